Context: an optimization exercise on an open-source flow, tuned for small area, a short achievable clock period and few clock cycles. The choices shown serve that exercise and are no tape-out recipe.
RTL that was checked went through simulation tests only; none was proved equivalent to the original.
The runs stand in the order in which they began. Some may have run side by side, so a run need not build on the results above it, and the first need not be the original design.
Not every run is shown, and edits may drop behaviour that the tests do not exercise.
No functional check of the RTL was part of runs 5, 7 to 9 and 14 to 16.
Power is estimated from default activity; no workload was simulated.

$ cat flow/config.mk
export PLATFORM = sky130hd
export DESIGN_NAME = ddp_core
export DESIGN_NICKNAME = ddp_core
export VERILOG_FILES = /design/flow/design.v
export SDC_FILE = /design/flow/constraint.sdc
export NUM_CORES = 4
export LEC_CHECK = 0
export CAP_MARGIN = 20
export CORE_MARGIN = 2
export CORE_UTILIZATION = 40
export PLACE_DENSITY = 0.6
export SLEW_MARGIN = 20
$ cat flow/constraint.sdc
create_clock -name core_clock -period 10.0 [get_ports {clk}]
set_input_delay 2.0000 -clock core_clock [delete_from_list [all_inputs] [get_ports {clk}]]
set_output_delay 2.0000 -clock core_clock [all_outputs]
set_load 0.01 [all_outputs]
$ cat flow/design.v
module ddp_divider (
    input  wire        clk,
    input  wire        rst,
    input  wire        start,
    input  wire [63:0] dividend,
    input  wire [31:0] divisor,
    output reg         done,
    output reg  [63:0] quotient,
    output reg  [31:0] remainder
);
    reg        busy;
    reg [6:0]  count;
    reg [63:0] dvd;
    reg [32:0] rem;
    reg [31:0] dvs;
    wire [32:0] rem_shift = {rem[31:0], dvd[63]};
    wire [32:0] rem_sub   = rem_shift - {1'b0, dvs};
    wire        fits      = !rem_sub[32];
    always @(posedge clk) begin
        if (rst) begin
            busy      <= 1'b0;
            done      <= 1'b0;
            count     <= 7'd0;
            dvd       <= 64'd0;
            rem       <= 33'd0;
            dvs       <= 32'd0;
            quotient  <= 64'd0;
            remainder <= 32'd0;
        end else begin
            done <= 1'b0;
            if (start) begin
                busy  <= 1'b1;
                count <= 7'd64;
                dvd   <= dividend;
                rem   <= 33'd0;
                dvs   <= divisor;
            end else if (busy) begin
                rem   <= fits ? rem_sub : rem_shift;
                dvd   <= {dvd[62:0], fits};
                count <= count - 7'd1;
                if (count == 7'd1) begin
                    busy      <= 1'b0;
                    done      <= 1'b1;
                    quotient  <= {dvd[62:0], fits};
                    remainder <= fits ? rem_sub[31:0] : rem_shift[31:0];
                end
            end
        end
    end
endmodule
module ddp_hdr_codec (
    input  wire [108:0] ser_hdr,
    output wire [111:0] ser_bytes,    
    output wire [4:0]   ser_len,      
    input  wire [111:0] par_bytes,
    input  wire [15:0]  par_buflen,   
    output wire [108:0] par_hdr,      
    output wire [4:0]   par_len,      
    output wire         par_bad       
);
    wire       s_t      = ser_hdr[108];
    wire [7:0] s_flags  = {3'b010, ser_hdr[108:104]};
    assign ser_bytes = {s_flags, ser_hdr[103:32], s_t ? ser_hdr[31:0] : 32'd0};
    assign ser_len   = s_t ? 5'd14 : 5'd10;
    wire p_t = par_bytes[108];           
    assign par_len = p_t ? 5'd14 : 5'd10;
    assign par_bad = (par_buflen < 16'd10) || (p_t && par_buflen < 16'd14);
    assign par_hdr = {par_bytes[108:104],         
                      par_bytes[103:96],          
                      par_bytes[95:88],           
                      par_bytes[87:80],           
                      par_bytes[79:48],           
                      par_bytes[47:32],           
                      p_t ? par_bytes[31:0] : 32'd0};
endmodule
module ddp_core (
    input  wire         clk,
    input  wire         rst,           
    input  wire         cmd_valid,
    output wire         cmd_ready,
    input  wire [7:0]   cmd_op,
    input  wire [111:0] cmd_data,
    input  wire [15:0]  cmd_len,
    input  wire         cmd_txfail,    
    input  wire [63:0]  cmd_now_sec,   
    input  wire [29:0]  cmd_now_nanos,
    output reg          rsp_valid,
    output reg  [2:0]   rsp_status,
    output reg  [111:0] rsp_data,
    output reg  [15:0]  rsp_len,
    output reg          rsp_mism
);
    localparam [7:0] OP_FLAGS_ENC = 8'h10, OP_FLAGS_DEC = 8'h11,
                     OP_PF_ENC    = 8'h12, OP_PF_DEC    = 8'h13,
                     OP_HDR_SER   = 8'h14, OP_HDR_PARSE = 8'h15,
                     OP_PKT_PARSE = 8'h16,
                     OP_TX_CONFIG = 8'h20, OP_TX_SETDEST = 8'h21,
                     OP_TX_SETOFF = 8'h22, OP_TX_TCON    = 8'h23,
                     OP_TX_TCOFF  = 8'h24, OP_TX_WRITE   = 8'h25,
                     OP_TX_WRITEAT = 8'h26,
                     OP_TC_INSTANT = 8'h40, OP_TC_DELAY  = 8'h41;
    localparam [2:0] ST_OK = 3'd0, ST_MALFORMED = 3'd1, ST_TOO_LARGE = 3'd2,
                     ST_RESERVED = 3'd3, ST_TRANSPORT = 3'd4, ST_ILLEGAL = 3'd5;
    localparam [15:0] MAX_PAYLOAD   = 16'd1440;
    localparam [63:0] EPOCH_OFFSET  = 64'd2208988800;    
    localparam [31:0] NS_PER_SEC    = 32'd1000000000;
    localparam [31:0] FRAC_DIVISOR  = 32'd1953125;        
    reg [4:0]  hdr_flags;     
    reg [7:0]  hdr_seq;
    reg [7:0]  hdr_pf;
    reg [7:0]  hdr_dest;
    reg [31:0] hdr_offset;
    reg [15:0] hdr_length;
    reg [31:0] hdr_tc;
    localparam [1:0] S_IDLE = 2'd0, S_NORM = 2'd1, S_FRAC = 2'd2;
    reg [1:0]  state;
    reg        tc_neg;         
    reg [15:0] tc_sec;         
    assign cmd_ready = (state == S_IDLE);
    wire accept = cmd_valid && cmd_ready;
    wire [7:0] seq_next = (hdr_seq == 8'd0)  ? 8'd0 :
                          (hdr_seq <= 8'd15) ? hdr_seq + 8'd1 : 8'd1;
    wire [31:0] wr_offset = (cmd_op == OP_TX_WRITEAT) ? cmd_data[31:0] : hdr_offset;
    wire [108:0] wr_hdr = {hdr_flags, seq_next, hdr_pf, hdr_dest,
                           wr_offset, cmd_len, hdr_tc};
    wire [108:0] ser_in = (cmd_op == OP_HDR_SER) ? cmd_data[108:0] : wr_hdr;
    wire [111:0] ser_bytes;
    wire [4:0]   ser_len;
    wire [108:0] par_hdr;
    wire [4:0]   par_len;
    wire         par_bad;
    ddp_hdr_codec u_codec (
        .ser_hdr    (ser_in),
        .ser_bytes  (ser_bytes),
        .ser_len    (ser_len),
        .par_bytes  (cmd_data),
        .par_buflen (cmd_len),
        .par_hdr    (par_hdr),
        .par_len    (par_len),
        .par_bad    (par_bad)
    );
    wire [15:0] pkt_avail    = cmd_len - {11'd0, par_len};
    wire [15:0] pkt_declared = par_hdr[47:32];
    wire        pkt_mism     = pkt_avail < pkt_declared;
    wire [15:0] pkt_paylen   = pkt_mism ? pkt_avail : pkt_declared;
    reg         div_start;
    reg  [63:0] div_dividend;
    reg  [31:0] div_divisor;
    wire        div_done;
    wire [63:0] div_quot;
    wire [31:0] div_rem;
    ddp_divider u_div (
        .clk       (clk),
        .rst       (rst),
        .start     (div_start),
        .dividend  (div_dividend),
        .divisor   (div_divisor),
        .done      (div_done),
        .quotient  (div_quot),
        .remainder (div_rem)
    );
    wire [64:0] delay_total = {35'd0, cmd_now_nanos} + {cmd_data[63], cmd_data[63:0]};
    wire        delay_neg   = delay_total[64];
    wire [64:0] delay_mag   = delay_neg ? (65'd0 - delay_total) : delay_total;
    wire [63:0] norm_q   = tc_neg ? ((div_rem == 32'd0) ? (64'd0 - div_quot)
                                                        : (64'd0 - div_quot - 64'd1))
                                  : div_quot;
    wire [31:0] norm_r   = (tc_neg && div_rem != 32'd0) ? (NS_PER_SEC - div_rem) : div_rem;
    always @(posedge clk) begin
        if (rst) begin
            hdr_flags    <= 5'b00001;      
            hdr_seq      <= 8'd1;
            hdr_pf       <= 8'h0D;         
            hdr_dest     <= 8'd1;
            hdr_offset   <= 32'd0;
            hdr_length   <= 16'd0;
            hdr_tc       <= 32'd0;
            state        <= S_IDLE;
            tc_neg       <= 1'b0;
            tc_sec       <= 16'd0;
            div_start    <= 1'b0;
            div_dividend <= 64'd0;
            div_divisor  <= 32'd0;
            rsp_valid    <= 1'b0;
            rsp_status   <= ST_OK;
            rsp_data     <= 112'd0;
            rsp_len      <= 16'd0;
            rsp_mism     <= 1'b0;
        end else begin
            rsp_valid  <= 1'b0;
            rsp_status <= ST_OK;
            rsp_data   <= 112'd0;
            rsp_len    <= 16'd0;
            rsp_mism   <= 1'b0;
            div_start  <= 1'b0;
            case (state)
            S_IDLE: if (accept) begin
                rsp_valid <= 1'b1;
                case (cmd_op)
                OP_FLAGS_ENC: rsp_data[7:0] <= {3'b010, cmd_data[4:0]};
                OP_FLAGS_DEC: rsp_data[4:0] <= cmd_data[4:0];
                OP_PF_ENC:    rsp_data[7:0] <= cmd_data[7:0];
                OP_PF_DEC:    rsp_data[7:0] <= cmd_data[7:0];
                OP_HDR_SER: begin
                    rsp_data <= ser_bytes;
                    rsp_len  <= {11'd0, ser_len};
                end
                OP_HDR_PARSE, OP_PKT_PARSE: begin
                    if (par_bad) begin
                        rsp_status     <= ST_MALFORMED;
                        rsp_data[15:0] <= cmd_len;
                    end else begin
                        rsp_data[108:0] <= par_hdr;
                        if (cmd_op == OP_HDR_PARSE) begin
                            rsp_len <= {11'd0, par_len};
                        end else begin
                            rsp_len  <= pkt_paylen;
                            rsp_mism <= pkt_mism;
                        end
                    end
                end
                OP_TX_CONFIG: begin
                    hdr_flags  <= cmd_data[108:104];
                    hdr_seq    <= cmd_data[103:96];
                    hdr_pf     <= cmd_data[95:88];
                    hdr_dest   <= cmd_data[87:80];
                    hdr_offset <= cmd_data[79:48];
                    hdr_length <= cmd_data[47:32];
                    hdr_tc     <= cmd_data[31:0];
                end
                OP_TX_SETDEST: begin
                    if (cmd_data[7:0] == 8'd0)
                        rsp_status <= ST_RESERVED;
                    else
                        hdr_dest <= cmd_data[7:0];
                end
                OP_TX_SETOFF: hdr_offset <= cmd_data[31:0];
                OP_TX_TCON: begin
                    hdr_flags[4] <= 1'b1;
                    hdr_tc       <= cmd_data[31:0];
                end
                OP_TX_TCOFF: begin
                    hdr_flags[4] <= 1'b0;
                    hdr_tc       <= 32'd0;
                end
                OP_TX_WRITE, OP_TX_WRITEAT: begin
                    if (cmd_op == OP_TX_WRITEAT)
                        hdr_offset <= cmd_data[31:0];
                    if (cmd_len > MAX_PAYLOAD) begin
                        rsp_status     <= ST_TOO_LARGE;
                        rsp_data[15:0] <= cmd_len;
                    end else begin
                        hdr_seq    <= seq_next;
                        hdr_length <= cmd_len;
                        if (cmd_txfail) begin
                            rsp_status <= ST_TRANSPORT;
                        end else begin
                            rsp_data <= ser_bytes;
                            rsp_len  <= cmd_len + {11'd0, ser_len};
                        end
                    end
                end
                OP_TC_INSTANT: begin
                    rsp_valid    <= 1'b0;
                    tc_sec       <= cmd_data[15:0] + EPOCH_OFFSET[15:0];
                    div_dividend <= {27'd0, cmd_data[93:64], 7'd0};    
                    div_divisor  <= FRAC_DIVISOR;
                    div_start    <= 1'b1;
                    state        <= S_FRAC;
                end
                OP_TC_DELAY: begin
                    rsp_valid    <= 1'b0;
                    tc_neg       <= delay_neg;
                    tc_sec       <= cmd_now_sec[15:0] + EPOCH_OFFSET[15:0];
                    div_dividend <= delay_mag[63:0];
                    div_divisor  <= NS_PER_SEC;
                    div_start    <= 1'b1;
                    state        <= S_NORM;
                end
                default: begin
                    rsp_status    <= ST_ILLEGAL;
                    rsp_data[7:0] <= cmd_op;
                end
                endcase
            end
            S_NORM: if (div_done) begin
                tc_sec       <= tc_sec + norm_q[15:0];
                div_dividend <= {25'd0, norm_r, 7'd0};
                div_divisor  <= FRAC_DIVISOR;
                div_start    <= 1'b1;
                state        <= S_FRAC;
            end
            S_FRAC: if (div_done) begin
                rsp_valid      <= 1'b1;
                rsp_data[31:0] <= {tc_sec, div_quot[15:0]};
                state          <= S_IDLE;
            end
            default: state <= S_IDLE;
            endcase
        end
    end
endmodule
$ cat flow/run.sh
#!/bin/bash
# synth_recipe.tcl (not shown) runs the flow's synth.tcl, then flattens the netlist and writes it again
# the make line also repeats each setting of config.mk as NAME=value (left out here)
make -C /OpenROAD-flow-scripts/flow DESIGN_CONFIG=/design/flow/config.mk WORK_HOME=/design/flow/orfs CLKGATE_MAP_FILE= SYNTH_SCRIPT=/design/flow/synth_recipe.tcl finish
==> results of run 1 <==
==> path summary, 6_finish.rpt <==
check / cells past startpoint / slack (ps) / from / endpoint
hold / removal: 2 / 440 / u_div.dvd[14]$_SDFFE_PP0P_ / u_div.quotient[15]$_SDFFE_PP0P_
hold reg to reg: 2 / 440 / u_div.dvd[14]$_SDFFE_PP0P_ / u_div.quotient[15]$_SDFFE_PP0P_
setup / recovery: 16 / 3100 / cmd_data[0] / div_dividend[61]$_SDFFE_PP0P_
setup reg to reg: 21 / 4970 / u_div.remainder[21]$_SDFFE_PP0P_ / tc_sec[14]$_SDFFE_PP0P_
==> power breakdown <==
group	internal, W	switching [W]
Combinational	0.000230	0.000400
Clock	0.00115	0.000858
Sequential	0.00186	0.00000279
Total	0.00325	0.00126
==> per-layer routing <==
layer | GRT usage | wire [um] | up-vias
li1 | - | - | 13630
met1 | 0.4032 | 48340 | 13390
met2 | 0.4432 | 47870 | 1213
met3 | 0.04730 | 9457 | 222
met4 | 0.1403 | 5656 | 4
met5 | 0 | 27 | -
==> flip-flops by register name (all words and copies together), names as in the netlist, 5 cells and up <==
register,flops
hdr_seq,8
u_div.quotient,16
u_div.remainder,32
u_div.dvd,64
hdr_tc,32
tc_sec,16
rsp_data,110
hdr_offset,32
div_dividend,64
hdr_flags,5
hdr_dest,8
rsp_len,16
u_div.rem,32
hdr_pf,8
u_div.count,7
==> logic make-up (layout without fill, tap and decap cells) <==
kind of cell / after synthesis / count (layout)
simple gates: 1420 / 1420
flops: 467 / 467
other cells: 1 / 4
xor+xnor: 228 / 228
mux: 127 / 127
fa+ha+maj: 97 / 97
buf+inv: 349 / 549
compound gates: 1044 / 1044
==> cells in the final DEF (no fill, tap or decap), types with 11 or more instances in the layout <==
cell	instances
o211ai_1	30
clkbuf_16	54
buf_4	58
o21a_1	23
and3_1	67
inv_1	80
clkbuf_8	15
a21oi_1	365
a22oi_1	102
xor2_1	86
nand2b_1	27
nor2_1	606
ha_1	93
nor4_1	22
and2_1	16
dfxtp_1	465
o21ai_0	148
nand4_1	29
xnor2_1	140
a31oi_1	35
nor2b_1	12
a211oi_1	132
mux2i_1	125
a211o_1	11
nor3_1	75
or2_2	16
clkdlybuf4s50_1	313
a21o_1	40
nand3_1	115
or3_1	23
o22ai_1	14
a311oi_1	14
a222oi_1	13
nand2_1	342
clkbuf_1	11
==> tightest hold or removal path, delay by kind of cell (launching register included) <==
kind / cells / cell delay (ps)
compound gates: 1 / 50
flops: 1 / 320
simple gates: 1 / 60
==> layout make-up <==
class                      count  area (um^2)  share of cell area
clock buffer                  79         1585             0.04663
timing repair buffer         374         3621              0.1065
tap                          940         1176             0.03460
clock inverter                16        186.4            0.005484
multi-input combinational   2918        17770              0.5226
sequential                   467         9356              0.2752
antenna                        2        5.005           0.0001472
inverter                      80        300.3            0.008833
==> per-stage QoR <==
stage,worst slack (ps),instance area [um^2],hold slack [ps]
after floorplan,4335,28360,415.9
after global placement,2639,32180,436.8
after detailed placement,2598,32180,438.9
after CTS,3246,33950,449.3
after global routing,2736,33990,467.0
final,3097,34000,444.2
==> flow_summary_export.csv, run 1 <==
group,metric,value,unit
sta,slew_violations,0,
yosys,synth_comb_area_leader,"compound AO/OA/AOI/OAI gates",
floorplanning,rows,97,
sta,setup-tns-final,0,ps
min_path,hp-class,"flip-flop to flip-flop",
yosys,syn_area_per_cell,7.597,um^2
cells_and_area,drive_gt1_frac,0.05363,
yosys,yosys.area_share.simple,0.2261,
floorplanning,core,70150,um^2
yosys,synth_seq_area_share,0.3296,
cts,cts-resized-gates,0,
floorplanning,die_w,270.3,um
floorplanning,start_util,0.4043,
drt,drtIter0Drc,2761,
sta,setup_violations,0,
job,cap_violations,0,
grt,grt_pass1_vias,25830,
grt,grt_max_degree,81,
yosys,synth_seq_cells,467,
critical_path,critPathTopFamily,"compound AO/OA/AOI/OAI gates",
grt,antenna_found_initial,3,
status,status,"finished clean",
sta,max_freq,144.9,MHz
cells_and_area,final_core_util,0.4846,
power_and_ir_drop,ir_worst_vdd,0.0001218,V
drt,viasPerCell,5.836,
critical_path,required,10460,ps
drt,dr.pass1.iters,7,
sta,final_hold_viol_count,0,
yosys,synth_compound_area_frac,0.2368,
yosys,synthAdderAreaFrac,0.04385,
yosys,syn_area,28360,um^2
cts,htree_levels,2,
yosys,netlist_instances,3733,
cts,cts_root_buf,"clkbuf_16",
critical_path,startpoint_type,"input port",
floorplanning,io_pins,368,
sta,tightest_slew,1103,ps
drt,ant_nets,0,
yosys,synth_top_area_share,0.3296,
critical_path,crit_buf_inv,2,
sta,rsz0062_at_grt,"false",
drt,route.vias.total,28460,
cts,postCtsSetupRepairBufs,0,
critical_path,cp_max_fo,11,
drt,route.detailed.drc,0,
placed_design,finalWeightedCongestion,0.9732,
grt,grt-ovfl-total,0,
yosys,yosysMostFrequentCell,"nor2_1",
yosys,synth_common_cells,"609 x nor2_1, 467 x dfxtp_1, 366 x a21oi_1, 344 x nand2_1, 227 x clkbuf_1",
critical_path,crit_top_cell,"xnor2_1",
yosys,synth-xor-area-share,0.07068,
power_and_ir_drop,p_leak,12.47,nW
cts,cts_made_buffers,54,
cells_and_area,nets,4226,
yosys,yosys_most_used_dff,"dfxtp_1",
sta,timing.final.crit_share,0.6903,
drt,drt_wl_total,111.3,mm
cts,clock_latency,650,ps
placed_design,hpwl,82.43,mm
cts,clkTransAtPathRegs,70,ps
sta,period_needed,6903,ps
cells_and_area,syn2layout_area_growth,19.87,%
cells_and_area,nFillCells,7048,
cts,holdBufCountCts,0,
yosys,synth_cell_types,95,
placed_design,dp_cells,4777,
cts,cts_tree,"done",
critical_path,cp.arrival,7370,ps
yosys,yosysTopAreaCell,"dfxtp_1",
grt,gr-usage-all-layers,0.2923,
drt,drt-wirelength-per-cell,22.84,um
critical_path,path_cells,"clkdlybuf4s50_1, ha_1, inv_1, fa_1, nor2b_1, o31a_2, o21a_1, o211ai_2, a211oi_4, nand3_1, xnor2_1, o311ai_1, nor4b_2, a31oi_1, xnor2_1, o21ai_0",
yosys,synth_mux_area_frac,0.04491,
yosys,yosys_warnings,2,
yosys,synth_edf_count,0,
power_and_ir_drop,power.density,132.6,nW/um^2
floorplanning,die_h,270.3,um
yosys,async_flop_share,0,
power_and_ir_drop,p_total,0.004508,W
placed_design,portBuffers,314,
cells_and_area,stdcell_count,4876,
cts,clock-sinks,467,
floorplanning,dieArea,73050,um^2
critical_path,cpPeakStageDelay,860,ps
sta,relSlewSlack,0.2647,
critical_path,setup.worst_path.end_class,"flip-flop",
grt,grt_pass1_wl,165.4,mm
sta,fin_worst_skew,48.26,ps
critical_path,cp_slowest_cell,"clkdlybuf4s50_1",
cts,cts_buffer_depth,3,
critical_path,worstSetupPathType,"input port to flip-flop",
yosys,synth.area.top_cells,"dfxtp_1 33%, nor2_1 8.1%, a21oi_1 6.5%",
Testbench counts, summed over its fixed seeds: cycles 42,357.
==> run 2: changes to the inputs <==
--- a/flow/design.v
+++ b/flow/design.v
@@ -1,52 +1,14 @@
 module ddp_divider (
-    input  wire        clk,
-    input  wire        rst,
-    input  wire        start,
-    input  wire [63:0] dividend,
-    input  wire [31:0] divisor,
-    output reg         done,
-    output reg  [63:0] quotient,
-    output reg  [31:0] remainder
+    input  wire [29:0] rem,
+    input  wire        bit_in,
+    output wire [29:0] rem_next,
+    output wire        fits
 );
-    reg        busy;
-    reg [6:0]  count;
-    reg [63:0] dvd;
-    reg [32:0] rem;
-    reg [31:0] dvs;
-    wire [32:0] rem_shift = {rem[31:0], dvd[63]};
-    wire [32:0] rem_sub   = rem_shift - {1'b0, dvs};
-    wire        fits      = !rem_sub[32];
-    always @(posedge clk) begin
-        if (rst) begin
-            busy      <= 1'b0;
-            done      <= 1'b0;
-            count     <= 7'd0;
-            dvd       <= 64'd0;
-            rem       <= 33'd0;
-            dvs       <= 32'd0;
-            quotient  <= 64'd0;
-            remainder <= 32'd0;
-        end else begin
-            done <= 1'b0;
-            if (start) begin
-                busy  <= 1'b1;
-                count <= 7'd64;
-                dvd   <= dividend;
-                rem   <= 33'd0;
-                dvs   <= divisor;
-            end else if (busy) begin
-                rem   <= fits ? rem_sub : rem_shift;
-                dvd   <= {dvd[62:0], fits};
-                count <= count - 7'd1;
-                if (count == 7'd1) begin
-                    busy      <= 1'b0;
-                    done      <= 1'b1;
-                    quotient  <= {dvd[62:0], fits};
-                    remainder <= fits ? rem_sub[31:0] : rem_shift[31:0];
-                end
-            end
-        end
-    end
+    localparam [30:0] NS_PER_SEC = 31'd1000000000;
+    wire [30:0] rem_shift = {rem, bit_in};
+    wire [31:0] rem_sub   = {1'b0, rem_shift} - {1'b0, NS_PER_SEC};
+    assign fits     = !rem_sub[31];
+    assign rem_next = fits ? rem_sub[29:0] : rem_shift[29:0];
 endmodule
 module ddp_hdr_codec (
     input  wire [108:0] ser_hdr,
@@ -102,9 +64,7 @@
     localparam [2:0] ST_OK = 3'd0, ST_MALFORMED = 3'd1, ST_TOO_LARGE = 3'd2,
                      ST_RESERVED = 3'd3, ST_TRANSPORT = 3'd4, ST_ILLEGAL = 3'd5;
     localparam [15:0] MAX_PAYLOAD   = 16'd1440;
-    localparam [63:0] EPOCH_OFFSET  = 64'd2208988800;    
-    localparam [31:0] NS_PER_SEC    = 32'd1000000000;
-    localparam [31:0] FRAC_DIVISOR  = 32'd1953125;        
+    localparam [15:0] EPOCH_LO      = 16'h7E80;    
     reg [4:0]  hdr_flags;     
     reg [7:0]  hdr_seq;
     reg [7:0]  hdr_pf;
@@ -112,11 +72,13 @@
     reg [31:0] hdr_offset;
     reg [15:0] hdr_length;
     reg [31:0] hdr_tc;
-    localparam [1:0] S_IDLE = 2'd0, S_NORM = 2'd1, S_FRAC = 2'd2;
-    reg [1:0]  state;
-    reg        tc_neg;         
-    reg [15:0] tc_sec;         
-    assign cmd_ready = (state == S_IDLE);
+    reg        tc_busy;        
+    reg [6:0]  tc_cnt;         
+    reg [29:0] tc_rem;         
+    reg [63:0] tc_dvd;         
+    reg [15:0] tc_base;        
+    reg        tc_carry;       
+    assign cmd_ready = !tc_busy;
     wire accept = cmd_valid && cmd_ready;
     wire [7:0] seq_next = (hdr_seq == 8'd0)  ? 8'd0 :
                           (hdr_seq <= 8'd15) ? hdr_seq + 8'd1 : 8'd1;
@@ -143,29 +105,18 @@
     wire [15:0] pkt_declared = par_hdr[47:32];
     wire        pkt_mism     = pkt_avail < pkt_declared;
     wire [15:0] pkt_paylen   = pkt_mism ? pkt_avail : pkt_declared;
-    reg         div_start;
-    reg  [63:0] div_dividend;
-    reg  [31:0] div_divisor;
-    wire        div_done;
-    wire [63:0] div_quot;
-    wire [31:0] div_rem;
+    wire [64:0] dly_t    = {cmd_data[63], cmd_data[63:0]} + {35'd0, cmd_now_nanos};
+    wire        dly_fast = (dly_t[64:38] == 27'd0);
+    wire        tc_bit = (tc_cnt > 7'd16) && tc_dvd[63];
+    wire [29:0] tc_rem_next;
+    wire        tc_fits;
     ddp_divider u_div (
-        .clk       (clk),
-        .rst       (rst),
-        .start     (div_start),
-        .dividend  (div_dividend),
-        .divisor   (div_divisor),
-        .done      (div_done),
-        .quotient  (div_quot),
-        .remainder (div_rem)
+        .rem      (tc_rem),
+        .bit_in   (tc_bit),
+        .rem_next (tc_rem_next),
+        .fits     (tc_fits)
     );
-    wire [64:0] delay_total = {35'd0, cmd_now_nanos} + {cmd_data[63], cmd_data[63:0]};
-    wire        delay_neg   = delay_total[64];
-    wire [64:0] delay_mag   = delay_neg ? (65'd0 - delay_total) : delay_total;
-    wire [63:0] norm_q   = tc_neg ? ((div_rem == 32'd0) ? (64'd0 - div_quot)
-                                                        : (64'd0 - div_quot - 64'd1))
-                                  : div_quot;
-    wire [31:0] norm_r   = (tc_neg && div_rem != 32'd0) ? (NS_PER_SEC - div_rem) : div_rem;
+    wire [15:0] tc_sec = tc_base + (tc_carry ? tc_dvd[30:15] : 16'd0);
     always @(posedge clk) begin
         if (rst) begin
             hdr_flags    <= 5'b00001;      
@@ -175,26 +126,25 @@
             hdr_offset   <= 32'd0;
             hdr_length   <= 16'd0;
             hdr_tc       <= 32'd0;
-            state        <= S_IDLE;
-            tc_neg       <= 1'b0;
-            tc_sec       <= 16'd0;
-            div_start    <= 1'b0;
-            div_dividend <= 64'd0;
-            div_divisor  <= 32'd0;
+            tc_busy      <= 1'b0;
             rsp_valid    <= 1'b0;
-            rsp_status   <= ST_OK;
-            rsp_data     <= 112'd0;
-            rsp_len      <= 16'd0;
-            rsp_mism     <= 1'b0;
         end else begin
             rsp_valid  <= 1'b0;
             rsp_status <= ST_OK;
             rsp_data   <= 112'd0;
             rsp_len    <= 16'd0;
             rsp_mism   <= 1'b0;
-            div_start  <= 1'b0;
-            case (state)
-            S_IDLE: if (accept) begin
+            if (tc_busy) begin
+                tc_rem <= tc_rem_next;
+                tc_dvd <= {tc_dvd[62:0], tc_fits};
+                tc_cnt <= tc_cnt - 7'd1;
+                if (tc_cnt == 7'd1) begin
+                    tc_busy        <= 1'b0;
+                    rsp_valid      <= 1'b1;
+                    rsp_data[31:0] <= {tc_sec, tc_dvd[14:0], tc_fits};
+                end
+            end
+            if (accept) begin
                 rsp_valid <= 1'b1;
                 case (cmd_op)
                 OP_FLAGS_ENC: rsp_data[7:0] <= {3'b010, cmd_data[4:0]};
@@ -261,21 +211,28 @@
                     end
                 end
                 OP_TC_INSTANT: begin
-                    rsp_valid    <= 1'b0;
-                    tc_sec       <= cmd_data[15:0] + EPOCH_OFFSET[15:0];
-                    div_dividend <= {27'd0, cmd_data[93:64], 7'd0};    
-                    div_divisor  <= FRAC_DIVISOR;
-                    div_start    <= 1'b1;
-                    state        <= S_FRAC;
+                    rsp_valid <= 1'b0;
+                    tc_busy   <= 1'b1;
+                    tc_cnt    <= 7'd17;
+                    tc_rem    <= {1'b0, cmd_data[93:65]};
+                    tc_dvd    <= {cmd_data[64], 63'd0};
+                    tc_base   <= cmd_data[15:0] + EPOCH_LO;
+                    tc_carry  <= 1'b0;
                 end
                 OP_TC_DELAY: begin
-                    rsp_valid    <= 1'b0;
-                    tc_neg       <= delay_neg;
-                    tc_sec       <= cmd_now_sec[15:0] + EPOCH_OFFSET[15:0];
-                    div_dividend <= delay_mag[63:0];
-                    div_divisor  <= NS_PER_SEC;
-                    div_start    <= 1'b1;
-                    state        <= S_NORM;
+                    rsp_valid <= 1'b0;
+                    tc_busy   <= 1'b1;
+                    tc_base   <= cmd_now_sec[15:0] + EPOCH_LO;
+                    tc_carry  <= 1'b1;
+                    if (dly_fast) begin
+                        tc_cnt <= 7'd25;
+                        tc_rem <= {1'b0, dly_t[37:9]};
+                        tc_dvd <= {dly_t[8:0], 55'd0};
+                    end else begin
+                        tc_cnt <= 7'd80;
+                        tc_rem <= dly_t[64] ? 30'd999999999 : 30'd0;
+                        tc_dvd <= dly_t[63:0];
+                    end
                 end
                 default: begin
                     rsp_status    <= ST_ILLEGAL;
@@ -283,20 +240,6 @@
                 end
                 endcase
             end
-            S_NORM: if (div_done) begin
-                tc_sec       <= tc_sec + norm_q[15:0];
-                div_dividend <= {25'd0, norm_r, 7'd0};
-                div_divisor  <= FRAC_DIVISOR;
-                div_start    <= 1'b1;
-                state        <= S_FRAC;
-            end
-            S_FRAC: if (div_done) begin
-                rsp_valid      <= 1'b1;
-                rsp_data[31:0] <= {tc_sec, div_quot[15:0]};
-                state          <= S_IDLE;
-            end
-            default: state <= S_IDLE;
-            endcase
         end
     end
 endmodule
==> flow_summary_export.csv, run 2 <==
group,metric,value,unit
yosys,synth_seq_cells,343,
sta,relSlewSlack,0.2547,
cts,cts-resized-gates,0,
cts,holdBufCountCts,0,
grt,antenna_found_initial,2,
cells_and_area,register_area,9353,um^2
critical_path,cp_max_fo,39,
critical_path,r2r-start,"tc_carry$_DFFE_PP_",
critical_path,crit_buf_inv,2,
drt,drtIter0Drc,2060,
sta,max_freq,131.5,MHz
sta,timing.final.crit_share,0.7605,
placed_design,finalWeightedCongestion,0.8888,
critical_path,reg2reg_depth,14,
floorplanning,die_w,236.3,um
sta,period_needed,7605,ps
sta,slew_violations,0,
grt,grtUsageMet3,0.05477,
drt,ant_nets,0,
drt,drt-wirelength-per-cell,25.17,um
power_and_ir_drop,p_leak,9.252,nW
sta,setup_violations,0,
cells_and_area,n_antenna_cell,0,
grt,grt_pass1_vias,19360,
floorplanning,start_util,0.4025,
sta,setup_ws,2395,ps
yosys,syn_area,21580,um^2
critical_path,cp.depth,14,
min_path,whs_path_depth,2,
sta,rsz0062_at_grt,"false",
cells_and_area,max_flop_register,"rsp_data",
critical_path,cp_slowest_cell,"a2111oi_4",
placed_design,place_ws,1952,ps
critical_path,path_cells,"clkdlybuf4s50_1, inv_1, fa_1, nand2b_1, a21oi_1, nor3b_1, o21ai_1, a21oi_2, nor3_1, xnor2_1, o2111ai_1, a2111oi_4, and2_4, o22ai_1",
floorplanning,core,53600,um^2
critical_path,cpPeakStageDelay,990,ps
cts,clkTransAtPathRegs,60,ps
yosys,syn_area_per_cell,9.169,um^2
power_and_ir_drop,ir_worst_vdd,0.00009994,V
yosys,synth_edf_count,248,
sta,setup-tns-final,0,ps
critical_path,required,10280,ps
cells_and_area,multi_input_area,11380,um^2
status,status,"finished clean",
yosys,yosys_warnings,1,
cells_and_area,nets,2885,
cts,cts_root_buf,"clkbuf_16",
yosys,synth_top_area_share,0.3452,
yosys,synth_seq_area_share,0.4333,
yosys,yosysTopAreaCell,"edfxtp_1",
yosys,synth.area.top_cells,"edfxtp_1 35%, dfxtp_1 8.8%, mux2i_1 5.6%",
sta,fin_worst_skew,12.30,ps
critical_path,worstSetupPathType,"input port to flip-flop",
cts,postCtsSetupRepairBufs,0,
yosys,synth_cell_types,87,
grt,grt-ovfl-total,0,
cells_and_area,largest_reg_flops,110,
yosys,yosys_most_used_dff,"edfxtp_1",
power_and_ir_drop,power.density,136.3,nW/um^2
critical_path,setup.worst_path.end_class,"flip-flop",
critical_path,critPathTopFamily,"compound AO/OA/AOI/OAI gates",
cells_and_area,reg_top3,"rsp_data x110, tc_dvd x64",
sta,final_hold_viol_count,0,
grt,grt_pass1_wl,122.1,mm
drt,drt_wl_total,83.18,mm
floorplanning,rows,85,
floorplanning,io_pins,368,
drt,viasPerCell,6.110,
placed_design,hpwl,57.41,mm
critical_path,crit_path_start,"cmd_data[1]",
yosys,synth_common_cells,"305 x nor2_1, 248 x edfxtp_1, 211 x nand2_1, 183 x a21oi_1, 153 x clkbuf_1",
placed_design,portBuffers,314,
floorplanning,dieArea,55810,um^2
grt,grt_max_degree,148,
drt,route.detailed.drc,0,
grt,gr-usage-all-layers,0.2871,
cells_and_area,final_common_cell,"clkdlybuf4s50_1",
yosys,netlist_instances,2353,
grt,use_met2,0.4393,
min_path,hp-class,"flip-flop to flip-flop",
yosys,async_flop_share,0,
job,cap_violations,0,
cts,clock-sinks,343,
cells_and_area,nFillCells,5062,
cts,cts_buffer_depth,3,
min_path,worstHoldStart,"hdr_flags[2]$_SDFFE_PP0P_",
yosys,yosysMostFrequentCell,"nor2_1",
floorplanning,die_h,236.3,um
cts,htree_levels,2,
cells_and_area,drive_gt1_frac,0.06248,
critical_path,cp.arrival,7880,ps
drt,route.vias.total,20200,
cells_and_area,final_cell_mix,"313 x clkdlybuf4s50_1, 299 x nor2_1, 248 x edfxtp_1, 210 x nand2_1, 183 x a21oi_1",
sta,tightest_slew,1118,ps
cts,cts_tree,"done",
drt,dr.pass1.iters,6,
cts,cts_made_buffers,40,
cts,clock_latency,570,ps
critical_path,startpoint_type,"input port",
grt,grt-busiest-layer,"met2",
grt,grt_use_met1,0.4035,
cells_and_area,syn2layout_area_growth,23.45,%
==> run 2: cell types whose count changed after synthesis, moves of 27 or more <==
cell | before | now
dfxtp_1 | 467 | 95
nor2_1 | 609 | 305
edfxtp_1 | 0 | 248
a21oi_1 | 366 | 183
nand2_1 | 344 | 211
a211oi_1 | 132 | 10
nand3_1 | 115 | 37
clkbuf_1 | 227 | 153
xnor2_1 | 141 | 78
o22ai_1 | 15 | 72
and3_1 | 67 | 13
a221oi_1 | 4 | 50
xor2_1 | 86 | 50
nor3_1 | 78 | 51
==> run 2: per-stage QoR <==
step / utilization / instance area, um^2 / total power [W] / hold slack (ps) / cells
6_report: 0.4969 / 26630 / 0.003630 / 456.8 / 3305
2_1_floorplan: - / 21580 / 0.001901 / 436.8 / 2354
5_1_grt: 0.4969 / 26630 / 0.003742 / 472.1 / 3305
3_5_place_dp: 0.4719 / 25300 / 0.002154 / 446.9 / 3230
3_3_place_gp: 0.4719 / 25300 / 0.002147 / 441.9 / 3230
4_1_cts: 0.4964 / 26610 / 0.003649 / 455.5 / 3303
==> run 2: report_power, final <==
group / switching, W / total, W / internal [W]
combinational: 0.000308 / 0.000533 / 0.000224
sequential: 0.0000285 / 0.00160 / 0.00157
clock: 0.000624 / 0.00149 / 0.000870
==> run 2: final cells by class <==
class / instances / area share
multi-input combinational: 1778 / 0.4274
clock inverter: 12 / 0.004792
clock buffer: 61 / 0.04435
inverter: 56 / 0.008174
tap: 696 / 0.03270
timing repair buffer: 359 / 0.1314
sequential: 343 / 0.3512
==> run 2: path summary, 6_finish.rpt <==
path | endpoint | slack, ps
setup / recovery | tc_dvd[15]$_DFFE_PN_ | 2400
hold / removal | hdr_flags[2]$_SDFFE_PP0P_ | 460
setup reg to reg | rsp_data[30]$_DFFE_PN_ | 5970
hold reg to reg | hdr_flags[2]$_SDFFE_PP0P_ | 460
==> run 2: cells by family after synthesis <==
kind of cell | after synthesis | synth area share
AND/OR/NAND/NOR | 758 | 0.1596
XOR/XNOR | 128 | 0.05196
multiplexers | 133 | 0.06240
flip-flops | 343 | 0.4333
adder cells (fa/ha/maj) | 75 | 0.04465
other | 1 | 0.0001738
AO/OA/AOI/OAI | 682 | 0.2049
buffers and inverters | 233 | 0.04297
==> run 2: layer usage <==
metal,vias to the layer above,part of all wire
met5,-,0.00013
met4,2,0.034
met3,141,0.089
met2,1059,0.44
met1,9824,0.44
li1,9169,-
==> run 2: worst min-delay path: stages (launching register included) <==
cell	delay, ps
dfxtp_1	310
nand2_1	50
a21oi_1	50
Testbench counts for the RTL of run 2, summed over its fixed seeds: cycles 10,484.
==> run 3: changes to the inputs <==
--- a/flow/design.v
+++ b/flow/design.v
@@ -73,11 +73,6 @@
     reg [15:0] hdr_length;
     reg [31:0] hdr_tc;
     reg        tc_busy;        
-    reg [6:0]  tc_cnt;         
-    reg [29:0] tc_rem;         
-    reg [63:0] tc_dvd;         
-    reg [15:0] tc_base;        
-    reg        tc_carry;       
     assign cmd_ready = !tc_busy;
     wire accept = cmd_valid && cmd_ready;
     wire [7:0] seq_next = (hdr_seq == 8'd0)  ? 8'd0 :
@@ -105,9 +100,17 @@
     wire [15:0] pkt_declared = par_hdr[47:32];
     wire        pkt_mism     = pkt_avail < pkt_declared;
     wire [15:0] pkt_paylen   = pkt_mism ? pkt_avail : pkt_declared;
-    wire [64:0] dly_t    = {cmd_data[63], cmd_data[63:0]} + {35'd0, cmd_now_nanos};
-    wire        dly_fast = (dly_t[64:38] == 27'd0);
+    wire [63:0] tc_dvd   = rsp_data[63:0];
+    wire [29:0] tc_rem   = rsp_data[93:64];
+    wire [6:0]  tc_cnt   = rsp_data[100:94];
+    wire        tc_carry = rsp_data[101];
+    wire [15:0] tc_base  = rsp_len;
+    wire [38:0] dly_lo   = {1'b0, cmd_data[37:0]} + {9'd0, cmd_now_nanos};
+    wire [25:0] dly_hi   = cmd_data[63:38] + {25'd0, dly_lo[38]};
+    wire        dly_neg  = cmd_data[63] && !(dly_lo[38] && cmd_data[62:38] == 25'h1FFFFFF);
+    wire        dly_fast = (cmd_data[63:38] == 26'd0) && (cmd_data[37:30] != 8'hFF);
     wire        tc_bit = (tc_cnt > 7'd16) && tc_dvd[63];
+    wire        tc_last = (tc_cnt == 7'd1);
     wire [29:0] tc_rem_next;
     wire        tc_fits;
     ddp_divider u_div (
@@ -116,8 +119,88 @@
         .rem_next (tc_rem_next),
         .fits     (tc_fits)
     );
-    wire [15:0] tc_sec = tc_base + (tc_carry ? tc_dvd[30:15] : 16'd0);
+    wire [15:0] tc_sec = tc_base + EPOCH_LO + (tc_carry ? tc_dvd[30:15] : 16'd0);
     always @(posedge clk) begin
+        rsp_status <= ST_OK;
+        rsp_data   <= 112'd0;
+        rsp_len    <= 16'd0;
+        rsp_mism   <= 1'b0;
+        if (tc_busy) begin
+            if (tc_last) begin
+                rsp_data[31:0] <= {tc_sec, tc_dvd[14:0], tc_fits};
+            end else begin
+                rsp_data[63:0]   <= {tc_dvd[62:0], tc_fits};
+                rsp_data[93:64]  <= tc_rem_next;
+                rsp_data[100:94] <= tc_cnt - 7'd1;
+                rsp_data[101]    <= tc_carry;
+                rsp_len          <= tc_base;
+            end
+        end else begin
+            case (cmd_op)
+            OP_FLAGS_ENC: rsp_data[7:0] <= {3'b010, cmd_data[4:0]};
+            OP_FLAGS_DEC: rsp_data[4:0] <= cmd_data[4:0];
+            OP_PF_ENC:    rsp_data[7:0] <= cmd_data[7:0];
+            OP_PF_DEC:    rsp_data[7:0] <= cmd_data[7:0];
+            OP_HDR_SER: begin
+                rsp_data <= ser_bytes;
+                rsp_len  <= {11'd0, ser_len};
+            end
+            OP_HDR_PARSE, OP_PKT_PARSE: begin
+                if (par_bad) begin
+                    rsp_status     <= ST_MALFORMED;
+                    rsp_data[15:0] <= cmd_len;
+                end else begin
+                    rsp_data[108:0] <= par_hdr;
+                    if (cmd_op == OP_HDR_PARSE) begin
+                        rsp_len <= {11'd0, par_len};
+                    end else begin
+                        rsp_len  <= pkt_paylen;
+                        rsp_mism <= pkt_mism;
+                    end
+                end
+            end
+            OP_TX_CONFIG, OP_TX_SETOFF, OP_TX_TCON, OP_TX_TCOFF: ;
+            OP_TX_SETDEST: begin
+                if (cmd_data[7:0] == 8'd0)
+                    rsp_status <= ST_RESERVED;
+            end
+            OP_TX_WRITE, OP_TX_WRITEAT: begin
+                if (cmd_len > MAX_PAYLOAD) begin
+                    rsp_status     <= ST_TOO_LARGE;
+                    rsp_data[15:0] <= cmd_len;
+                end else if (cmd_txfail) begin
+                    rsp_status <= ST_TRANSPORT;
+                end else begin
+                    rsp_data <= ser_bytes;
+                    rsp_len  <= cmd_len + {11'd0, ser_len};
+                end
+            end
+            OP_TC_INSTANT: begin
+                rsp_data[100:94] <= 7'd17;
+                rsp_data[101]    <= 1'b0;
+                rsp_data[93:64]  <= {1'b0, cmd_data[93:65]};
+                rsp_data[63]     <= cmd_data[64];
+                rsp_len          <= cmd_data[15:0];
+            end
+            OP_TC_DELAY: begin
+                rsp_data[101] <= 1'b1;
+                rsp_len       <= cmd_now_sec[15:0];
+                if (dly_fast) begin
+                    rsp_data[100:94] <= 7'd25;
+                    rsp_data[93:64]  <= {1'b0, dly_lo[37:9]};
+                    rsp_data[63:55]  <= dly_lo[8:0];
+                end else begin
+                    rsp_data[100:94] <= 7'd80;
+                    rsp_data[93:64]  <= dly_neg ? 30'd999999999 : 30'd0;
+                    rsp_data[63:0]   <= {dly_hi, dly_lo[37:0]};
+                end
+            end
+            default: begin
+                rsp_status    <= ST_ILLEGAL;
+                rsp_data[7:0] <= cmd_op;
+            end
+            endcase
+        end
         if (rst) begin
             hdr_flags    <= 5'b00001;      
             hdr_seq      <= 8'd1;
@@ -129,46 +212,12 @@
             tc_busy      <= 1'b0;
             rsp_valid    <= 1'b0;
         end else begin
-            rsp_valid  <= 1'b0;
-            rsp_status <= ST_OK;
-            rsp_data   <= 112'd0;
-            rsp_len    <= 16'd0;
-            rsp_mism   <= 1'b0;
-            if (tc_busy) begin
-                tc_rem <= tc_rem_next;
-                tc_dvd <= {tc_dvd[62:0], tc_fits};
-                tc_cnt <= tc_cnt - 7'd1;
-                if (tc_cnt == 7'd1) begin
-                    tc_busy        <= 1'b0;
-                    rsp_valid      <= 1'b1;
-                    rsp_data[31:0] <= {tc_sec, tc_dvd[14:0], tc_fits};
-                end
-            end
+            rsp_valid <= accept && cmd_op != OP_TC_INSTANT && cmd_op != OP_TC_DELAY
+                      || tc_busy && tc_last;
+            if (tc_busy && tc_last)
+                tc_busy <= 1'b0;
             if (accept) begin
-                rsp_valid <= 1'b1;
                 case (cmd_op)
-                OP_FLAGS_ENC: rsp_data[7:0] <= {3'b010, cmd_data[4:0]};
-                OP_FLAGS_DEC: rsp_data[4:0] <= cmd_data[4:0];
-                OP_PF_ENC:    rsp_data[7:0] <= cmd_data[7:0];
-                OP_PF_DEC:    rsp_data[7:0] <= cmd_data[7:0];
-                OP_HDR_SER: begin
-                    rsp_data <= ser_bytes;
-                    rsp_len  <= {11'd0, ser_len};
-                end
-                OP_HDR_PARSE, OP_PKT_PARSE: begin
-                    if (par_bad) begin
-                        rsp_status     <= ST_MALFORMED;
-                        rsp_data[15:0] <= cmd_len;
-                    end else begin
-                        rsp_data[108:0] <= par_hdr;
-                        if (cmd_op == OP_HDR_PARSE) begin
-                            rsp_len <= {11'd0, par_len};
-                        end else begin
-                            rsp_len  <= pkt_paylen;
-                            rsp_mism <= pkt_mism;
-                        end
-                    end
-                end
                 OP_TX_CONFIG: begin
                     hdr_flags  <= cmd_data[108:104];
                     hdr_seq    <= cmd_data[103:96];
@@ -179,9 +228,7 @@
                     hdr_tc     <= cmd_data[31:0];
                 end
                 OP_TX_SETDEST: begin
-                    if (cmd_data[7:0] == 8'd0)
-                        rsp_status <= ST_RESERVED;
-                    else
+                    if (cmd_data[7:0] != 8'd0)
                         hdr_dest <= cmd_data[7:0];
                 end
                 OP_TX_SETOFF: hdr_offset <= cmd_data[31:0];
@@ -196,48 +243,13 @@
                 OP_TX_WRITE, OP_TX_WRITEAT: begin
                     if (cmd_op == OP_TX_WRITEAT)
                         hdr_offset <= cmd_data[31:0];
-                    if (cmd_len > MAX_PAYLOAD) begin
-                        rsp_status     <= ST_TOO_LARGE;
-                        rsp_data[15:0] <= cmd_len;
-                    end else begin
+                    if (cmd_len <= MAX_PAYLOAD) begin
                         hdr_seq    <= seq_next;
                         hdr_length <= cmd_len;
-                        if (cmd_txfail) begin
-                            rsp_status <= ST_TRANSPORT;
-                        end else begin
-                            rsp_data <= ser_bytes;
-                            rsp_len  <= cmd_len + {11'd0, ser_len};
-                        end
                     end
                 end
-                OP_TC_INSTANT: begin
-                    rsp_valid <= 1'b0;
-                    tc_busy   <= 1'b1;
-                    tc_cnt    <= 7'd17;
-                    tc_rem    <= {1'b0, cmd_data[93:65]};
-                    tc_dvd    <= {cmd_data[64], 63'd0};
-                    tc_base   <= cmd_data[15:0] + EPOCH_LO;
-                    tc_carry  <= 1'b0;
-                end
-                OP_TC_DELAY: begin
-                    rsp_valid <= 1'b0;
-                    tc_busy   <= 1'b1;
-                    tc_base   <= cmd_now_sec[15:0] + EPOCH_LO;
-                    tc_carry  <= 1'b1;
-                    if (dly_fast) begin
-                        tc_cnt <= 7'd25;
-                        tc_rem <= {1'b0, dly_t[37:9]};
-                        tc_dvd <= {dly_t[8:0], 55'd0};
-                    end else begin
-                        tc_cnt <= 7'd80;
-                        tc_rem <= dly_t[64] ? 30'd999999999 : 30'd0;
-                        tc_dvd <= dly_t[63:0];
-                    end
-                end
-                default: begin
-                    rsp_status    <= ST_ILLEGAL;
-                    rsp_data[7:0] <= cmd_op;
-                end
+                OP_TC_INSTANT, OP_TC_DELAY: tc_busy <= 1'b1;
+                default: ;
                 endcase
             end
         end
==> flow_summary_export.csv, run 3 <==
group,metric,value,unit
status,status,"finished clean",
yosys,synth_common_cells,"251 x nand2_1, 208 x dfxtp_1, 201 x nor2_1, 191 x a21oi_1, 129 x o21ai_0",
sta,tightest_slew,1168,ps
cells_and_area,nets,2619,
yosys,synth_seq_area_share,0.2938,
critical_path,cp_max_fo,8,
min_path,whs_path_depth,2,
cts,cts-resized-gates,0,
floorplanning,die_w,203.5,um
floorplanning,io_pins,368,
cts,cts_buffer_depth,3,
cts,clock_latency,580,ps
critical_path,reg2reg_to,"rsp_data[31]$_DFF_P_",
grt,grt_max_degree,96,
cts,postCtsSetupRepairBufs,0,
cells_and_area,final_cell_mix,"313 x clkdlybuf4s50_1, 251 x nand2_1, 208 x dfxtp_1, 197 x nor2_1, 191 x a21oi_1",
min_path,hp-class,"flip-flop to flip-flop",
yosys,synth_top_area_share,0.2617,
cells_and_area,multi_input_area,10430,um^2
yosys,yosys_most_used_dff,"dfxtp_1",
cells_and_area,max_flop_register,"rsp_data",
yosys,synth_cell_types,84,
min_path,hold_end,"hdr_tc[2]$_SDFFE_PP0P_",
critical_path,r2r_slack,5550,ps
cells_and_area,final_common_cell,"clkdlybuf4s50_1",
critical_path,worstSetupPathType,"input port to flip-flop",
placed_design,dp_cells,2789,
grt,antenna_found_initial,5,
cells_and_area,drive_gt1_frac,0.04834,
yosys,syn_area,15910,um^2
drt,drt-wirelength-per-cell,26.67,um
cells_and_area,largest_reg_flops,110,
critical_path,cp.arrival,7750,ps
cells_and_area,register_area,4674,um^2
yosys,synth_seq_cells,225,
cells_and_area,syn2layout_area_growth,27.83,%
floorplanning,dieArea,41390,um^2
grt,grt-ovfl-total,0,
drt,route.vias.total,17820,
cts,htree_levels,1,
drt,route.detailed.drc,0,
cts,cts_root_buf,"clkbuf_16",
job,cap_violations,0,
sta,fin_worst_skew,12.55,ps
floorplanning,rows,73,
sta,period_needed,7286,ps
cts,cts_tree,"done",
sta,timing.final.crit_share,0.7286,
yosys,yosys_warnings,1,
drt,ant_nets,0,
yosys,yosysMostFrequentCell,"nand2_1",
drt,dr.pass1.iters,6,
critical_path,startpoint_type,"input port",
sta,slew_violations,0,
yosys,synth.area.top_cells,"dfxtp_1 26%, ha_1 6.7%, a21oi_1 6.0%",
yosys,yosysTopAreaCell,"dfxtp_1",
drt,drtIter0Drc,2204,
yosys,synth_edf_count,17,
grt,gr-usage-all-layers,0.3555,
drt,drt_wl_total,75.85,mm
min_path,worstHoldStart,"hdr_tc[2]$_SDFFE_PP0P_",
grt,grt_pass1_vias,16410,
sta,final_hold_viol_count,0,
sta,setup_violations,0,
cts,clock-sinks,225,
yosys,syn_area_per_cell,7.669,um^2
critical_path,setup.worst_path.end_class,"flip-flop",
cts,holdBufCountCts,0,
sta,rsz0062_at_grt,"false",
floorplanning,start_util,0.4033,
power_and_ir_drop,ir_worst_vdd,0.0001359,V
grt,grt_pass1_wl,109.5,mm
floorplanning,core,39460,um^2
sta,setup-tns-final,0,ps
cts,cts_made_buffers,29,
sta,relSlewSlack,0.2212,
critical_path,required,10470,ps
placed_design,portBuffers,314,
critical_path,r2r-start,"rsp_data[101]$_SDFFCE_PP0P_",
sta,max_freq,137.2,MHz
yosys,netlist_instances,2075,
drt,viasPerCell,6.265,
placed_design,hpwl,57.93,mm
power_and_ir_drop,power.density,120.0,nW/um^2
cells_and_area,stdcell_count,2844,
critical_path,reg2reg_depth,13,
power_and_ir_drop,p_leak,7.540,nW
cells_and_area,nFillCells,3827,
cts,clkTransAtPathRegs,60,ps
placed_design,finalWeightedCongestion,0.9586,
cells_and_area,reg_top3,"rsp_data x110, hdr_offset x32, hdr_tc x32",
yosys,async_flop_share,0,
floorplanning,die_h,203.5,um
-- run 3: cell count changes after synthesis, moves of 26 or more --
cell      delta
a22o_1      +27
clkbuf_1    -39
dfxtp_1    +113
edfxtp_1   -231
mux2i_1     -70
nand2_1     +40
nand3_1     +26
nor2_1     -104
o22ai_1     -38
-- run 3: area by class of cell --
cell class	instances	share of cell area
antenna	2	0.0002460
clock buffer	39	0.03998
clock inverter	13	0.008304
inverter	66	0.01218
multi-input combinational	1633	0.5126
sequential	225	0.2298
tap	525	0.03229
timing repair buffer	341	0.1646
-- run 3: cells by family after synthesis --
family / after synthesis / share of synthesized area
XOR/XNOR: 95 / 0.05229
AND/OR/NAND/NOR: 679 / 0.1934
other: 1 / 0.0002357
AO/OA/AOI/OAI: 710 / 0.2952
buffers and inverters: 218 / 0.05622
adder cells (fa/ha/maj): 89 / 0.07187
multiplexers: 58 / 0.03703
flip-flops: 225 / 0.2938
-- run 3: report_power, final --
part           leakage, nW  switching [W]  internal (W)  total, W
clock                0.483       0.000446      0.000668   0.00111
combinational         5.17       0.000250      0.000161  0.000411
sequential            1.89     0.00000388      0.000912  0.000915
total                 7.54       0.000699       0.00174   0.00244
-- run 3: how the worst max path moves through the flow --
stage / startpoint / to / slack (ps) / cells past startpoint
after floorplan: cmd_data[108] / rsp_len[11]$_SDFFCE_PP0P_ / 4470 / 17
after global placement: cmd_data[0] / rsp_data[58]$_DFF_P_ / 2380 / 19
after detailed placement: cmd_data[0] / rsp_data[60]$_DFF_P_ / 2310 / 20
after CTS: cmd_data[0] / rsp_data[60]$_DFF_P_ / 2880 / 20
after global routing: cmd_data[0] / rsp_data[60]$_DFF_P_ / 2420 / 20
final: cmd_data[0] / rsp_data[60]$_DFF_P_ / 2710 / 20
-- run 3: metal layers --
layer,track usage,wire length (um)
met1,0.4946,31950
met2,0.5333,32520
met3,0.08054,8318
met4,0.1361,3043
met5,0,13
-- run 3: critical path, cell delays in order --
cell	delay [ps]
clkdlybuf4s50_1	810
ha_1	300
fa_1	220
a21oi_1	90
o21ai_1	220
nand4_1	360
a2111oi_1	720
o21ai_1	120
o211a_1	310
nor2_1	280
ha_1	280
ha_1	210
nand3_1	310
nor4_1	650
nand3_1	200
and2_1	200
o21ai_0	150
o31ai_1	90
o21ai_0	170
nand2_1	60
-- run 3: through the flow --
step	util	power (W)	area [um^2]	setup WS, ps	hold slack [ps]
floorplan	-	0.001129	15920	4472	429.7
global placement	0.4901	0.001333	19340	2383	437.2
detailed placement	0.4901	0.001333	19340	2307	442.7
CTS	0.5150	0.002433	20320	2883	450.7
global route	0.5155	0.002504	20340	2421	465.6
finish	0.5155	0.002441	20340	2714	450.2
Testbench counts for the RTL of run 3, summed over its fixed seeds: cycles 10,484.
==> run 4: changes to the inputs <==
--- a/flow/config.mk
+++ b/flow/config.mk
@@ -9,4 +9,5 @@
 export CORE_MARGIN = 2
 export CORE_UTILIZATION = 40
 export PLACE_DENSITY = 0.6
+export SETUP_SLACK_MARGIN = 5
 export SLEW_MARGIN = 20
==> flow_summary_export.csv, run 4 <==
group,metric,value,unit
status,status,"finished clean",
cells_and_area,drive_gt1_frac,0.1258,
yosys,synth_top_area_share,0.2617,
floorplanning,io_pins,368,
floorplanning,die_h,203.5,um
critical_path,worstSetupPathType,"input port to flip-flop",
grt,antenna_found_initial,2,
grt,grt-ovfl-total,0,
power_and_ir_drop,p_leak,8.232,nW
critical_path,reg2reg_to,"rsp_data[31]$_DFF_P_",
critical_path,reg2reg_depth,13,
sta,tightest_slew,1115,ps
floorplanning,rows,73,
yosys,syn_area,15910,um^2
cells_and_area,max_flop_register,"rsp_data",
min_path,whs_path_depth,2,
critical_path,cp_slowest_cell,"dlygate4sd2_1",
placed_design,place_ws,2929,ps
floorplanning,die_w,203.5,um
critical_path,r2r_slack,5530,ps
min_path,hp-class,"flip-flop to flip-flop",
critical_path,crit_top_cell,"a21o_1",
cts,cts_root_buf,"clkbuf_16",
critical_path,cp_max_fo,11,
yosys,synth_seq_area_share,0.2938,
yosys,synth_common_cells,"251 x nand2_1, 208 x dfxtp_1, 201 x nor2_1, 191 x a21oi_1, 129 x o21ai_0",
power_and_ir_drop,p_total,0.002503,W
cts,htree_levels,1,
grt,grt_pass1_vias,16700,
critical_path,critPathTopFamily,"compound AO/OA/AOI/OAI gates",
cts,cts_tree,"done",
yosys,yosysMostFrequentCell,"nand2_1",
floorplanning,start_util,0.4033,
yosys,async_flop_share,0,
grt,grt_pass1_wl,112.3,mm
sta,timing.final.crit_share,0.4985,
drt,drtIter0Drc,2053,
yosys,netlist_instances,2075,
critical_path,setup.worst_path.end_class,"flip-flop",
critical_path,crit_path_start,"cmd_len[3]",
sta,max_freq,200.6,MHz
cells_and_area,largest_reg_flops,110,
sta,period_needed,4985,ps
cts,clkTransAtPathRegs,60,ps
yosys,yosysTopAreaCell,"dfxtp_1",
placed_design,finalWeightedCongestion,0.9556,
sta,fin_worst_skew,61.08,ps
yosys,syn_area_per_cell,7.669,um^2
drt,route.detailed.drc,0,
cts,clock-sinks,225,
placed_design,hpwl,58.15,mm
cells_and_area,syn2layout_area_growth,36.68,%
placed_design,portBuffers,314,
cells_and_area,reg_top3,"rsp_data x110, hdr_offset x32, hdr_tc x32",
cts,clock_latency,610,ps
yosys,synth_edf_count,17,
grt,grt_max_degree,96,
yosys,yosys_warnings,1,
yosys,synth_cell_types,84,
floorplanning,dieArea,41390,um^2
critical_path,critPathCapture,"rsp_len[3]$_SDFFCE_PP0P_",
power_and_ir_drop,ir_worst_vdd,0.0001293,V
yosys,synth.area.top_cells,"dfxtp_1 26%, ha_1 6.7%, a21oi_1 6.0%",
drt,route.vias.total,18140,
sta,setup_ws,5015,ps
drt,ant_nets,0,
sta,final_hold_viol_count,0,
critical_path,cpPeakStageDelay,600,ps
critical_path,cp.arrival,5250,ps
cells_and_area,final_cell_mix,"248 x nand2_1, 248 x clkdlybuf4s50_1, 208 x dfxtp_1, 194 x nor2_1, 188 x a21oi_1",
sta,setup-tns-final,0,ps
drt,drt_wl_total,78.26,mm
drt,dr.pass1.iters,7,
drt,viasPerCell,6.235,
sta,setup_violations,0,
critical_path,r2r-start,"rsp_data[101]$_SDFFCE_PP0P_",
cells_and_area,nets,2686,
cells_and_area,n_antenna_cell,0,
cells_and_area,nFillCells,3781,
cells_and_area,multi_input_area,11280,um^2
critical_path,crit_buf_inv,1,
floorplanning,core,39460,um^2
sta,relSlewSlack,0.2526,
critical_path,required,10260,ps
cts,cts_made_buffers,28,
cts,cts_buffer_depth,3,
cells_and_area,register_area,4674,um^2
critical_path,cp.depth,14,
grt,gr-usage-all-layers,0.3630,
sta,rsz0062_at_grt,"true",
critical_path,path_cells,"dlygate4sd2_1, nor2b_2, nor2_1, xor2_1, ha_1, a21o_1, a21o_1, a211o_1, o211ai_1, a21oi_1, a211o_4, mux2_4, o21ai_2, a31oi_2",
critical_path,startpoint_type,"input port",
yosys,synth_seq_cells,225,
job,cap_violations,0,
sta,slew_violations,0,
yosys,yosys_most_used_dff,"dfxtp_1",
power_and_ir_drop,power.density,115.1,nW/um^2
drt,drt-wirelength-per-cell,26.89,um
run 4: power breakdown:
group	leakage, nW	switching [W]	internal [W]
Combinational	5.86	0.000268	0.000192
Clock	0.485	0.000457	0.000670
Sequential	1.89	0.00000372	0.000911
Total	8.23	0.000729	0.00177
run 4: area by class of cell:
type / instances / area share
clock buffer: 34 / 0.03463
clock inverter: 18 / 0.01202
inverter: 66 / 0.01139
timing repair buffer: 408 / 0.1780
sequential: 225 / 0.2149
tap: 525 / 0.03020
multi-input combinational: 1634 / 0.5188
run 4: stage by stage:
stage               instance area (um^2)  std cells    util  hold slack (ps)
floorplan                          16070       2076       -            429.7
global placement                   19490       2795  0.4940            437.4
detailed placement                 19490       2795  0.4940            442.5
CTS                                21180       2876  0.5367            452.4
global route                       21750       2910  0.5512            463.8
finish                             21750       2910  0.5512            451.9
run 4: kinds of logic after synthesis:
kind of cell             synth area share
other                           0.0002357
AND/OR/NAND/NOR                    0.1934
XOR/XNOR                          0.05229
buffers and inverters             0.05622
AO/OA/AOI/OAI                      0.2952
multiplexers                      0.03703
flip-flops                         0.2938
adder cells (fa/ha/maj)           0.07187
run 4: worst min-delay path by stage:
| stage | startpoint | to | slack (ps) |
|---|---|---|---|
| after global placement | hdr_tc[23]$_SDFFE_PP0P_ | hdr_tc[23]$_SDFFE_PP0P_ | 440 |
| after CTS | hdr_flags[2]$_SDFFE_PP0P_ | hdr_flags[2]$_SDFFE_PP0P_ | 450 |
| after detailed placement | rsp_data[59]$_DFF_P_ | rsp_data[60]$_DFF_P_ | 440 |
| after global routing | hdr_tc[31]$_SDFFE_PP0P_ | hdr_tc[31]$_SDFFE_PP0P_ | 460 |
| after floorplan | hdr_pf[4]$_SDFFE_PP0P_ | hdr_pf[4]$_SDFFE_PP0P_ | 430 |
| final | hdr_flags[2]$_SDFFE_PP0P_ | hdr_flags[2]$_SDFFE_PP0P_ | 450 |
run 4: worst reg2reg max path, cell delays in order (launching register included):
cell,delay [ps]
edfxtp_1,760
and2_1,230
ha_1,230
ha_1,240
fa_1,450
a211oi_1,310
o21bai_1,190
a2111oi_0,820
o31ai_1,160
a21oi_1,210
xnor2_1,230
nor3_1,90
a311oi_1,270
o221ai_1,160
run 4: metal layers:
layer,up-vias,GRT usage,share of wire
met5,-,0,0.00029
met4,4,0.09359,0.029
met3,145,0.05769,0.097
met2,998,0.5541,0.44
met1,8793,0.5297,0.44
li1,8203,-,-
run 4: timing repair:
item,CTS,global route
gates cloned,0,1
hold buffers,0,0
pin swaps,30,33
setup buffers,29,32
endpoints found under the setup margin,132,72
resized for setup,190,109
==> run 5: changes to the inputs <==
--- a/flow/design.v
+++ b/flow/design.v
@@ -73,14 +73,35 @@
     reg [15:0] hdr_length;
     reg [31:0] hdr_tc;
     reg        tc_busy;        
-    assign cmd_ready = !tc_busy;
-    wire accept = cmd_valid && cmd_ready;
+    reg        rdy;            
+    assign cmd_ready = rdy;
+    wire accept = cmd_valid && rdy;
+    reg         s1_valid;
+    reg [7:0]   s1_op;
+    reg [108:0] s1_data;
+    reg [15:0]  s1_len;
+    reg         s1_fail;
+    reg [15:0]  s1_now_sec;
+    reg [29:0]  s1_now_nanos;
+    always @(posedge clk) begin
+        s1_op        <= cmd_op;
+        s1_data      <= cmd_data[108:0];
+        s1_len       <= cmd_len;
+        s1_fail      <= cmd_txfail;
+        s1_now_sec   <= cmd_now_sec[15:0];
+        s1_now_nanos <= cmd_now_nanos;
+        if (rst)
+            s1_valid <= 1'b0;
+        else
+            s1_valid <= accept;
+    end
+    wire op_tc = (s1_op == OP_TC_INSTANT) || (s1_op == OP_TC_DELAY);
     wire [7:0] seq_next = (hdr_seq == 8'd0)  ? 8'd0 :
                           (hdr_seq <= 8'd15) ? hdr_seq + 8'd1 : 8'd1;
-    wire [31:0] wr_offset = (cmd_op == OP_TX_WRITEAT) ? cmd_data[31:0] : hdr_offset;
+    wire [31:0] wr_offset = (s1_op == OP_TX_WRITEAT) ? s1_data[31:0] : hdr_offset;
     wire [108:0] wr_hdr = {hdr_flags, seq_next, hdr_pf, hdr_dest,
-                           wr_offset, cmd_len, hdr_tc};
-    wire [108:0] ser_in = (cmd_op == OP_HDR_SER) ? cmd_data[108:0] : wr_hdr;
+                           wr_offset, s1_len, hdr_tc};
+    wire [108:0] ser_in = (s1_op == OP_HDR_SER) ? s1_data[108:0] : wr_hdr;
     wire [111:0] ser_bytes;
     wire [4:0]   ser_len;
     wire [108:0] par_hdr;
@@ -90,13 +111,13 @@
         .ser_hdr    (ser_in),
         .ser_bytes  (ser_bytes),
         .ser_len    (ser_len),
-        .par_bytes  (cmd_data),
-        .par_buflen (cmd_len),
+        .par_bytes  ({3'd0, s1_data}),
+        .par_buflen (s1_len),
         .par_hdr    (par_hdr),
         .par_len    (par_len),
         .par_bad    (par_bad)
     );
-    wire [15:0] pkt_avail    = cmd_len - {11'd0, par_len};
+    wire [15:0] pkt_avail    = s1_len - {11'd0, par_len};
     wire [15:0] pkt_declared = par_hdr[47:32];
     wire        pkt_mism     = pkt_avail < pkt_declared;
     wire [15:0] pkt_paylen   = pkt_mism ? pkt_avail : pkt_declared;
@@ -105,10 +126,10 @@
     wire [6:0]  tc_cnt   = rsp_data[100:94];
     wire        tc_carry = rsp_data[101];
     wire [15:0] tc_base  = rsp_len;
-    wire [38:0] dly_lo   = {1'b0, cmd_data[37:0]} + {9'd0, cmd_now_nanos};
-    wire [25:0] dly_hi   = cmd_data[63:38] + {25'd0, dly_lo[38]};
-    wire        dly_neg  = cmd_data[63] && !(dly_lo[38] && cmd_data[62:38] == 25'h1FFFFFF);
-    wire        dly_fast = (cmd_data[63:38] == 26'd0) && (cmd_data[37:30] != 8'hFF);
+    wire [38:0] dly_lo   = {1'b0, s1_data[37:0]} + {9'd0, s1_now_nanos};
+    wire [25:0] dly_hi   = s1_data[63:38] + {25'd0, dly_lo[38]};
+    wire        dly_neg  = s1_data[63] && !(dly_lo[38] && s1_data[62:38] == 25'h1FFFFFF);
+    wire        dly_fast = (s1_data[63:38] == 26'd0) && (s1_data[37:30] != 8'hFF);
     wire        tc_bit = (tc_cnt > 7'd16) && tc_dvd[63];
     wire        tc_last = (tc_cnt == 7'd1);
     wire [29:0] tc_rem_next;
@@ -136,11 +157,11 @@
                 rsp_len          <= tc_base;
             end
         end else begin
-            case (cmd_op)
-            OP_FLAGS_ENC: rsp_data[7:0] <= {3'b010, cmd_data[4:0]};
-            OP_FLAGS_DEC: rsp_data[4:0] <= cmd_data[4:0];
-            OP_PF_ENC:    rsp_data[7:0] <= cmd_data[7:0];
-            OP_PF_DEC:    rsp_data[7:0] <= cmd_data[7:0];
+            case (s1_op)
+            OP_FLAGS_ENC: rsp_data[7:0] <= {3'b010, s1_data[4:0]};
+            OP_FLAGS_DEC: rsp_data[4:0] <= s1_data[4:0];
+            OP_PF_ENC:    rsp_data[7:0] <= s1_data[7:0];
+            OP_PF_DEC:    rsp_data[7:0] <= s1_data[7:0];
             OP_HDR_SER: begin
                 rsp_data <= ser_bytes;
                 rsp_len  <= {11'd0, ser_len};
@@ -148,10 +169,10 @@
             OP_HDR_PARSE, OP_PKT_PARSE: begin
                 if (par_bad) begin
                     rsp_status     <= ST_MALFORMED;
-                    rsp_data[15:0] <= cmd_len;
+                    rsp_data[15:0] <= s1_len;
                 end else begin
                     rsp_data[108:0] <= par_hdr;
-                    if (cmd_op == OP_HDR_PARSE) begin
+                    if (s1_op == OP_HDR_PARSE) begin
                         rsp_len <= {11'd0, par_len};
                     end else begin
                         rsp_len  <= pkt_paylen;
@@ -161,30 +182,30 @@
             end
             OP_TX_CONFIG, OP_TX_SETOFF, OP_TX_TCON, OP_TX_TCOFF: ;
             OP_TX_SETDEST: begin
-                if (cmd_data[7:0] == 8'd0)
+                if (s1_data[7:0] == 8'd0)
                     rsp_status <= ST_RESERVED;
             end
             OP_TX_WRITE, OP_TX_WRITEAT: begin
-                if (cmd_len > MAX_PAYLOAD) begin
+                if (s1_len > MAX_PAYLOAD) begin
                     rsp_status     <= ST_TOO_LARGE;
-                    rsp_data[15:0] <= cmd_len;
-                end else if (cmd_txfail) begin
+                    rsp_data[15:0] <= s1_len;
+                end else if (s1_fail) begin
                     rsp_status <= ST_TRANSPORT;
                 end else begin
                     rsp_data <= ser_bytes;
-                    rsp_len  <= cmd_len + {11'd0, ser_len};
+                    rsp_len  <= s1_len + {11'd0, ser_len};
                 end
             end
             OP_TC_INSTANT: begin
                 rsp_data[100:94] <= 7'd17;
                 rsp_data[101]    <= 1'b0;
-                rsp_data[93:64]  <= {1'b0, cmd_data[93:65]};
-                rsp_data[63]     <= cmd_data[64];
-                rsp_len          <= cmd_data[15:0];
+                rsp_data[93:64]  <= {1'b0, s1_data[93:65]};
+                rsp_data[63]     <= s1_data[64];
+                rsp_len          <= s1_data[15:0];
             end
             OP_TC_DELAY: begin
                 rsp_data[101] <= 1'b1;
-                rsp_len       <= cmd_now_sec[15:0];
+                rsp_len       <= s1_now_sec;
                 if (dly_fast) begin
                     rsp_data[100:94] <= 7'd25;
                     rsp_data[93:64]  <= {1'b0, dly_lo[37:9]};
@@ -197,7 +218,7 @@
             end
             default: begin
                 rsp_status    <= ST_ILLEGAL;
-                rsp_data[7:0] <= cmd_op;
+                rsp_data[7:0] <= s1_op;
             end
             endcase
         end
@@ -210,42 +231,46 @@
             hdr_length   <= 16'd0;
             hdr_tc       <= 32'd0;
             tc_busy      <= 1'b0;
+            rdy          <= 1'b1;
             rsp_valid    <= 1'b0;
         end else begin
-            rsp_valid <= accept && cmd_op != OP_TC_INSTANT && cmd_op != OP_TC_DELAY
-                      || tc_busy && tc_last;
+            rsp_valid <= s1_valid && !op_tc || tc_busy && tc_last;
             if (tc_busy && tc_last)
                 tc_busy <= 1'b0;
-            if (accept) begin
-                case (cmd_op)
+            if (accept && (cmd_op == OP_TC_INSTANT || cmd_op == OP_TC_DELAY))
+                rdy <= 1'b0;
+            else if (tc_busy && tc_cnt == 7'd2)
+                rdy <= 1'b1;
+            if (s1_valid) begin
+                case (s1_op)
                 OP_TX_CONFIG: begin
-                    hdr_flags  <= cmd_data[108:104];
-                    hdr_seq    <= cmd_data[103:96];
-                    hdr_pf     <= cmd_data[95:88];
-                    hdr_dest   <= cmd_data[87:80];
-                    hdr_offset <= cmd_data[79:48];
-                    hdr_length <= cmd_data[47:32];
-                    hdr_tc     <= cmd_data[31:0];
+                    hdr_flags  <= s1_data[108:104];
+                    hdr_seq    <= s1_data[103:96];
+                    hdr_pf     <= s1_data[95:88];
+                    hdr_dest   <= s1_data[87:80];
+                    hdr_offset <= s1_data[79:48];
+                    hdr_length <= s1_data[47:32];
+                    hdr_tc     <= s1_data[31:0];
                 end
                 OP_TX_SETDEST: begin
-                    if (cmd_data[7:0] != 8'd0)
-                        hdr_dest <= cmd_data[7:0];
-                end
-                OP_TX_SETOFF: hdr_offset <= cmd_data[31:0];
+                    if (s1_data[7:0] != 8'd0)
+                        hdr_dest <= s1_data[7:0];
+                end
+                OP_TX_SETOFF: hdr_offset <= s1_data[31:0];
                 OP_TX_TCON: begin
                     hdr_flags[4] <= 1'b1;
-                    hdr_tc       <= cmd_data[31:0];
+                    hdr_tc       <= s1_data[31:0];
                 end
                 OP_TX_TCOFF: begin
                     hdr_flags[4] <= 1'b0;
                     hdr_tc       <= 32'd0;
                 end
                 OP_TX_WRITE, OP_TX_WRITEAT: begin
-                    if (cmd_op == OP_TX_WRITEAT)
-                        hdr_offset <= cmd_data[31:0];
-                    if (cmd_len <= MAX_PAYLOAD) begin
+                    if (s1_op == OP_TX_WRITEAT)
+                        hdr_offset <= s1_data[31:0];
+                    if (s1_len <= MAX_PAYLOAD) begin
                         hdr_seq    <= seq_next;
-                        hdr_length <= cmd_len;
+                        hdr_length <= s1_len;
                     end
                 end
                 OP_TC_INSTANT, OP_TC_DELAY: tc_busy <= 1'b1;
==> flow_summary_export.csv, run 5 <==
group,metric,value,unit
cts,clkTransAtPathRegs,60,ps
grt,grt_max_degree,82,
placed_design,dp_cells,3191,
critical_path,path_cells,"inv_1, fa_1, a21oi_1, nand2_1, nor2_1, xor2_1, ha_1, a21o_1, a21o_1, a21oi_1, o21ai_0, a21oi_2, buf_4, mux2_2, o31ai_1",
critical_path,crit_path_start,"s1_data[108]$_DFF_P_",
yosys,synth_seq_area_share,0.4150,
cts,postCtsSetupRepairBufs,0,
min_path,hp-class,"flip-flop to flip-flop",
cts,htree_levels,2,
cells_and_area,reg_top3,"rsp_data x110, s1_data x109",
drt,dr.pass1.iters,6,
power_and_ir_drop,p_leak,9.873,nW
placed_design,finalWeightedCongestion,0.9982,
sta,rsz0062_at_grt,"false",
power_and_ir_drop,power.density,157.3,nW/um^2
status,status,"finished clean",
yosys,synth_common_cells,"390 x dfxtp_1, 231 x nand2_1, 206 x nor2_1, 188 x a21oi_1, 133 x clkbuf_1",
critical_path,crit_buf_inv,2,
floorplanning,rows,82,
critical_path,reg2reg_depth,15,
sta,tightest_slew,1255,ps
floorplanning,start_util,0.4028,
floorplanning,dieArea,51920,um^2
grt,grt_pass1_wl,127.2,mm
critical_path,critPathTopFamily,"compound AO/OA/AOI/OAI gates",
sta,final_hold_viol_count,0,
cts,clock_latency,610,ps
cts,cts_root_buf,"clkbuf_16",
cells_and_area,final_cell_mix,"389 x dfxtp_1, 313 x clkdlybuf4s50_1, 230 x nand2_1, 203 x nor2_1, 187 x a21oi_1",
drt,ant_nets,0,
floorplanning,core,49760,um^2
cells_and_area,max_flop_register,"rsp_data",
drt,viasPerCell,6.109,
yosys,synth_edf_count,17,
yosys,syn_area,20040,um^2
yosys,synth.area.top_cells,"dfxtp_1 39%, ha_1 5.4%, a21oi_1 4.7%",
critical_path,cp_slowest_cell,"dfxtp_1",
critical_path,setup.worst_path.end_class,"flip-flop",
yosys,yosys_most_used_dff,"dfxtp_1",
grt,grt-ovfl-total,0,
drt,route.vias.total,20030,
critical_path,worstSetupPathType,"flip-flop to flip-flop",
yosys,netlist_instances,2324,
sta,relSlewSlack,0.1600,
cts,cts_buffer_depth,3,
sta,fin_worst_skew,24.53,ps
critical_path,r2r-start,"s1_data[108]$_DFF_P_",
cells_and_area,drive_gt1_frac,0.06488,
cts,cts_made_buffers,47,
cells_and_area,final_common_cell,"dfxtp_1",
yosys,async_flop_share,0,
drt,drt_wl_total,87.98,mm
critical_path,startpoint_type,"flip-flop",
cells_and_area,final_core_util,0.5128,
cells_and_area,syn2layout_area_growth,27.32,%
grt,gr-usage-all-layers,0.3257,
sta,max_freq,212.1,MHz
floorplanning,die_w,227.9,um
floorplanning,io_pins,368,
placed_design,hpwl,64.98,mm
critical_path,cp.depth,15,
yosys,yosys_warnings,1,
yosys,yosysTopAreaCell,"dfxtp_1",
grt,grt_use_met1,0.4348,
cells_and_area,largest_reg_flops,110,
min_path,worstHoldStart,"hdr_flags[2]$_SDFFE_PP0P_",
sta,period_needed,4715,ps
power_and_ir_drop,ir_worst_vdd,0.0001069,V
grt,use_met2,0.5162,
critical_path,cp.arrival,5120,ps
yosys,yosysMostFrequentCell,"dfxtp_1",
cts,clock-sinks,407,
placed_design,portBuffers,314,
grt,antenna_found_initial,3,
drt,route.detailed.drc,0,
yosys,syn_area_per_cell,8.625,um^2
job,cap_violations,0,
floorplanning,die_h,227.9,um
yosys,synth_top_area_share,0.3895,
cts,cts_tree,"done",
drt,drtIter0Drc,2612,
sta,timing.final.crit_share,0.4715,
critical_path,cpPeakStageDelay,590,ps
yosys,synth_cell_types,87,
sta,slew_violations,0,
min_path,whs_path_depth,2,
sta,setup-tns-final,0,ps
grt,grt_pass1_vias,19200,
grt,grt-busiest-layer,"met2",
cells_and_area,nets,2894,
grt,grtUsageMet3,0.05863,
drt,drt-wirelength-per-cell,26.84,um
cells_and_area,stdcell_count,3278,
critical_path,required,10410,ps
cells_and_area,nFillCells,4672,
yosys,synth_seq_cells,407,
critical_path,cp_max_fo,10,
sta,setup_violations,0,
## run 5: layout make-up
class / instances / area [um^2] / share of cell area
Multi-Input combinational cell: 1692 / 10940 / 0.4287
Sequential cell: 407 / 8319 / 0.3260
Timing Repair Buffer: 357 / 3488 / 0.1367
Clock buffer: 67 / 1393 / 0.05457
Tap cell: 672 / 840.8 / 0.03295
Clock inverter: 17 / 292.8 / 0.01147
Inverter: 65 / 244.0 / 0.009561
Antenna cell: 1 / 2.502 / 0.00009806
## run 5: what timing repair did
| action | 4_1_cts | 5_1_grt |
|---|---|---|
| resized for setup | 4 | 3 |
| hold buffers | 0 | 0 |
| pin swaps | 0 | 0 |
| endpoints found under the hold margin | 0 | 0 |
| endpoints found under the setup margin | 6 | 2 |
## run 5: kinds of logic after synthesis
group / Yosys count / synth area share
AOI/OAI and AO/OA: 733 / 0.2445
xor gates and xnor gates: 88 / 0.03845
adders and majority gates: 90 / 0.05768
buffers and inverters: 226 / 0.04488
DFF: 407 / 0.4150
muxes: 67 / 0.03371
other: 1 / 0.0001871
and+or+nand+nor: 712 / 0.1656
## run 5: per-layer routing
layer  vias to the layer above  wire [um]
met2                      1073      39660
li1                       9003          -
met5                         -         31
met1                      9744      37170
met4                         4       3750
met3                       201       7376
## run 5: power breakdown
part,leakage [nW],switching (W),internal [W]
clock,0.831,0.000728,0.00115
sequential,3.42,0.0000781,0.00168
combinational,5.62,0.000217,0.000163
total,9.87,0.00102,0.00299
## run 5: per-stage QoR
stage | power, W | worst slack [ps] | hold slack [ps] | cell area (um^2)
detailed placement | 0.002154 | 4510 | 445.0 | 23770
finish | 0.004014 | 5285 | 454.3 | 25520
global placement | 0.002150 | 4546 | 437.8 | 23750
floorplan | 0.001936 | 5923 | 431.5 | 20050
global route | 0.004119 | 5067 | 465.0 | 25520
CTS | 0.004018 | 5176 | 451.4 | 25470
## run 5: path summary, 6_finish.rpt
| check | end | slack [ps] |
|---|---|---|
| worst max-delay path | rsp_len[2]$_SDFFCE_PP0P_ | 5290 |
| worst min-delay path | hdr_flags[2]$_SDFFE_PP0P_ | 450 |
| worst max register to register | rsp_len[2]$_SDFFCE_PP0P_ | 5290 |
| worst min register to register | hdr_flags[2]$_SDFFE_PP0P_ | 450 |
## run 5: worst register-to-register path, cell delays in order, from the launching register on
cell	delay [ps]
dfxtp_1	590
inv_1	250
fa_1	490
a21oi_1	300
nand2_1	140
nor2_1	130
xor2_1	290
ha_1	310
a21o_1	160
a21o_1	160
a21oi_1	130
o21ai_0	120
a21oi_2	510
buf_4	330
mux2_2	360
o31ai_1	260
==> run 6: changes to the inputs <==
==> flow/design.v: back to that of run 3 <==
==> flow/flow/run.sh (new file) <==
#!/bin/bash
# The standard layout, with a tighter setup target for timing repair
# (the constraints are unchanged) and the smallest buffer on the ports.
bash standard.sh SETUP_SLACK_MARGIN=7 "BUFFER_PORTS_ARGS=-buffer_cell sky130_fd_sc_hd__buf_1" finish > standard.log 2>&1
==> flow/standard.sh (new file) <==
#!/bin/bash
# synth_recipe.tcl (not shown) runs the flow's synth.tcl, then flattens the netlist and writes it again
# the make line also repeats each setting of config.mk as NAME=value (left out here)
make -C /OpenROAD-flow-scripts/flow DESIGN_CONFIG=/design/flow/config.mk WORK_HOME=/design/flow/orfs CLKGATE_MAP_FILE= SYNTH_SCRIPT=/design/flow/synth_recipe.tcl "${@:-finish}"
--- a/flow/config.mk
+++ b/flow/config.mk
@@ -9,5 +9,4 @@
 export CORE_MARGIN = 2
 export CORE_UTILIZATION = 40
 export PLACE_DENSITY = 0.6
-export SETUP_SLACK_MARGIN = 5
 export SLEW_MARGIN = 20
removed: flow/run.sh
==> flow_summary_export.csv, run 6 <==
group,metric,value,unit
status,status,"finished clean",
yosys,async_flop_share,0,
drt,drt_wl_total,86.69,mm
cells_and_area,multi_input_area,13730,um^2
placed_design,place_ws,3433,ps
cells_and_area,register_area,4895,um^2
floorplanning,die_h,203.5,um
drt,drt-wirelength-per-cell,27.56,um
grt,grt_pass1_vias,18860,
floorplanning,io_pins,368,
sta,fin_worst_skew,24.77,ps
cells_and_area,final_core_util,0.6675,
sta,rsz0062_at_grt,"true",
critical_path,cp_max_fo,3,
cts,clock_latency,590,ps
yosys,netlist_instances,2075,
min_path,hp-class,"flip-flop to flip-flop",
cells_and_area,nets,2914,
sta,timing.final.crit_share,0.5148,
cts,cts_made_buffers,28,
drt,dr.pass1.iters,9,
cts,htree_levels,1,
cts,holdBufCountCts,0,
sta,tightest_slew,1091,ps
cells_and_area,final_cell_mix,"209 x nand2_1, 184 x buf_6, 180 x buf_4, 167 x nor2_1, 136 x buf_1",
placed_design,portBuffers,314,
yosys,synth_top_area_share,0.2617,
yosys,yosysTopAreaCell,"dfxtp_1",
sta,whs,442.8,ps
sta,max_freq,194.3,MHz
sta,setup-tns-final,0,ps
drt,route.detailed.drc,0,
grt,gr-usage-all-layers,0.3912,
floorplanning,dieArea,41390,um^2
yosys,syn_area_per_cell,7.669,um^2
critical_path,worstSetupPathType,"input port to flip-flop",
cts,clock-sinks,225,
yosys,syn_area,15910,um^2
floorplanning,die_w,203.5,um
drt,drtIter0Drc,2700,
yosys,synth_cell_types,84,
cts,cts_root_buf,"clkbuf_16",
cts,clkTransAtPathRegs,60,ps
placed_design,hpwl,54.12,mm
cells_and_area,final_common_cell,"nand2_1",
critical_path,required,10460,ps
cells_and_area,reg_top3,"rsp_data x110, hdr_offset x32, hdr_tc x32",
yosys,yosysMostFrequentCell,"nand2_1",
yosys,synth_seq_area_share,0.2938,
floorplanning,start_util,0.4033,
sta,final_hold_viol_count,0,
yosys,yosys_warnings,1,
critical_path,startpoint_type,"input port",
cells_and_area,nFillCells,3133,
cts,cts_buffer_depth,3,
grt,grt_pass1_wl,121.6,mm
sta,period_needed,5148,ps
cells_and_area,syn2layout_area_growth,65.52,%
critical_path,cp.arrival,5600,ps
cells_and_area,max_flop_register,"rsp_data",
floorplanning,core,39460,um^2
cells_and_area,largest_reg_flops,110,
floorplanning,rows,73,
grt,antenna_found_initial,8,
sta,slew_violations,0,
yosys,yosys_most_used_dff,"dfxtp_1",
cts,cts_tree,"done",
yosys,synth_common_cells,"251 x nand2_1, 208 x dfxtp_1, 201 x nor2_1, 191 x a21oi_1, 129 x o21ai_0",
placed_design,finalWeightedCongestion,0.9657,
yosys,synth_edf_count,17,
grt,grt_max_degree,96,
job,cap_violations,0,
sta,setup_ws,4852,ps
grt,grt-ovfl-total,0,
critical_path,setup.worst_path.end_class,"flip-flop",
yosys,synth.area.top_cells,"dfxtp_1 26%, ha_1 6.7%, a21oi_1 6.0%",
cells_and_area,drive_gt1_frac,0.4455,
drt,route.vias.total,20410,
sta,relSlewSlack,0.2714,
power_and_ir_drop,p_leak,10.13,nW
yosys,synth_seq_cells,225,
power_and_ir_drop,ir_worst_vdd,0.0001260,V
power_and_ir_drop,power.density,98.07,nW/um^2
sta,setup_violations,0,
drt,viasPerCell,6.489,
cells_and_area,stdcell_count,3146,
drt,ant_nets,0,
placed_design,dp_cells,2799,
==> run 6: cell types whose count changed in the layout (fill, tap and decap cells not counted), moves of 40 or more <==
cell and change:
clkdlybuf4s50_1 -313, dfxtp_1 -289, buf_6 +184, buf_4 +140
buf_1 +136, a21oi_1 -86, a21oi_2 +82, dfxtp_2 +73
o21ai_0 -70, nand3_1 -51, o21ai_1 +51, buf_2 +40
==> run 6: path summary, 6_finish.rpt <==
kind,from,endpoint,slack (ps),cells past startpoint
worst max register to register,rsp_data[101]$_SDFFCE_PP0P_,rsp_data[31]$_DFF_P_,6060,13
worst min-delay path,rsp_data[59]$_DFF_P_,rsp_data[60]$_DFF_P_,440,2
worst min register to register,rsp_data[59]$_DFF_P_,rsp_data[60]$_DFF_P_,440,2
worst max-delay path,cmd_data[0],rsp_data[54]$_DFF_P_,4850,23
==> run 6: repair_timing <==
| item | in CTS | in global routing |
|---|---|---|
| setup endpoints to repair | 356 | 355 |
| pin swaps | 96 | 115 |
| setup buffers | 185 | 68 |
| cloned | 27 | 7 |
| resized for setup | 773 | 260 |
==> run 6: cell families (layout without fill, tap and decap cells) <==
kind of cell               count (synthesis)  count (layout)  share of synthesized area
adders and majority gates                 89              89                    0.07187
and+or+nand+nor                          679             684                     0.1934
AOI/OAI and AO/OA                        710             716                     0.2952
muxes                                     58              58                    0.03703
other                                      1              10                  0.0002357
buffers and inverters                    218             744                    0.05622
xor gates and xnor gates                  95              95                    0.05229
DFF                                      225             225                     0.2938
==> run 6: final cells by class <==
cell class	count	share of cell area
Antenna cell	8	0.0007601
Clock buffer	32	0.02836
Clock inverter	20	0.009691
Inverter	66	0.009928
Multi-Input combinational cell	1644	0.5214
Sequential cell	225	0.1858
Tap cell	525	0.02494
Timing Repair Buffer	625	0.2188
Timing Repair inverter	1	0.0003325
==> run 6: stage by stage <==
| step | cell area, um^2 | total power [W] |
|---|---|---|
| final | 26340 | 0.002583 |
| after global routing | 26330 | 0.002640 |
| after CTS | 24540 | 0.002512 |
| after detailed placement | 18670 | 0.001308 |
| after global placement | 18670 | 0.001306 |
| after floorplan | 17580 | 0.001160 |
==> run 6: worst max-delay path, cell delays in order <==
cell and delay (ps):
buf_1 80, buf_6 120, ha_4 140, fa_2 210, a21oi_2 70, o21ai_2 180
nand4_1 130, buf_6 170, a2111oi_4 470, o21ai_2 140, o211a_4 200, nor2_4 120
ha_4 200, buf_6 120, ha_4 140, nand3_4 100, nor4_4 270, nor2b_4 210
buf_6 110, o21ai_1 50, nand2_1 70, o221ai_2 100, a22o_1 200
==> run 6: layer usage <==
metal / global-route usage / part of all wire / vias up
li1: - / - / 8742
met1: 0.5026 / 0.37 / 9708
met2: 0.5969 / 0.42 / 1520
met3: 0.09460 / 0.13 / 444
met4: 0.2289 / 0.078 / 0
met5: 0 / 0 / -
==> run 6: power breakdown <==
group,internal (W),switching [W],total [W]
Combinational,0.000214,0.000332,0.000546
Clock,0.000688,0.000442,0.00113
Sequential,0.000903,0.00000415,0.000907
Total,0.00181,0.000778,0.00258
Testbench counts for the RTL of run 6, summed over its fixed seeds: cycles 10,484.
==> run 7: changes to the inputs <==
--- a/flow/design.v
+++ b/flow/design.v
@@ -73,14 +73,37 @@
     reg [15:0] hdr_length;
     reg [31:0] hdr_tc;
     reg        tc_busy;        
-    assign cmd_ready = !tc_busy;
-    wire accept = cmd_valid && cmd_ready;
+    reg        rdy;            
+    assign cmd_ready = rdy;
+    wire accept = cmd_valid && rdy;
+    reg         s1_valid;
+    reg [7:0]   s1_op;
+    reg [109:0] s1_data;
+    reg [15:0]  s1_len;
+    reg         s1_fail;
+    always @(posedge clk) begin
+        s1_op   <= cmd_op;
+        s1_data[63:0] <= cmd_data[63:0];
+        if (cmd_op[6] && cmd_op[0])
+            s1_data[109:64] <= {cmd_now_sec[15:0], cmd_now_nanos};
+        else
+            s1_data[109:64] <= {1'b0, cmd_data[108:64]};
+        s1_len  <= cmd_len;
+        s1_fail <= cmd_txfail;
+        if (rst)
+            s1_valid <= 1'b0;
+        else
+            s1_valid <= accept;
+    end
+    wire [15:0] s1_now_sec   = s1_data[109:94];
+    wire [29:0] s1_now_nanos = s1_data[93:64];
+    wire op_tc = (s1_op == OP_TC_INSTANT) || (s1_op == OP_TC_DELAY);
     wire [7:0] seq_next = (hdr_seq == 8'd0)  ? 8'd0 :
                           (hdr_seq <= 8'd15) ? hdr_seq + 8'd1 : 8'd1;
-    wire [31:0] wr_offset = (cmd_op == OP_TX_WRITEAT) ? cmd_data[31:0] : hdr_offset;
+    wire [31:0] wr_offset = (s1_op == OP_TX_WRITEAT) ? s1_data[31:0] : hdr_offset;
     wire [108:0] wr_hdr = {hdr_flags, seq_next, hdr_pf, hdr_dest,
-                           wr_offset, cmd_len, hdr_tc};
-    wire [108:0] ser_in = (cmd_op == OP_HDR_SER) ? cmd_data[108:0] : wr_hdr;
+                           wr_offset, s1_len, hdr_tc};
+    wire [108:0] ser_in = (s1_op == OP_HDR_SER) ? s1_data[108:0] : wr_hdr;
     wire [111:0] ser_bytes;
     wire [4:0]   ser_len;
     wire [108:0] par_hdr;
@@ -90,25 +113,30 @@
         .ser_hdr    (ser_in),
         .ser_bytes  (ser_bytes),
         .ser_len    (ser_len),
-        .par_bytes  (cmd_data),
-        .par_buflen (cmd_len),
+        .par_bytes  ({3'd0, s1_data[108:0]}),
+        .par_buflen (s1_len),
         .par_hdr    (par_hdr),
         .par_len    (par_len),
         .par_bad    (par_bad)
     );
-    wire [15:0] pkt_avail    = cmd_len - {11'd0, par_len};
     wire [15:0] pkt_declared = par_hdr[47:32];
-    wire        pkt_mism     = pkt_avail < pkt_declared;
-    wire [15:0] pkt_paylen   = pkt_mism ? pkt_avail : pkt_declared;
+    wire [15:0] pkt_avail10  = s1_len - 16'd10;
+    wire [15:0] pkt_avail14  = s1_len - 16'd14;
+    wire        pkt_mism10   = pkt_avail10 < pkt_declared;
+    wire        pkt_mism14   = pkt_avail14 < pkt_declared;
+    wire        pkt_mism     = s1_data[108] ? pkt_mism14 : pkt_mism10;
+    wire [15:0] pkt_paylen   = s1_data[108] ? (pkt_mism14 ? pkt_avail14 : pkt_declared)
+                                            : (pkt_mism10 ? pkt_avail10 : pkt_declared);
     wire [63:0] tc_dvd   = rsp_data[63:0];
     wire [29:0] tc_rem   = rsp_data[93:64];
     wire [6:0]  tc_cnt   = rsp_data[100:94];
     wire        tc_carry = rsp_data[101];
     wire [15:0] tc_base  = rsp_len;
-    wire [38:0] dly_lo   = {1'b0, cmd_data[37:0]} + {9'd0, cmd_now_nanos};
-    wire [25:0] dly_hi   = cmd_data[63:38] + {25'd0, dly_lo[38]};
-    wire        dly_neg  = cmd_data[63] && !(dly_lo[38] && cmd_data[62:38] == 25'h1FFFFFF);
-    wire        dly_fast = (cmd_data[63:38] == 26'd0) && (cmd_data[37:30] != 8'hFF);
+    wire [38:0] dly_lo   = {1'b0, s1_data[37:0]} + {9'd0, s1_now_nanos};
+    wire [25:0] dly_hi1  = s1_data[63:38] + 26'd1;       
+    wire [25:0] dly_hi   = dly_lo[38] ? dly_hi1 : s1_data[63:38];
+    wire        dly_neg  = s1_data[63] && !(dly_lo[38] && s1_data[62:38] == 25'h1FFFFFF);
+    wire        dly_fast = (s1_data[63:38] == 26'd0) && (s1_data[37:30] != 8'hFF);
     wire        tc_bit = (tc_cnt > 7'd16) && tc_dvd[63];
     wire        tc_last = (tc_cnt == 7'd1);
     wire [29:0] tc_rem_next;
@@ -136,11 +164,11 @@
                 rsp_len          <= tc_base;
             end
         end else begin
-            case (cmd_op)
-            OP_FLAGS_ENC: rsp_data[7:0] <= {3'b010, cmd_data[4:0]};
-            OP_FLAGS_DEC: rsp_data[4:0] <= cmd_data[4:0];
-            OP_PF_ENC:    rsp_data[7:0] <= cmd_data[7:0];
-            OP_PF_DEC:    rsp_data[7:0] <= cmd_data[7:0];
+            case (s1_op)
+            OP_FLAGS_ENC: rsp_data[7:0] <= {3'b010, s1_data[4:0]};
+            OP_FLAGS_DEC: rsp_data[4:0] <= s1_data[4:0];
+            OP_PF_ENC:    rsp_data[7:0] <= s1_data[7:0];
+            OP_PF_DEC:    rsp_data[7:0] <= s1_data[7:0];
             OP_HDR_SER: begin
                 rsp_data <= ser_bytes;
                 rsp_len  <= {11'd0, ser_len};
@@ -148,10 +176,10 @@
             OP_HDR_PARSE, OP_PKT_PARSE: begin
                 if (par_bad) begin
                     rsp_status     <= ST_MALFORMED;
-                    rsp_data[15:0] <= cmd_len;
+                    rsp_data[15:0] <= s1_len;
                 end else begin
                     rsp_data[108:0] <= par_hdr;
-                    if (cmd_op == OP_HDR_PARSE) begin
+                    if (s1_op == OP_HDR_PARSE) begin
                         rsp_len <= {11'd0, par_len};
                     end else begin
                         rsp_len  <= pkt_paylen;
@@ -161,30 +189,30 @@
             end
             OP_TX_CONFIG, OP_TX_SETOFF, OP_TX_TCON, OP_TX_TCOFF: ;
             OP_TX_SETDEST: begin
-                if (cmd_data[7:0] == 8'd0)
+                if (s1_data[7:0] == 8'd0)
                     rsp_status <= ST_RESERVED;
             end
             OP_TX_WRITE, OP_TX_WRITEAT: begin
-                if (cmd_len > MAX_PAYLOAD) begin
+                if (s1_len > MAX_PAYLOAD) begin
                     rsp_status     <= ST_TOO_LARGE;
-                    rsp_data[15:0] <= cmd_len;
-                end else if (cmd_txfail) begin
+                    rsp_data[15:0] <= s1_len;
+                end else if (s1_fail) begin
                     rsp_status <= ST_TRANSPORT;
                 end else begin
                     rsp_data <= ser_bytes;
-                    rsp_len  <= cmd_len + {11'd0, ser_len};
+                    rsp_len  <= s1_len + {11'd0, ser_len};
                 end
             end
             OP_TC_INSTANT: begin
                 rsp_data[100:94] <= 7'd17;
                 rsp_data[101]    <= 1'b0;
-                rsp_data[93:64]  <= {1'b0, cmd_data[93:65]};
-                rsp_data[63]     <= cmd_data[64];
-                rsp_len          <= cmd_data[15:0];
+                rsp_data[93:64]  <= {1'b0, s1_data[93:65]};
+                rsp_data[63]     <= s1_data[64];
+                rsp_len          <= s1_data[15:0];
             end
             OP_TC_DELAY: begin
                 rsp_data[101] <= 1'b1;
-                rsp_len       <= cmd_now_sec[15:0];
+                rsp_len       <= s1_now_sec;
                 if (dly_fast) begin
                     rsp_data[100:94] <= 7'd25;
                     rsp_data[93:64]  <= {1'b0, dly_lo[37:9]};
@@ -197,7 +225,7 @@
             end
             default: begin
                 rsp_status    <= ST_ILLEGAL;
-                rsp_data[7:0] <= cmd_op;
+                rsp_data[7:0] <= s1_op;
             end
             endcase
         end
@@ -210,42 +238,46 @@
             hdr_length   <= 16'd0;
             hdr_tc       <= 32'd0;
             tc_busy      <= 1'b0;
+            rdy          <= 1'b1;
             rsp_valid    <= 1'b0;
         end else begin
-            rsp_valid <= accept && cmd_op != OP_TC_INSTANT && cmd_op != OP_TC_DELAY
-                      || tc_busy && tc_last;
+            rsp_valid <= s1_valid && !op_tc || tc_busy && tc_last;
             if (tc_busy && tc_last)
                 tc_busy <= 1'b0;
-            if (accept) begin
-                case (cmd_op)
+            if (accept && (cmd_op == OP_TC_INSTANT || cmd_op == OP_TC_DELAY))
+                rdy <= 1'b0;
+            else if (tc_busy && tc_cnt == 7'd2)
+                rdy <= 1'b1;
+            if (s1_valid) begin
+                case (s1_op)
                 OP_TX_CONFIG: begin
-                    hdr_flags  <= cmd_data[108:104];
-                    hdr_seq    <= cmd_data[103:96];
-                    hdr_pf     <= cmd_data[95:88];
-                    hdr_dest   <= cmd_data[87:80];
-                    hdr_offset <= cmd_data[79:48];
-                    hdr_length <= cmd_data[47:32];
-                    hdr_tc     <= cmd_data[31:0];
+                    hdr_flags  <= s1_data[108:104];
+                    hdr_seq    <= s1_data[103:96];
+                    hdr_pf     <= s1_data[95:88];
+                    hdr_dest   <= s1_data[87:80];
+                    hdr_offset <= s1_data[79:48];
+                    hdr_length <= s1_data[47:32];
+                    hdr_tc     <= s1_data[31:0];
                 end
                 OP_TX_SETDEST: begin
-                    if (cmd_data[7:0] != 8'd0)
-                        hdr_dest <= cmd_data[7:0];
-                end
-                OP_TX_SETOFF: hdr_offset <= cmd_data[31:0];
+                    if (s1_data[7:0] != 8'd0)
+                        hdr_dest <= s1_data[7:0];
+                end
+                OP_TX_SETOFF: hdr_offset <= s1_data[31:0];
                 OP_TX_TCON: begin
                     hdr_flags[4] <= 1'b1;
-                    hdr_tc       <= cmd_data[31:0];
+                    hdr_tc       <= s1_data[31:0];
                 end
                 OP_TX_TCOFF: begin
                     hdr_flags[4] <= 1'b0;
                     hdr_tc       <= 32'd0;
                 end
                 OP_TX_WRITE, OP_TX_WRITEAT: begin
-                    if (cmd_op == OP_TX_WRITEAT)
-                        hdr_offset <= cmd_data[31:0];
-                    if (cmd_len <= MAX_PAYLOAD) begin
+                    if (s1_op == OP_TX_WRITEAT)
+                        hdr_offset <= s1_data[31:0];
+                    if (s1_len <= MAX_PAYLOAD) begin
                         hdr_seq    <= seq_next;
-                        hdr_length <= cmd_len;
+                        hdr_length <= s1_len;
                     end
                 end
                 OP_TC_INSTANT, OP_TC_DELAY: tc_busy <= 1'b1;
==> flow/flow/run.sh (replaced) <==
#!/bin/bash
# The standard layout, with a tighter setup target for timing repair
# (the constraints are unchanged) and the smallest buffer on the ports.
bash standard.sh SETUP_SLACK_MARGIN=6.5 "BUFFER_PORTS_ARGS=-buffer_cell sky130_fd_sc_hd__buf_1" finish > standard.log 2>&1
==> flow_summary_export.csv, run 7 <==
group,metric,value,unit
cts,cts_tree,"done",
drt,dr.pass1.iters,7,
yosys,yosys_warnings,1,
cells_and_area,nFillCells,4739,
cts,clkTransAtPathRegs,60,ps
critical_path,cp_max_fo,7,
yosys,synth_common_cells,"345 x dfxtp_1, 265 x nand2_1, 238 x nor2_1, 194 x a21oi_1, 108 x a22oi_1",
cells_and_area,final_cell_mix,"325 x dfxtp_1, 313 x buf_1, 256 x nand2_1, 226 x nor2_1, 175 x a21oi_1",
critical_path,cp.arrival,4140,ps
sta,setup_ws,6138,ps
power_and_ir_drop,switchingPower,0.001010,W
power_and_ir_drop,sequentialPowerShare,0.441,
critical_path,r2r_slack,6140,ps
critical_path,required,10280,ps
yosys,netlist_instances,2316,
sta,slew_violations,0,
power_and_ir_drop,pwr-share-comb,0.126,
grt,grt_max_degree,89,
yosys,syn_area_per_cell,8.486,um^2
sta,setup-tns-final,0,ps
placed_design,portBuffers,314,
power_and_ir_drop,swShare,0.2817,
sta,max_freq,258.9,MHz
grt,antenna_found_initial,1,
min_path,whs_path_depth,2,
sta,final_hold_viol_count,0,
cts,htree_levels,2,
cells_and_area,multi_input_area,12140,um^2
cts,cts_root_buf,"clkbuf_16",
sta,fin_worst_skew,25.07,ps
status,status,"finished clean",
yosys,synth.area.top_cells,"dfxtp_1 35%, ha_1 6.4%, nand2_1 5.1%",
sta,period_needed,3862,ps
cells_and_area,register_area,7467,um^2
drt,route.detailed.drc,0,
drt,viasPerCell,6.093,
floorplanning,rows,81,
drt,ant_nets,0,
critical_path,reg2reg_depth,18,
cells_and_area,n_antenna_cell,0,
cts,cts_made_buffers,42,
floorplanning,io_pins,368,
drt,route.vias.total,20350,
grt,gr-usage-all-layers,0.3287,
grt,grt_pass1_wl,124.1,mm
power_and_ir_drop,power.density,148.0,nW/um^2
cts,clock-sinks,362,
sta,setup_violations,0,
grt,grt_pass1_vias,18980,
yosys,synth_seq_cells,362,
critical_path,startpoint_type,"flip-flop",
min_path,hold_end,"hdr_flags[1]$_SDFFE_PP0P_",
cts,holdBufCountCts,0,
placed_design,hpwl,62.36,mm
sta,rsz0062_at_grt,"true",
floorplanning,start_util,0.4031,
yosys,synth_cell_types,90,
min_path,worstHoldStart,"hdr_flags[1]$_SDFFE_PP0P_",
power_and_ir_drop,pwr-share-clk,0.433,
floorplanning,core,48750,um^2
grt,grt-ovfl-total,0,
cts,clock_latency,590,ps
critical_path,r2r-start,"s1_len[9]$_DFF_P_",
sta,whs,462.1,ps
sta,relSlewSlack,0.2193,
power_and_ir_drop,ir_worst_vdd,0.0001114,V
yosys,synth_seq_area_share,0.3774,
critical_path,reg2reg_to,"rsp_len[10]$_SDFFCE_PP0P_",
cells_and_area,reg_top3,"rsp_data x110, s1_data x110",
critical_path,setup.worst_path.end_class,"flip-flop",
yosys,async_flop_share,0,
yosys,yosysTopAreaCell,"dfxtp_1",
drt,drt-wirelength-per-cell,25.89,um
floorplanning,dieArea,50920,um^2
placed_design,place_ws,5275,ps
cells_and_area,drive_gt1_frac,0.1457,
job,cap_violations,0,
min_path,hp-class,"flip-flop to flip-flop",
cells_and_area,final_core_util,0.4969,
yosys,yosys_most_used_dff,"dfxtp_1",
critical_path,crit_path_start,"s1_len[9]$_DFF_P_",
power_and_ir_drop,internal_power,0.002575,W
floorplanning,die_h,225.7,um
sta,tightest_slew,1171,ps
sta,timing.final.crit_share,0.3862,
drt,drtIter0Drc,2593,
yosys,synth_top_area_share,0.3514,
floorplanning,die_w,225.7,um
cells_and_area,final_common_cell,"dfxtp_1",
critical_path,worstSetupPathType,"flip-flop to flip-flop",
cells_and_area,nets,2982,
cells_and_area,syn2layout_area_growth,23.26,%
yosys,yosysMostFrequentCell,"dfxtp_1",
placed_design,finalWeightedCongestion,0.9698,
yosys,synth_edf_count,17,
drt,drt_wl_total,86.46,mm
cts,cts_buffer_depth,3,
power_and_ir_drop,p_leak,9.034,nW
yosys,syn_area,19650,um^2
-- run 7: changes by cell type after synthesis, moves of 14 or more --
cell      before  now
a222oi_1      11   50
nor2_1       201  238
dfxtp_1      208  345
o22ai_1       34   19
mux2_2         7   45
clkbuf_1     114   98
nand2_1      251  265
a22oi_1       83  108
a22o_1        27   11
ha_1          85  100
mux2i_1       51   18
o21ai_0      129   88
-- run 7: layer usage --
| metal | wire length [um] | global-route usage | up-vias | part of all wire |
|---|---|---|---|---|
| li1 | - | - | 9160 | - |
| met1 | 35360 | 0.4437 | 9770 | 0.41 |
| met2 | 37840 | 0.5037 | 1202 | 0.44 |
| met3 | 9345 | 0.07117 | 220 | 0.11 |
| met4 | 3910 | 0.1451 | 0 | 0.045 |
| met5 | 0 | 0 | - | 0 |
-- run 7: timing repair --
item,in CTS,in global routing
endpoints found under the setup margin,101,77
gates resized for setup,113,72
setup buffers,45,24
pin swaps,38,39
gates cloned,4,1
-- run 7: power groups by stage --
| stage | combinational (W) | sequential [W] | clock (W) |
|---|---|---|---|
| final | 0.000451 | 0.00158 | 0.00155 |
| after global routing | 0.000482 | 0.00158 | 0.00163 |
| after CTS | 0.000414 | 0.00158 | 0.00157 |
| after detailed placement | 0.000369 | 0.00161 | 0 |
| after global placement | 0.000368 | 0.00161 | 0 |
| after floorplan | 0.000248 | 0.00156 | 0 |
-- run 7: through the flow --
| stage | cells | cell area [um^2] | total power [W] |
|---|---|---|---|
| after floorplan | 2317 | 19680 | 0.001805 |
| after global placement | 3190 | 21390 | 0.001975 |
| after detailed placement | 3191 | 21400 | 0.001976 |
| after CTS | 3315 | 23700 | 0.003565 |
| after global routing | 3340 | 24220 | 0.003695 |
| final | 3340 | 24220 | 0.003585 |
-- run 7: worst max path at each step --
stage | to | slack, ps | cells after the start
finish | rsp_len[10]$_SDFFCE_PP0P_ | 6140 | 18
detailed placement | rsp_len[15]$_SDFFCE_PP0P_ | 5280 | 13
floorplan | rsp_len[3]$_SDFFCE_PP0P_ | 6440 | 15
CTS | rsp_len[10]$_SDFFCE_PP0P_ | 6190 | 19
global route | rsp_len[12]$_SDFFCE_PP0P_ | 6020 | 20
global placement | rsp_len[15]$_SDFFCE_PP0P_ | 5290 | 13
-- run 7: cell type report --
cell class                      instances  area share
Tap cell                              664     0.03430
Multi-Input combinational cell       1748      0.5013
Inverter                               66     0.01064
Sequential cell                       362      0.3082
Clock inverter                         21    0.009194
Timing Repair Buffer                  425     0.08853
Clock buffer                           54     0.04778
-- run 7: cells by family (layout without fill, tap and decap cells) --
logic type      count (synthesis)  in the layout  synth area share
flops                         362            362            0.3774
simple gates                  752            752            0.1753
xor+xnor                      120            120           0.05348
mux                            63             63           0.03495
fa+ha+maj                     103            103           0.06672
compound gates                704            708            0.2463
buf+inv                       211            566           0.04565
other cells                     1              2         0.0001908
-- run 7: critical path, stage by stage (launching register included) --
cell,delay (ps)
dfxtp_2,320
buf_8,120
nor4_4,350
buf_4,190
nand2b_4,70
nor3_4,180
buf_6,150
nand3_4,80
xnor2_2,150
ha_1,330
and3_4,180
a221o_1,390
a211oi_4,370
buf_4,190
buf_8,120
nor2b_1,130
nor2_1,60
o221ai_1,70
a21oi_1,100
==> run 8: changes to the inputs <==
==> flow/flow/run.sh (replaced) <==
#!/bin/bash
# The standard layout, with a tighter setup target for timing repair
# (the constraints are unchanged) and the smallest buffer on the ports.
bash standard.sh SETUP_SLACK_MARGIN=6.8 "BUFFER_PORTS_ARGS=-buffer_cell sky130_fd_sc_hd__buf_1" finish > standard.log 2>&1
==> flow_summary_export.csv, run 8 <==
group,metric,value,unit
status,status,"finished clean",
cts,cts_made_buffers,41,
min_path,whs_path_depth,2,
yosys,yosys.area_share.simple,0.1753,
grt,grt_pass1_wl,124.3,mm
drt,drt-wirelength-per-cell,26.06,um
drt,route.detailed.drc,0,
floorplanning,io_pins,368,
critical_path,worstSetupPathType,"flip-flop to flip-flop",
cts,clock-sinks,362,
critical_path,cpPeakStageDelay,380,ps
grt,grt_pass1_vias,19030,
drt,dr.pass1.iters,12,
yosys,async_flop_share,0,
drt,drtIter0Drc,2515,
power_and_ir_drop,p_total,0.003658,W
cells_and_area,final_cell_mix,"304 x buf_1, 295 x dfxtp_1, 254 x nand2_1, 221 x nor2_1, 174 x a21oi_1",
cells_and_area,nFillCells,4635,
yosys,synth.area.top_cells,"dfxtp_1 35%, ha_1 6.4%, nand2_1 5.1%",
drt,viasPerCell,6.114,
cts,htree_levels,2,
sta,relSlewSlack,0.3181,
floorplanning,start_util,0.4031,
grt,grt_max_degree,74,
yosys,synth_top_area_share,0.3514,
cts,holdBufCountCts,0,
cells_and_area,reg_top3,"rsp_data x110, s1_data x110",
critical_path,startpoint_type,"flip-flop",
grt,grt_use_met1,0.4424,
floorplanning,die_w,225.7,um
grt,grt-ovfl-total,0,
cts,clock_latency,600,ps
yosys,synth_comb_area_leader,"compound AO/OA/AOI/OAI gates",
cts,clkTransAtPathRegs,60,ps
floorplanning,dieArea,50920,um^2
critical_path,critPathTopFamily,"simple AND/OR/NAND/NOR gates",
critical_path,cp.arrival,4040,ps
sta,final_hold_viol_count,0,
yosys,yosys_warnings,1,
sta,period_needed,3722,ps
critical_path,reg2reg_depth,16,
yosys,synth_seq_cells,362,
critical_path,cp_slowest_cell,"a221o_1",
critical_path,path_cells,"buf_12, nor4_4, nand2b_1, nor3_4, and3b_2, xnor2_2, inv_2, ha_4, and3_4, a221o_1, a211oi_4, buf_6, nor2b_1, nor2_2, o221ai_4, a21oi_2",
placed_design,hpwl,62.52,mm
critical_path,crit_buf_inv,3,
yosys,synth_cell_types,90,
grt,gr-usage-all-layers,0.3297,
yosys,yosys_most_used_dff,"dfxtp_1",
sta,max_freq,268.7,MHz
drt,drt_wl_total,87.60,mm
yosys,synth_edf_count,17,
grt,grtUsageMet3,0.07741,
cts,cts_tree,"done",
yosys,synth_common_cells,"345 x dfxtp_1, 265 x nand2_1, 238 x nor2_1, 194 x a21oi_1, 108 x a22oi_1",
yosys,syn_area,19650,um^2
grt,grt-busiest-layer,"met2",
drt,ant_nets,0,
sta,setup_violations,0,
placed_design,portBuffers,314,
cells_and_area,syn2layout_area_growth,26.49,%
sta,fin_worst_skew,30.84,ps
yosys,yosysMostFrequentCell,"dfxtp_1",
critical_path,cp_max_fo,7,
yosys,synth_mux_area_frac,0.03495,
critical_path,reg2reg_to,"rsp_len[14]$_SDFFCE_PP0P_",
floorplanning,die_h,225.7,um
cts,cts_root_buf,"clkbuf_16",
sta,timing.final.crit_share,0.3722,
cells_and_area,final_common_cell,"buf_1",
min_path,hp-class,"flip-flop to flip-flop",
sta,setup-tns-final,0,ps
yosys,synth_seq_area_share,0.3774,
placed_design,finalWeightedCongestion,0.9495,
min_path,worstHoldStart,"hdr_pf[5]$_SDFFE_PP0P_",
yosys,synth_compound_area_frac,0.2463,
power_and_ir_drop,p_leak,9.286,nW
min_path,hold_end,"hdr_pf[5]$_SDFFE_PP0P_",
floorplanning,core,48750,um^2
sta,slew_violations,0,
critical_path,r2r-start,"s1_len[8]$_DFF_P_",
job,cap_violations,0,
grt,use_met2,0.5037,
critical_path,required,10320,ps
yosys,synthAdderAreaFrac,0.06672,
sta,tightest_slew,1018,ps
floorplanning,rows,81,
critical_path,setup.worst_path.end_class,"flip-flop",
yosys,syn_area_per_cell,8.486,um^2
cts,cts_buffer_depth,3,
cells_and_area,nets,3001,
power_and_ir_drop,power.density,147.1,nW/um^2
grt,antenna_found_initial,2,
yosys,synth-xor-area-share,0.05348,
yosys,netlist_instances,2316,
power_and_ir_drop,ir_worst_vdd,0.0001101,V
drt,route.vias.total,20550,
cells_and_area,drive_gt1_frac,0.1861,
yosys,yosysTopAreaCell,"dfxtp_1",
sta,rsz0062_at_grt,"true",
critical_path,r2r_slack,6280,ps
[run 8: cell counts after synthesis]
Identical to the previous run, type by type.
[run 8: logic make-up after synthesis]
| logic type | count (synthesis) |
|---|---|
| simple gates | 752 |
| compound gates | 704 |
| flops | 362 |
| buf+inv | 211 |
| xor+xnor | 120 |
| fa+ha+maj | 103 |
| mux | 63 |
| other cells | 1 |
[run 8: worst min-delay path, stage by stage (launching register included)]
cell and delay, ps:
dfxtp_1 310, nand2_1 50, a21oi_1 50
[run 8: layout make-up]
type	count	area, um^2	area share
antenna	1	2.502	0.0001007
clock buffer	54	1186	0.04772
clock inverter	22	264.0	0.01062
inverter	66	262.8	0.01057
multi-input combinational	1748	12400	0.4987
sequential	362	7515	0.3023
tap	664	830.8	0.03342
timing repair buffer	445	2401	0.09659
[run 8: worst max path at each step]
stage	startpoint	endpoint	slack (ps)	cells past startpoint
global placement	s1_len[9]$_DFF_P_	rsp_len[6]$_SDFFCE_PP0P_	5040	13
global route	s1_len[8]$_DFF_P_	rsp_len[10]$_SDFFCE_PP0P_	6090	16
detailed placement	s1_len[9]$_DFF_P_	rsp_len[6]$_SDFFCE_PP0P_	5040	13
floorplan	s1_len[9]$_DFF_P_	rsp_len[3]$_SDFFCE_PP0P_	6690	15
CTS	s1_len[7]$_DFF_P_	rsp_len[3]$_SDFFCE_PP0P_	6360	17
finish	s1_len[8]$_DFF_P_	rsp_len[14]$_SDFFCE_PP0P_	6280	16
[run 8: repair_timing]
action                     CTS  global route
pin swaps                   59            52
setup buffers               65            29
setup endpoints to repair  159           177
gates cloned                 4             2
resized for setup          160           124
hold endpoints to repair     0             0
[run 8: per-layer routing]
layer	wire, um	part of all wire	vias up
met5	30	0.00034	-
met4	4028	0.046	2
met3	9953	0.11	233
met2	38180	0.44	1300
met1	35410	0.40	9833
li1	-	-	9186
[run 8: stage by stage]
step | utilization | cell area (um^2) | setup slack (ps) | hold WS, ps | std cells
floorplan | - | 19800 | 6685 | 435.7 | 2317
global placement | 0.4396 | 21430 | 5038 | 444.1 | 3185
detailed placement | 0.4396 | 21430 | 5039 | 448.1 | 3185
CTS | 0.4939 | 24080 | 6355 | 455.7 | 3330
global route | 0.5099 | 24860 | 6089 | 475.4 | 3362
finish | 0.5099 | 24860 | 6278 | 456.3 | 3362
[run 8: report_power, final]
part	total, W	internal, W	switching (W)
combinational	0.000459	0.000189	0.000270
clock	0.00162	0.000949	0.000667
sequential	0.00158	0.00149	0.0000927
total	0.00366	0.00263	0.00103
==> run 9: changes to the inputs <==
--- a/flow/design.v
+++ b/flow/design.v
@@ -81,6 +81,9 @@
     reg [109:0] s1_data;
     reg [15:0]  s1_len;
     reg         s1_fail;
+    reg         s1_lt10, s1_lt14, s1_gt_max, s1_mism10, s1_mism14;
+    wire [16:0] pkt_diff10 = {1'b0, cmd_len} + {1'b1, ~cmd_data[47:32]} + 17'h1FFF7;
+    wire [16:0] pkt_diff14 = {1'b0, cmd_len} + {1'b1, ~cmd_data[47:32]} + 17'h1FFF3;
     always @(posedge clk) begin
         s1_op   <= cmd_op;
         s1_data[63:0] <= cmd_data[63:0];
@@ -90,6 +93,11 @@
             s1_data[109:64] <= {1'b0, cmd_data[108:64]};
         s1_len  <= cmd_len;
         s1_fail <= cmd_txfail;
+        s1_lt10   <= cmd_len < 16'd10;
+        s1_lt14   <= cmd_len < 16'd14;
+        s1_gt_max <= cmd_len > MAX_PAYLOAD;
+        s1_mism10 <= pkt_diff10[16];
+        s1_mism14 <= pkt_diff14[16];
         if (rst)
             s1_valid <= 1'b0;
         else
@@ -119,14 +127,11 @@
         .par_len    (par_len),
         .par_bad    (par_bad)
     );
+    wire        pkt_t        = s1_data[108];
     wire [15:0] pkt_declared = par_hdr[47:32];
-    wire [15:0] pkt_avail10  = s1_len - 16'd10;
-    wire [15:0] pkt_avail14  = s1_len - 16'd14;
-    wire        pkt_mism10   = pkt_avail10 < pkt_declared;
-    wire        pkt_mism14   = pkt_avail14 < pkt_declared;
-    wire        pkt_mism     = s1_data[108] ? pkt_mism14 : pkt_mism10;
-    wire [15:0] pkt_paylen   = s1_data[108] ? (pkt_mism14 ? pkt_avail14 : pkt_declared)
-                                            : (pkt_mism10 ? pkt_avail10 : pkt_declared);
+    wire        pkt_mism     = pkt_t ? s1_mism14 : s1_mism10;
+    wire [15:0] pkt_paylen   = !pkt_mism ? pkt_declared :
+                               pkt_t ? s1_len - 16'd14 : s1_len - 16'd10;
     wire [63:0] tc_dvd   = rsp_data[63:0];
     wire [29:0] tc_rem   = rsp_data[93:64];
     wire [6:0]  tc_cnt   = rsp_data[100:94];
@@ -174,7 +179,7 @@
                 rsp_len  <= {11'd0, ser_len};
             end
             OP_HDR_PARSE, OP_PKT_PARSE: begin
-                if (par_bad) begin
+                if (s1_lt10 || pkt_t && s1_lt14) begin
                     rsp_status     <= ST_MALFORMED;
                     rsp_data[15:0] <= s1_len;
                 end else begin
@@ -193,14 +198,14 @@
                     rsp_status <= ST_RESERVED;
             end
             OP_TX_WRITE, OP_TX_WRITEAT: begin
-                if (s1_len > MAX_PAYLOAD) begin
+                if (s1_gt_max) begin
                     rsp_status     <= ST_TOO_LARGE;
                     rsp_data[15:0] <= s1_len;
                 end else if (s1_fail) begin
                     rsp_status <= ST_TRANSPORT;
                 end else begin
                     rsp_data <= ser_bytes;
-                    rsp_len  <= s1_len + {11'd0, ser_len};
+                    rsp_len  <= hdr_flags[4] ? s1_len + 16'd14 : s1_len + 16'd10;
                 end
             end
             OP_TC_INSTANT: begin
@@ -275,7 +280,7 @@
                 OP_TX_WRITE, OP_TX_WRITEAT: begin
                     if (s1_op == OP_TX_WRITEAT)
                         hdr_offset <= s1_data[31:0];
-                    if (s1_len <= MAX_PAYLOAD) begin
+                    if (!s1_gt_max) begin
                         hdr_seq    <= seq_next;
                         hdr_length <= s1_len;
                     end
==> flow_summary_export.csv, run 9 <==
group,metric,value,unit
status,status,"finished clean",
power_and_ir_drop,ir_worst_vdd,0.0001034,V
grt,use_met2,0.4869,
power_and_ir_drop,switchingPower,0.001011,W
cells_and_area,nets,2987,
drt,drt_wl_total,81.76,mm
yosys,synth_cell_types,88,
grt,grt-busiest-layer,"met2",
yosys,synthAdderAreaFrac,0.05927,
power_and_ir_drop,p_total,0.003729,W
cells_and_area,syn2layout_area_growth,23.13,%
yosys,yosysTopAreaCell,"dfxtp_1",
grt,antenna_found_initial,4,
sta,timing.final.crit_share,0.3737,
critical_path,cp_slowest_cell,"fa_2",
critical_path,cpPeakStageDelay,370,ps
sta,setup_violations,0,
sta,tightest_slew,1038,ps
yosys,syn_area,19840,um^2
drt,route.detailed.drc,0,
critical_path,required,10450,ps
critical_path,crit_top_cell,"a21oi_2",
floorplanning,io_pins,368,
floorplanning,core,48950,um^2
floorplanning,rows,81,
cts,cts_root_buf,"clkbuf_16",
cts,clock-sinks,367,
cells_and_area,drive_gt1_frac,0.1573,
drt,dr.pass1.iters,8,
yosys,synth_seq_cells,367,
sta,slew_violations,0,
cts,clkTransAtPathRegs,60,ps
drt,route.vias.total,20300,
power_and_ir_drop,power.density,152.6,nW/um^2
drt,viasPerCell,6.043,
cells_and_area,n_antenna_cell,0,
cts,cts_made_buffers,41,
cells_and_area,final_common_cell,"dfxtp_1",
cells_and_area,stdcell_count,3359,
sta,final_hold_viol_count,0,
cts,cts_tree,"done",
power_and_ir_drop,sequentialPowerShare,0.432,
power_and_ir_drop,swShare,0.2710,
cells_and_area,final_core_util,0.4991,
yosys,yosys.area_share.simple,0.1747,
sta,max_freq,267.6,MHz
floorplanning,die_h,226.7,um
power_and_ir_drop,internal_power,0.002719,W
cts,holdBufCountCts,0,
yosys,synth_edf_count,17,
cts,cts_buffer_depth,3,
job,cap_violations,0,
yosys,async_flop_share,0,
grt,grt_pass1_wl,117.8,mm
critical_path,setup.worst_path.end_class,"flip-flop",
yosys,synth_common_cells,"350 x dfxtp_1, 293 x nand2_1, 244 x a21oi_1, 187 x nor2_1, 132 x clkbuf_1",
yosys,synth.area.top_cells,"dfxtp_1 35%, a21oi_1 6.2%, nand2_1 5.5%",
cells_and_area,multi_input_area,12270,um^2
placed_design,portBuffers,314,
yosys,synth_compound_area_frac,0.2494,
sta,rsz0062_at_grt,"true",
placed_design,dp_cells,3237,
grt,grt_max_degree,97,
sta,fin_worst_skew,25.44,ps
grt,grt_pass1_vias,18720,
grt,gr-usage-all-layers,0.3059,
yosys,netlist_instances,2383,
yosys,yosys_most_used_dff,"dfxtp_1",
sta,period_needed,3737,ps
power_and_ir_drop,pwr-share-clk,0.451,
yosys,syn_area_per_cell,8.327,um^2
cells_and_area,reg_top3,"rsp_data x110, s1_data x110",
grt,grt-ovfl-total,0,
yosys,synth_comb_area_leader,"compound AO/OA/AOI/OAI gates",
cts,clock_latency,590,ps
cells_and_area,register_area,7585,um^2
drt,drtIter0Drc,2547,
critical_path,worstSetupPathType,"input port to flip-flop",
drt,drt-wirelength-per-cell,24.34,um
power_and_ir_drop,p_leak,8.871,nW
critical_path,cp.arrival,4190,ps
sta,setup-tns-final,0,ps
floorplanning,dieArea,51410,um^2
critical_path,startpoint_type,"input port",
yosys,synth_top_area_share,0.3531,
cells_and_area,final_cell_mix,"304 x dfxtp_1, 291 x buf_1, 285 x nand2_1, 228 x a21oi_1, 181 x nor2_1",
placed_design,hpwl,60.26,mm
yosys,synth_seq_area_share,0.3788,
yosys,synth-xor-area-share,0.05252,
drt,ant_nets,0,
power_and_ir_drop,pwr-share-comb,0.118,
cts,htree_levels,2,
critical_path,path_cells,"buf_12, inv_12, ha_4, inv_2, fa_2, nor2b_4, o2111ai_2, a31o_2, a21oi_2, a31oi_1, nor4_1, nand2_1, a21oi_2, xnor2_1",
placed_design,finalWeightedCongestion,0.9860,
floorplanning,start_util,0.4054,
sta,relSlewSlack,0.3061,
cells_and_area,nFillCells,4701,
grt,grt_use_met1,0.4010,
yosys,yosysMostFrequentCell,"dfxtp_1",
grt,grtUsageMet3,0.05054,
critical_path,cp_max_fo,3,
min_path,hp-class,"flip-flop to flip-flop",
yosys,yosys_warnings,1,
floorplanning,die_w,226.7,um
yosys,synth_mux_area_frac,0.03802,
[run 9: per-stage QoR]
stage          cell area, um^2  hold WS (ps)  worst slack [ps]
2_1_floorplan            20030         431.3              6196
3_3_place_gp             21720         436.0              5306
3_5_place_dp             21730         444.7              5243
4_1_cts                  23780         451.7              6333
5_1_grt                  24430         463.3              6180
6_report                 24430         449.7              6263
[run 9: worst paths after layout]
check / slack, ps / from / cells past startpoint / end
max: 6260 / cmd_data[32] / 14 / s1_mism10$_DFF_P_
min: 450 / rsp_data[65]$_DFF_P_ / 2 / rsp_data[66]$_DFF_P_
max reg2reg: 6590 / rsp_data[101]$_SDFFCE_PP0P_ / 13 / rsp_data[31]$_DFF_P_
min reg2reg: 450 / rsp_data[65]$_DFF_P_ / 2 / rsp_data[66]$_DFF_P_
[run 9: worst max-delay path, delay by kind of cell]
kind	cells	cell delay, ps
simple gates	3	630
compound gates	5	790
buf+inv	3	190
fa+ha+maj	2	510
xor+xnor	1	70
[run 9: logic make-up after synthesis]
logic type	after synthesis
AND/OR/NAND/NOR	756
AO/OA/AOI/OAI	739
flip-flops	367
buffers and inverters	241
XOR/XNOR	119
adder cells (fa/ha/maj)	91
multiplexers	69
other	1
[run 9: power groups by stage]
stage	Combinational, W	Sequential [W]	Clock, W
5_1_grt	0.000472	0.00161	0.00175
2_1_floorplan	0.000269	0.00158	0
3_5_place_dp	0.000386	0.00163	0
3_3_place_gp	0.000381	0.00163	0
4_1_cts	0.000406	0.00160	0.00170
6_report	0.000439	0.00161	0.00168
[run 9: final cells by class]
class,count,area share
flip-flops and latches,367,0.3104
repair buffers,394,0.07886
clock inverters,20,0.01239
multi-input cells,1777,0.5021
repair inverters,1,0.0002048
clock buffers,56,0.04896
inverters,80,0.01306
well taps,664,0.03400
[run 9: timing repair]
action | in CTS | in global routing
pin swaps | 28 | 40
setup buffers | 17 | 27
cloned | 2 | 0
setup endpoints to repair | 177 | 135
gates resized for setup | 104 | 114
[run 9: per-layer routing]
metal / vias up / share of wire
li1: 9273 / -
met3: 191 / 0.089
met2: 1129 / 0.45
met1: 9702 / 0.41
met5: - / 0.00022
met4: 2 / 0.050
==> run 10: changes to the inputs <==
--- a/flow/design.v
+++ b/flow/design.v
@@ -35,6 +35,29 @@
                       par_bytes[47:32],           
                       p_t ? par_bytes[31:0] : 32'd0};
 endmodule
+module ddp_len_lt #(
+    parameter [15:0] K = 16'd10
+) (
+    input  wire [15:0] a,
+    input  wire [15:0] b,
+    output wire        lt
+);
+    localparam [15:0] C = 16'd1 - K;     
+    wire [15:0] x = a;
+    wire [15:0] y = ~b;
+    wire [15:0] s = x ^ y ^ C;
+    wire [15:0] c = (x & y) | (x & C) | (y & C);
+    wire [15:0] g0 = {s[15:1] & c[14:0], 1'b0};
+    wire [15:0] p0 = {s[15:1] ^ c[14:0], s[0]};
+    wire [15:0] g1 = g0 | (p0 & {g0[14:0], 1'b0});
+    wire [15:0] p1 = p0 & {p0[14:0], 1'b0};
+    wire [15:0] g2 = g1 | (p1 & {g1[13:0], 2'b0});
+    wire [15:0] p2 = p1 & {p1[13:0], 2'b0};
+    wire [15:0] g3 = g2 | (p2 & {g2[11:0], 4'b0});
+    wire [15:0] p3 = p2 & {p2[11:0], 4'b0};
+    wire [15:0] g4 = g3 | (p3 & {g3[7:0], 8'b0});
+    assign lt = !(c[15] & g4[15]);
+endmodule
 module ddp_core (
     input  wire         clk,
     input  wire         rst,           
@@ -73,6 +96,7 @@
     reg [15:0] hdr_length;
     reg [31:0] hdr_tc;
     reg        tc_busy;        
+    reg        tc_carry;       
     reg        rdy;            
     assign cmd_ready = rdy;
     wire accept = cmd_valid && rdy;
@@ -82,8 +106,9 @@
     reg [15:0]  s1_len;
     reg         s1_fail;
     reg         s1_lt10, s1_lt14, s1_gt_max, s1_mism10, s1_mism14;
-    wire [16:0] pkt_diff10 = {1'b0, cmd_len} + {1'b1, ~cmd_data[47:32]} + 17'h1FFF7;
-    wire [16:0] pkt_diff14 = {1'b0, cmd_len} + {1'b1, ~cmd_data[47:32]} + 17'h1FFF3;
+    wire        pkt_lt10, pkt_lt14;
+    ddp_len_lt #(.K(10)) u_lt10 (.a(cmd_len), .b(cmd_data[47:32]), .lt(pkt_lt10));
+    ddp_len_lt #(.K(14)) u_lt14 (.a(cmd_len), .b(cmd_data[47:32]), .lt(pkt_lt14));
     always @(posedge clk) begin
         s1_op   <= cmd_op;
         s1_data[63:0] <= cmd_data[63:0];
@@ -96,8 +121,8 @@
         s1_lt10   <= cmd_len < 16'd10;
         s1_lt14   <= cmd_len < 16'd14;
         s1_gt_max <= cmd_len > MAX_PAYLOAD;
-        s1_mism10 <= pkt_diff10[16];
-        s1_mism14 <= pkt_diff14[16];
+        s1_mism10 <= pkt_lt10;
+        s1_mism14 <= pkt_lt14;
         if (rst)
             s1_valid <= 1'b0;
         else
@@ -135,7 +160,6 @@
     wire [63:0] tc_dvd   = rsp_data[63:0];
     wire [29:0] tc_rem   = rsp_data[93:64];
     wire [6:0]  tc_cnt   = rsp_data[100:94];
-    wire        tc_carry = rsp_data[101];
     wire [15:0] tc_base  = rsp_len;
     wire [38:0] dly_lo   = {1'b0, s1_data[37:0]} + {9'd0, s1_now_nanos};
     wire [25:0] dly_hi1  = s1_data[63:38] + 26'd1;       
@@ -152,7 +176,9 @@
         .rem_next (tc_rem_next),
         .fits     (tc_fits)
     );
-    wire [15:0] tc_sec = tc_base + EPOCH_LO + (tc_carry ? tc_dvd[30:15] : 16'd0);
+    wire [15:0] tc_sec_init = (s1_op[0] ? s1_now_sec : s1_data[15:0]) + EPOCH_LO;
+    wire        tc_addq = (tc_cnt == 7'd2);
+    wire [15:0] tc_sec  = tc_base + (tc_carry ? tc_dvd[29:14] : 16'd0);
     always @(posedge clk) begin
         rsp_status <= ST_OK;
         rsp_data   <= 112'd0;
@@ -160,13 +186,12 @@
         rsp_mism   <= 1'b0;
         if (tc_busy) begin
             if (tc_last) begin
-                rsp_data[31:0] <= {tc_sec, tc_dvd[14:0], tc_fits};
+                rsp_data[31:0] <= {tc_base, tc_dvd[14:0], tc_fits};
             end else begin
                 rsp_data[63:0]   <= {tc_dvd[62:0], tc_fits};
                 rsp_data[93:64]  <= tc_rem_next;
                 rsp_data[100:94] <= tc_cnt - 7'd1;
-                rsp_data[101]    <= tc_carry;
-                rsp_len          <= tc_base;
+                rsp_len          <= tc_addq ? tc_sec : tc_base;
             end
         end else begin
             case (s1_op)
@@ -210,14 +235,12 @@
             end
             OP_TC_INSTANT: begin
                 rsp_data[100:94] <= 7'd17;
-                rsp_data[101]    <= 1'b0;
                 rsp_data[93:64]  <= {1'b0, s1_data[93:65]};
                 rsp_data[63]     <= s1_data[64];
-                rsp_len          <= s1_data[15:0];
+                rsp_len          <= tc_sec_init;
             end
             OP_TC_DELAY: begin
-                rsp_data[101] <= 1'b1;
-                rsp_len       <= s1_now_sec;
+                rsp_len       <= tc_sec_init;
                 if (dly_fast) begin
                     rsp_data[100:94] <= 7'd25;
                     rsp_data[93:64]  <= {1'b0, dly_lo[37:9]};
@@ -285,7 +308,14 @@
                         hdr_length <= s1_len;
                     end
                 end
-                OP_TC_INSTANT, OP_TC_DELAY: tc_busy <= 1'b1;
+                OP_TC_INSTANT: begin
+                    tc_busy  <= 1'b1;
+                    tc_carry <= 1'b0;
+                end
+                OP_TC_DELAY: begin
+                    tc_busy  <= 1'b1;
+                    tc_carry <= 1'b1;
+                end
                 default: ;
                 endcase
             end
--- a/flow/config.mk
+++ b/flow/config.mk
@@ -7,6 +7,7 @@
 export LEC_CHECK = 0
 export CAP_MARGIN = 20
 export CORE_MARGIN = 2
-export CORE_UTILIZATION = 40
-export PLACE_DENSITY = 0.6
+export CORE_UTILIZATION = 50
+export CTS_BUF_LIST = sky130_fd_sc_hd__clkbuf_4 sky130_fd_sc_hd__clkbuf_8
+export PLACE_DENSITY = 0.65
 export SLEW_MARGIN = 20
==> flow_summary_export.csv, run 10 <==
group,metric,value,unit
cts,cts_made_buffers,60,
power_and_ir_drop,ir_worst_vdd,0.0001130,V
cells_and_area,syn2layout_area_growth,26.23,%
drt,viasPerCell,6.298,
cells_and_area,final_common_cell,"nand2_1",
yosys,syn_area_per_cell,8.526,um^2
cells_and_area,nets,3015,
sta,relSlewSlack,0.2418,
drt,route.vias.total,20520,
critical_path,r2r_slack,6700,ps
critical_path,cp.arrival,3730,ps
yosys,yosys_warnings,1,
grt,grt-ovfl-total,0,
cells_and_area,drive_gt1_frac,0.2501,
status,status,"finished clean",
placed_design,portBuffers,314,
critical_path,r2r-start,"s1_len[2]$_DFF_P_",
sta,fin_worst_skew,35.56,ps
cells_and_area,final_cell_mix,"279 x nand2_1, 244 x dfxtp_1, 203 x buf_1, 193 x a21oi_1, 160 x nor2_1",
power_and_ir_drop,p_leak,9.727,nW
grt,antenna_found_initial,1,
critical_path,crit_top_cell,"o21ai_1",
yosys,yosys_most_used_dff,"dfxtp_1",
critical_path,cp_max_fo,4,
min_path,hp-class,"flip-flop to flip-flop",
floorplanning,die_w,203.1,um
critical_path,path_cells,"buf_4, ha_4, a21o_1, nand2_2, nand2b_4, nor4_4, nand2_1, xor2_1, o21ai_1, a222oi_1, o21ai_1, or3_1",
drt,drt_wl_total,80.25,mm
sta,period_needed,3302,ps
sta,slew_violations,0,
cts,clock-sinks,368,
cts,clock_latency,690,ps
yosys,synth_top_area_share,0.3545,
floorplanning,start_util,0.5094,
job,cap_violations,0,
drt,dr.pass1.iters,7,
grt,gr-usage-all-layers,0.3726,
cts,cts_tree,"done",
yosys,yosysTopAreaCell,"dfxtp_1",
critical_path,startpoint_type,"flip-flop",
cts,htree_levels,2,
critical_path,reg2reg_depth,12,
yosys,synth_seq_cells,368,
grt,grt_max_degree,66,
floorplanning,io_pins,368,
sta,timing.final.crit_share,0.3302,
cts,clkTransAtPathRegs,60,ps
yosys,async_flop_share,0,
yosys,synth_edf_count,17,
yosys,netlist_instances,2325,
sta,rsz0062_at_grt,"true",
sta,setup_violations,0,
drt,drtIter0Drc,2392,
yosys,yosysMostFrequentCell,"dfxtp_1",
grt,grt_pass1_vias,19360,
yosys,synth_common_cells,"351 x dfxtp_1, 282 x nand2_1, 202 x a21oi_1, 168 x nor2_1, 125 x clkbuf_1",
critical_path,cpPeakStageDelay,950,ps
sta,max_freq,302.9,MHz
sta,tightest_slew,1137,ps
yosys,synth_seq_area_share,0.3802,
critical_path,setup.worst_path.end_class,"flip-flop",
critical_path,required,10430,ps
yosys,synth.area.top_cells,"dfxtp_1 35%, ha_1 5.6%, nand2_1 5.3%",
sta,final_hold_viol_count,0,
floorplanning,rows,72,
power_and_ir_drop,power.density,145.8,nW/um^2
placed_design,finalWeightedCongestion,0.9792,
floorplanning,core,38920,um^2
yosys,synth_cell_types,92,
critical_path,cp_slowest_cell,"a222oi_1",
placed_design,hpwl,56.41,mm
yosys,syn_area,19820,um^2
critical_path,worstSetupPathType,"flip-flop to flip-flop",
drt,drt-wirelength-per-cell,24.63,um
critical_path,reg2reg_to,"rsp_len[14]$_DFFE_PP_",
sta,setup_ws,6698,ps
drt,ant_nets,0,
sta,setup-tns-final,0,ps
placed_design,place_ws,5964,ps
critical_path,critPathCapture,"rsp_len[14]$_DFFE_PP_",
floorplanning,die_h,203.1,um
grt,grt_pass1_wl,116.6,mm
cells_and_area,reg_top3,"rsp_data x110, s1_data x110",
drt,route.detailed.drc,0,
cts,cts_root_buf,"clkbuf_8",
cts,cts_buffer_depth,3,
critical_path,crit_path_start,"s1_len[2]$_DFF_P_",
floorplanning,dieArea,41250,um^2
-- run 10: metrics by stage --
step	instance area, um^2	total power [W]	instances	hold WS (ps)	util
after floorplan	19940	0.001856	2326	431.5	-
after global placement	21510	0.002024	3042	437.7	0.5527
after detailed placement	21520	0.002030	3042	443.3	0.5529
after CTS	24170	0.003603	3218	451.5	0.6212
after global routing	25020	0.003760	3257	469.6	0.6429
final	25020	0.003648	3258	451.1	0.6430
-- run 10: critical path: cells and delay by family, from the launching register on --
kind	cells	cell delay, ps
AOI/OAI and AO/OA	4	1310
xor gates and xnor gates	1	160
adders and majority gates	1	220
buffers and inverters	1	140
DFF	1	370
and+or+nand+nor	5	850
-- run 10: power by group --
part / switching (W) / internal [W] / total, W / leakage (nW)
sequential: 0.0000960 / 0.00151 / 0.00161 / 3.13
clock: 0.000638 / 0.000922 / 0.00156 / 0.764
combinational: 0.000271 / 0.000207 / 0.000478 / 5.83
-- run 10: cell families after synthesis --
logic type	after synthesis	share of synthesized area
flip-flops	368	0.3802
buffers and inverters	235	0.04690
XOR/XNOR	124	0.05479
AND/OR/NAND/NOR	717	0.1673
multiplexers	94	0.05119
other	1	0.0001892
AO/OA/AOI/OAI	692	0.2387
adder cells (fa/ha/maj)	94	0.06072
-- run 10: cell type report --
type / count / area, um^2
clock buffers: 92 / 1160
diodes: 1 / 2.502
repair buffers: 454 / 2609
inverters: 78 / 312.8
fillers: 3516 / 13890
well taps: 518 / 648.1
multi-input cells: 1726 / 12260
clock inverters: 21 / 289.0
flip-flops and latches: 368 / 7739
-- run 10: per-layer routing --
layer	vias to the layer above	wire [um]	global-route usage
met2	1296	35230	0.5846
met1	9712	30930	0.4787
met4	0	4767	0.1926
li1	9228	-	-
met5	-	0	0
met3	283	9317	0.08636
-- run 10: how the worst min path moves through the flow --
stage                            startpoint                      end  slack [ps]  cells past startpoint
global placement     hdr_tc[8]$_SDFFE_PP0P_   hdr_tc[8]$_SDFFE_PP0P_         440                      2
floorplan           hdr_tc[17]$_SDFFE_PP0P_  hdr_tc[17]$_SDFFE_PP0P_         430                      2
CTS                 hdr_tc[21]$_SDFFE_PP0P_  hdr_tc[21]$_SDFFE_PP0P_         450                      2
detailed placement   hdr_tc[7]$_SDFFE_PP0P_   hdr_tc[7]$_SDFFE_PP0P_         440                      2
global route        hdr_tc[21]$_SDFFE_PP0P_  hdr_tc[21]$_SDFFE_PP0P_         470                      2
finish              hdr_tc[21]$_SDFFE_PP0P_  hdr_tc[21]$_SDFFE_PP0P_         450                      2
-- run 10: timing repair --
| action | 4_1_cts | 5_1_grt |
|---|---|---|
| setup endpoints to repair | 199 | 85 |
| pin swaps | 25 | 46 |
| setup buffers | 61 | 38 |
| hold buffers | 0 | 0 |
| resized for setup | 286 | 125 |
| cloned | 2 | 1 |
Testbench counts for the RTL of run 10, summed over its fixed seeds: cycles 10,492.
==> run 11: changes to the inputs <==
--- a/flow/config.mk
+++ b/flow/config.mk
@@ -7,7 +7,6 @@
 export LEC_CHECK = 0
 export CAP_MARGIN = 20
 export CORE_MARGIN = 2
-export CORE_UTILIZATION = 50
-export CTS_BUF_LIST = sky130_fd_sc_hd__clkbuf_4 sky130_fd_sc_hd__clkbuf_8
-export PLACE_DENSITY = 0.65
+export CORE_UTILIZATION = 40
+export PLACE_DENSITY = 0.6
 export SLEW_MARGIN = 20
==> flow_summary_export.csv, run 11 <==
group,metric,value,unit
status,status,"finished clean",
placed_design,dp_cells,3188,
floorplanning,dieArea,51350,um^2
yosys,synth.area.top_cells,"dfxtp_1 35%, ha_1 5.6%, nand2_1 5.3%",
yosys,yosysTopAreaCell,"dfxtp_1",
grt,gr-usage-all-layers,0.3105,
placed_design,hpwl,59.12,mm
sta,rsz0062_at_grt,"true",
critical_path,worstSetupPathType,"flip-flop to flip-flop",
sta,setup_violations,0,
yosys,synth_top_area_share,0.3545,
power_and_ir_drop,sequentialPowerShare,0.439,
sta,max_freq,292.4,MHz
grt,antenna_found_initial,1,
yosys,yosysMostFrequentCell,"dfxtp_1",
critical_path,reg2reg_to,"rsp_len[13]$_DFFE_PP_",
yosys,yosys_most_used_dff,"dfxtp_1",
cells_and_area,final_cell_mix,"306 x buf_1, 297 x dfxtp_1, 276 x nand2_1, 191 x a21oi_1, 161 x nor2_1",
drt,drt-wirelength-per-cell,24.73,um
sta,fin_worst_skew,18.76,ps
min_path,worstHoldStart,"hdr_tc[31]$_SDFFE_PP0P_",
cells_and_area,syn2layout_area_growth,24.75,%
critical_path,setup.worst_path.end_class,"flip-flop",
yosys,async_flop_share,0,
cts,cts_root_buf,"clkbuf_16",
power_and_ir_drop,switchingPower,0.001010,W
yosys,synth_seq_area_share,0.3802,
grt,grt_pass1_wl,118.8,mm
cells_and_area,stdcell_count,3338,
cells_and_area,register_area,7635,um^2
grt,grt_max_degree,67,
cells_and_area,nets,2968,
sta,setup-tns-final,0,ps
power_and_ir_drop,p_total,0.003667,W
floorplanning,core,48950,um^2
drt,route.vias.total,20060,
cts,cts_made_buffers,42,
critical_path,r2r-start,"s1_data[108]$_DFF_P_",
cts,cts_tree,"done",
critical_path,required,10280,ps
yosys,synth_cell_types,92,
drt,drtIter0Drc,2355,
floorplanning,start_util,0.4050,
yosys,synth_seq_cells,368,
power_and_ir_drop,pwr-share-comb,0.133,
cts,cts_buffer_depth,3,
cells_and_area,n_antenna_cell,0,
sta,relSlewSlack,0.2300,
floorplanning,io_pins,368,
grt,grt-ovfl-total,0,
power_and_ir_drop,power.density,148.3,nW/um^2
yosys,netlist_instances,2325,
critical_path,r2r_slack,6580,ps
yosys,syn_area_per_cell,8.526,um^2
floorplanning,die_w,226.6,um
power_and_ir_drop,internal_power,0.002657,W
cts,clock-sinks,368,
drt,route.detailed.drc,0,
sta,timing.final.crit_share,0.3420,
sta,final_hold_viol_count,0,
sta,slew_violations,0,
critical_path,cp_max_fo,4,
drt,viasPerCell,6.008,
drt,drt_wl_total,82.55,mm
cts,clkTransAtPathRegs,60,ps
cells_and_area,nFillCells,4711,
critical_path,cp.arrival,3700,ps
cts,clock_latency,580,ps
placed_design,portBuffers,314,
yosys,synth_edf_count,17,
floorplanning,die_h,226.6,um
critical_path,reg2reg_depth,11,
min_path,hp-class,"flip-flop to flip-flop",
critical_path,startpoint_type,"flip-flop",
yosys,synth_common_cells,"351 x dfxtp_1, 282 x nand2_1, 202 x a21oi_1, 168 x nor2_1, 125 x clkbuf_1",
placed_design,finalWeightedCongestion,0.9332,
drt,dr.pass1.iters,7,
yosys,yosys_warnings,1,
floorplanning,rows,81,
min_path,whs_path_depth,2,
drt,ant_nets,0,
cells_and_area,reg_top3,"rsp_data x110, s1_data x110",
cells_and_area,multi_input_area,12380,um^2
cts,htree_levels,2,
yosys,syn_area,19820,um^2
power_and_ir_drop,p_leak,9.040,nW
cells_and_area,final_core_util,0.5052,
min_path,hold_end,"hdr_tc[31]$_SDFFE_PP0P_",
job,cap_violations,0,
cells_and_area,final_common_cell,"buf_1",
power_and_ir_drop,pwr-share-clk,0.427,
cells_and_area,drive_gt1_frac,0.1743,
sta,period_needed,3420,ps
power_and_ir_drop,ir_worst_vdd,0.0001107,V
sta,tightest_slew,1155,ps
grt,grt_pass1_vias,18830,
power_and_ir_drop,swShare,0.2754,
[run 11: timing repair]
action,4_1_cts,5_1_grt
hold buffers,0,0
setup buffers,29,40
pin swaps,27,68
gates cloned,3,1
endpoints found under the setup margin,120,96
gates resized for setup,107,134
[run 11: per-layer routing]
layer,GRT usage,share of wire
met5,0,0.0014
met4,0.1452,0.049
met2,0.4859,0.45
met1,0.3999,0.40
met3,0.07982,0.10
[run 11: layout make-up]
type | count | area share
well taps | 664 | 0.03360
repair buffers | 424 | 0.08738
inverters | 78 | 0.01265
clock buffers | 62 | 0.05262
flip-flops and latches | 368 | 0.3087
multi-input cells | 1727 | 0.5005
clock inverters | 15 | 0.004554
[run 11: kinds of logic after synthesis]
group                      synth area share
adders and majority gates           0.06072
muxes                               0.05119
AOI/OAI and AO/OA                    0.2387
xor gates and xnor gates            0.05479
other                             0.0001892
buffers and inverters               0.04690
and+or+nand+nor                      0.1673
DFF                                  0.3802
[run 11: metrics by stage]
| stage | cell area (um^2) | hold WS (ps) | setup WS (ps) |
|---|---|---|---|
| 6_report | 24730 | 449.2 | 6580 |
| 2_1_floorplan | 19940 | 431.5 | 6682 |
| 3_5_place_dp | 21710 | 444.8 | 5911 |
| 3_3_place_gp | 21700 | 437.6 | 5999 |
| 4_1_cts | 23790 | 453.2 | 6699 |
| 5_1_grt | 24730 | 466.0 | 6524 |
[run 11: worst max-delay path by stage]
stage                         startpoint                     to  slack [ps]  depth (start not counted)
finish              s1_data[108]$_DFF_P_  rsp_len[13]$_DFFE_PP_        6580                         11
global route          tc_carry$_DFFE_PP_  rsp_len[14]$_DFFE_PP_        6520                         14
CTS                   tc_carry$_DFFE_PP_  rsp_len[14]$_DFFE_PP_        6700                         14
floorplan                     cmd_len[9]      s1_mism10$_DFF_P_        6680                         10
detailed placement  rsp_data[96]$_DFF_P_  rsp_len[14]$_DFFE_PP_        5910                          9
global placement    rsp_data[96]$_DFF_P_  rsp_len[14]$_DFFE_PP_        6000                          9
[run 11: worst max-delay path, cell delays in order (launching register included)]
cell	delay, ps
dfxtp_4	370
buf_4	110
buf_6	90
fa_2	190
inv_1	40
a21o_1	220
or4_4	480
nor4_2	200
xnor2_1	150
o21ai_1	100
a222oi_1	1020
o22ai_1	160
[run 11: power by group through the flow]
| stage | clock [W] | sequential [W] | combinational, W |
|---|---|---|---|
| final | 0.00157 | 0.00161 | 0.000489 |
| after global routing | 0.00165 | 0.00161 | 0.000524 |
| after CTS | 0.00158 | 0.00161 | 0.000431 |
| after detailed placement | 0 | 0.00164 | 0.000398 |
| after global placement | 0 | 0.00164 | 0.000394 |
| after floorplan | 0 | 0.00158 | 0.000274 |
==> run 12: changes to the inputs <==
==> flow/config.mk (replaced) <==
export PLATFORM = sky130hd
export DESIGN_NAME = ddp_core
export DESIGN_NICKNAME = ddp_core
export VERILOG_FILES = /design/flow/design.v
export SDC_FILE = /design/flow/constraint.sdc
export NUM_CORES = 4
export LEC_CHECK = 0
export CAP_MARGIN = 10
export CORE_MARGIN = 2
export CORE_UTILIZATION = 50
export CTS_BUF_LIST = sky130_fd_sc_hd__clkbuf_4 sky130_fd_sc_hd__clkbuf_8
export PLACE_DENSITY = 0.65
export SLEW_MARGIN = 10
==> flow_summary_export.csv, run 12 <==
group,metric,value,unit
status,status,"finished clean",
drt,ant_nets,0,
floorplanning,io_pins,368,
yosys,synth_seq_cells,368,
cells_and_area,drive_gt1_frac,0.2419,
critical_path,required,10390,ps
cts,clock-sinks,368,
sta,period_needed,3304,ps
sta,setup-tns-final,0,ps
cells_and_area,n_antenna_cell,0,
placed_design,portBuffers,314,
sta,tightest_slew,1162,ps
cts,cts_tree,"done",
grt,grt_pass1_vias,19270,
cts,cts_made_buffers,59,
placed_design,hpwl,56.36,mm
yosys,synth_top_area_share,0.3545,
min_path,worstHoldStart,"hdr_tc[21]$_SDFFE_PP0P_",
yosys,yosys_warnings,1,
floorplanning,die_h,203.1,um
yosys,synth_comb_area_leader,"compound AO/OA/AOI/OAI gates",
drt,dr.pass1.iters,8,
yosys,synth_seq_area_share,0.3802,
grt,gr-usage-all-layers,0.3728,
yosys,synth.area.top_cells,"dfxtp_1 35%, ha_1 5.6%, nand2_1 5.3%",
power_and_ir_drop,p_total,0.003569,W
yosys,syn_area_per_cell,8.526,um^2
floorplanning,rows,72,
cts,clkTransAtPathRegs,70,ps
yosys,synth_cell_types,92,
cts,cts_buffer_depth,3,
cells_and_area,reg_top3,"rsp_data x110, s1_data x110",
grt,antenna_found_initial,1,
yosys,async_flop_share,0,
sta,relSlewSlack,0.2132,
sta,final_hold_viol_count,0,
sta,rsz0062_at_grt,"true",
power_and_ir_drop,p_leak,9.595,nW
grt,grt-ovfl-total,0,
floorplanning,core,38920,um^2
sta,setup_violations,0,
floorplanning,die_w,203.1,um
power_and_ir_drop,power.density,144.6,nW/um^2
yosys,synth_mux_area_frac,0.05119,
cts,holdBufCountCts,0,
cells_and_area,final_common_cell,"nand2_1",
yosys,yosys_most_used_dff,"dfxtp_1",
cells_and_area,syn2layout_area_growth,24.53,%
drt,route.vias.total,20480,
cts,cts_root_buf,"clkbuf_8",
placed_design,place_area,21510,um^2
placed_design,finalWeightedCongestion,0.9792,
grt,grt_pass1_wl,116.8,mm
power_and_ir_drop,ir_worst_vdd,0.0001131,V
yosys,synth-xor-area-share,0.05479,
cells_and_area,stdcell_count,3238,
min_path,whs_path_depth,2,
placed_design,dp_cells,3042,
floorplanning,dieArea,41250,um^2
yosys,yosys.area_share.simple,0.1673,
cells_and_area,final_cell_mix,"277 x nand2_1, 244 x dfxtp_1, 199 x buf_1, 195 x a21oi_1, 160 x nor2_1",
drt,route.detailed.drc,0,
job,cap_violations,0,
sta,timing.final.crit_share,0.3304,
critical_path,startpoint_type,"flip-flop",
sta,fin_worst_skew,15.16,ps
drt,viasPerCell,6.324,
critical_path,cp.arrival,3700,ps
yosys,synthAdderAreaFrac,0.06072,
critical_path,reg2reg_depth,10,
sta,slew_violations,0,
critical_path,r2r-start,"s1_data[108]$_DFF_P_",
cells_and_area,final_cell_area,24680,um^2
drt,drt-wirelength-per-cell,24.54,um
min_path,hp-class,"flip-flop to flip-flop",
grt,grt_max_degree,66,
critical_path,cp_max_fo,5,
cts,htree_levels,2,
yosys,synth_edf_count,17,
sta,max_freq,302.7,MHz
cells_and_area,nets,2996,
yosys,syn_area,19820,um^2
cts,clock_latency,680,ps
drt,drt_wl_total,79.45,mm
critical_path,setup.worst_path.end_class,"flip-flop",
critical_path,worstSetupPathType,"flip-flop to flip-flop",
yosys,yosysTopAreaCell,"dfxtp_1",
critical_path,crit_path_start,"s1_data[108]$_DFF_P_",
yosys,synth_common_cells,"351 x dfxtp_1, 282 x nand2_1, 202 x a21oi_1, 168 x nor2_1, 125 x clkbuf_1",
yosys,yosysMostFrequentCell,"dfxtp_1",
yosys,netlist_instances,2325,
floorplanning,start_util,0.5094,
drt,drtIter0Drc,2423,
yosys,synth_compound_area_frac,0.2387,
==> run 12: cell types whose count changed in the layout (fill, tap and decap cells not counted), moves of 7 or more <==
cell	change
clkinv_2	+7
clkbuf_4	+12
buf_1	-107
buf_4	+19
clkbuf_16	-46
clkbuf_1	-7
buf_2	+73
buf_6	+14
clkbuf_2	+17
clkbuf_8	+66
dfxtp_4	+16
dfxtp_1	-53
dfxtp_2	+37
==> run 12: kinds of logic after synthesis <==
| kind of cell | count (synthesis) |
|---|---|
| AND/OR/NAND/NOR | 717 |
| AO/OA/AOI/OAI | 692 |
| flip-flops | 368 |
| buffers and inverters | 235 |
| XOR/XNOR | 124 |
| adder cells (fa/ha/maj) | 94 |
| multiplexers | 94 |
| other | 1 |
==> run 12: through the flow <==
| stage | hold slack (ps) | setup WS, ps | util |
|---|---|---|---|
| after floorplan | 431.5 | 6682 | - |
| after global placement | 437.7 | 6026 | 0.5527 |
| after detailed placement | 443.3 | 5966 | 0.5527 |
| after CTS | 453.6 | 6676 | 0.6181 |
| after global routing | 471.7 | 6596 | 0.6343 |
| final | 451.2 | 6696 | 0.6343 |
==> run 12: where the power goes <==
part	internal [W]	leakage [nW]	switching, W	total, W
Sequential	0.00151	3.13	0.0000951	0.00161
Combinational	0.000199	5.72	0.000267	0.000466
Clock	0.000853	0.736	0.000642	0.00149
==> run 12: layout make-up <==
class | count | area (um^2)
fill | 3557 | 14230
multi-input combinational | 1725 | 12150
sequential | 368 | 7741
timing repair buffer | 437 | 2450
clock buffer | 87 | 1122
tap | 518 | 648.1
inverter | 78 | 312.8
clock inverter | 25 | 259.0
==> run 12: path summary, 6_finish.rpt <==
path,end,slack (ps)
max,rsp_len[13]$_DFFE_PP_,6700
min,hdr_tc[21]$_SDFFE_PP0P_,450
max reg2reg,rsp_len[13]$_DFFE_PP_,6700
min reg2reg,hdr_tc[21]$_SDFFE_PP0P_,450
==> run 12: timing repair <==
action | 4_1_cts | 5_1_grt
setup buffers | 53 | 29
cloned | 2 | 0
resized for setup | 280 | 111
pin swaps | 27 | 38
setup endpoints to repair | 196 | 100
==> run 12: critical path, stage by stage (launching register included) <==
cell	delay [ps]
dfxtp_4	400
buf_4	120
fa_1	210
inv_1	50
a21o_1	240
or4_4	480
nor4_2	180
xnor2_1	160
o21ai_1	100
a222oi_1	920
o22ai_1	150
==> run 12: per-layer routing <==
layer  GRT usage  wire length, um  part of all wire
met1      0.4912            31160              0.39
met2      0.5785            35310              0.44
met3     0.07384             8484              0.11
met4      0.1950             4425             0.056
met5           0               63           0.00079
==> run 13: changes to the inputs <==
==> flow/flow/run.sh (replaced) <==
#!/bin/bash
# The standard layout, with a tighter setup target for timing repair
# (the constraints are unchanged) and the smallest buffer on the ports.
bash standard.sh SETUP_SLACK_MARGIN=7.1 "BUFFER_PORTS_ARGS=-buffer_cell sky130_fd_sc_hd__buf_1" finish > standard.log 2>&1
--- a/flow/config.mk
+++ b/flow/config.mk
@@ -5,9 +5,9 @@
 export SDC_FILE = /design/flow/constraint.sdc
 export NUM_CORES = 4
 export LEC_CHECK = 0
-export CAP_MARGIN = 10
+export CAP_MARGIN = 20
 export CORE_MARGIN = 2
 export CORE_UTILIZATION = 50
 export CTS_BUF_LIST = sky130_fd_sc_hd__clkbuf_4 sky130_fd_sc_hd__clkbuf_8
 export PLACE_DENSITY = 0.65
-export SLEW_MARGIN = 10
+export SLEW_MARGIN = 20
==> flow_summary_export.csv, run 13 <==
group,metric,value,unit
yosys,synth_seq_cells,368,
min_path,whs_path_depth,2,
drt,route.vias.total,21130,
cts,clock-sinks,368,
cts,cts_tree,"done",
critical_path,cp_max_fo,2,
cells_and_area,final_core_util,0.7010,
yosys,yosysMostFrequentCell,"dfxtp_1",
cts,htree_levels,2,
cts,cts_made_buffers,61,
yosys,yosys_most_used_dff,"dfxtp_1",
drt,viasPerCell,6.341,
critical_path,required,10570,ps
yosys,yosys_warnings,1,
cells_and_area,final_common_cell,"nand2_1",
placed_design,hpwl,57.07,mm
status,status,"finished clean",
sta,timing.final.crit_share,0.3297,
sta,tightest_slew,1196,ps
sta,setup-tns-final,0,ps
yosys,async_flop_share,0,
sta,period_needed,3297,ps
drt,drt-wirelength-per-cell,25.46,um
cts,cts_root_buf,"clkbuf_8",
sta,slew_violations,0,
yosys,yosysTopAreaCell,"dfxtp_1",
placed_design,finalWeightedCongestion,0.9689,
cells_and_area,final_cell_mix,"273 x nand2_1, 194 x dfxtp_1, 182 x a21oi_1, 179 x buf_4, 171 x buf_1",
placed_design,dp_cells,3041,
sta,rsz0062_at_grt,"true",
sta,setup_ws,6703,ps
grt,grt-ovfl-total,0,
critical_path,cp.arrival,3870,ps
floorplanning,die_w,203.1,um
cells_and_area,syn2layout_area_growth,37.63,%
yosys,synth_common_cells,"351 x dfxtp_1, 282 x nand2_1, 202 x a21oi_1, 168 x nor2_1, 125 x clkbuf_1",
floorplanning,io_pins,368,
drt,dr.pass1.iters,12,
sta,max_freq,303.3,MHz
yosys,synth.area.top_cells,"dfxtp_1 35%, ha_1 5.6%, nand2_1 5.3%",
floorplanning,core,38920,um^2
yosys,synth_cell_types,92,
cts,clkTransAtPathRegs,60,ps
drt,route.detailed.drc,0,
power_and_ir_drop,p_leak,10.57,nW
cells_and_area,final_cell_area,27280,um^2
floorplanning,rows,72,
yosys,synth_top_area_share,0.3545,
grt,grt_pass1_vias,20080,
placed_design,place_area,21530,um^2
floorplanning,die_h,203.1,um
power_and_ir_drop,ir_worst_vdd,0.0001371,V
cells_and_area,nFillCells,2998,
cells_and_area,reg_top3,"rsp_data x110, s1_data x110",
sta,fin_worst_skew,32.20,ps
placed_design,place_ws,6006,ps
critical_path,startpoint_type,"flip-flop",
yosys,syn_area_per_cell,8.526,um^2
grt,gr-usage-all-layers,0.3963,
yosys,synth_seq_area_share,0.3802,
drt,drtIter0Drc,2657,
critical_path,cpPeakStageDelay,390,ps
floorplanning,start_util,0.5094,
grt,antenna_found_initial,4,
cts,cts_buffer_depth,3,
power_and_ir_drop,power.density,139.9,nW/um^2
grt,grt_max_degree,67,
critical_path,path_cells,"ha_4, fa_2, a211o_1, a21oi_2, o21a_2, nor3_2, o211a_1, o21a_4, buf_12, o21ai_4, xor2_4, o211ai_1, a22o_1",
floorplanning,dieArea,41250,um^2
sta,final_hold_viol_count,0,
critical_path,setup.worst_path.end_class,"flip-flop",
sta,relSlewSlack,0.2029,
critical_path,cp_slowest_cell,"fa_2",
cts,holdBufCountCts,0,
job,cap_violations,0,
grt,grt_pass1_wl,123.6,mm
critical_path,worstSetupPathType,"flip-flop to flip-flop",
cells_and_area,drive_gt1_frac,0.3327,
yosys,synth_edf_count,17,
cells_and_area,nets,3092,
drt,drt_wl_total,84.82,mm
cts,clock_latency,700,ps
yosys,netlist_instances,2325,
min_path,hp-class,"flip-flop to flip-flop",
sta,setup_violations,0,
critical_path,reg2reg_depth,13,
cells_and_area,stdcell_count,3332,
drt,ant_nets,0,
placed_design,portBuffers,314,
yosys,syn_area,19820,um^2
run 13: area by class of cell:
type,count,area (um^2),share of cell area
clock buffer,82,1097,0.04022
inverter,78,315.3,0.01156
tap,518,648.1,0.02376
multi-input combinational,1725,12970,0.4754
timing repair buffer,531,3983,0.1460
antenna,1,2.502,0.00009173
clock inverter,29,404.1,0.01481
sequential,368,7861,0.2882
run 13: metrics by stage:
step	power (W)	hold slack [ps]
6_report	0.003816	453.8
5_1_grt	0.003931	467.2
4_1_cts	0.003753	452.4
3_5_place_dp	0.002038	444.0
3_3_place_gp	0.002032	437.7
2_1_floorplan	0.001857	431.5
run 13: kinds of logic after synthesis:
kind of cell	count (synthesis)	synth area share
fa+ha+maj	94	0.06072
xor+xnor	124	0.05479
flops	368	0.3802
mux	94	0.05119
compound gates	692	0.2387
buf+inv	235	0.04690
simple gates	717	0.1673
other cells	1	0.0001892
run 13: final timing paths:
path	start	to	slack, ps
worst max register to register	s1_data[64]$_DFF_P_	rsp_data[89]$_DFF_P_	6700
worst min register to register	hdr_tc[31]$_SDFFE_PP0P_	hdr_tc[31]$_SDFFE_PP0P_	450
worst max-delay path	s1_data[64]$_DFF_P_	rsp_data[89]$_DFF_P_	6700
worst min-delay path	hdr_tc[31]$_SDFFE_PP0P_	hdr_tc[31]$_SDFFE_PP0P_	450
run 13: power by group:
group          switching (W)  internal [W]
registers          0.0000975       0.00151
clock network       0.000658      0.000973
logic               0.000317      0.000260
run 13: worst max-delay path, delay by kind of cell (launching register included):
family | cells | cell delay [ps]
compound gates | 8 | 1750
buf+inv | 1 | 140
simple gates | 1 | 60
xor+xnor | 1 | 290
fa+ha+maj | 2 | 550
flops | 1 | 360
run 13: what timing repair did:
action                                  in CTS  in global routing
pin swaps                                  115                101
gates cloned                                 3                  0
endpoints found under the setup margin     282                239
setup buffers                              133                 43
resized for setup                          623                141
endpoints found under the hold margin        0                  0
run 13: routing by layer:
metal  track usage  part of all wire  up-vias
li1              -                 -     9396
met1        0.5013              0.38    10060
met2        0.6155              0.45     1360
met3        0.1075              0.11      305
met4        0.2140             0.058        2
met5             0           0.00021        -
==> run 14: changes to the inputs <==
--- a/flow/design.v
+++ b/flow/design.v
@@ -10,6 +10,46 @@
     assign fits     = !rem_sub[31];
     assign rem_next = fits ? rem_sub[29:0] : rem_shift[29:0];
 endmodule
+module ddp_add #(
+    parameter W = 16
+) (
+    input  wire [W-1:0] a,
+    input  wire [W-1:0] b,
+    input  wire         ci,
+    output wire [W-1:0] s,
+    output wire         co
+);
+    localparam L = $clog2(W + 1);
+    localparam N = W + 1;
+    wire [N-1:0] g0 = {a & b, ci};
+    wire [N-1:0] p0 = {a ^ b, 1'b0};
+    genvar k, i;
+    generate
+        for (k = 0; k < L; k = k + 1) begin : lvl
+            wire [N-1:0] gi, pi, go, po;
+            if (k == 0) begin : first
+                assign gi = g0;
+                assign pi = p0;
+            end else begin : next
+                assign gi = lvl[k-1].go;
+                assign pi = lvl[k-1].po;
+            end
+            for (i = 0; i < N; i = i + 1) begin : pos
+                if ((i >> k) & 1) begin : comb
+                    localparam integer J = ((i >> k) << k) - 1;
+                    assign go[i] = gi[i] | (pi[i] & gi[J]);
+                    assign po[i] = pi[i] & pi[J];
+                end else begin : pass
+                    assign go[i] = gi[i];
+                    assign po[i] = pi[i];
+                end
+            end
+        end
+    endgenerate
+    wire [N-1:0] c = lvl[L-1].go;
+    assign s  = (a ^ b) ^ c[W-1:0];
+    assign co = c[W];
+endmodule
 module ddp_hdr_codec (
     input  wire [108:0] ser_hdr,
     output wire [111:0] ser_bytes,    
@@ -155,14 +195,27 @@
     wire        pkt_t        = s1_data[108];
     wire [15:0] pkt_declared = par_hdr[47:32];
     wire        pkt_mism     = pkt_t ? s1_mism14 : s1_mism10;
+    wire [15:0] pkt_avail;        
+    wire        pkt_avail_co;
+    ddp_add #(.W(16)) u_avail (.a(s1_len), .b(pkt_t ? ~16'd14 : ~16'd10), .ci(1'b1),
+                               .s(pkt_avail), .co(pkt_avail_co));
+    wire [15:0] wr_len;           
+    wire        wr_len_co;
+    ddp_add #(.W(16)) u_wrlen (.a(s1_len), .b(hdr_flags[4] ? 16'd14 : 16'd10), .ci(1'b0),
+                               .s(wr_len), .co(wr_len_co));
     wire [15:0] pkt_paylen   = !pkt_mism ? pkt_declared :
-                               pkt_t ? s1_len - 16'd14 : s1_len - 16'd10;
+                               pkt_avail;
     wire [63:0] tc_dvd   = rsp_data[63:0];
     wire [29:0] tc_rem   = rsp_data[93:64];
     wire [6:0]  tc_cnt   = rsp_data[100:94];
     wire [15:0] tc_base  = rsp_len;
-    wire [38:0] dly_lo   = {1'b0, s1_data[37:0]} + {9'd0, s1_now_nanos};
-    wire [25:0] dly_hi1  = s1_data[63:38] + 26'd1;       
+    wire [38:0] dly_lo;
+    ddp_add #(.W(38)) u_dlylo (.a(s1_data[37:0]), .b({8'd0, s1_now_nanos}), .ci(1'b0),
+                               .s(dly_lo[37:0]), .co(dly_lo[38]));
+    wire [25:0] dly_hi1;                                   
+    wire        dly_hi1_co;
+    ddp_add #(.W(26)) u_dlyhi (.a(s1_data[63:38]), .b(26'd0), .ci(1'b1),
+                               .s(dly_hi1), .co(dly_hi1_co));
     wire [25:0] dly_hi   = dly_lo[38] ? dly_hi1 : s1_data[63:38];
     wire        dly_neg  = s1_data[63] && !(dly_lo[38] && s1_data[62:38] == 25'h1FFFFFF);
     wire        dly_fast = (s1_data[63:38] == 26'd0) && (s1_data[37:30] != 8'hFF);
@@ -176,9 +229,15 @@
         .rem_next (tc_rem_next),
         .fits     (tc_fits)
     );
-    wire [15:0] tc_sec_init = (s1_op[0] ? s1_now_sec : s1_data[15:0]) + EPOCH_LO;
+    wire [15:0] tc_sec_init;
+    wire        tc_sec_init_co;
+    ddp_add #(.W(16)) u_secin (.a(s1_op[0] ? s1_now_sec : s1_data[15:0]), .b(EPOCH_LO), .ci(1'b0),
+                               .s(tc_sec_init), .co(tc_sec_init_co));
     wire        tc_addq = (tc_cnt == 7'd2);
-    wire [15:0] tc_sec  = tc_base + (tc_carry ? tc_dvd[29:14] : 16'd0);
+    wire [15:0] tc_sec;
+    wire        tc_sec_co;
+    ddp_add #(.W(16)) u_sec (.a(tc_base), .b(tc_carry ? tc_dvd[29:14] : 16'd0), .ci(1'b0),
+                             .s(tc_sec), .co(tc_sec_co));
     always @(posedge clk) begin
         rsp_status <= ST_OK;
         rsp_data   <= 112'd0;
@@ -230,7 +289,7 @@
                     rsp_status <= ST_TRANSPORT;
                 end else begin
                     rsp_data <= ser_bytes;
-                    rsp_len  <= hdr_flags[4] ? s1_len + 16'd14 : s1_len + 16'd10;
+                    rsp_len  <= wr_len;
                 end
             end
             OP_TC_INSTANT: begin
==> flow/flow/run.sh (replaced) <==
#!/bin/bash
# The standard layout, with a tighter setup target for timing repair
# (the constraints are unchanged) and the smallest buffer on the ports.
bash standard.sh SETUP_SLACK_MARGIN=6.6 "BUFFER_PORTS_ARGS=-buffer_cell sky130_fd_sc_hd__buf_1" finish > standard.log 2>&1
--- a/flow/config.mk
+++ b/flow/config.mk
@@ -5,9 +5,9 @@
 export SDC_FILE = /design/flow/constraint.sdc
 export NUM_CORES = 4
 export LEC_CHECK = 0
-export CAP_MARGIN = 20
+export CAP_MARGIN = 10
 export CORE_MARGIN = 2
 export CORE_UTILIZATION = 50
 export CTS_BUF_LIST = sky130_fd_sc_hd__clkbuf_4 sky130_fd_sc_hd__clkbuf_8
 export PLACE_DENSITY = 0.65
-export SLEW_MARGIN = 20
+export SLEW_MARGIN = 10
==> flow_summary_export.csv, run 14 <==
group,metric,value,unit
status,status,"finished clean",
drt,ant_nets,0,
cells_and_area,final_cell_mix,"324 x dfxtp_1, 312 x buf_1, 241 x nand2_1, 183 x nor2_1, 182 x a21oi_1",
sta,max_freq,291.3,MHz
power_and_ir_drop,pwr-share-clk,0.442,
critical_path,cp_slowest_cell,"dfxtp_1",
placed_design,dp_cells,2975,
yosys,syn_area,19550,um^2
critical_path,critPathCapture,"hdr_offset[21]$_SDFFE_PP0P_",
power_and_ir_drop,pwr-share-comb,0.105,
floorplanning,rows,72,
sta,whs,448.2,ps
power_and_ir_drop,sequentialPowerShare,0.453,
drt,route.vias.total,19560,
grt,gr-usage-all-layers,0.3900,
cells_and_area,syn2layout_area_growth,17.26,%
power_and_ir_drop,swShare,0.2672,
grt,grt_pass1_vias,18250,
critical_path,setup.worst_path.end_class,"flip-flop",
floorplanning,die_w,201.7,um
floorplanning,dieArea,40690,um^2
sta,rsz0062_at_grt,"true",
cells_and_area,final_common_cell,"dfxtp_1",
sta,period_needed,3433,ps
drt,drtIter0Drc,2709,
drt,drt_wl_total,81.16,mm
power_and_ir_drop,p_leak,8.641,nW
cts,clkTransAtPathRegs,60,ps
power_and_ir_drop,power.density,155.3,nW/um^2
cells_and_area,stdcell_count,3101,
power_and_ir_drop,internal_power,0.002609,W
power_and_ir_drop,switchingPower,0.0009514,W
placed_design,portBuffers,314,
power_and_ir_drop,p_total,0.003560,W
sta,slew_violations,0,
cts,clock_latency,670,ps
cells_and_area,n_antenna_cell,0,
yosys,synth_seq_cells,368,
sta,timing.final.crit_share,0.3433,
cells_and_area,reg_top3,"rsp_data x110, s1_data x110",
power_and_ir_drop,ir_worst_vdd,0.0001433,V
yosys,async_flop_share,0,
critical_path,cpPeakStageDelay,710,ps
drt,route.met2.wl,34.72,mm
critical_path,reg2reg_depth,8,
cts,cts_made_buffers,59,
yosys,yosys_warnings,1,
grt,antenna_found_initial,0,
cts,cts_root_buf,"clkbuf_8",
yosys,netlist_instances,2255,
critical_path,r2r_slack,6570,ps
sta,setup-tns-final,0,ps
drt,dr.pass1.iters,9,
yosys,yosysTopAreaCell,"dfxtp_1",
critical_path,startpoint_type,"flip-flop",
floorplanning,start_util,0.5058,
critical_path,required,10500,ps
yosys,yosys_most_used_dff,"dfxtp_1",
cts,cts_buffer_depth,3,
critical_path,crit_path_start,"s1_op[1]$_DFF_P_",
drt,top_layer,"met4",
yosys,synth_common_cells,"351 x dfxtp_1, 244 x nand2_1, 187 x a21oi_1, 186 x nor2_1, 97 x ha_1",
grt,grt_max_degree,79,
sta,tightest_slew,1075,ps
cts,cts_tree,"done",
grt,grt-ovfl-total,0,
cells_and_area,final_core_util,0.5931,
yosys,synth_seq_area_share,0.3856,
critical_path,crit_buf_inv,1,
critical_path,path_cells,"xor2_1, nand2_1, o31ai_1, nor2b_1, o21ai_2, buf_4, a21oi_1, nor2_1",
critical_path,cp.arrival,3930,ps
grt,grt_pass1_wl,118.4,mm
cts,clock-sinks,368,
critical_path,worstSetupPathType,"flip-flop to flip-flop",
sta,fin_worst_skew,27.85,ps
yosys,synth.area.top_cells,"dfxtp_1 36%, ha_1 6.2%, a21oi_1 4.8%",
placed_design,finalWeightedCongestion,0.9744,
yosys,synth_cell_types,95,
critical_path,reg2reg_to,"hdr_offset[21]$_SDFFE_PP0P_",
job,cap_violations,0,
yosys,synth_edf_count,17,
drt,drt-wirelength-per-cell,26.17,um
drt,m1WireLength,32.50,mm
floorplanning,die_h,201.7,um
yosys,yosysMostFrequentCell,"dfxtp_1",
critical_path,cp_max_fo,15,
cells_and_area,drive_gt1_frac,0.1196,
placed_design,hpwl,59.90,mm
drt,dr_wl_met3,9.380,mm
floorplanning,io_pins,368,
critical_path,critPathTopFamily,"simple AND/OR/NAND/NOR gates",
floorplanning,core,38650,um^2
drt,route.detailed.drc,0,
cts,holdBufCountCts,0,
yosys,syn_area_per_cell,8.669,um^2
sta,setup_violations,0,
yosys,synth_top_area_share,0.3595,
sta,final_hold_viol_count,0,
sta,relSlewSlack,0.2831,
critical_path,cp.depth,8,
cells_and_area,nets,2876,
drt,viasPerCell,6.309,
critical_path,r2r-start,"s1_op[1]$_DFF_P_",
min_path,hp-class,"flip-flop to flip-flop",
cts,htree_levels,2,
[run 14: cell types whose count changed after synthesis, sizes merged, moves of 15 or more]
cell	previous run	this run
nor2	170	193
buf	32	53
clkbuf	125	90
nand2	284	246
mux2i	35	52
xnor2	70	47
a21oi	207	192
[run 14: area by class of cell]
type / instances / area, um^2
repair buffers: 361 / 1572
inverters: 80 / 300.3
fillers: 3513 / 15730
well taps: 518 / 648.1
multi-input cells: 1666 / 11350
clock buffers: 94 / 1212
clock inverters: 14 / 247.7
flip-flops and latches: 368 / 7594
[run 14: how the worst min path moves through the flow]
stage / start / endpoint / cells past startpoint
after global placement: hdr_tc[16]$_SDFFE_PP0P_ / hdr_tc[16]$_SDFFE_PP0P_ / 2
after floorplan: hdr_tc[2]$_SDFFE_PP0P_ / hdr_tc[2]$_SDFFE_PP0P_ / 2
after global routing: hdr_tc[10]$_SDFFE_PP0P_ / hdr_tc[10]$_SDFFE_PP0P_ / 2
after CTS: rsp_data[70]$_DFF_P_ / rsp_data[71]$_DFF_P_ / 2
final: rsp_data[70]$_DFF_P_ / rsp_data[71]$_DFF_P_ / 2
after detailed placement: rsp_data[70]$_DFF_P_ / rsp_data[71]$_DFF_P_ / 2
[run 14: routing by layer]
metal	global-route usage	up-vias
li1	-	8776
met1	0.5290	9337
met2	0.5800	1217
met3	0.08892	233
met4	0.2014	0
met5	0	-
[run 14: cell families (layout without fill, tap and decap cells)]
family | count (synthesis) | after routing | synth area share
AOI/OAI and AO/OA | 644 | 644 | 0.2213
xor gates and xnor gates | 104 | 104 | 0.04660
adders and majority gates | 106 | 106 | 0.07130
buffers and inverters | 223 | 549 | 0.04711
DFF | 368 | 368 | 0.3856
muxes | 102 | 102 | 0.05543
other | 1 | 2 | 0.0001918
and+or+nand+nor | 707 | 708 | 0.1724
[run 14: metrics by stage]
stage | setup slack [ps] | cell area, um^2
floorplan | 6607 | 19560
global placement | 5794 | 21070
detailed placement | 5780 | 21070
CTS | 6597 | 22690
global route | 6539 | 22920
finish | 6567 | 22920
[run 14: power groups by stage]
stage	clock [W]	sequential (W)	combinational (W)
floorplan	0	0.00158	0.000228
global placement	0	0.00164	0.000342
detailed placement	0	0.00164	0.000350
CTS	0.00158	0.00160	0.000357
global route	0.00166	0.00161	0.000401
finish	0.00157	0.00161	0.000374
[run 14: worst reg2reg max path, delay by kind of cell (launching register included)]
| family | cells | cell delay (ps) |
|---|---|---|
| AO/OA/AOI/OAI | 3 | 830 |
| XOR/XNOR | 1 | 430 |
| AND/OR/NAND/NOR | 3 | 990 |
| buffers and inverters | 1 | 340 |
| flip-flops | 1 | 710 |
[run 14: timing repair]
action	CTS	global route
endpoints found under the setup margin	109	75
gates resized for setup	45	29
gates cloned	1	0
setup buffers	2	14
pin swaps	2	8
endpoints found under the hold margin	0	0
==> run 15: changes to the inputs <==
==> flow/flow/run.sh (replaced) <==
#!/bin/bash
# The standard layout, with a tighter setup target for timing repair
# (the constraints are unchanged) and the smallest buffer on the ports.
bash standard.sh SETUP_SLACK_MARGIN=6.8 "BUFFER_PORTS_ARGS=-buffer_cell sky130_fd_sc_hd__buf_1" finish > standard.log 2>&1
==> flow_summary_export.csv, run 15 <==
group,metric,value,unit
sta,fin_worst_skew,34.28,ps
drt,route.vias.total,20230,
cells_and_area,syn2layout_area_growth,24.26,%
drt,drt_wl_total,82.70,mm
cts,cts_buffer_depth,3,
yosys,yosysMostFrequentCell,"dfxtp_1",
yosys,yosys_most_used_dff,"dfxtp_1",
cts,cts_root_buf,"clkbuf_8",
cells_and_area,n_antenna_cell,0,
critical_path,cp_max_fo,2,
power_and_ir_drop,power.density,148.1,nW/um^2
power_and_ir_drop,ir_worst_vdd,0.0001285,V
yosys,synth_top_area_share,0.3595,
sta,rsz0062_at_grt,"true",
critical_path,worstSetupPathType,"flip-flop to primary output",
yosys,synth.area.top_cells,"dfxtp_1 36%, ha_1 6.2%, a21oi_1 4.8%",
floorplanning,start_util,0.5058,
cells_and_area,nets,2949,
sta,setup-tns-final,0,ps
critical_path,required,8000,ps
min_path,hp-class,"flip-flop to flip-flop",
sta,timing.final.crit_share,0.3288,
sta,tightest_slew,1177,ps
cts,holdBufCountCts,0,
cells_and_area,nFillCells,3357,
sta,final_hold_viol_count,0,
sta,slew_violations,0,
cts,clkTransAtPathRegs,70,ps
drt,route.detailed.drc,0,
yosys,synth_seq_cells,368,
critical_path,cpPeakStageDelay,460,ps
cts,htree_levels,2,
yosys,synth_common_cells,"351 x dfxtp_1, 244 x nand2_1, 187 x a21oi_1, 186 x nor2_1, 97 x ha_1",
sta,period_needed,3288,ps
power_and_ir_drop,pwr-share-clk,0.441,
cells_and_area,final_common_cell,"dfxtp_1",
drt,dr.pass1.iters,10,
power_and_ir_drop,p_leak,9.547,nW
cts,cts_tree,"done",
yosys,yosysTopAreaCell,"dfxtp_1",
cells_and_area,final_core_util,0.6285,
power_and_ir_drop,sequentialPowerShare,0.446,
yosys,synth_seq_area_share,0.3856,
critical_path,path_cells,"buf_1",
power_and_ir_drop,switchingPower,0.0009891,W
floorplanning,rows,72,
yosys,async_flop_share,0,
grt,grt-ovfl-total,0,
grt,gr-usage-all-layers,0.3892,
drt,drt-wirelength-per-cell,26.02,um
yosys,synth_edf_count,17,
critical_path,startpoint_type,"flip-flop",
placed_design,portBuffers,314,
critical_path,critPathTopFamily,"flip-flops",
drt,ant_nets,0,
power_and_ir_drop,swShare,0.2749,
yosys,netlist_instances,2255,
grt,grt_max_degree,78,
critical_path,cp.arrival,1290,ps
grt,antenna_found_initial,0,
sta,relSlewSlack,0.2154,
yosys,syn_area_per_cell,8.669,um^2
sta,setup_violations,0,
placed_design,hpwl,58.48,mm
drt,drtIter0Drc,2972,
status,status,"finished clean",
grt,grt_pass1_vias,18930,
power_and_ir_drop,internal_power,0.002608,W
yosys,synth_cell_types,95,
power_and_ir_drop,p_total,0.003598,W
critical_path,cp_slowest_cell,"edfxtp_1",
sta,whs,426.1,ps
job,cap_violations,0,
cts,cts_made_buffers,60,
placed_design,finalWeightedCongestion,0.9947,
grt,grt_pass1_wl,118.8,mm
drt,viasPerCell,6.366,
critical_path,setup.worst_path.end_class,"primary output",
power_and_ir_drop,pwr-share-comb,0.113,
cells_and_area,final_cell_mix,"241 x dfxtp_1, 236 x nand2_1, 204 x buf_1, 182 x nor2_1, 179 x a21oi_1",
floorplanning,dieArea,40690,um^2
critical_path,crit_buf_inv,1,
floorplanning,die_w,201.7,um
yosys,syn_area,19550,um^2
cells_and_area,drive_gt1_frac,0.2308,
cells_and_area,reg_top3,"rsp_data x110, s1_data x110",
cts,clock_latency,690,ps
cts,clock-sinks,368,
floorplanning,core,38650,um^2
yosys,yosys_warnings,1,
floorplanning,die_h,201.7,um
floorplanning,io_pins,368,
sta,max_freq,304.1,MHz
## run 15: cell counts after synthesis
No cell type changed its count.
## run 15: power by group through the flow
stage | logic [W] | registers [W] | clock network, W
detailed placement | 0.000352 | 0.00164 | 0
finish | 0.000406 | 0.00161 | 0.00159
CTS | 0.000368 | 0.00160 | 0.00159
global placement | 0.000343 | 0.00164 | 0
floorplan | 0.000232 | 0.00158 | 0
global route | 0.000433 | 0.00160 | 0.00166
## run 15: worst reg2reg max path, cell delays in order (launching register included)
cell       delay, ps
dfxtp_4          460
ha_1             310
and4_1           260
a221o_1          390
o2bb2ai_1        200
a21oi_4          180
o21ai_4           90
buf_12           180
and2_1           190
ha_1             200
xnor2_2          240
o21ai_0          110
o21ai_1          230
o21ai_1           90
## run 15: final timing paths
kind / depth (start not counted) / slack (ps) / from / to
worst min-delay path: 2 / 430 / rsp_data[69]$_DFF_P_ / rsp_data[70]$_DFF_P_
worst min register to register: 2 / 430 / rsp_data[69]$_DFF_P_ / rsp_data[70]$_DFF_P_
worst max-delay path: 1 / 6710 / rsp_len[0]$_DFFE_PP_ / rsp_len[0]
worst max register to register: 13 / 6770 / s1_data[15]$_DFF_P_ / rsp_data[87]$_DFF_P_
## run 15: cell type report
class                   instances  area, um^2  area share
clock buffers                  92        1179     0.04852
repair buffers                432        2420     0.09962
flip-flops and latches        368        7777      0.3202
multi-input cells            1667       11660      0.4801
clock inverters                21       286.5     0.01180
inverters                      80       317.8     0.01308
well taps                     518       648.1     0.02668
## run 15: cell families (layout without fill, tap and decap cells)
family | count (synthesis) | in the layout | synth area share
muxes | 102 | 102 | 0.05543
buffers and inverters | 223 | 625 | 0.04711
DFF | 368 | 368 | 0.3856
xor gates and xnor gates | 104 | 104 | 0.04660
AOI/OAI and AO/OA | 644 | 645 | 0.2213
and+or+nand+nor | 707 | 708 | 0.1724
adders and majority gates | 106 | 106 | 0.07130
other | 1 | 2 | 0.0001918
## run 15: repair_timing
action / CTS / global route
gates cloned: 2 / 0
resized for setup: 276 / 90
setup buffers: 50 / 40
endpoints found under the setup margin: 227 / 147
hold endpoints to repair: 0 / 0
pin swaps: 7 / 22
## run 15: metal layers
| layer | track usage | vias up | share of wire |
|---|---|---|---|
| met4 | 0.2361 | 0 | 0.067 |
| met5 | 0 | - | 0 |
| met3 | 0.07807 | 312 | 0.13 |
| met2 | 0.5812 | 1461 | 0.42 |
| li1 | - | 8923 | - |
| met1 | 0.5190 | 9534 | 0.38 |
## run 15: metrics by stage
stage | setup WS, ps | instance area (um^2) | instances
final | 6712 | 24290 | 3178
after CTS | 6687 | 23630 | 3137
after detailed placement | 6033 | 21150 | 2972
after floorplan | 6677 | 19650 | 2256
after global routing | 6711 | 24290 | 3178
after global placement | 6085 | 21150 | 2972
==> run 16: changes to the inputs <==
--- a/flow/design.v
+++ b/flow/design.v
@@ -149,13 +149,21 @@
     wire        pkt_lt10, pkt_lt14;
     ddp_len_lt #(.K(10)) u_lt10 (.a(cmd_len), .b(cmd_data[47:32]), .lt(pkt_lt10));
     ddp_len_lt #(.K(14)) u_lt14 (.a(cmd_len), .b(cmd_data[47:32]), .lt(pkt_lt14));
+    wire [15:0] sec_epoch;
+    wire        sec_epoch_co;
+    ddp_add #(.W(16)) u_secin (.a(cmd_op[0] ? cmd_now_sec[15:0] : cmd_data[15:0]),
+                               .b(EPOCH_LO), .ci(1'b0), .s(sec_epoch), .co(sec_epoch_co));
     always @(posedge clk) begin
         s1_op   <= cmd_op;
         s1_data[63:0] <= cmd_data[63:0];
+        if (cmd_op[6])
+            s1_data[109:94] <= sec_epoch;
+        else
+            s1_data[109:94] <= {1'b0, cmd_data[108:94]};
         if (cmd_op[6] && cmd_op[0])
-            s1_data[109:64] <= {cmd_now_sec[15:0], cmd_now_nanos};
+            s1_data[93:64] <= cmd_now_nanos;
         else
-            s1_data[109:64] <= {1'b0, cmd_data[108:64]};
+            s1_data[93:64] <= cmd_data[93:64];
         s1_len  <= cmd_len;
         s1_fail <= cmd_txfail;
         s1_lt10   <= cmd_len < 16'd10;
@@ -168,7 +176,6 @@
         else
             s1_valid <= accept;
     end
-    wire [15:0] s1_now_sec   = s1_data[109:94];
     wire [29:0] s1_now_nanos = s1_data[93:64];
     wire op_tc = (s1_op == OP_TC_INSTANT) || (s1_op == OP_TC_DELAY);
     wire [7:0] seq_next = (hdr_seq == 8'd0)  ? 8'd0 :
@@ -195,14 +202,14 @@
     wire        pkt_t        = s1_data[108];
     wire [15:0] pkt_declared = par_hdr[47:32];
     wire        pkt_mism     = pkt_t ? s1_mism14 : s1_mism10;
-    wire [15:0] pkt_avail;        
-    wire        pkt_avail_co;
-    ddp_add #(.W(16)) u_avail (.a(s1_len), .b(pkt_t ? ~16'd14 : ~16'd10), .ci(1'b1),
-                               .s(pkt_avail), .co(pkt_avail_co));
-    wire [15:0] wr_len;           
-    wire        wr_len_co;
-    ddp_add #(.W(16)) u_wrlen (.a(s1_len), .b(hdr_flags[4] ? 16'd14 : 16'd10), .ci(1'b0),
-                               .s(wr_len), .co(wr_len_co));
+    wire [15:0] len_m10, len_m14, len_p10, len_p14;
+    wire [3:0]  len_co;
+    ddp_add #(.W(16)) u_m10 (.a(s1_len), .b(~16'd10), .ci(1'b1), .s(len_m10), .co(len_co[0]));
+    ddp_add #(.W(16)) u_m14 (.a(s1_len), .b(~16'd14), .ci(1'b1), .s(len_m14), .co(len_co[1]));
+    ddp_add #(.W(16)) u_p10 (.a(s1_len), .b(16'd10),  .ci(1'b0), .s(len_p10), .co(len_co[2]));
+    ddp_add #(.W(16)) u_p14 (.a(s1_len), .b(16'd14),  .ci(1'b0), .s(len_p14), .co(len_co[3]));
+    wire [15:0] pkt_avail = pkt_t ? len_m14 : len_m10;
+    wire [15:0] wr_len    = hdr_flags[4] ? len_p14 : len_p10;
     wire [15:0] pkt_paylen   = !pkt_mism ? pkt_declared :
                                pkt_avail;
     wire [63:0] tc_dvd   = rsp_data[63:0];
@@ -229,10 +236,7 @@
         .rem_next (tc_rem_next),
         .fits     (tc_fits)
     );
-    wire [15:0] tc_sec_init;
-    wire        tc_sec_init_co;
-    ddp_add #(.W(16)) u_secin (.a(s1_op[0] ? s1_now_sec : s1_data[15:0]), .b(EPOCH_LO), .ci(1'b0),
-                               .s(tc_sec_init), .co(tc_sec_init_co));
+    wire [15:0] tc_sec_init = s1_data[109:94];
     wire        tc_addq = (tc_cnt == 7'd2);
     wire [15:0] tc_sec;
     wire        tc_sec_co;
==> flow_summary_export.csv, run 16 <==
group,metric,value,unit
status,status,"finished clean",
floorplanning,io_pins,368,
grt,gr-usage-all-layers,0.3702,
yosys,synth_top_area_share,0.3511,
drt,route.vias.total,20570,
drt,dr.pass1.iters,12,
grt,grt_max_degree,99,
floorplanning,die_w,204.1,um
grt,grt-ovfl-total,0,
cells_and_area,nets,3020,
yosys,async_flop_share,0,
drt,drt_wl_total,79.73,mm
critical_path,cpPeakStageDelay,580,ps
sta,timing.final.crit_share,0.3319,
yosys,yosysMostFrequentCell,"dfxtp_1",
cts,cts_made_buffers,60,
floorplanning,dieArea,41650,um^2
cts,clkTransAtPathRegs,70,ps
drt,dr_wl_met3,8.193,mm
power_and_ir_drop,swShare,0.2849,
drt,route.met2.wl,35.04,mm
sta,final_hold_viol_count,0,
drt,ant_nets,0,
power_and_ir_drop,p_total,0.003528,W
cts,cts_root_buf,"clkbuf_8",
critical_path,setup.worst_path.end_class,"flip-flop",
sta,relSlewSlack,0.1779,
placed_design,portBuffers,314,
min_path,whs_path_depth,2,
critical_path,r2r_slack,6680,ps
cells_and_area,n_antenna_cell,0,
critical_path,path_cells,"ha_1, nand2_1, a211oi_4, nand3_2, a2111oi_4, buf_4, o21ai_4, a21boi_4, ha_4, a222oi_1, o22ai_1",
yosys,synth_seq_cells,368,
power_and_ir_drop,pwr-share-clk,0.424,
yosys,synth_edf_count,17,
yosys,yosysTopAreaCell,"dfxtp_1",
cells_and_area,final_cell_mix,"253 x nand2_1, 242 x dfxtp_1, 218 x a21oi_1, 199 x buf_1, 166 x nor2_1",
yosys,yosys_warnings,1,
cts,holdBufCountCts,0,
placed_design,hpwl,56.43,mm
sta,fin_worst_skew,31.50,ps
critical_path,reg2reg_depth,11,
placed_design,finalWeightedCongestion,0.9711,
drt,route.detailed.drc,0,
yosys,synth.area.top_cells,"dfxtp_1 35%, ha_1 6.4%, a21oi_1 5.5%",
drt,drt-wirelength-per-cell,24.53,um
cells_and_area,reg_top3,"rsp_data x110, s1_data x110",
min_path,worstHoldStart,"rsp_data[43]$_DFF_P_",
yosys,syn_area_per_cell,8.620,um^2
critical_path,worstSetupPathType,"flip-flop to flip-flop",
cells_and_area,nFillCells,3475,
grt,grt_pass1_wl,116.8,mm
power_and_ir_drop,ir_worst_vdd,0.0001046,V
cts,cts_buffer_depth,3,
yosys,synth_cell_types,91,
power_and_ir_drop,power.density,141.9,nW/um^2
min_path,hold_end,"rsp_data[44]$_DFF_P_",
job,cap_violations,0,
critical_path,required,10530,ps
drt,viasPerCell,6.330,
sta,rsz0062_at_grt,"true",
cts,cts_tree,"done",
sta,period_needed,3319,ps
cells_and_area,syn2layout_area_growth,24.18,%
critical_path,reg2reg_to,"rsp_data[31]$_DFF_P_",
min_path,hp-class,"flip-flop to flip-flop",
yosys,synth_seq_area_share,0.3766,
drt,drtIter0Drc,2548,
sta,setup-tns-final,0,ps
power_and_ir_drop,internal_power,0.002523,W
yosys,syn_area,20020,um^2
grt,antenna_found_initial,0,
floorplanning,start_util,0.5049,
critical_path,startpoint_type,"flip-flop",
yosys,synth_common_cells,"351 x dfxtp_1, 257 x nand2_1, 220 x a21oi_1, 171 x nor2_1, 109 x clkbuf_1",
power_and_ir_drop,switchingPower,0.001005,W
sta,tightest_slew,1233,ps
cts,clock-sinks,368,
critical_path,cp_max_fo,6,
yosys,yosys_most_used_dff,"dfxtp_1",
drt,top_layer,"met4",
cells_and_area,final_common_cell,"nand2_1",
sta,max_freq,301.3,MHz
sta,slew_violations,0,
power_and_ir_drop,p_leak,9.926,nW
sta,setup_violations,0,
cells_and_area,drive_gt1_frac,0.2334,
drt,m1WireLength,31.80,mm
floorplanning,die_h,204.1,um
cts,htree_levels,2,
critical_path,r2r-start,"s1_data[7]$_DFF_P_",
critical_path,cp_slowest_cell,"a222oi_1",
floorplanning,core,39640,um^2
power_and_ir_drop,pwr-share-comb,0.120,
power_and_ir_drop,sequentialPowerShare,0.456,
critical_path,cp.arrival,3850,ps
sta,whs,445.3,ps
yosys,netlist_instances,2322,
floorplanning,rows,73,
grt,grt_pass1_vias,19110,
cts,clock_latency,690,ps
[run 16: cell types whose count changed in the layout (fill, tap and decap cells not counted), sizes merged, moves of 12 or more]
cell,previous run,this run
o21ai,120,78
nand2,246,258
a21o,20,38
clkbuf,109,95
a21oi,193,221
xor2,57,43
nor2,194,173
mux2i,52,64
xnor2,47,59
buf,415,431
inv,81,101
[run 16: how the worst max path moves through the flow]
| stage | from | to | slack (ps) | cells after the start |
|---|---|---|---|---|
| detailed placement | cmd_op[0] | s1_data[109]$_SDFF_PN0_ | 5670 | 10 |
| global placement | cmd_op[0] | s1_data[109]$_SDFF_PN0_ | 5750 | 10 |
| floorplan | cmd_op[0] | s1_data[109]$_SDFF_PN0_ | 6110 | 10 |
| CTS | rsp_len[1]$_DFFE_PP_ | rsp_len[1] | 6670 | 1 |
| global route | cmd_op[0] | s1_data[109]$_SDFF_PN0_ | 6550 | 10 |
| finish | s1_data[7]$_DFF_P_ | rsp_data[31]$_DFF_P_ | 6680 | 11 |
[run 16: kinds of logic after synthesis]
family          synth area share
mux                      0.05620
buf+inv                  0.05145
flops                     0.3766
simple gates              0.1596
other cells            0.0001874
xor+xnor                 0.04463
compound gates            0.2395
fa+ha+maj                0.07189
[run 16: area by class of cell]
type                            count  area, um^2  area share
Clock buffer                       79        1025     0.04123
Clock inverter                     32       331.6     0.01334
Inverter                           98       386.6     0.01555
Multi-Input combinational cell   1701       12150      0.4886
Sequential cell                   368        7749      0.3118
Tap cell                          525       656.9     0.02643
Timing Repair Buffer              447        2561      0.1030
[run 16: layer usage]
layer / up-vias / GRT usage
met1: 9837 / 0.4926
li1: 9223 / -
met3: 270 / 0.06967
met2: 1241 / 0.5645
met5: - / 0
met4: 0 / 0.2081
[run 16: power groups by stage]
stage,registers [W],logic [W],clock network [W]
6_report,0.00161,0.000424,0.00149
5_1_grt,0.00161,0.000457,0.00157
4_1_cts,0.00160,0.000389,0.00151
3_5_place_dp,0.00164,0.000370,0
3_3_place_gp,0.00164,0.000359,0
2_1_floorplan,0.00158,0.000249,0
[run 16: critical path: cells and delay by family (launching register included)]
family | cells | cell delay [ps]
AOI/OAI and AO/OA | 6 | 1720
adders and majority gates | 2 | 540
DFF | 1 | 390
and+or+nand+nor | 2 | 310
buffers and inverters | 1 | 200
[run 16: metrics by stage]
stage / std cells / utilization / cell area (um^2) / setup WS, ps
global route: 3250 / 0.6270 / 24860 / 6549
finish: 3250 / 0.6270 / 24860 / 6681
CTS: 3224 / 0.6112 / 24230 / 6674
global placement: 3043 / 0.5469 / 21680 / 5748
detailed placement: 3043 / 0.5469 / 21680 / 5673
floorplan: 2323 / - / 20180 / 6106
[run 16: repair_timing]
action                                  in CTS  in global routing
endpoints found under the setup margin     238                142
resized for setup                          282                109
cloned                                       2                  1
pin swaps                                   17                 19
setup buffers                               68                 25
==> run 17: changes to the inputs <==
--- a/flow/design.v
+++ b/flow/design.v
@@ -19,7 +19,8 @@
     output wire [W-1:0] s,
     output wire         co
 );
-    localparam L = $clog2(W + 1);
+    localparam L = (W + 1 <=  2) ? 1 : (W + 1 <=  4) ? 2 : (W + 1 <=  8) ? 3 :
+                   (W + 1 <= 16) ? 4 : (W + 1 <= 32) ? 5 : (W + 1 <= 64) ? 6 : 7;
     localparam N = W + 1;
     wire [N-1:0] g0 = {a & b, ci};
     wire [N-1:0] p0 = {a ^ b, 1'b0};
@@ -149,21 +150,13 @@
     wire        pkt_lt10, pkt_lt14;
     ddp_len_lt #(.K(10)) u_lt10 (.a(cmd_len), .b(cmd_data[47:32]), .lt(pkt_lt10));
     ddp_len_lt #(.K(14)) u_lt14 (.a(cmd_len), .b(cmd_data[47:32]), .lt(pkt_lt14));
-    wire [15:0] sec_epoch;
-    wire        sec_epoch_co;
-    ddp_add #(.W(16)) u_secin (.a(cmd_op[0] ? cmd_now_sec[15:0] : cmd_data[15:0]),
-                               .b(EPOCH_LO), .ci(1'b0), .s(sec_epoch), .co(sec_epoch_co));
     always @(posedge clk) begin
         s1_op   <= cmd_op;
         s1_data[63:0] <= cmd_data[63:0];
-        if (cmd_op[6])
-            s1_data[109:94] <= sec_epoch;
-        else
-            s1_data[109:94] <= {1'b0, cmd_data[108:94]};
         if (cmd_op[6] && cmd_op[0])
-            s1_data[93:64] <= cmd_now_nanos;
+            s1_data[109:64] <= {cmd_now_sec[15:0], cmd_now_nanos};
         else
-            s1_data[93:64] <= cmd_data[93:64];
+            s1_data[109:64] <= {1'b0, cmd_data[108:64]};
         s1_len  <= cmd_len;
         s1_fail <= cmd_txfail;
         s1_lt10   <= cmd_len < 16'd10;
@@ -176,6 +169,7 @@
         else
             s1_valid <= accept;
     end
+    wire [15:0] s1_now_sec   = s1_data[109:94];
     wire [29:0] s1_now_nanos = s1_data[93:64];
     wire op_tc = (s1_op == OP_TC_INSTANT) || (s1_op == OP_TC_DELAY);
     wire [7:0] seq_next = (hdr_seq == 8'd0)  ? 8'd0 :
@@ -202,14 +196,14 @@
     wire        pkt_t        = s1_data[108];
     wire [15:0] pkt_declared = par_hdr[47:32];
     wire        pkt_mism     = pkt_t ? s1_mism14 : s1_mism10;
-    wire [15:0] len_m10, len_m14, len_p10, len_p14;
-    wire [3:0]  len_co;
-    ddp_add #(.W(16)) u_m10 (.a(s1_len), .b(~16'd10), .ci(1'b1), .s(len_m10), .co(len_co[0]));
-    ddp_add #(.W(16)) u_m14 (.a(s1_len), .b(~16'd14), .ci(1'b1), .s(len_m14), .co(len_co[1]));
-    ddp_add #(.W(16)) u_p10 (.a(s1_len), .b(16'd10),  .ci(1'b0), .s(len_p10), .co(len_co[2]));
-    ddp_add #(.W(16)) u_p14 (.a(s1_len), .b(16'd14),  .ci(1'b0), .s(len_p14), .co(len_co[3]));
-    wire [15:0] pkt_avail = pkt_t ? len_m14 : len_m10;
-    wire [15:0] wr_len    = hdr_flags[4] ? len_p14 : len_p10;
+    wire [15:0] pkt_avail;        
+    wire        pkt_avail_co;
+    ddp_add #(.W(16)) u_avail (.a(s1_len), .b(pkt_t ? ~16'd14 : ~16'd10), .ci(1'b1),
+                               .s(pkt_avail), .co(pkt_avail_co));
+    wire [15:0] wr_len;           
+    wire        wr_len_co;
+    ddp_add #(.W(16)) u_wrlen (.a(s1_len), .b(hdr_flags[4] ? 16'd14 : 16'd10), .ci(1'b0),
+                               .s(wr_len), .co(wr_len_co));
     wire [15:0] pkt_paylen   = !pkt_mism ? pkt_declared :
                                pkt_avail;
     wire [63:0] tc_dvd   = rsp_data[63:0];
@@ -236,7 +230,10 @@
         .rem_next (tc_rem_next),
         .fits     (tc_fits)
     );
-    wire [15:0] tc_sec_init = s1_data[109:94];
+    wire [15:0] tc_sec_init;
+    wire        tc_sec_init_co;
+    ddp_add #(.W(16)) u_secin (.a(s1_op[0] ? s1_now_sec : s1_data[15:0]), .b(EPOCH_LO), .ci(1'b0),
+                               .s(tc_sec_init), .co(tc_sec_init_co));
     wire        tc_addq = (tc_cnt == 7'd2);
     wire [15:0] tc_sec;
     wire        tc_sec_co;
==> flow_summary_export.csv, run 17 <==
group,metric,value,unit
status,status,"finished clean",
yosys,synth_seq_area_share,0.3856,
grt,grt-ovfl-total,0,
critical_path,cp_slowest_cell,"edfxtp_1",
power_and_ir_drop,sequentialPowerShare,0.446,
placed_design,portBuffers,314,
min_path,whs_path_depth,2,
power_and_ir_drop,p_leak,9.547,nW
cells_and_area,nets,2949,
placed_design,finalWeightedCongestion,0.9947,
yosys,synth_seq_cells,368,
critical_path,crit_path_start,"rsp_len[0]$_DFFE_PP_",
sta,tightest_slew,1177,ps
cells_and_area,nFillCells,3357,
cells_and_area,final_core_util,0.6285,
grt,grt_pass1_vias,18930,
critical_path,cp.arrival,1290,ps
power_and_ir_drop,pwr-share-comb,0.113,
floorplanning,start_util,0.5058,
power_and_ir_drop,pwr-share-clk,0.441,
critical_path,required,8000,ps
power_and_ir_drop,switchingPower,0.0009891,W
cts,cts_buffer_depth,3,
cells_and_area,syn2layout_area_growth,24.26,%
drt,dr.pass1.iters,10,
grt,antenna_found_initial,0,
power_and_ir_drop,ir_worst_vdd,0.0001285,V
sta,fin_worst_skew,34.28,ps
yosys,yosysMostFrequentCell,"dfxtp_1",
sta,timing.final.crit_share,0.3288,
cells_and_area,final_common_cell,"dfxtp_1",
floorplanning,die_h,201.7,um
power_and_ir_drop,p_total,0.003598,W
placed_design,hpwl,58.48,mm
drt,drt-wirelength-per-cell,26.02,um
cells_and_area,drive_gt1_frac,0.2308,
yosys,netlist_instances,2255,
drt,viasPerCell,6.366,
cts,clkTransAtPathRegs,70,ps
placed_design,place_ws,6033,ps
cts,cts_tree,"done",
cts,htree_levels,2,
sta,setup_ws,6712,ps
critical_path,worstSetupPathType,"flip-flop to primary output",
sta,whs,426.1,ps
yosys,async_flop_share,0,
critical_path,reg2reg_to,"rsp_data[87]$_DFF_P_",
drt,drtIter0Drc,2972,
yosys,yosysTopAreaCell,"dfxtp_1",
power_and_ir_drop,internal_power,0.002608,W
job,cap_violations,0,
drt,drt_wl_total,82.70,mm
power_and_ir_drop,power.density,148.1,nW/um^2
yosys,syn_area_per_cell,8.669,um^2
grt,gr-usage-all-layers,0.3892,
sta,setup_violations,0,
grt,grt_pass1_wl,118.8,mm
cts,holdBufCountCts,0,
floorplanning,rows,72,
critical_path,setup.worst_path.end_class,"primary output",
critical_path,critPathTopFamily,"flip-flops",
sta,final_hold_viol_count,0,
yosys,yosys_warnings,1,
floorplanning,dieArea,40690,um^2
critical_path,cp.depth,1,
sta,rsz0062_at_grt,"true",
critical_path,critPathCapture,"rsp_len[0]",
critical_path,startpoint_type,"flip-flop",
critical_path,path_cells,"buf_1",
yosys,synth_top_area_share,0.3595,
sta,slew_violations,0,
yosys,syn_area,19550,um^2
min_path,hp-class,"flip-flop to flip-flop",
cts,cts_root_buf,"clkbuf_8",
cells_and_area,n_antenna_cell,0,
cells_and_area,reg_top3,"rsp_data x110, s1_data x110",
critical_path,cpPeakStageDelay,460,ps
yosys,synth_common_cells,"351 x dfxtp_1, 244 x nand2_1, 187 x a21oi_1, 186 x nor2_1, 97 x ha_1",
grt,grt_max_degree,78,
sta,setup-tns-final,0,ps
yosys,synth_edf_count,17,
drt,route.vias.total,20230,
yosys,synth.area.top_cells,"dfxtp_1 36%, ha_1 6.2%, a21oi_1 4.8%",
critical_path,r2r_slack,6770,ps
sta,relSlewSlack,0.2154,
critical_path,r2r-start,"s1_data[15]$_DFF_P_",
drt,ant_nets,0,
sta,max_freq,304.1,MHz
critical_path,reg2reg_depth,13,
critical_path,crit_buf_inv,1,
cts,cts_made_buffers,60,
critical_path,cp_max_fo,2,
cts,clock_latency,690,ps
drt,route.detailed.drc,0,
floorplanning,io_pins,368,
sta,period_needed,3288,ps
cells_and_area,final_cell_mix,"241 x dfxtp_1, 236 x nand2_1, 204 x buf_1, 182 x nor2_1, 179 x a21oi_1",
yosys,synth_cell_types,95,
floorplanning,core,38650,um^2
yosys,yosys_most_used_dff,"dfxtp_1",
power_and_ir_drop,swShare,0.2749,
cts,clock-sinks,368,
floorplanning,die_w,201.7,um
run 17: changes by cell type in the layout (fill, tap and decap cells not counted), sizes merged, moves of 14 or more:
cell    delta
buf       -16
nor2      +21
xor2      +14
clkbuf    +14
inv       -20
o21ai     +42
a21o      -18
a21oi     -28
run 17: worst min-delay path by stage:
stage | start | to | slack, ps
4_1_cts | rsp_data[69]$_DFF_P_ | rsp_data[70]$_DFF_P_ | 420
6_report | rsp_data[69]$_DFF_P_ | rsp_data[70]$_DFF_P_ | 430
3_3_place_gp | rsp_data[65]$_DFF_P_ | rsp_data[66]$_DFF_P_ | 440
3_5_place_dp | rsp_data[66]$_DFF_P_ | rsp_data[67]$_DFF_P_ | 440
5_1_grt | rsp_data[70]$_DFF_P_ | rsp_data[71]$_DFF_P_ | 460
2_1_floorplan | hdr_tc[2]$_SDFFE_PP0P_ | hdr_tc[2]$_SDFFE_PP0P_ | 430
run 17: cell type report:
type | count | area, um^2 | area share
Clock inverter | 21 | 286.5 | 0.01180
Multi-Input combinational cell | 1667 | 11660 | 0.4801
Tap cell | 518 | 648.1 | 0.02668
Inverter | 80 | 317.8 | 0.01308
Sequential cell | 368 | 7777 | 0.3202
Timing Repair Buffer | 432 | 2420 | 0.09962
Clock buffer | 92 | 1179 | 0.04852
run 17: repair_timing:
item	CTS	global route
pin swaps	7	22
gates resized for setup	276	90
gates cloned	2	0
setup buffers	50	40
setup endpoints to repair	227	147
run 17: kinds of logic (layout without fill, tap and decap cells):
group                    Yosys count  count (layout)  synth area share
AO/OA/AOI/OAI                    644             645            0.2213
multiplexers                     102             102           0.05543
other                              1               2         0.0001918
adder cells (fa/ha/maj)          106             106           0.07130
XOR/XNOR                         104             104           0.04660
flip-flops                       368             368            0.3856
AND/OR/NAND/NOR                  707             708            0.1724
buffers and inverters            223             625           0.04711
run 17: power by group through the flow:
| stage | Sequential (W) | Clock, W | Combinational [W] |
|---|---|---|---|
| after floorplan | 0.00158 | 0 | 0.000232 |
| after global placement | 0.00164 | 0 | 0.000343 |
| after detailed placement | 0.00164 | 0 | 0.000352 |
| after CTS | 0.00160 | 0.00159 | 0.000368 |
| after global routing | 0.00160 | 0.00166 | 0.000433 |
| final | 0.00161 | 0.00159 | 0.000406 |
run 17: metal layers:
layer | wire length (um) | vias to the layer above | global-route usage
li1 | - | 8923 | -
met2 | 34850 | 1461 | 0.5812
met3 | 10570 | 312 | 0.07807
met5 | 0 | - | 0
met4 | 5559 | 0 | 0.2361
met1 | 31720 | 9534 | 0.5190
run 17: per-stage QoR:
step           std cells  cell area, um^2
6_report            3178            24290
5_1_grt             3178            24290
4_1_cts             3137            23630
3_5_place_dp        2972            21150
3_3_place_gp        2972            21150
2_1_floorplan       2256            19650
Testbench counts for the RTL of run 17, summed over its fixed seeds: cycles 10,492.
==> run 18: changes to the inputs <==
==> flow/flow/run.sh (replaced) <==
#!/bin/bash
# The standard layout, with a tighter setup target for timing repair
# (the constraints are unchanged) and the smallest buffer on the ports.
bash standard.sh SETUP_SLACK_MARGIN=7.0 "BUFFER_PORTS_ARGS=-buffer_cell sky130_fd_sc_hd__buf_1" finish > standard.log 2>&1
==> flow_summary_export.csv, run 18 <==
group,metric,value,unit
yosys,syn_area,19550,um^2
drt,route.vias.total,20690,
drt,top_layer,"met5",
critical_path,startpoint_type,"flip-flop",
cts,clkTransAtPathRegs,60,ps
grt,grt_pass1_wl,123.7,mm
drt,ant_nets,0,
cts,clock_latency,650,ps
sta,timing.final.crit_share,0.3280,
min_path,worstHoldStart,"rsp_data[70]$_DFF_P_",
cts,cts_made_buffers,66,
yosys,synth.area.top_cells,"dfxtp_1 36%, ha_1 6.2%, a21oi_1 4.8%",
cts,clock-sinks,368,
grt,grt-ovfl-total,0,
sta,slew_violations,0,
floorplanning,die_w,201.7,um
drt,dr_wl_met3,10.07,mm
critical_path,worstSetupPathType,"flip-flop to primary output",
floorplanning,die_h,201.7,um
drt,drtIter0Drc,2721,
cells_and_area,register_area,7889,um^2
critical_path,cp_max_fo,3,
power_and_ir_drop,p_total,0.003603,W
cts,htree_levels,3,
critical_path,path_cells,"clkbuf_2",
drt,drt-wirelength-per-cell,26.63,um
cells_and_area,n_antenna_cell,0,
floorplanning,dieArea,40690,um^2
sta,rsz0062_at_grt,"true",
sta,setup-tns-final,0,ps
sta,setup_ws,6720,ps
yosys,yosys_warnings,1,
critical_path,crit_path_start,"rsp_len[1]$_DFFE_PP_",
sta,final_hold_viol_count,0,
grt,grt_pass1_vias,19270,
yosys,synth_cell_types,95,
cells_and_area,reg_top3,"rsp_data x110, s1_data x110",
critical_path,required,8000,ps
cells_and_area,syn2layout_area_growth,32.08,%
drt,viasPerCell,6.378,
min_path,hp-class,"flip-flop to flip-flop",
yosys,yosysMostFrequentCell,"dfxtp_1",
placed_design,dp_cells,2968,
yosys,yosysTopAreaCell,"dfxtp_1",
sta,period_needed,3280,ps
cells_and_area,final_cell_mix,"235 x nand2_1, 190 x dfxtp_1, 179 x nor2_1, 174 x a21oi_1, 171 x buf_1",
yosys,netlist_instances,2255,
drt,dr.pass1.iters,9,
drt,route.detailed.drc,0,
placed_design,hpwl,59.72,mm
sta,max_freq,304.9,MHz
cells_and_area,drive_gt1_frac,0.2993,
yosys,yosys_most_used_dff,"dfxtp_1",
yosys,synth_edf_count,17,
cells_and_area,multi_input_area,11990,um^2
sta,fin_worst_skew,35.78,ps
yosys,synth_common_cells,"351 x dfxtp_1, 244 x nand2_1, 187 x a21oi_1, 186 x nor2_1, 97 x ha_1",
critical_path,reg2reg_depth,12,
cells_and_area,nFillCells,3138,
cells_and_area,final_common_cell,"nand2_1",
cells_and_area,final_core_util,0.6681,
grt,gr-usage-all-layers,0.4069,
placed_design,place_ws,6019,ps
critical_path,cp.depth,1,
yosys,synth_seq_area_share,0.3856,
job,cap_violations,0,
drt,route.met2.wl,37.65,mm
cts,cts_tree,"done",
critical_path,critPathTopFamily,"flip-flops",
critical_path,crit_buf_inv,1,
sta,relSlewSlack,0.1146,
cts,cts_buffer_depth,3,
floorplanning,start_util,0.5058,
floorplanning,rows,72,
sta,tightest_slew,1323,ps
grt,antenna_found_initial,1,
yosys,async_flop_share,0,
floorplanning,core,38650,um^2
critical_path,r2r-start,"tc_carry$_DFFE_PP_",
power_and_ir_drop,power.density,139.6,nW/um^2
power_and_ir_drop,p_leak,10.15,nW
critical_path,setup.worst_path.end_class,"primary output",
critical_path,cp.arrival,1280,ps
cts,cts_root_buf,"clkbuf_8",
placed_design,portBuffers,314,
placed_design,finalWeightedCongestion,0.9998,
critical_path,cp_slowest_cell,"edfxtp_1",
yosys,synth_seq_cells,368,
grt,grt_max_degree,63,
yosys,syn_area_per_cell,8.669,um^2
cells_and_area,nets,3017,
drt,m1WireLength,33.53,mm
floorplanning,io_pins,368,
drt,drt_wl_total,86.39,mm
power_and_ir_drop,ir_worst_vdd,0.0001285,V
status,status,"finished clean",
yosys,synth_top_area_share,0.3595,
critical_path,cpPeakStageDelay,470,ps
sta,setup_violations,0,
min_path,whs_path_depth,2,
cells_and_area,stdcell_count,3244,
==> run 18: tightest hold or removal path, stage by stage, from the launching register on <==
cell and delay [ps]:
dfxtp_2 320, nand2_1 50, nand2_1 40
==> run 18: power by group <==
group          internal (W)  switching [W]
clock              0.000878       0.000667
sequential          0.00151      0.0000943
combinational      0.000192       0.000264
==> run 18: final timing paths <==
path                           endpoint  slack, ps
setup reg to reg  rsp_len[15]$_DFFE_PP_       6910
hold reg to reg    rsp_data[71]$_DFF_P_        450
hold / removal     rsp_data[71]$_DFF_P_        450
setup / recovery             rsp_len[1]       6720
==> run 18: layer usage <==
metal / GRT usage / up-vias
li1: - / 9048
met1: 0.5471 / 9920
met2: 0.6202 / 1442
met3: 0.07953 / 277
met4: 0.2124 / 2
met5: 0 / -
==> run 18: layout make-up <==
class	instances	area share
multi-input cells	1667	0.4643
repair buffers	494	0.1372
well taps	518	0.02510
clock inverters	19	0.007366
flip-flops and latches	368	0.3055
clock buffers	98	0.04812
inverters	80	0.01231
==> run 18: cells by family (layout without fill, tap and decap cells) <==
logic type                 count (synthesis)  after routing  share of synthesized area
buffers and inverters                    223            691                    0.04711
adders and majority gates                106            106                    0.07130
muxes                                    102            102                    0.05543
AOI/OAI and AO/OA                        644            644                     0.2213
other                                      1              2                  0.0001918
xor gates and xnor gates                 104            104                    0.04660
DFF                                      368            368                     0.3856
and+or+nand+nor                          707            709                     0.1724
==> run 18: what timing repair did <==
action	CTS	global route
resized for setup	496	143
setup buffers	108	48
endpoints found under the setup margin	307	242
hold buffers	0	0
pin swaps	29	54
gates cloned	2	1
==> run 18: stage by stage <==
step	area, um^2	hold WS [ps]
after global routing	25820	470.1
after detailed placement	21120	445.0
after CTS	24940	451.5
after global placement	21120	436.3
final	25820	446.8
after floorplan	19660	431.3
==> run 19: changes to the inputs <==
==> flow/flow/run.sh (replaced) <==
#!/bin/bash
# The standard layout, with a tighter setup target for timing repair
# (the constraints are unchanged) and the smallest buffer on the ports.
bash standard.sh SETUP_SLACK_MARGIN=6.8 "BUFFER_PORTS_ARGS=-buffer_cell sky130_fd_sc_hd__buf_1" finish > standard.log 2>&1
--- a/flow/config.mk
+++ b/flow/config.mk
@@ -8,6 +8,5 @@
 export CAP_MARGIN = 10
 export CORE_MARGIN = 2
 export CORE_UTILIZATION = 50
-export CTS_BUF_LIST = sky130_fd_sc_hd__clkbuf_4 sky130_fd_sc_hd__clkbuf_8
 export PLACE_DENSITY = 0.65
 export SLEW_MARGIN = 10
==> flow_summary_export.csv, run 19 <==
group,metric,value,unit
yosys,yosys.area_share.simple,0.1724,
placed_design,portBuffers,314,
critical_path,setup.worst_path.end_class,"flip-flop",
yosys,synth_mux_area_frac,0.05543,
sta,fin_worst_skew,26.83,ps
placed_design,finalWeightedCongestion,0.9947,
yosys,synthAdderAreaFrac,0.07131,
yosys,synth_cell_types,95,
cts,clock_latency,580,ps
drt,ant_nets,0,
yosys,syn_area_per_cell,8.669,um^2
critical_path,startpoint_type,"flip-flop",
cts,clkTransAtPathRegs,60,ps
yosys,syn_area,19550,um^2
cells_and_area,reg_top3,"rsp_data x110, s1_data x110",
min_path,hp-class,"flip-flop to flip-flop",
sta,whs,448.8,ps
critical_path,cpPeakStageDelay,400,ps
floorplanning,rows,72,
power_and_ir_drop,power.density,150.2,nW/um^2
grt,grt_pass1_vias,18450,
status,status,"finished clean",
power_and_ir_drop,swShare,0.2781,
yosys,yosys_most_used_dff,"dfxtp_1",
critical_path,cp.arrival,3620,ps
yosys,synth_seq_area_share,0.3856,
grt,grt-ovfl-total,0,
power_and_ir_drop,pwr-share-comb,0.116,
yosys,synth_comb_area_leader,"compound AO/OA/AOI/OAI gates",
floorplanning,die_h,201.7,um
drt,route.detailed.drc,0,
yosys,synth_seq_cells,368,
critical_path,cp_slowest_cell,"dfxtp_2",
critical_path,worstSetupPathType,"flip-flop to flip-flop",
sta,max_freq,310.1,MHz
cts,cts_tree,"done",
floorplanning,dieArea,40690,um^2
sta,setup-tns-final,0,ps
power_and_ir_drop,ir_worst_vdd,0.0001198,V
sta,final_hold_viol_count,0,
cts,cts_made_buffers,41,
critical_path,crit_top_cell,"o211ai_1",
yosys,netlist_instances,2255,
yosys,async_flop_share,0,
sta,slew_violations,0,
cts,holdBufCountCts,0,
critical_path,required,10400,ps
sta,rsz0062_at_grt,"true",
floorplanning,die_w,201.7,um
drt,route.vias.total,19920,
power_and_ir_drop,internal_power,0.002543,W
power_and_ir_drop,pwr-share-clk,0.426,
yosys,synth_common_cells,"351 x dfxtp_1, 244 x nand2_1, 187 x a21oi_1, 186 x nor2_1, 97 x ha_1",
drt,drtIter0Drc,2772,
cts,cts_root_buf,"clkbuf_16",
grt,grt_pass1_wl,116.8,mm
critical_path,critPathTopFamily,"compound AO/OA/AOI/OAI gates",
drt,drt-wirelength-per-cell,26.23,um
floorplanning,start_util,0.5058,
drt,viasPerCell,6.414,
power_and_ir_drop,switchingPower,0.0009798,W
yosys,yosysMostFrequentCell,"dfxtp_1",
yosys,synth.area.top_cells,"dfxtp_1 36%, ha_1 6.2%, a21oi_1 4.8%",
cells_and_area,final_cell_mix,"297 x dfxtp_1, 297 x buf_1, 236 x nand2_1, 181 x nor2_1, 181 x a21oi_1",
sta,relSlewSlack,0.2200,
cts,clock-sinks,368,
critical_path,cp_max_fo,4,
drt,dr.pass1.iters,10,
power_and_ir_drop,sequentialPowerShare,0.458,
grt,grt_max_degree,78,
cells_and_area,nets,2896,
yosys,yosysTopAreaCell,"dfxtp_1",
critical_path,crit_buf_inv,0,
grt,antenna_found_initial,1,
yosys,synth_compound_area_frac,0.2213,
yosys,synth-xor-area-share,0.04660,
yosys,synth_edf_count,17,
power_and_ir_drop,p_leak,8.801,nW
drt,drt_wl_total,81.48,mm
sta,period_needed,3225,ps
sta,tightest_slew,1170,ps
cells_and_area,drive_gt1_frac,0.1468,
yosys,synth_top_area_share,0.3595,
sta,setup_violations,0,
grt,gr-usage-all-layers,0.3833,
cells_and_area,syn2layout_area_growth,20.00,%
sta,timing.final.crit_share,0.3225,
cells_and_area,n_antenna_cell,0,
floorplanning,core,38650,um^2
placed_design,hpwl,58.48,mm
yosys,yosys_warnings,1,
floorplanning,io_pins,368,
cts,cts_buffer_depth,3,
job,cap_violations,0,
cts,htree_levels,2,
critical_path,path_cells,"ha_4, o211ai_1, o211ai_1, nand3_2, a21boi_2, and2_4, or2_2, fa_2, xnor2_2, nor2_1, a221oi_2, o22ai_1",
## run 19: final timing paths
kind	start	cells past startpoint	slack [ps]	endpoint
setup / recovery	s1_data[66]$_DFF_P_	12	6780	rsp_data[16]$_DFF_P_
hold / removal	rsp_data[70]$_DFF_P_	2	450	rsp_data[71]$_DFF_P_
setup reg to reg	s1_data[66]$_DFF_P_	12	6780	rsp_data[16]$_DFF_P_
hold reg to reg	rsp_data[70]$_DFF_P_	2	450	rsp_data[71]$_DFF_P_
## run 19: what timing repair did
action / 4_1_cts / 5_1_grt
endpoints found under the setup margin: 140 / 130
gates resized for setup: 66 / 89
setup buffers: 18 / 35
gates cloned: 2 / 3
pin swaps: 5 / 20
## run 19: metrics by stage
step / utilization / cells / worst slack, ps / power, W / area, um^2
floorplan: - / 2256 / 6677 / 0.001817 / 19650
global placement: 0.5472 / 2972 / 6085 / 0.001981 / 21150
detailed placement: 0.5472 / 2972 / 6033 / 0.001990 / 21150
CTS: 0.5902 / 3067 / 6690 / 0.003474 / 22810
global route: 0.6070 / 3106 / 6571 / 0.003621 / 23460
finish: 0.6070 / 3106 / 6775 / 0.003523 / 23460
## run 19: area by class of cell
cell class,count,area [um^2]
inverter,80,317.8
timing repair buffer,396,1887
clock inverter,17,142.6
multi-input combinational,1669,11630
sequential,368,7647
tap,518,648.1
clock buffer,58,1182
fill,3440,15190
## run 19: power groups by stage
stage | registers [W] | logic, W | clock network (W)
after floorplan | 0.00158 | 0.000232 | 0
after global placement | 0.00164 | 0.000343 | 0
after detailed placement | 0.00164 | 0.000352 | 0
after CTS | 0.00161 | 0.000360 | 0.00151
after global routing | 0.00161 | 0.000437 | 0.00157
final | 0.00161 | 0.000410 | 0.00150
## run 19: cells by family (layout without fill, tap and decap cells)
family,after synthesis,in the layout
multiplexers,102,102
buffers and inverters,223,551
adder cells (fa/ha/maj),106,106
AND/OR/NAND/NOR,707,709
XOR/XNOR,104,104
AO/OA/AOI/OAI,644,646
flip-flops,368,368
other,1,2
## run 19: worst register-to-register path, stage by stage (launching register included)
cell and delay (ps):
dfxtp_2 400, ha_4 230, o211ai_1 280, o211ai_1 220, nand3_2 160, a21boi_2 90, and2_4 160, or2_2 310
fa_2 380, xnor2_2 250, nor2_1 100, a221oi_2 350, o22ai_1 130
## run 19: metal layers
| layer | part of all wire | up-vias | track usage |
|---|---|---|---|
| met5 | 0.00016 | - | 0 |
| met4 | 0.069 | 2 | 0.2329 |
| met3 | 0.12 | 281 | 0.06641 |
| met2 | 0.42 | 1445 | 0.5634 |
| met1 | 0.39 | 9375 | 0.5247 |
| li1 | - | 8818 | - |
==> run 20: changes to the inputs <==
--- a/flow/config.mk
+++ b/flow/config.mk
@@ -5,8 +5,8 @@
 export SDC_FILE = /design/flow/constraint.sdc
 export NUM_CORES = 4
 export LEC_CHECK = 0
-export CAP_MARGIN = 10
+export CAP_MARGIN = 5
 export CORE_MARGIN = 2
 export CORE_UTILIZATION = 50
 export PLACE_DENSITY = 0.65
-export SLEW_MARGIN = 10
+export SLEW_MARGIN = 5
==> flow_summary_export.csv, run 20 <==
group,metric,value,unit
yosys,syn_area,19550,um^2
floorplanning,rows,72,
cts,clock-sinks,368,
critical_path,required,10400,ps
critical_path,critPathCapture,"rsp_data[16]$_DFF_P_",
sta,setup_violations,0,
placed_design,portBuffers,314,
critical_path,startpoint_type,"flip-flop",
grt,grt-ovfl-total,0,
power_and_ir_drop,p_total,0.003525,W
sta,tightest_slew,1345,ps
power_and_ir_drop,p_leak,8.796,nW
yosys,synth_cell_types,95,
floorplanning,core,38650,um^2
yosys,yosysMostFrequentCell,"dfxtp_1",
yosys,synth_comb_area_leader,"compound AO/OA/AOI/OAI gates",
floorplanning,io_pins,368,
floorplanning,die_h,201.7,um
critical_path,reg2reg_depth,12,
critical_path,cp.arrival,3640,ps
sta,final_hold_viol_count,0,
cts,htree_levels,2,
drt,ant_nets,0,
drt,route.vias.total,19820,
drt,drt_wl_total,81.47,mm
cells_and_area,nets,2895,
cells_and_area,reg_top3,"rsp_data x110, s1_data x110",
cts,cts_made_buffers,41,
yosys,syn_area_per_cell,8.669,um^2
placed_design,finalWeightedCongestion,0.9947,
cells_and_area,drive_gt1_frac,0.1465,
placed_design,place_area,21150,um^2
sta,period_needed,3238,ps
cts,cts_tree,"done",
sta,setup-tns-final,0,ps
sta,fin_worst_skew,25.30,ps
placed_design,hpwl,58.48,mm
drt,drt-wirelength-per-cell,26.24,um
yosys,synthAdderAreaFrac,0.07131,
sta,slew_violations,0,
sta,max_freq,308.8,MHz
sta,whs,450.9,ps
cells_and_area,n_antenna_cell,0,
yosys,synth_seq_cells,368,
drt,route.detailed.drc,0,
drt,viasPerCell,6.384,
power_and_ir_drop,power.density,150.3,nW/um^2
critical_path,crit_path_start,"s1_data[66]$_DFF_P_",
critical_path,setup.worst_path.end_class,"flip-flop",
grt,grt_pass1_wl,116.8,mm
grt,antenna_found_initial,1,
cts,holdBufCountCts,0,
drt,dr.pass1.iters,13,
job,cap_violations,0,
yosys,async_flop_share,0,
cells_and_area,final_cell_mix,"297 x dfxtp_1, 297 x buf_1, 236 x nand2_1, 181 x nor2_1, 181 x a21oi_1",
status,status,"finished clean",
cells_and_area,syn2layout_area_growth,19.96,%
cts,clock_latency,580,ps
sta,timing.final.crit_share,0.3238,
yosys,synth.area.top_cells,"dfxtp_1 36%, ha_1 6.2%, a21oi_1 4.8%",
min_path,hp-class,"flip-flop to flip-flop",
critical_path,worstSetupPathType,"flip-flop to flip-flop",
grt,grt_max_degree,78,
cts,cts_buffer_depth,3,
yosys,synth_top_area_share,0.3595,
floorplanning,dieArea,40690,um^2
cts,clkTransAtPathRegs,60,ps
sta,relSlewSlack,0.1002,
cts,cts_root_buf,"clkbuf_16",
yosys,yosys_warnings,1,
grt,gr-usage-all-layers,0.3833,
critical_path,r2r-start,"s1_data[66]$_DFF_P_",
yosys,synth_common_cells,"351 x dfxtp_1, 244 x nand2_1, 187 x a21oi_1, 186 x nor2_1, 97 x ha_1",
cells_and_area,nFillCells,3440,
yosys,yosysTopAreaCell,"dfxtp_1",
cells_and_area,final_cell_area,23450,um^2
yosys,synth-xor-area-share,0.04660,
yosys,netlist_instances,2255,
floorplanning,die_w,201.7,um
critical_path,reg2reg_to,"rsp_data[16]$_DFF_P_",
critical_path,r2r_slack,6760,ps
yosys,synth_mux_area_frac,0.05543,
yosys,yosys.area_share.simple,0.1724,
grt,grt_pass1_vias,18450,
yosys,synth_seq_area_share,0.3856,
sta,rsz0062_at_grt,"true",
floorplanning,start_util,0.5058,
power_and_ir_drop,ir_worst_vdd,0.0001192,V
yosys,yosys_most_used_dff,"dfxtp_1",
yosys,synth_compound_area_frac,0.2213,
critical_path,cp_max_fo,4,
drt,drtIter0Drc,2785,
yosys,synth_edf_count,17,
-- run 20: cell counts after synthesis --
No cell type changed its count.
-- run 20: how the worst min path moves through the flow --
stage,from,endpoint,cells after the start
after global placement,rsp_data[65]$_DFF_P_,rsp_data[66]$_DFF_P_,2
after floorplan,hdr_tc[2]$_SDFFE_PP0P_,hdr_tc[2]$_SDFFE_PP0P_,2
final,rsp_data[70]$_DFF_P_,rsp_data[71]$_DFF_P_,2
after global routing,hdr_tc[31]$_SDFFE_PP0P_,hdr_tc[31]$_SDFFE_PP0P_,2
after detailed placement,rsp_data[66]$_DFF_P_,rsp_data[67]$_DFF_P_,2
after CTS,hdr_tc[25]$_SDFFE_PP0P_,hdr_tc[25]$_SDFFE_PP0P_,2
-- run 20: kinds of logic (layout without fill, tap and decap cells) --
logic type,Yosys count,count (layout)
AO/OA/AOI/OAI,644,646
XOR/XNOR,104,104
adder cells (fa/ha/maj),106,106
buffers and inverters,223,550
flip-flops,368,368
multiplexers,102,102
other,1,2
AND/OR/NAND/NOR,707,709
-- run 20: power breakdown --
group          switching (W)  internal [W]  total [W]
combinational       0.000242      0.000168   0.000410
sequential         0.0000968       0.00152    0.00161
clock               0.000644      0.000858    0.00150
total               0.000982       0.00254    0.00353
-- run 20: timing repair --
| action | in CTS | in global routing |
|---|---|---|
| pin swaps | 5 | 20 |
| setup endpoints to repair | 140 | 130 |
| cloned | 2 | 3 |
| resized for setup | 66 | 89 |
| setup buffers | 18 | 35 |
-- run 20: stage by stage --
step           utilization  worst slack (ps)  std cells
6_report            0.6068              6762       3105
5_1_grt             0.6068              6571       3105
4_1_cts             0.5902              6690       3067
3_5_place_dp        0.5472              6033       2972
3_3_place_gp        0.5472              6085       2972
2_1_floorplan            -              6677       2256
-- run 20: critical path, stage by stage (launching register included) --
cell and delay, ps:
dfxtp_2 400, ha_4 230, o211ai_1 280, o211ai_1 220, nand3_2 150, a21boi_2 90
and2_4 160, or2_2 310, fa_2 380, xnor2_2 250, nor2_1 100, a221oi_2 360
o22ai_1 130
-- run 20: layer usage --
metal,GRT usage,up-vias,part of all wire
met1,0.5247,9299,0.39
li1,-,8806,-
met5,0,-,0.00016
met2,0.5634,1446,0.42
met4,0.2329,2,0.070
met3,0.06641,270,0.12
-- run 20: layout make-up --
cell class / count / area, um^2 / area share
tap: 518 / 648.1 / 0.02764
timing repair buffer: 395 / 1879 / 0.08014
sequential: 368 / 7647 / 0.3261
clock inverter: 17 / 142.6 / 0.006083
multi-input combinational: 1669 / 11630 / 0.4961
inverter: 80 / 317.8 / 0.01355
clock buffer: 58 / 1182 / 0.05042
==> run 21: changes to the inputs <==
==> flow/flow/run.sh (replaced) <==
#!/bin/bash
# The standard layout, with a tighter setup target for timing repair
# (the constraints are unchanged) and the smallest buffer on the ports.
bash standard.sh SETUP_SLACK_MARGIN=6.9 "BUFFER_PORTS_ARGS=-buffer_cell sky130_fd_sc_hd__buf_1" finish > standard.log 2>&1
--- a/flow/config.mk
+++ b/flow/config.mk
@@ -5,8 +5,8 @@
 export SDC_FILE = /design/flow/constraint.sdc
 export NUM_CORES = 4
 export LEC_CHECK = 0
-export CAP_MARGIN = 5
+export CAP_MARGIN = 10
 export CORE_MARGIN = 2
 export CORE_UTILIZATION = 50
 export PLACE_DENSITY = 0.65
-export SLEW_MARGIN = 5
+export SLEW_MARGIN = 10
==> flow_summary_export.csv, run 21 <==
group,metric,value,unit
critical_path,startpoint_type,"flip-flop",
sta,slew_violations,0,
yosys,yosys.area_share.simple,0.1724,
grt,antenna_found_initial,5,
power_and_ir_drop,internal_power,0.002615,W
drt,drt_wl_total,82.90,mm
drt,ant_nets,0,
cells_and_area,reg_top3,"rsp_data x110, s1_data x110",
yosys,synth-xor-area-share,0.04660,
critical_path,required,8000,ps
cells_and_area,final_common_cell,"dfxtp_1",
power_and_ir_drop,swShare,0.2727,
critical_path,setup.worst_path.end_class,"primary output",
sta,tightest_slew,1222,ps
cts,clock_latency,570,ps
yosys,synth_seq_area_share,0.3856,
floorplanning,die_h,201.7,um
yosys,synthAdderAreaFrac,0.07131,
sta,period_needed,3203,ps
critical_path,cp.depth,1,
critical_path,r2r-start,"rsp_len[0]$_DFFE_PP_",
drt,drt-wirelength-per-cell,26.45,um
yosys,synth_seq_cells,368,
placed_design,finalWeightedCongestion,0.9683,
cts,htree_levels,2,
yosys,yosys_most_used_dff,"dfxtp_1",
cts,clock-sinks,368,
yosys,yosysTopAreaCell,"dfxtp_1",
critical_path,cp_slowest_cell,"edfxtp_1",
grt,grt_max_degree,99,
cells_and_area,syn2layout_area_growth,23.94,%
cts,clkTransAtPathRegs,70,ps
cts,cts_buffer_depth,3,
yosys,synth_edf_count,17,
cells_and_area,drive_gt1_frac,0.2245,
sta,rsz0062_at_grt,"true",
critical_path,r2r_slack,6940,ps
yosys,synth.area.top_cells,"dfxtp_1 36%, ha_1 6.2%, a21oi_1 4.8%",
floorplanning,dieArea,40690,um^2
cts,cts_tree,"done",
sta,final_hold_viol_count,0,
power_and_ir_drop,ir_worst_vdd,0.0001415,V
yosys,synth_compound_area_frac,0.2213,
sta,max_freq,312.2,MHz
yosys,synth_comb_area_leader,"compound AO/OA/AOI/OAI gates",
power_and_ir_drop,power.density,148.4,nW/um^2
power_and_ir_drop,sequentialPowerShare,0.447,
critical_path,reg2reg_to,"rsp_len[15]$_DFFE_PP_",
power_and_ir_drop,p_leak,9.421,nW
critical_path,cp_max_fo,2,
status,status,"finished clean",
critical_path,cpPeakStageDelay,460,ps
min_path,hp-class,"flip-flop to flip-flop",
cells_and_area,nFillCells,3425,
sta,setup_violations,0,
critical_path,crit_buf_inv,1,
sta,setup_ws,6797,ps
power_and_ir_drop,pwr-share-clk,0.431,
critical_path,cp.arrival,1200,ps
yosys,synth_top_area_share,0.3595,
yosys,synth_mux_area_frac,0.05543,
cts,cts_made_buffers,40,
drt,viasPerCell,6.382,
floorplanning,start_util,0.5058,
cells_and_area,nets,2925,
critical_path,reg2reg_depth,12,
sta,relSlewSlack,0.1854,
sta,setup-tns-final,0,ps
drt,route.detailed.drc,0,
grt,grt-ovfl-total,0,
power_and_ir_drop,pwr-share-comb,0.123,
critical_path,worstSetupPathType,"flip-flop to primary output",
cells_and_area,final_cell_mix,"243 x dfxtp_1, 237 x nand2_1, 202 x buf_1, 181 x nor2_1, 174 x a21oi_1",
critical_path,critPathCapture,"rsp_len[0]",
floorplanning,die_w,201.7,um
floorplanning,rows,72,
grt,gr-usage-all-layers,0.3888,
drt,drtIter0Drc,2488,
grt,grt_pass1_wl,118.4,mm
floorplanning,core,38650,um^2
drt,dr.pass1.iters,6,
power_and_ir_drop,switchingPower,0.0009806,W
floorplanning,io_pins,368,
critical_path,path_cells,"clkbuf_2",
placed_design,portBuffers,314,
drt,route.vias.total,20000,
yosys,yosys_warnings,1,
sta,fin_worst_skew,19.68,ps
yosys,syn_area,19550,um^2
yosys,synth_common_cells,"351 x dfxtp_1, 244 x nand2_1, 187 x a21oi_1, 186 x nor2_1, 97 x ha_1",
yosys,syn_area_per_cell,8.669,um^2
critical_path,critPathTopFamily,"flip-flops",
yosys,netlist_instances,2255,
yosys,synth_cell_types,95,
job,cap_violations,0,
critical_path,crit_path_start,"rsp_len[0]$_DFFE_PP_",
grt,grt_pass1_vias,18680,
yosys,async_flop_share,0,
sta,timing.final.crit_share,0.3203,
yosys,yosysMostFrequentCell,"dfxtp_1",
placed_design,hpwl,59.71,mm
placed_design,place_ws,6034,ps
cts,cts_root_buf,"clkbuf_16",
==> run 21: cell counts after synthesis <==
No cell type changed its count.
==> run 21: layer usage <==
| metal | global-route usage | wire (um) | up-vias |
|---|---|---|---|
| met4 | 0.2253 | 5139 | 6 |
| li1 | - | - | 8862 |
| met1 | 0.5166 | 32730 | 9584 |
| met5 | 0 | 37 | - |
| met2 | 0.5856 | 35690 | 1272 |
| met3 | 0.08066 | 9300 | 276 |
==> run 21: metrics by stage <==
stage / hold WS, ps / total power, W / cell area (um^2) / instances / util
floorplan: 431.3 / 0.001817 / 19650 / 2256 / -
global placement: 435.3 / 0.001987 / 21170 / 2976 / 0.5478
detailed placement: 438.8 / 0.001996 / 21170 / 2976 / 0.5478
CTS: 448.5 / 0.003550 / 23400 / 3088 / 0.6056
global route: 464.3 / 0.003690 / 24230 / 3134 / 0.6269
finish: 448.1 / 0.003596 / 24230 / 3134 / 0.6269
==> run 21: power groups by stage <==
stage | combinational [W] | sequential, W | clock (W)
after floorplan | 0.000232 | 0.00158 | 0
after global placement | 0.000348 | 0.00164 | 0
after detailed placement | 0.000356 | 0.00164 | 0
after CTS | 0.000385 | 0.00160 | 0.00156
after global routing | 0.000467 | 0.00160 | 0.00162
final | 0.000441 | 0.00161 | 0.00155
==> run 21: cell type report <==
type,instances,area (um^2),area share
Antenna cell,1,2.502,0.0001033
Clock buffer,56,1164,0.04803
Clock inverter,16,200.2,0.008263
Inverter,80,317.8,0.01312
Multi-Input combinational cell,1667,11840,0.4885
Sequential cell,368,7770,0.3207
Tap cell,518,648.1,0.02675
Timing Repair Buffer,428,2290,0.09451
==> run 21: repair_timing <==
action	CTS	global route
hold buffers	0	0
setup buffers	39	43
resized for setup	244	132
pin swaps	17	34
cloned	1	2
endpoints found under the setup margin	231	139
endpoints found under the hold margin	0	0
==> run 21: worst min-delay path by stage <==
stage,from,end,depth (start not counted)
floorplan,hdr_tc[2]$_SDFFE_PP0P_,hdr_tc[2]$_SDFFE_PP0P_,2
global placement,rsp_data[65]$_DFF_P_,rsp_data[66]$_DFF_P_,2
detailed placement,rsp_data[69]$_DFF_P_,rsp_data[70]$_DFF_P_,2
CTS,rsp_data[69]$_DFF_P_,rsp_data[70]$_DFF_P_,2
global route,hdr_tc[28]$_SDFFE_PP0P_,hdr_tc[28]$_SDFFE_PP0P_,2
finish,rsp_data[65]$_DFF_P_,rsp_data[66]$_DFF_P_,2
==> run 21: cell families (layout without fill, tap and decap cells) <==
family                     Yosys count  in the layout
AOI/OAI and AO/OA                  644            644
and+or+nand+nor                    707            709
DFF                                368            368
buffers and inverters              223            580
other                                1              3
adders and majority gates          106            106
xor gates and xnor gates           104            104
muxes                              102            102
==> run 22: changes to the inputs <==
==> flow/flow/run.sh (replaced) <==
#!/bin/bash
# The standard layout, with a tighter setup target for timing repair
# (the constraints are unchanged) and the smallest buffer on the ports.
bash standard.sh SETUP_SLACK_MARGIN=6.8 "BUFFER_PORTS_ARGS=-buffer_cell sky130_fd_sc_hd__buf_1" finish > standard.log 2>&1
--- a/flow/config.mk
+++ b/flow/config.mk
@@ -7,6 +7,6 @@
 export LEC_CHECK = 0
 export CAP_MARGIN = 10
 export CORE_MARGIN = 2
-export CORE_UTILIZATION = 50
-export PLACE_DENSITY = 0.65
+export CORE_UTILIZATION = 55
+export PLACE_DENSITY = 0.72
 export SLEW_MARGIN = 10
==> flow_summary_export.csv, run 22 <==
group,metric,value,unit
grt,gr-usage-all-layers,0.4230,
drt,route.vias.total,20120,
placed_design,finalWeightedCongestion,1.017,
power_and_ir_drop,pwr-share-clk,0.419,
critical_path,cp.arrival,3500,ps
cells_and_area,syn2layout_area_growth,19.27,%
sta,final_hold_viol_count,0,
critical_path,startpoint_type,"flip-flop",
cts,clkTransAtPathRegs,60,ps
cts,holdBufCountCts,0,
yosys,synth_cell_types,95,
yosys,synth_seq_cells,368,
critical_path,crit_path_start,"s1_len[2]$_DFF_P_",
job,cap_violations,0,
critical_path,r2r-start,"s1_len[2]$_DFF_P_",
yosys,syn_area_per_cell,8.669,um^2
yosys,async_flop_share,0,
cts,cts_made_buffers,40,
floorplanning,dieArea,37060,um^2
yosys,yosysMostFrequentCell,"dfxtp_1",
yosys,synth_seq_area_share,0.3856,
yosys,syn_area,19550,um^2
drt,ant_nets,0,
critical_path,cp_max_fo,5,
grt,antenna_found_initial,3,
sta,slew_violations,0,
critical_path,worstSetupPathType,"flip-flop to flip-flop",
power_and_ir_drop,p_leak,8.769,nW
cells_and_area,final_common_cell,"dfxtp_1",
status,status,"finished clean",
sta,setup_violations,0,
drt,route.detailed.drc,0,
cts,cts_tree,"done",
cells_and_area,drive_gt1_frac,0.1384,
floorplanning,rows,69,
cts,cts_buffer_depth,3,
floorplanning,start_util,0.5536,
yosys,yosys_warnings,1,
power_and_ir_drop,ir_worst_vdd,0.0001677,V
floorplanning,io_pins,368,
power_and_ir_drop,internal_power,0.002528,W
min_path,hp-class,"flip-flop to flip-flop",
sta,setup-tns-final,0,ps
sta,fin_worst_skew,14.26,ps
yosys,synth_common_cells,"351 x dfxtp_1, 244 x nand2_1, 187 x a21oi_1, 186 x nor2_1, 97 x ha_1",
power_and_ir_drop,pwr-share-comb,0.122,
min_path,worstHoldStart,"rsp_data[70]$_DFF_P_",
placed_design,portBuffers,314,
cells_and_area,final_cell_area,23310,um^2
drt,drt-wirelength-per-cell,26.78,um
drt,drtIter0Drc,2532,
yosys,synth_edf_count,17,
critical_path,setup.worst_path.end_class,"flip-flop",
sta,tightest_slew,1207,ps
cts,htree_levels,2,
yosys,yosysTopAreaCell,"dfxtp_1",
sta,max_freq,311.2,MHz
floorplanning,die_h,192.5,um
sta,rsz0062_at_grt,"true",
cts,cts_root_buf,"clkbuf_16",
sta,timing.final.crit_share,0.3213,
cells_and_area,final_cell_mix,"309 x dfxtp_1, 298 x buf_1, 236 x nand2_1, 182 x a21oi_1, 180 x nor2_1",
cells_and_area,nets,2893,
placed_design,hpwl,57.52,mm
sta,period_needed,3213,ps
cells_and_area,reg_top3,"rsp_data x110, s1_data x110",
floorplanning,die_w,192.5,um
sta,relSlewSlack,0.1956,
power_and_ir_drop,swShare,0.2773,
yosys,yosys_most_used_dff,"dfxtp_1",
cts,clock-sinks,368,
yosys,netlist_instances,2255,
cts,clock_latency,570,ps
drt,dr.pass1.iters,9,
power_and_ir_drop,power.density,150.0,nW/um^2
grt,grt_pass1_vias,18170,
grt,grt_max_degree,99,
grt,grt-ovfl-total,0,
grt,grt_pass1_wl,115.2,mm
floorplanning,core,35310,um^2
yosys,synth_top_area_share,0.3595,
yosys,synth.area.top_cells,"dfxtp_1 36%, ha_1 6.2%, a21oi_1 4.8%",
power_and_ir_drop,switchingPower,0.0009698,W
drt,viasPerCell,6.610,
drt,drt_wl_total,81.51,mm
placed_design,place_area,21100,um^2
critical_path,required,10290,ps
power_and_ir_drop,sequentialPowerShare,0.459,
cells_and_area,final_core_util,0.6603,
==> run 22: cell counts after synthesis <==
No cell type changed its count.
==> run 22: metal layers <==
layer  share of wire  vias up  GRT usage
li1                -     8786          -
met1            0.38     9570     0.5595
met2            0.43     1478     0.6374
met3            0.12      283    0.09984
met4           0.062        4     0.2311
met5         0.00033        -          0
==> run 22: area by class of cell <==
cell class                 instances  area [um^2]
clock inverter                    13        135.1
sequential                       368         7615
clock buffer                      56         1132
inverter                          80        317.8
antenna                            3        7.507
multi-input combinational       1667        11600
timing repair buffer             396         1929
tap                              461        576.8
fill                            2987        12000
==> run 22: cell families (layout without fill, tap and decap cells) <==
group	Yosys count	in the layout	share of synthesized area
compound gates	644	645	0.2213
xor+xnor	104	104	0.04660
fa+ha+maj	106	106	0.07130
buf+inv	223	545	0.04711
flops	368	368	0.3856
mux	102	102	0.05543
other cells	1	5	0.0001918
simple gates	707	708	0.1724
==> run 22: through the flow <==
stage          hold WS [ps]  setup WS (ps)  instances  total power [W]
2_1_floorplan         431.3           6677       2256         0.001817
3_5_place_dp          442.2           5883       2918         0.001993
3_3_place_gp          437.3           5979       2918         0.001983
6_report              450.1           6787       3044         0.003498
5_1_grt               461.6           6702       3041         0.003576
4_1_cts               451.0           6702       3007         0.003453
==> run 22: power groups by stage <==
stage	clock network [W]	registers [W]	logic (W)
3_3_place_gp	0	0.00163	0.000350
2_1_floorplan	0	0.00158	0.000232
4_1_cts	0.00147	0.00160	0.000384
6_report	0.00146	0.00161	0.000426
3_5_place_dp	0	0.00163	0.000360
5_1_grt	0.00153	0.00160	0.000446
==> run 22: worst max-delay path: stages (launching register included) <==
cell,delay [ps]
dfxtp_1,460
inv_1,150
fa_1,170
inv_1,100
a2111oi_4,450
nand3b_1,260
or3_1,460
xor2_1,150
a211oi_1,100
a221oi_1,450
o32ai_1,170
==> run 22: path summary, 6_finish.rpt <==
check	endpoint	slack [ps]	cells past startpoint
setup / recovery	rsp_len[14]$_DFFE_PP_	6790	10
hold / removal	rsp_data[71]$_DFF_P_	450	2
setup reg to reg	rsp_len[14]$_DFFE_PP_	6790	10
hold reg to reg	rsp_data[71]$_DFF_P_	450	2
==> run 22: timing repair <==
action,CTS,global route
resized for setup,65,71
endpoints found under the hold margin,0,0
cloned,1,1
pin swaps,9,23
endpoints found under the setup margin,129,123
setup buffers,19,31
==> run 23: changes to the inputs <==
--- a/flow/config.mk
+++ b/flow/config.mk
@@ -7,6 +7,7 @@
 export LEC_CHECK = 0
 export CAP_MARGIN = 10
 export CORE_MARGIN = 2
-export CORE_UTILIZATION = 55
-export PLACE_DENSITY = 0.72
+export CORE_UTILIZATION = 50
+export PLACE_DENSITY = 0.65
 export SLEW_MARGIN = 10
+export TNS_END_PERCENT = 50
==> flow_summary_export.csv, run 23 <==
group,metric,value,unit
status,status,"finished clean",
grt,grt-ovfl-total,0,
yosys,yosys_warnings,1,
sta,period_needed,3260,ps
sta,timing.final.crit_share,0.3260,
placed_design,portBuffers,314,
power_and_ir_drop,power.density,152.5,nW/um^2
cts,clkTransAtPathRegs,60,ps
cells_and_area,syn2layout_area_growth,18.51,%
placed_design,finalWeightedCongestion,0.9725,
yosys,netlist_instances,2255,
critical_path,required,8000,ps
grt,antenna_found_initial,2,
cts,cts_root_buf,"clkbuf_16",
yosys,synth_top_area_share,0.3595,
critical_path,setup.worst_path.end_class,"primary output",
cts,htree_levels,2,
floorplanning,core,38650,um^2
power_and_ir_drop,ir_worst_vdd,0.0001210,V
yosys,yosysTopAreaCell,"dfxtp_1",
cells_and_area,drive_gt1_frac,0.1243,
yosys,async_flop_share,0,
floorplanning,die_w,201.7,um
critical_path,cp_slowest_cell,"dfxtp_1",
sta,whs,444.3,ps
yosys,synth_edf_count,17,
sta,setup_ws,6740,ps
min_path,hp-class,"flip-flop to flip-flop",
yosys,synth_common_cells,"351 x dfxtp_1, 244 x nand2_1, 187 x a21oi_1, 186 x nor2_1, 97 x ha_1",
cells_and_area,nets,2871,
sta,setup_violations,0,
yosys,yosys_most_used_dff,"dfxtp_1",
floorplanning,start_util,0.5058,
drt,drt-wirelength-per-cell,26.20,um
drt,route.vias.total,19780,
critical_path,crit_buf_inv,1,
cells_and_area,final_common_cell,"dfxtp_1",
sta,setup-tns-final,0,ps
job,cap_violations,0,
critical_path,cp.arrival,1260,ps
yosys,yosysMostFrequentCell,"dfxtp_1",
sta,slew_violations,0,
yosys,synth_seq_area_share,0.3856,
sta,fin_worst_skew,24.20,ps
critical_path,r2r-start,"s1_data[10]$_DFF_P_",
cells_and_area,final_cell_area,23170,um^2
cts,cts_tree,"done",
cts,clock_latency,570,ps
yosys,synth_seq_cells,368,
critical_path,cp_max_fo,4,
yosys,syn_area,19550,um^2
critical_path,path_cells,"buf_1",
floorplanning,dieArea,40690,um^2
critical_path,worstSetupPathType,"flip-flop to primary output",
drt,route.detailed.drc,0,
sta,relSlewSlack,0.1299,
placed_design,place_area,21150,um^2
drt,drt_wl_total,80.61,mm
min_path,worstHoldStart,"rsp_data[70]$_DFF_P_",
cells_and_area,final_cell_mix,"316 x dfxtp_1, 308 x buf_1, 238 x nand2_1, 182 x nor2_1, 179 x a21oi_1",
cells_and_area,final_core_util,0.5994,
sta,final_hold_viol_count,0,
grt,grt_pass1_wl,116.3,mm
sta,tightest_slew,1300,ps
floorplanning,io_pins,368,
drt,viasPerCell,6.427,
critical_path,critPathTopFamily,"flip-flops",
cts,clock-sinks,368,
floorplanning,die_h,201.7,um
cts,holdBufCountCts,0,
cells_and_area,reg_top3,"rsp_data x110, s1_data x110",
yosys,synth.area.top_cells,"dfxtp_1 36%, ha_1 6.2%, a21oi_1 4.8%",
grt,grt_max_degree,91,
drt,dr.pass1.iters,8,
grt,grt_pass1_vias,18250,
floorplanning,rows,72,
critical_path,cpPeakStageDelay,440,ps
critical_path,startpoint_type,"flip-flop",
drt,drtIter0Drc,2558,
yosys,syn_area_per_cell,8.669,um^2
drt,ant_nets,0,
yosys,synth_cell_types,95,
cts,cts_buffer_depth,3,
placed_design,place_ws,5976,ps
placed_design,hpwl,58.62,mm
power_and_ir_drop,p_leak,8.620,nW
cts,cts_made_buffers,41,
sta,rsz0062_at_grt,"true",
sta,max_freq,306.7,MHz
cells_and_area,n_antenna_cell,0,
critical_path,crit_path_start,"rsp_data[100]$_DFF_P_",
grt,gr-usage-all-layers,0.3805,
-- run 23: cell families after synthesis --
group           Yosys count  synth area share
compound gates          644            0.2213
flops                   368            0.3856
fa+ha+maj               106           0.07130
mux                     102           0.05543
xor+xnor                104           0.04660
buf+inv                 223           0.04711
other cells               1         0.0001918
simple gates            707            0.1724
-- run 23: final cells by class --
class / count / area, um^2
Clock inverter: 16 / 205.2
Multi-Input combinational cell: 1665 / 11530
Clock buffer: 55 / 1119
Sequential cell: 368 / 7616
Timing Repair Buffer: 375 / 1727
Inverter: 80 / 317.8
Tap cell: 518 / 648.1
Fill cell: 3536 / 15480
-- run 23: path summary, 6_finish.rpt --
check	slack, ps	endpoint	cells past startpoint
min reg2reg	440	rsp_data[71]$_DFF_P_	2
max reg2reg	6790	rsp_data[79]$_DFF_P_	12
max	6740	rsp_data[100]	1
min	440	rsp_data[71]$_DFF_P_	2
-- run 23: per-stage QoR --
| step | cells | power, W |
|---|---|---|
| 3_5_place_dp | 2975 | 0.001992 |
| 3_3_place_gp | 2975 | 0.001982 |
| 4_1_cts | 3053 | 0.003506 |
| 2_1_floorplan | 2256 | 0.001817 |
| 6_report | 3077 | 0.003533 |
| 5_1_grt | 3077 | 0.003621 |
-- run 23: power breakdown --
part / leakage [nW] / switching (W) / internal (W) / total (W)
Clock: 0.641 / 0.000626 / 0.000891 / 0.00152
Sequential: 3.09 / 0.0000983 / 0.00152 / 0.00161
Combinational: 4.89 / 0.000240 / 0.000161 / 0.000401
Total: 8.62 / 0.000965 / 0.00257 / 0.00353
-- run 23: metal layers --
layer  share of wire  vias up  routed length [um]  track usage
met2            0.42     1370               34210       0.5627
met1            0.39     9373               31310       0.5138
li1                -     8754                   -            -
met5         0.00099        -                  80      0.01071
met4           0.066        4                5344       0.2209
met3            0.12      275                9664      0.07823
-- run 23: repair_timing --
action                                 CTS  global route
endpoints found under the hold margin    0             0
setup buffers                            7            23
setup endpoints to repair              105           140
pin swaps                                7            18
gates cloned                             0             1
gates resized for setup                 62            56
==> run 24: changes to the inputs <==
--- a/flow/config.mk
+++ b/flow/config.mk
@@ -8,6 +8,6 @@
 export CAP_MARGIN = 10
 export CORE_MARGIN = 2
 export CORE_UTILIZATION = 50
+export GPL_ROUTABILITY_DRIVEN = 0
 export PLACE_DENSITY = 0.65
 export SLEW_MARGIN = 10
-export TNS_END_PERCENT = 50
==> flow_summary_export.csv, run 24 <==
group,metric,value,unit
sta,relSlewSlack,0.1262,
drt,route.detailed.drc,0,
drt,drtIter0Drc,2719,
floorplanning,rows,72,
floorplanning,die_h,201.7,um
sta,final_hold_viol_count,0,
yosys,synth_edf_count,17,
critical_path,cpPeakStageDelay,460,ps
job,cap_violations,0,
critical_path,cp_max_fo,3,
critical_path,cp.arrival,1200,ps
grt,grt_pass1_wl,114.3,mm
yosys,syn_area,19550,um^2
cts,cts_buffer_depth,3,
critical_path,crit_buf_inv,1,
placed_design,hpwl,57.10,mm
critical_path,startpoint_type,"flip-flop",
grt,antenna_found_initial,3,
cells_and_area,drive_gt1_frac,0.1384,
floorplanning,core,38650,um^2
cells_and_area,nets,2882,
critical_path,cp_slowest_cell,"edfxtp_1",
power_and_ir_drop,p_total,0.003568,W
sta,setup-tns-final,0,ps
cells_and_area,final_cell_mix,"300 x dfxtp_1, 300 x buf_1, 239 x nand2_1, 183 x nor2_1, 179 x a21oi_1",
sta,setup_violations,0,
yosys,yosysMostFrequentCell,"dfxtp_1",
cts,htree_levels,2,
floorplanning,dieArea,40690,um^2
cts,cts_root_buf,"clkbuf_16",
floorplanning,start_util,0.5058,
floorplanning,die_w,201.7,um
sta,timing.final.crit_share,0.3201,
floorplanning,io_pins,368,
drt,viasPerCell,6.398,
yosys,synth_seq_cells,368,
placed_design,portBuffers,314,
sta,rsz0062_at_grt,"true",
yosys,yosys_most_used_dff,"dfxtp_1",
power_and_ir_drop,p_leak,8.746,nW
cells_and_area,reg_top3,"rsp_data x110, s1_data x110",
critical_path,reg2reg_depth,13,
drt,drt-wirelength-per-cell,25.55,um
status,status,"finished clean",
cts,clock_latency,590,ps
yosys,synth_seq_area_share,0.3856,
drt,ant_nets,0,
sta,setup_ws,6799,ps
sta,slew_violations,0,
cells_and_area,final_cell_area,23300,um^2
grt,grt_pass1_vias,18200,
yosys,synth.area.top_cells,"dfxtp_1 36%, ha_1 6.2%, a21oi_1 4.8%",
critical_path,reg2reg_to,"rsp_data[39]$_DFF_P_",
yosys,yosys_warnings,1,
grt,grt_max_degree,99,
power_and_ir_drop,ir_worst_vdd,0.0001237,V
grt,grt-ovfl-total,0,
critical_path,r2r_slack,6850,ps
yosys,syn_area_per_cell,8.669,um^2
critical_path,setup.worst_path.end_class,"primary output",
yosys,netlist_instances,2255,
sta,max_freq,312.4,MHz
drt,drt_wl_total,78.99,mm
yosys,synth_top_area_share,0.3595,
min_path,whs_path_depth,2,
critical_path,critPathTopFamily,"flip-flops",
sta,fin_worst_skew,23.18,ps
yosys,yosysTopAreaCell,"dfxtp_1",
placed_design,place_ws,6189,ps
critical_path,worstSetupPathType,"flip-flop to primary output",
cells_and_area,multi_input_area,11530,um^2
cts,cts_made_buffers,40,
yosys,synth_cell_types,95,
cells_and_area,syn2layout_area_growth,19.21,%
power_and_ir_drop,power.density,153.1,nW/um^2
cells_and_area,nFillCells,3420,
yosys,async_flop_share,0,
yosys,synth_common_cells,"351 x dfxtp_1, 244 x nand2_1, 187 x a21oi_1, 186 x nor2_1, 97 x ha_1",
drt,dr.pass1.iters,9,
critical_path,required,8000,ps
cts,clock-sinks,368,
min_path,hp-class,"flip-flop to flip-flop",
sta,period_needed,3201,ps
min_path,hold_end,"rsp_data[71]$_DFF_P_",
cts,cts_tree,"done",
critical_path,r2r-start,"s1_data[4]$_DFF_P_",
cells_and_area,final_core_util,0.6030,
cells_and_area,register_area,7639,um^2
placed_design,place_area,21150,um^2
drt,route.vias.total,19780,
min_path,worstHoldStart,"rsp_data[70]$_DFF_P_",
cts,clkTransAtPathRegs,70,ps
grt,gr-usage-all-layers,0.3730,
sta,tightest_slew,1306,ps
critical_path,path_cells,"clkbuf_2",
cts,holdBufCountCts,0,
==> run 24: cell counts after synthesis <==
Identical to the previous run, type by type.
==> run 24: metal layers <==
| layer | GRT usage | up-vias | wire (um) | share of wire |
|---|---|---|---|---|
| met5 | 0 | - | 36 | 0.00046 |
| met4 | 0.2101 | 6 | 5126 | 0.065 |
| met3 | 0.08487 | 262 | 10030 | 0.13 |
| met2 | 0.5536 | 1398 | 33400 | 0.42 |
| met1 | 0.5003 | 9343 | 30390 | 0.38 |
| li1 | - | 8773 | - | - |
==> run 24: metrics by stage <==
stage	hold WS, ps	std cells
2_1_floorplan	431.3	2256
3_3_place_gp	435.9	2975
3_5_place_dp	438.1	2975
4_1_cts	447.1	3067
5_1_grt	461.1	3091
6_report	444.2	3092
==> run 24: area by class of cell <==
type                    instances  area share
multi-input cells            1666      0.4948
inverters                      80     0.01364
flip-flops and latches        368      0.3278
repair buffers                386     0.07716
clock inverters                17    0.008698
diodes                          1   0.0001074
clock buffers                  56     0.04994
well taps                     518     0.02781
==> run 24: cell families (layout without fill, tap and decap cells) <==
logic type,Yosys count,in the layout,synth area share
mux,102,102,0.05543
simple gates,707,707,0.1724
flops,368,368,0.3856
compound gates,644,645,0.2213
buf+inv,223,539,0.04711
xor+xnor,104,104,0.04660
fa+ha+maj,106,106,0.07130
other cells,1,3,0.0001918
==> run 24: how the worst max path moves through the flow <==
stage	to	slack, ps	start	cells past startpoint
detailed placement	s1_mism10$_DFF_P_	6190	cmd_len[9]	11
floorplan	s1_mism10$_DFF_P_	6680	cmd_len[9]	10
global placement	s1_mism10$_DFF_P_	6190	cmd_len[9]	11
finish	rsp_len[4]	6800	rsp_len[4]$_DFFE_PP_	1
global route	rsp_data[79]$_DFF_P_	6690	s1_op[7]$_DFF_P_	8
CTS	rsp_data[16]$_DFF_P_	6750	s1_data[8]$_DFF_P_	12
==> run 24: worst reg2reg max path, delay by kind of cell (launching register included) <==
kind / cells / cell delay, ps
buffers and inverters: 3 / 500
and+or+nand+nor: 2 / 360
adders and majority gates: 1 / 310
AOI/OAI and AO/OA: 7 / 1420
DFF: 1 / 420
==> run 24: report_power, final <==
part	leakage [nW]	switching [W]	internal, W	total (W)
Sequential	3.10	0.0000961	0.00152	0.00161
Combinational	4.97	0.000242	0.000163	0.000406
Clock	0.675	0.000631	0.000919	0.00155
Total	8.75	0.000969	0.00260	0.00357
==> run 24: what timing repair did <==
action | 4_1_cts | 5_1_grt
cloned | 1 | 1
setup endpoints to repair | 129 | 102
setup buffers | 18 | 22
pin swaps | 7 | 16
gates resized for setup | 84 | 56
endpoints found under the hold margin | 0 | 0
==> run 25: changes to the inputs <==
--- a/flow/config.mk
+++ b/flow/config.mk
@@ -11,3 +11,4 @@
 export GPL_ROUTABILITY_DRIVEN = 0
 export PLACE_DENSITY = 0.65
 export SLEW_MARGIN = 10
+export TNS_END_PERCENT = 50
==> flow_summary_export.csv, run 25 <==
group,metric,value,unit
cts,clock_latency,570,ps
drt,route.vias.total,19680,
critical_path,r2r-start,"s1_op[3]$_DFF_P_",
yosys,synth_top_area_share,0.3595,
cells_and_area,nets,2875,
cts,holdBufCountCts,0,
cells_and_area,final_cell_mix,"314 x dfxtp_1, 306 x buf_1, 238 x nand2_1, 183 x nor2_1, 182 x a21oi_1",
min_path,hold_end,"rsp_data[70]$_DFF_P_",
yosys,yosysTopAreaCell,"dfxtp_1",
critical_path,worstSetupPathType,"flip-flop to primary output",
grt,gr-usage-all-layers,0.3685,
yosys,synth.area.top_cells,"dfxtp_1 36%, ha_1 6.2%, a21oi_1 4.8%",
grt,grt_max_degree,78,
job,cap_violations,0,
grt,grt_pass1_wl,113.1,mm
cells_and_area,syn2layout_area_growth,19.19,%
cells_and_area,final_common_cell,"dfxtp_1",
drt,drt-wirelength-per-cell,25.51,um
drt,ant_nets,0,
sta,setup-tns-final,0,ps
yosys,async_flop_share,0,
sta,setup_violations,0,
min_path,worstHoldStart,"rsp_data[69]$_DFF_P_",
drt,drt_wl_total,78.69,mm
cells_and_area,final_cell_area,23300,um^2
power_and_ir_drop,p_leak,8.728,nW
power_and_ir_drop,power.density,156.2,nW/um^2
yosys,netlist_instances,2255,
critical_path,cpPeakStageDelay,410,ps
cells_and_area,n_antenna_cell,0,
critical_path,crit_buf_inv,1,
critical_path,r2r_slack,6810,ps
critical_path,cp_slowest_cell,"dfxtp_1",
placed_design,portBuffers,314,
sta,slew_violations,0,
sta,rsz0062_at_grt,"true",
sta,relSlewSlack,0.06413,
floorplanning,rows,72,
floorplanning,die_h,201.7,um
critical_path,startpoint_type,"flip-flop",
min_path,whs_path_depth,2,
cts,htree_levels,2,
min_path,hp-class,"flip-flop to flip-flop",
power_and_ir_drop,p_total,0.003639,W
cells_and_area,stdcell_count,3085,
cts,cts_tree,"done",
sta,max_freq,307.2,MHz
floorplanning,die_w,201.7,um
yosys,yosys_most_used_dff,"dfxtp_1",
yosys,synth_edf_count,17,
sta,final_hold_viol_count,0,
critical_path,crit_path_start,"rsp_data[94]$_DFF_P_",
critical_path,reg2reg_depth,6,
grt,antenna_found_initial,2,
floorplanning,dieArea,40690,um^2
drt,viasPerCell,6.380,
critical_path,cp_max_fo,5,
critical_path,cp.depth,1,
yosys,syn_area,19550,um^2
cts,cts_buffer_depth,3,
cells_and_area,reg_top3,"rsp_data x110, s1_data x110",
drt,dr.pass1.iters,7,
grt,grt_pass1_vias,18030,
sta,setup_ws,6745,ps
cts,clock-sinks,368,
placed_design,hpwl,56.97,mm
critical_path,setup.worst_path.end_class,"primary output",
yosys,synth_cell_types,95,
critical_path,critPathTopFamily,"flip-flops",
critical_path,required,8000,ps
floorplanning,io_pins,368,
drt,route.detailed.drc,0,
placed_design,dp_cells,2974,
grt,grt-ovfl-total,0,
cells_and_area,drive_gt1_frac,0.1274,
placed_design,place_area,21140,um^2
cts,cts_root_buf,"clkbuf_16",
drt,drtIter0Drc,2764,
sta,tightest_slew,1399,ps
yosys,syn_area_per_cell,8.669,um^2
sta,period_needed,3255,ps
sta,fin_worst_skew,14.92,ps
yosys,yosys_warnings,1,
power_and_ir_drop,ir_worst_vdd,0.0001453,V
placed_design,place_ws,6118,ps
yosys,synth_seq_cells,368,
critical_path,path_cells,"buf_1",
cts,clkTransAtPathRegs,60,ps
status,status,"finished clean",
yosys,synth_common_cells,"351 x dfxtp_1, 244 x nand2_1, 187 x a21oi_1, 186 x nor2_1, 97 x ha_1",
yosys,synth_seq_area_share,0.3856,
sta,timing.final.crit_share,0.3255,
yosys,yosysMostFrequentCell,"dfxtp_1",
critical_path,reg2reg_to,"hdr_dest[4]$_SDFFE_PP0P_",
floorplanning,core,38650,um^2
cts,cts_made_buffers,41,
critical_path,cp.arrival,1260,ps
floorplanning,start_util,0.5058,
run 25: cell count changes in the layout (fill, tap and decap cells not counted), moves of 4 or more:
cell	delta
clkbuf_8	+7
buf_2	-6
dfxtp_2	-14
dfxtp_1	+14
buf_4	-10
a21oi_2	-4
buf_1	+6
run 25: worst min-delay path, delay by kind of cell, from the launching register on:
family / cells / cell delay (ps)
AND/OR/NAND/NOR: 2 / 90
flip-flops: 1 / 310
run 25: area by class of cell:
type / count / area, um^2
Fill cell: 3460 / 15350
Multi-Input combinational cell: 1665 / 11510
Sequential cell: 368 / 7621
Timing Repair Buffer: 379 / 1743
Clock buffer: 61 / 1274
Tap cell: 518 / 648.1
Inverter: 80 / 317.8
Clock inverter: 14 / 185.2
run 25: what timing repair did:
action                                  CTS  global route
setup buffers                             8            27
endpoints found under the setup margin  114            98
gates resized for setup                  57            55
pin swaps                                 6            18
gates cloned                              0             1
run 25: cell families after synthesis:
| logic type | synth area share |
|---|---|
| other | 0.0001918 |
| adder cells (fa/ha/maj) | 0.07130 |
| flip-flops | 0.3856 |
| multiplexers | 0.05543 |
| XOR/XNOR | 0.04660 |
| buffers and inverters | 0.04711 |
| AO/OA/AOI/OAI | 0.2213 |
| AND/OR/NAND/NOR | 0.1724 |
run 25: per-stage QoR:
step                  util  hold WS (ps)
finish              0.6029         448.4
global route        0.6029         469.3
CTS                 0.5908         452.3
detailed placement  0.5470         439.2
global placement    0.5470         436.0
floorplan                -         431.3
run 25: report_power, final:
group / leakage (nW) / total (W) / internal, W / switching (W)
Sequential: 3.09 / 0.00161 / 0.00152 / 0.0000966
Combinational: 4.91 / 0.000402 / 0.000164 / 0.000238
Clock: 0.726 / 0.00162 / 0.000986 / 0.000638
Total: 8.73 / 0.00364 / 0.00267 / 0.000972
run 25: how the worst max path moves through the flow:
stage / endpoint / slack (ps)
after detailed placement: rsp_data[79]$_DFF_P_ / 6120
after global placement: s1_mism10$_DFF_P_ / 6180
after CTS: rsp_data[79]$_DFF_P_ / 6710
after global routing: rsp_data[94] / 6730
after floorplan: s1_mism10$_DFF_P_ / 6680
final: rsp_data[94] / 6740
run 25: layer usage:
| metal | vias up | wire (um) | GRT usage | share of wire |
|---|---|---|---|---|
| met5 | - | 26 | 0 | 0.00033 |
| met3 | 321 | 10290 | 0.09702 | 0.13 |
| met4 | 4 | 5607 | 0.2253 | 0.071 |
| li1 | 8766 | - | - | - |
| met1 | 9158 | 30130 | 0.4836 | 0.38 |
| met2 | 1434 | 32630 | 0.5410 | 0.41 |

port drivers added, routing unchanged:
The flow's constraints put no driver on any port. The routed layouts listed below were extracted and timed again, unchanged, in two steps.
Step 1, drivers: a clkbuf_16 drives clk and a buf_2 each remaining input, both assumed.
Step 2 times the ports against the registers' clock, not the clock port: input delays grow and output delays shrink by t, the midpoint of the rising clock arrivals with the driver on.
Slacks: ideal / step 1 / step 2; pairs: ideal / step 1.
| run | t, ns | slack for setup (ns) | latest minus earliest clock arrival (ns) |
|---|---|---|---|
| run 1 | 0.688 | 3.097 / 3.109 / 2.421 | 0.051 / 0.051 |
| run 2 | 0.627 | 2.395 / 2.430 / 1.803 | 0.019 / 0.020 |
| run 3 | 0.625 | 2.714 / 2.744 / 2.119 | 0.013 / 0.014 |
| run 4 | 0.640 | 5.015 / 5.014 / 4.374 | 0.062 / 0.062 |
| run 5 | 0.659 | 5.285 / 5.285 / 5.285 | 0.024 / 0.025 |
| run 6 | 0.636 | 4.852 / 4.889 / 4.253 | 0.025 / 0.026 |
| run 7 | 0.639 | 6.138 / 6.138 / 6.138 | 0.026 / 0.025 |
| run 8 | 0.641 | 6.278 / 6.278 / 6.278 | 0.031 / 0.032 |
| run 9 | 0.635 | 6.263 / 6.272 / 5.637 | 0.027 / 0.027 |
| run 10 | 0.726 | 6.698 / 6.665 / 6.243 | 0.036 / 0.036 |
| run 11 | 0.627 | 6.580 / 6.580 / 6.244 | 0.019 / 0.019 |
| run 12 | 0.724 | 6.696 / 6.653 / 6.165 | 0.016 / 0.015 |
| run 13 | 0.745 | 6.703 / 6.650 / 6.373 | 0.033 / 0.032 |
| run 14 | 0.713 | 6.567 / 6.567 / 6.172 | 0.027 / 0.028 |
| run 15 | 0.727 | 6.712 / 6.657 / 6.243 | 0.035 / 0.034 |
| run 16 | 0.720 | 6.681 / 6.631 / 5.984 | 0.031 / 0.031 |
| run 17 | 0.727 | 6.712 / 6.657 / 6.243 | 0.035 / 0.034 |
| run 18 | 0.690 | 6.720 / 6.665 / 6.376 | 0.036 / 0.036 |
| run 19 | 0.629 | 6.775 / 6.745 / 6.309 | 0.027 / 0.027 |
| run 20 | 0.629 | 6.762 / 6.742 / 6.312 | 0.025 / 0.025 |
| run 21 | 0.621 | 6.797 / 6.741 / 6.302 | 0.020 / 0.020 |
| run 22 | 0.621 | 6.787 / 6.749 / 6.252 | 0.015 / 0.015 |
| run 23 | 0.617 | 6.740 / 6.681 / 6.310 | 0.025 / 0.024 |
| run 24 | 0.631 | 6.799 / 6.742 / 6.280 | 0.024 / 0.023 |
| run 25 | 0.621 | 6.745 / 6.687 / 6.286 | 0.016 / 0.016 |
After both steps every run listed still meets setup and hold. For run 16, which loses most, drivers alone change the setup slack by -0.050 ns; drivers and shift together by -0.697 ns.
